Context: an optimization exercise on an open-source flow, tuned for small area, a short achievable clock period and few clock cycles per item. The choices shown serve that exercise and are no tape-out recipe. RTL that was checked went through simulation tests only; none was proved equivalent to the original. Order is by start time. A run may have started before the one above it ended, and the first run may already hold edits. The series may have gaps, and a smaller design here may also do less where the tests do not look. No functional check of the RTL was part of runs 2 to 5, 9 and 13. Power figures rest on the tool's default switching activity, not on a simulated workload.

--- flow/design.v ---
module sha256_hash_engine (
    input  wire         clk,
    input  wire         rst_n,       
    input  wire         start,
    input  wire         in_valid,
    output wire         in_ready,
    input  wire [7:0]   in_byte,
    input  wire         in_last,
    input  wire         in_empty,
    output reg          dig_valid,
    output wire [255:0] dig
);
    localparam [2:0] S_IDLE = 3'd0,
                     S_LOAD = 3'd1,    
                     S_PAD  = 3'd2,    
                     S_COMP = 3'd3,    
                     S_ADD  = 3'd4;    
    reg [2:0]   state;
    reg [511:0] blk;         
    reg [5:0]   blk_pos;     
    reg [15:0]  msg_len;     
    reg [1:0]   pad_step;    
    reg [2:0]   len_idx;     
    reg         last_blk;    
    reg         after_pad;   
    reg [5:0]   round;
    reg [31:0]  H0, H1, H2, H3, H4, H5, H6, H7;
    reg [31:0]  a, b, c, d, e, f, g, h;
    assign in_ready = (state == S_LOAD);
    assign dig = {H0, H1, H2, H3, H4, H5, H6, H7};
    localparam [2047:0] K_TAB = {
        32'hc67178f2, 32'hbef9a3f7, 32'ha4506ceb, 32'h90befffa,
        32'h8cc70208, 32'h84c87814, 32'h78a5636f, 32'h748f82ee,
        32'h682e6ff3, 32'h5b9cca4f, 32'h4ed8aa4a, 32'h391c0cb3,
        32'h34b0bcb5, 32'h2748774c, 32'h1e376c08, 32'h19a4c116,
        32'h106aa070, 32'hf40e3585, 32'hd6990624, 32'hd192e819,
        32'hc76c51a3, 32'hc24b8b70, 32'ha81a664b, 32'ha2bfe8a1,
        32'h92722c85, 32'h81c2c92e, 32'h766a0abb, 32'h650a7354,
        32'h53380d13, 32'h4d2c6dfc, 32'h2e1b2138, 32'h27b70a85,
        32'h14292967, 32'h06ca6351, 32'hd5a79147, 32'hc6e00bf3,
        32'hbf597fc7, 32'hb00327c8, 32'ha831c66d, 32'h983e5152,
        32'h76f988da, 32'h5cb0a9dc, 32'h4a7484aa, 32'h2de92c6f,
        32'h240ca1cc, 32'h0fc19dc6, 32'hefbe4786, 32'he49b69c1,
        32'hc19bf174, 32'h9bdc06a7, 32'h80deb1fe, 32'h72be5d74,
        32'h550c7dc3, 32'h243185be, 32'h12835b01, 32'hd807aa98,
        32'hab1c5ed5, 32'h923f82a4, 32'h59f111f1, 32'h3956c25b,
        32'he9b5dba5, 32'hb5c0fbcf, 32'h71374491, 32'h428a2f98
    };
    wire [31:0] w0  = blk[511:480];
    wire [31:0] w1  = blk[479:448];
    wire [31:0] w9  = blk[223:192];
    wire [31:0] w14 = blk[63:32];
    wire [31:0] s0w = {w1[6:0], w1[31:7]} ^ {w1[17:0], w1[31:18]} ^ (w1 >> 3);
    wire [31:0] s1w = {w14[16:0], w14[31:17]} ^ {w14[18:0], w14[31:19]} ^ (w14 >> 10);
    wire [31:0] w_new = s1w + w9 + s0w + w0;
    wire [31:0] S1  = {e[5:0], e[31:6]} ^ {e[10:0], e[31:11]} ^ {e[24:0], e[31:25]};
    wire [31:0] ch  = (e & f) ^ (~e & g);
    wire [31:0] t1  = h + S1 + ch + K_TAB[32 * round +: 32] + w0;
    wire [31:0] S0  = {a[1:0], a[31:2]} ^ {a[12:0], a[31:13]} ^ {a[21:0], a[31:22]};
    wire [31:0] maj = (a & b) ^ (a & c) ^ (b & c);
    wire [31:0] t2  = S0 + maj;
    wire [63:0] bit_len = {45'd0, msg_len, 3'b000};
    reg  [7:0]  pad_byte;
    always @(*) begin
        case (pad_step)
            2'd0:    pad_byte = 8'h80;
            2'd1:    pad_byte = 8'h00;
            default: pad_byte = bit_len[63 - 8 * len_idx -: 8];
        endcase
    end
    always @(posedge clk) begin
        if (!rst_n) begin
            state     <= S_IDLE;
            dig_valid <= 1'b0;
        end else begin
            dig_valid <= 1'b0;
            case (state)
                S_IDLE: begin
                    if (start) begin
                        {H0, H1, H2, H3} <= {32'h6a09e667, 32'hbb67ae85, 32'h3c6ef372, 32'ha54ff53a};
                        {H4, H5, H6, H7} <= {32'h510e527f, 32'h9b05688c, 32'h1f83d9ab, 32'h5be0cd19};
                        blk_pos  <= 6'd0;
                        msg_len  <= 16'd0;
                        pad_step <= 2'd0;
                        len_idx  <= 3'd0;
                        state    <= in_empty ? S_PAD : S_LOAD;
                    end
                end
                S_LOAD: begin
                    if (in_valid) begin
                        blk     <= {blk[503:0], in_byte};
                        blk_pos <= blk_pos + 6'd1;
                        msg_len <= msg_len + 16'd1;
                        if (blk_pos == 6'd63) begin
                            state     <= S_COMP;
                            round     <= 6'd0;
                            last_blk  <= 1'b0;
                            after_pad <= in_last;
                            {a, b, c, d, e, f, g, h} <= {H0, H1, H2, H3, H4, H5, H6, H7};
                        end
                        else if (in_last)
                            state <= S_PAD;
                    end
                end
                S_PAD: begin
                    blk     <= {blk[503:0], pad_byte};
                    blk_pos <= blk_pos + 6'd1;
                    case (pad_step)
                        2'd0: pad_step <= (blk_pos == 6'd55) ? 2'd2 : 2'd1;
                        2'd1: if (blk_pos == 6'd55) pad_step <= 2'd2;
                        default: len_idx <= len_idx + 3'd1;
                    endcase
                    if (blk_pos == 6'd63) begin
                        state     <= S_COMP;
                        round     <= 6'd0;
                        last_blk  <= pad_step == 2'd2;
                        after_pad <= pad_step != 2'd2;
                        {a, b, c, d, e, f, g, h} <= {H0, H1, H2, H3, H4, H5, H6, H7};
                    end
                end
                S_COMP: begin
                    {a, b, c, d, e, f, g, h} <= {t1 + t2, a, b, c, d + t1, e, f, g};
                    blk   <= {blk[479:0], w_new};
                    round <= round + 6'd1;
                    if (round == 6'd63)
                        state <= S_ADD;
                end
                S_ADD: begin
                    H0 <= H0 + a; H1 <= H1 + b; H2 <= H2 + c; H3 <= H3 + d;
                    H4 <= H4 + e; H5 <= H5 + f; H6 <= H6 + g; H7 <= H7 + h;
                    if (last_blk) begin
                        dig_valid <= 1'b1;
                        state     <= S_IDLE;
                    end else if (after_pad) begin
                        state <= S_PAD;
                    end else begin
                        state <= S_LOAD;
                    end
                end
                default: state <= S_IDLE;
            endcase
        end
    end
endmodule
--- flow/run.sh ---
#!/bin/bash
# synth_recipe.tcl (not shown) runs the flow's synth.tcl, then flattens the netlist and writes it again
# the make line also repeats each setting of config.mk as NAME=value (left out here)
make -C /OpenROAD-flow-scripts/flow DESIGN_CONFIG=/design/flow/config.mk WORK_HOME=/design/flow/orfs CLKGATE_MAP_FILE= SYNTH_SCRIPT=/design/flow/synth_recipe.tcl finish
--- flow/config.mk ---
export PLATFORM = sky130hd
export DESIGN_NAME = sha256_hash_engine
export DESIGN_NICKNAME = sha256_hash_engine
export VERILOG_FILES = /design/flow/design.v
export SDC_FILE = /design/flow/constraint.sdc
export NUM_CORES = 4
export LEC_CHECK = 0
export CAP_MARGIN = 20
export CORE_MARGIN = 2
export CORE_UTILIZATION = 40
export SLEW_MARGIN = 20
--- flow/constraint.sdc ---
create_clock -name core_clock -period 10.0 [get_ports {clk}]
set_input_delay 2.0000 -clock core_clock [delete_from_list [all_inputs] [get_ports {clk}]]
set_output_delay 2.0000 -clock core_clock [all_outputs]
set_load 0.01 [all_outputs]
==> flow_results.xml, run 1 <==
<?xml version="1.0" encoding="UTF-8"?>
<metrics>
  <group name="global_route">
    <metric name="number_of_global_route_vias_before_repair" unit="">54500</metric>
    <metric name="antenna_found_initial" unit="">6</metric>
    <metric name="grt_overflow" unit="">0</metric>
    <metric name="busiest_layer" unit="">met2</metric>
    <metric name="groute.usage.overall" unit="%">26.6</metric>
    <metric name="global_routing_met2_resource_utilization" unit="%">41.0</metric>
    <metric name="first_pass_grt_wire_length" unit="um">361000</metric>
    <metric name="grt_use_met1" unit="%">37.3</metric>
    <metric name="grt_use_met3" unit="%">4.38</metric>
    <metric name="grt_start_max_net_pins" unit="">218</metric>
  </group>
  <group name="sta">
    <metric name="timing.fmax" unit="MHz">112</metric>
    <metric name="setup_repair_after_global_routing_missed_its_margin" unit="">no</metric>
    <metric name="layout_min_cycle_time" unit="ns">8.92</metric>
    <metric name="max-slew-margin-rel" unit="%">17.5</metric>
    <metric name="drv_slew" unit="">0</metric>
    <metric name="final.period_utilization" unit="%">89.2</metric>
    <metric name="fin_skew" unit="ns">0.0367</metric>
    <metric name="setup-violations-final" unit="">0</metric>
    <metric name="finalHoldViolations" unit="">0</metric>
    <metric name="worst-slew-pin-transition" unit="ns">1.24</metric>
  </group>
  <group name="hold_path">
    <metric name="hold_start" unit="">blk[145]$_DFFE_PP_</metric>
    <metric name="hold_class" unit="">register to register</metric>
    <metric name="min_path_cells" unit="">2</metric>
    <metric name="hold_end" unit="">blk[153]$_DFFE_PP_</metric>
  </group>
  <group name="outcome">
    <metric name="result_of_the_run" unit="">finished clean</metric>
  </group>
  <group name="critical_path">
    <metric name="worst_r2r_path_depth" unit="">35</metric>
    <metric name="endpoint_class_of_the_critical_path" unit="">register</metric>
    <metric name="worstReg2RegEnd" unit="">a[31]$_DFFE_PP_</metric>
    <metric name="critical_path.reg2reg.startpoint" unit="">round[1]$_SDFFCE_PN0P_</metric>
    <metric name="worst-endpoint-arrival" unit="ns">9.46</metric>
    <metric name="slowest_stage" unit="">sky130_fd_sc_hd__nor2_1</metric>
    <metric name="worst_path_most_repeated_cell" unit="">sky130_fd_sc_hd__nor2_1</metric>
    <metric name="required" unit="ns">10.55</metric>
    <metric name="max_stage_delay" unit="ns">0.57</metric>
    <metric name="timing_worst_setup_path_type" unit="">register to register</metric>
    <metric name="startpoint_type" unit="">register</metric>
    <metric name="worst_path_max_fanout" unit="">9</metric>
    <metric name="regToRegSetupSlack" unit="ns">1.08</metric>
  </group>
  <group name="synth">
    <metric name="dominantRegCellSynth" unit="">sky130_fd_sc_hd__edfxtp_1</metric>
    <metric name="postSynthRegisterBits" unit="">1063</metric>
    <metric name="synth.yosys.seq_area_share" unit="%">44.5</metric>
    <metric name="synthArstFlopShare" unit="%">0</metric>
    <metric name="postSynthAreaPerCell" unit="sq um">9.32</metric>
    <metric name="number_of_unique_standard_cell_types_used_by_synthesis" unit="">90</metric>
    <metric name="leading_cell_type_by_number_of_instances_after_synthesis" unit="">sky130_fd_sc_hd__nand2_1</metric>
    <metric name="synth-edff-count" unit="">1059</metric>
    <metric name="synth.top_cells.by_count" unit="">sky130_fd_sc_hd__nand2_1 (2270), sky130_fd_sc_hd__edfxtp_1 (1059), sky130_fd_sc_hd__inv_1 (441), sky130_fd_sc_hd__ha_1 (407), sky130_fd_sc_hd__o21ai_0 (382)</metric>
    <metric name="yosys_warnings" unit="">1</metric>
    <metric name="synth_top_cells_by_area" unit="">sky130_fd_sc_hd__edfxtp_1 (44%), sky130_fd_sc_hd__nand2_1 (12%), sky130_fd_sc_hd__ha_1 (7.1%), sky130_fd_sc_hd__fa_1 (5.4%), sky130_fd_sc_hd__xnor2_1 (3.9%)</metric>
    <metric name="synth_net_count" unit="">8305</metric>
    <metric name="synth_area" unit="sq mm">0.0717</metric>
    <metric name="netlist.top_cell.by_area" unit="">sky130_fd_sc_hd__edfxtp_1</metric>
    <metric name="netlist.area_leader.share" unit="%">44.4</metric>
    <metric name="syn_inst" unit="">7689</metric>
  </group>
  <group name="clock_tree">
    <metric name="cts.clk_slew.worst_paths" unit="ns">0.06</metric>
    <metric name="cts.path.max_buffers" unit="">3</metric>
    <metric name="postCtsSetupBuffers" unit="">0</metric>
    <metric name="cts_tree" unit="">done</metric>
    <metric name="cts.root.buffer_cell" unit="">sky130_fd_sc_hd__clkbuf_16</metric>
    <metric name="number_of_buffers_inserted_for_hold_repair_after_clock_tree_synthesis" unit="">0</metric>
    <metric name="cts_resized" unit="">0</metric>
    <metric name="htree_levels" unit="">4</metric>
    <metric name="clk-insertion-delay-late" unit="ns">0.81</metric>
    <metric name="cts-buffers-inserted" unit="">130</metric>
    <metric name="num_clock_sinks" unit="">1063</metric>
  </group>
  <group name="drt">
    <metric name="wl" unit="um">247000</metric>
    <metric name="post_route_ant_nets" unit="">0</metric>
    <metric name="drc" unit="">0</metric>
    <metric name="wl_per_cell" unit="um">24.1</metric>
    <metric name="detailroute.via_count" unit="">57000</metric>
    <metric name="routed_via_density" unit="">5.55</metric>
    <metric name="drtIter0Drc" unit="">6003</metric>
    <metric name="first_pass_iters" unit="">8</metric>
  </group>
  <group name="floorplanning">
    <metric name="num_io_pins" unit="">272</metric>
    <metric name="die-area" unit="sq mm">0.183</metric>
    <metric name="num_rows" unit="">155</metric>
    <metric name="core" unit="sq mm">0.178</metric>
    <metric name="die-height" unit="um">427</metric>
    <metric name="initial_core_util" unit="%">40.2</metric>
    <metric name="die_width" unit="um">427</metric>
  </group>
  <group name="power">
    <metric name="design_power_total" unit="mW">27.1</metric>
    <metric name="max-vdd-ir-drop" unit="uV">282</metric>
    <metric name="cellLeakagePower" unit="nW">32.7</metric>
    <metric name="power.density" unit="mW/mm^2">334</metric>
  </group>
  <group name="placement">
    <metric name="placed_cell_area" unit="sq mm">0.0767</metric>
    <metric name="placement.io_buffers" unit="">271</metric>
    <metric name="gp_congestion" unit="">0.980</metric>
    <metric name="dp_hpwl" unit="um">185000</metric>
  </group>
  <group name="layout">
    <metric name="share_of_post_route_cells_with_drive_strength_above_1" unit="%">4.47</metric>
    <metric name="final_util" unit="%">45.5</metric>
    <metric name="fillers" unit="">17000</metric>
    <metric name="layout.nets" unit="">8415</metric>
    <metric name="syn_to_final_growth" unit="%">13.1</metric>
    <metric name="design_area" unit="sq mm">0.0811</metric>
  </group>
  <group name="run">
    <metric name="max-cap-violations" unit="">0</metric>
  </group>
</metrics>
==> registers in the layout (all words and copies together) (netlist names), 6 cells and up <==
signal and flops:
blk 512, H6 32, h 32, f 32
H5 32, blk_pos 6, msg_len 16, H1 32
H3 32, round 6, H2 32, c 32
e 32, a 32, H4 32, H7 32
g 32, b 32, H0 32, d 32
==> critical path, delay by kind of cell (launching register included) <==
kind / cells / cell delay, ns
flip-flops: 1 / 0.56
XOR/XNOR: 1 / 0.20
buffers and inverters: 5 / 0.71
AO/OA/AOI/OAI: 14 / 3.31
adder cells (fa/ha/maj): 5 / 1.85
AND/OR/NAND/NOR: 10 / 2.04
==> area by class of cell <==
type,instances,area (sq um),share of cell area [%]
clock inverter,74,917,1.13
multi-input combinational,5805,36800,45.4
timing repair buffer,356,3510,4.33
sequential,1063,31900,39.3
inverter,443,1660,2.05
antenna,9,22.5,0.0278
clock buffer,156,3370,4.16
tap,2355,2950,3.63
==> how the worst max path moves through the flow <==
| stage | start | to | slack [ns] | depth (start not counted) |
|---|---|---|---|---|
| 2_1_floorplan | in_valid | a[0]$_DFFE_PP_ | -19.92 | 3 |
| 4_1_cts | round[1]$_SDFFCE_PN0P_ | a[31]$_DFFE_PP_ | 1.11 | 35 |
| 5_1_grt | round[1]$_SDFFCE_PN0P_ | a[31]$_DFFE_PP_ | 0.45 | 35 |
| 6_report | round[1]$_SDFFCE_PN0P_ | a[31]$_DFFE_PP_ | 1.08 | 35 |
| 3_5_place_dp | round[1]$_SDFFCE_PN0P_ | a[31]$_DFFE_PP_ | 1.16 | 35 |
| 3_3_place_gp | round[1]$_SDFFCE_PN0P_ | a[31]$_DFFE_PP_ | 1.26 | 35 |
==> per-layer routing <==
metal  vias to the layer above  wire, um
met5                         -         8
met4                         2     10500
met3                       381     16900
met2                      2040    111000
met1                     27900    109000
li1                      26600         -
==> where the power goes <==
part	internal, mW	switching (mW)	leakage, nW	total, mW
Clock	2.80	2.06	2.06	4.86
Sequential	5.97	0.541	9.32	6.51
Combinational	5.74	10.0	21.3	15.7
Total	14.5	12.6	32.7	27.1
==> placed cells by master (no fill, tap or decap), types with 29 or more instances in the layout <==
cell	Yosys	layout
sky130_fd_sc_hd__nand2b_1	81	80
sky130_fd_sc_hd__edfxtp_1	1059	1059
sky130_fd_sc_hd__a21o_1	180	180
sky130_fd_sc_hd__o21ai_0	382	382
sky130_fd_sc_hd__nor3_1	106	105
sky130_fd_sc_hd__nor2_1	333	331
sky130_fd_sc_hd__o211ai_1	33	33
sky130_fd_sc_hd__mux2_2	29	29
sky130_fd_sc_hd__inv_1	441	441
sky130_fd_sc_hd__clkbuf_16	0	131
sky130_fd_sc_hd__o21bai_1	43	43
sky130_fd_sc_hd__nor2b_1	55	55
sky130_fd_sc_hd__xnor2_1	320	320
sky130_fd_sc_hd__buf_4	0	72
sky130_fd_sc_hd__ha_1	407	407
sky130_fd_sc_hd__nand2_1	2270	2268
sky130_fd_sc_hd__nand3_1	80	80
sky130_fd_sc_hd__and3_1	45	45
sky130_fd_sc_hd__fa_1	195	195
sky130_fd_sc_hd__a211oi_1	52	52
sky130_fd_sc_hd__o31ai_1	33	33
sky130_fd_sc_hd__clkdlybuf4s50_1	0	271
sky130_fd_sc_hd__a31oi_1	47	47
sky130_fd_sc_hd__o21a_1	58	58
sky130_fd_sc_hd__mux2i_1	29	29
sky130_fd_sc_hd__or3_1	43	43
sky130_fd_sc_hd__xor2_1	239	239
sky130_fd_sc_hd__a21oi_1	347	346
sky130_fd_sc_hd__o21ai_1	62	62
==> per-stage QoR <==
step	hold WS, ns	setup TNS, ns	setup WS [ns]	cells
finish	0.526	0	1.08	10300
global route	0.549	0	0.449	10300
CTS	0.528	0	1.11	10300
detailed placement	0.521	0	1.16	10000
global placement	0.515	0	1.26	10000
floorplan	0.487	-5254.27	-19.92	7689
==> cell families after synthesis <==
family	after synthesis	synth area share, %
buf+inv	821	4.30
fa+ha+maj	605	12.6
compound gates	1440	12.6
xor+xnor	559	6.83
mux	63	1.00
flops	1063	44.5
simple gates	3138	18.1
Testbench counts, summed over its fixed seeds: cycles 44,576, bytes 14,064.
==> run 2: changes to the inputs <==
==> flow/design.v (replaced) <==
module sha256_hash_engine (
    input  wire         clk,
    input  wire         rst_n,       
    input  wire         start,
    input  wire         in_valid,
    output wire         in_ready,
    input  wire [7:0]   in_byte,
    input  wire         in_last,
    input  wire         in_empty,
    output reg          dig_valid,
    output wire [255:0] dig
);
    reg         busy;        
    reg         fin;         
    reg         fin_last;    
    reg         rdy;         
    reg         last_in;     
    reg         p80;         
    reg         final_blk;   
    reg [2:0]   acn;         
    reg [31:0]  acc;         
    reg [4:0]   wc;          
    reg [6:0]   pq;          
    reg         hv;          
    reg [31:0]  hkw;
    reg [15:0]  msg_len;
    reg [511:0] win;         
    reg [31:0]  H0, H1, H2, H3, H4, H5, H6, H7;
    reg [31:0]  a, b, c, d, e, f, g, h;
    assign in_ready = rdy;
    assign dig = {H0, H1, H2, H3, H4, H5, H6, H7};
    function [31:0] kconst(input [5:0] i);
        case (i)
            6'd0:  kconst = 32'h428a2f98; 6'd1:  kconst = 32'h71374491;
            6'd2:  kconst = 32'hb5c0fbcf; 6'd3:  kconst = 32'he9b5dba5;
            6'd4:  kconst = 32'h3956c25b; 6'd5:  kconst = 32'h59f111f1;
            6'd6:  kconst = 32'h923f82a4; 6'd7:  kconst = 32'hab1c5ed5;
            6'd8:  kconst = 32'hd807aa98; 6'd9:  kconst = 32'h12835b01;
            6'd10: kconst = 32'h243185be; 6'd11: kconst = 32'h550c7dc3;
            6'd12: kconst = 32'h72be5d74; 6'd13: kconst = 32'h80deb1fe;
            6'd14: kconst = 32'h9bdc06a7; 6'd15: kconst = 32'hc19bf174;
            6'd16: kconst = 32'he49b69c1; 6'd17: kconst = 32'hefbe4786;
            6'd18: kconst = 32'h0fc19dc6; 6'd19: kconst = 32'h240ca1cc;
            6'd20: kconst = 32'h2de92c6f; 6'd21: kconst = 32'h4a7484aa;
            6'd22: kconst = 32'h5cb0a9dc; 6'd23: kconst = 32'h76f988da;
            6'd24: kconst = 32'h983e5152; 6'd25: kconst = 32'ha831c66d;
            6'd26: kconst = 32'hb00327c8; 6'd27: kconst = 32'hbf597fc7;
            6'd28: kconst = 32'hc6e00bf3; 6'd29: kconst = 32'hd5a79147;
            6'd30: kconst = 32'h06ca6351; 6'd31: kconst = 32'h14292967;
            6'd32: kconst = 32'h27b70a85; 6'd33: kconst = 32'h2e1b2138;
            6'd34: kconst = 32'h4d2c6dfc; 6'd35: kconst = 32'h53380d13;
            6'd36: kconst = 32'h650a7354; 6'd37: kconst = 32'h766a0abb;
            6'd38: kconst = 32'h81c2c92e; 6'd39: kconst = 32'h92722c85;
            6'd40: kconst = 32'ha2bfe8a1; 6'd41: kconst = 32'ha81a664b;
            6'd42: kconst = 32'hc24b8b70; 6'd43: kconst = 32'hc76c51a3;
            6'd44: kconst = 32'hd192e819; 6'd45: kconst = 32'hd6990624;
            6'd46: kconst = 32'hf40e3585; 6'd47: kconst = 32'h106aa070;
            6'd48: kconst = 32'h19a4c116; 6'd49: kconst = 32'h1e376c08;
            6'd50: kconst = 32'h2748774c; 6'd51: kconst = 32'h34b0bcb5;
            6'd52: kconst = 32'h391c0cb3; 6'd53: kconst = 32'h4ed8aa4a;
            6'd54: kconst = 32'h5b9cca4f; 6'd55: kconst = 32'h682e6ff3;
            6'd56: kconst = 32'h748f82ee; 6'd57: kconst = 32'h78a5636f;
            6'd58: kconst = 32'h84c87814; 6'd59: kconst = 32'h8cc70208;
            6'd60: kconst = 32'h90befffa; 6'd61: kconst = 32'ha4506ceb;
            6'd62: kconst = 32'hbef9a3f7; default: kconst = 32'hc67178f2;
        endcase
    endfunction
    wire [31:0] S1  = {e[5:0], e[31:6]} ^ {e[10:0], e[31:11]} ^ {e[24:0], e[31:25]};
    wire [31:0] ch  = (e & f) ^ (~e & g);
    wire [31:0] S0  = {a[1:0], a[31:2]} ^ {a[12:0], a[31:13]} ^ {a[21:0], a[31:22]};
    wire [31:0] maj = (a & b) ^ (a & c) ^ (b & c);
    wire [31:0] a_new = hkw + S1 + ch + S0 + maj;
    wire [31:0] e_new = d + hkw + S1 + ch;
    wire [31:0] p15 = win[31:0];
    wire [31:0] p14 = win[63:32];
    wire [31:0] p9  = win[223:192];
    wire [31:0] p1  = win[479:448];
    wire [31:0] p0  = win[511:480];
    wire [31:0] s0w = {p1[6:0], p1[31:7]} ^ {p1[17:0], p1[31:18]} ^ (p1 >> 3);
    wire [31:0] s1w = {p14[16:0], p14[31:17]} ^ {p14[18:0], p14[31:19]} ^ (p14 >> 10);
    wire [31:0] w_sch = s1w + p9 + s0w + p0;
    wire do_round = hv;
    wire sched    = (pq[5:4] != 2'd0);                 
    wire pre      = busy && !fin && !pq[6] && (sched || (wc == pq[4:0] + 5'd1));
    wire win_free = busy && !wc[4];                     
    wire xfer     = win_free && (acn == 3'd4);          
    wire padw     = win_free && last_in && (acn != 3'd4);  
    wire take     = in_valid && rdy;
    wire t63      = do_round && pq[6];                  
    wire ring     = fin || (do_round && (pq == 7'd62 || pq == 7'd63 || pq == 7'd64));
    reg  [31:0] pad_word;
    always @(*) begin
        if (!p80) begin
            case (acn[1:0])
                2'd0:    pad_word = 32'h80000000;
                2'd1:    pad_word = {acc[7:0], 24'h800000};
                2'd2:    pad_word = {acc[15:0], 16'h8000};
                default: pad_word = {acc[23:0], 8'h80};
            endcase
        end else if (final_blk && wc[3:0] == 4'd15)
            pad_word = {13'd0, msg_len, 3'b000};
        else
            pad_word = 32'h0;
    end
    wire [31:0] w_in  = sched ? w_sch : (xfer ? acc : pad_word);
    wire        shift = (pre && sched) || xfer || padw;
    wire [31:0] w_q   = sched ? w_sch : p15;
    wire [31:0] x_h   = do_round ? g : h;
    wire [31:0] ff_a = H3 + a;
    wire [31:0] ff_e = H7 + e;
    reg        busy_n, last_in_n;
    reg [2:0]  acn_n;
    reg [4:0]  wc_n;
    always @(*) begin
        busy_n    = busy;
        last_in_n = last_in;
        acn_n     = acn;
        wc_n      = wc;
        if (xfer)  acn_n = 3'd0;
        if (padw)  acn_n = 3'd0;
        if (take) begin
            acn_n = acn_n + 3'd1;
            if (in_last) last_in_n = 1'b1;
        end
        if (xfer || padw) wc_n = wc + 5'd1;
        if (t63) begin
            wc_n = 5'd0;
            if (final_blk) busy_n = 1'b0;
        end
        if (!busy && !fin && start) begin
            busy_n    = 1'b1;
            last_in_n = in_empty;
            acn_n     = 3'd0;
            wc_n      = 5'd0;
        end
    end
    always @(posedge clk) begin
        if (!rst_n) begin
            busy      <= 1'b0;
            fin       <= 1'b0;
            hv        <= 1'b0;
            rdy       <= 1'b0;
            dig_valid <= 1'b0;
        end else begin
            busy      <= busy_n;
            last_in   <= last_in_n;
            acn       <= acn_n;
            wc        <= wc_n;
            rdy       <= busy_n && !last_in_n && !(acn_n == 3'd4 && wc_n[4]);
            fin       <= t63;
            dig_valid <= fin && fin_last;
            hv        <= pre;
            if (pre) pq <= pq + 7'd1;
            if (t63) begin
                pq       <= 7'd0;
                fin_last <= final_blk;
            end
            if (take) msg_len <= msg_len + 16'd1;
            if (padw && !p80) begin
                p80 <= 1'b1;
                if (!wc[3] || wc[2:0] < 3'd6) final_blk <= 1'b1;    
            end
            if (fin && p80) final_blk <= 1'b1;
            if (!busy && !fin && start) begin
                pq        <= 7'd0;
                msg_len   <= 16'd0;
                p80       <= 1'b0;
                final_blk <= 1'b0;
            end
        end
    end
    always @(posedge clk) begin
        if (take) acc <= {acc[23:0], in_byte};
        if (shift) win <= {win[479:0], w_in};
        if (pre) hkw <= x_h + kconst(pq[5:0]) + w_q;
        if (!busy && !fin && start) begin
            {H0, H1, H2, H3} <= {32'h6a09e667, 32'hbb67ae85, 32'h3c6ef372, 32'ha54ff53a};
            {H4, H5, H6, H7} <= {32'h510e527f, 32'h9b05688c, 32'h1f83d9ab, 32'h5be0cd19};
            {a, b, c, d} <= {32'h6a09e667, 32'hbb67ae85, 32'h3c6ef372, 32'ha54ff53a};
            {e, f, g, h} <= {32'h510e527f, 32'h9b05688c, 32'h1f83d9ab, 32'h5be0cd19};
        end else begin
            if (ring) begin
                {H0, H1, H2, H3} <= {ff_a, H0, H1, H2};
                {H4, H5, H6, H7} <= {ff_e, H4, H5, H6};
            end
            if (fin)
                {a, b, c, d, e, f, g, h} <= {ff_a, H0, H1, H2, ff_e, H4, H5, H6};
            else if (do_round)
                {a, b, c, d, e, f, g, h} <= {a_new, a, b, c, e_new, e, f, g};
        end
    end
endmodule
==> run 2 against run 1 <==
Net effect:
- still clean on timing, DRC and antenna
- die area decreased by 14%
- hold slack worse by 0.13 ns
- register-to-register slack better by 0.65 ns
- highest routed layer is now met4
==> flow_results.xml, run 2 <==
<?xml version="1.0" encoding="UTF-8"?>
<metrics>
  <group name="synth">
    <metric name="dominantRegCellSynth" unit="">sky130_fd_sc_hd__edfxtp_1</metric>
    <metric name="synth-edff-count" unit="">611</metric>
    <metric name="yosys.area_share.xor_xnor" unit="%">6.28</metric>
    <metric name="synth_comb_area_leader" unit="">compound AO/OA/AOI/OAI gates</metric>
    <metric name="yosys_warnings" unit="">1</metric>
    <metric name="synth_area" unit="sq mm">0.0616</metric>
    <metric name="netlist.area_leader.share" unit="%">29.8</metric>
    <metric name="synth_compound_area_share" unit="%">14.2</metric>
    <metric name="synthAdderAreaFrac" unit="%">12.4</metric>
    <metric name="synth-simple-area-share" unit="%">9.51</metric>
    <metric name="synth.yosys.seq_area_share" unit="%">47.6</metric>
    <metric name="postSynthAreaPerCell" unit="sq um">10.4</metric>
    <metric name="synthArstFlopShare" unit="%">0</metric>
    <metric name="postSynthRegisterBits" unit="">1160</metric>
    <metric name="syn_inst" unit="">5944</metric>
    <metric name="synth_top_cells_by_area" unit="">sky130_fd_sc_hd__edfxtp_1 (30%), sky130_fd_sc_hd__dfxtp_1 (18%), sky130_fd_sc_hd__fa_1 (8.1%), sky130_fd_sc_hd__nand2_1 (4.7%), sky130_fd_sc_hd__xnor2_1 (4.5%)</metric>
    <metric name="synth.top_cells.by_count" unit="">sky130_fd_sc_hd__nand2_1 (779), sky130_fd_sc_hd__edfxtp_1 (611), sky130_fd_sc_hd__dfxtp_1 (549), sky130_fd_sc_hd__inv_1 (541), sky130_fd_sc_hd__a21oi_1 (382)</metric>
    <metric name="synth.area.mux_share" unit="%">4.50</metric>
    <metric name="leading_cell_type_by_number_of_instances_after_synthesis" unit="">sky130_fd_sc_hd__nand2_1</metric>
    <metric name="number_of_unique_standard_cell_types_used_by_synthesis" unit="">85</metric>
    <metric name="synth_net_count" unit="">6416</metric>
    <metric name="netlist.top_cell.by_area" unit="">sky130_fd_sc_hd__edfxtp_1</metric>
  </group>
  <group name="critical_path">
    <metric name="worst_path_max_fanout" unit="">6</metric>
    <metric name="worst_path_dominant_cell_family" unit="">compound AO/OA/AOI/OAI gates</metric>
    <metric name="required" unit="ns">10.48</metric>
    <metric name="worst-path-buf-inv" unit="">3</metric>
    <metric name="worst-endpoint-arrival" unit="ns">8.75</metric>
    <metric name="max_stage_delay" unit="ns">0.55</metric>
    <metric name="startpoint_type" unit="">register</metric>
    <metric name="slowest_stage" unit="">sky130_fd_sc_hd__fa_1</metric>
    <metric name="timing_worst_setup_path_type" unit="">register to register</metric>
    <metric name="endpoint_class_of_the_critical_path" unit="">register</metric>
  </group>
  <group name="placement">
    <metric name="placement.io_buffers" unit="">271</metric>
    <metric name="place.detailed.instances" unit="">7975</metric>
    <metric name="dp_hpwl" unit="um">145000</metric>
    <metric name="gp_congestion" unit="">0.942</metric>
    <metric name="placed_cell_area" unit="sq mm">0.0661</metric>
  </group>
  <group name="floorplanning">
    <metric name="die-height" unit="um">396</metric>
    <metric name="die-area" unit="sq mm">0.157</metric>
    <metric name="initial_core_util" unit="%">40.1</metric>
    <metric name="die_width" unit="um">396</metric>
    <metric name="num_rows" unit="">144</metric>
    <metric name="num_io_pins" unit="">272</metric>
    <metric name="core" unit="sq mm">0.154</metric>
  </group>
  <group name="sta">
    <metric name="max-slew-margin-rel" unit="%">29.6</metric>
    <metric name="timing.fmax" unit="MHz">121</metric>
    <metric name="final.period_utilization" unit="%">82.7</metric>
    <metric name="worst-slew-pin-transition" unit="ns">1.06</metric>
    <metric name="setup_repair_after_global_routing_missed_its_margin" unit="">no</metric>
    <metric name="layout_min_cycle_time" unit="ns">8.27</metric>
    <metric name="fin_skew" unit="ns">0.0592</metric>
    <metric name="setup-violations-final" unit="">0</metric>
    <metric name="finalHoldViolations" unit="">0</metric>
    <metric name="drv_slew" unit="">0</metric>
    <metric name="finalSetupTns" unit="ns">0</metric>
  </group>
  <group name="global_route">
    <metric name="grt_start_max_net_pins" unit="">183</metric>
    <metric name="grt_overflow" unit="">0</metric>
    <metric name="antenna_found_initial" unit="">2</metric>
    <metric name="number_of_global_route_vias_before_repair" unit="">43000</metric>
    <metric name="groute.usage.overall" unit="%">24.8</metric>
    <metric name="first_pass_grt_wire_length" unit="um">291000</metric>
  </group>
  <group name="clock_tree">
    <metric name="clk-insertion-delay-late" unit="ns">0.79</metric>
    <metric name="number_of_buffers_inserted_for_hold_repair_after_clock_tree_synthesis" unit="">0</metric>
    <metric name="cts-buffers-inserted" unit="">131</metric>
    <metric name="cts.root.buffer_cell" unit="">sky130_fd_sc_hd__clkbuf_16</metric>
    <metric name="cts.clk_slew.worst_paths" unit="ns">0.06</metric>
    <metric name="cts.path.max_buffers" unit="">3</metric>
    <metric name="postCtsSetupBuffers" unit="">0</metric>
    <metric name="htree_levels" unit="">4</metric>
    <metric name="cts_tree" unit="">done</metric>
    <metric name="cts_resized" unit="">0</metric>
    <metric name="num_clock_sinks" unit="">1160</metric>
  </group>
  <group name="layout">
    <metric name="layout.nets" unit="">6537</metric>
    <metric name="final_util" unit="%">45.9</metric>
    <metric name="top_register_by_number_of_flip_flops" unit="">win</metric>
    <metric name="layout.cells.most_common_list" unit="">sky130_fd_sc_hd__nand2_1 (777), sky130_fd_sc_hd__edfxtp_1 (611), sky130_fd_sc_hd__dfxtp_1 (547)</metric>
    <metric name="most_common_library_cell_in_the_layout_ignoring_fill_and_taps" unit="">sky130_fd_sc_hd__nand2_1</metric>
    <metric name="number_of_inserted_diodes" unit="">0</metric>
    <metric name="share_of_post_route_cells_with_drive_strength_above_1" unit="%">5.24</metric>
    <metric name="final-instance-count-excl-fill" unit="">8211</metric>
    <metric name="syn_to_final_growth" unit="%">14.5</metric>
    <metric name="design_area" unit="sq mm">0.0705</metric>
    <metric name="largest_register_ffs" unit="">512</metric>
  </group>
  <group name="drt">
    <metric name="drc" unit="">0</metric>
    <metric name="first_pass_iters" unit="">6</metric>
    <metric name="detailroute.via_count" unit="">45000</metric>
    <metric name="wl" unit="um">198000</metric>
    <metric name="routed_via_density" unit="">5.48</metric>
    <metric name="drtIter0Drc" unit="">4365</metric>
    <metric name="post_route_ant_nets" unit="">0</metric>
    <metric name="wl_per_cell" unit="um">24.1</metric>
  </group>
  <group name="hold_path">
    <metric name="hold_class" unit="">register to register</metric>
  </group>
  <group name="outcome">
    <metric name="result_of_the_run" unit="">finished clean</metric>
  </group>
  <group name="run">
    <metric name="max-cap-violations" unit="">0</metric>
  </group>
</metrics>
-- run 2: logic make-up after synthesis --
group                      count (synthesis)
buffers and inverters                    879
adders and majority gates                461
and+or+nand+nor                         1379
xor gates and xnor gates                 442
DFF                                     1160
AOI/OAI and AO/OA                       1351
muxes                                    272
-- run 2: layout make-up --
cell class              instances  area (sq um)
clock buffers                 177          3660
clock inverters                58           763
fillers                     14400         83000
inverters                     543          2050
multi-input cells            3905         29000
flip-flops and latches       1160         29300
well taps                    2044          2560
repair buffers                324          3190
-- run 2: stage by stage --
step / hold WS (ns) / worst slack [ns]
after detailed placement: 0.405 / 2.03
after CTS: 0.393 / 1.89
after global placement: 0.401 / 2.10
after global routing: 0.406 / 1.32
final: 0.398 / 1.73
after floorplan: 0.400 / 0.429
-- run 2: worst paths after layout --
check,depth (start not counted),end,start,slack [ns]
hold reg to reg,0,win[270]$_DFFE_PP_,win[238]$_DFFE_PP_,0.40
hold / removal,0,win[270]$_DFFE_PP_,win[238]$_DFFE_PP_,0.40
setup / recovery,32,hkw[31]$_DFFE_PP_,win[456]$_DFFE_PP_,1.73
setup reg to reg,32,hkw[31]$_DFFE_PP_,win[456]$_DFFE_PP_,1.73
-- run 2: per-layer routing --
metal | global-route usage, % | vias up | share of wire (%)
li1 | - | 20800 | -
met1 | 34.3 | 22400 | 44
met2 | 39.7 | 1552 | 46
met3 | 4.25 | 253 | 6.8
met4 | 7.62 | 0 | 2.9
met5 | 0 | - | 0
-- run 2: worst register-to-register path: cells and delay by family (launching register included) --
kind | cells | cell delay (ns)
AO/OA/AOI/OAI | 12 | 3.16
XOR/XNOR | 5 | 0.85
adder cells (fa/ha/maj) | 6 | 2.59
buffers and inverters | 3 | 0.18
flip-flops | 1 | 0.48
AND/OR/NAND/NOR | 6 | 0.69
Power of run 2 is not shown: the default activity estimate is doubtful for this run.
==> run 3: changes to the inputs <==
--- a/flow/design.v
+++ b/flow/design.v
@@ -16,7 +16,9 @@
     reg         rdy;         
     reg         last_in;     
+    reg         af;          
+    reg         a80;         
     reg         p80;         
     reg         final_blk;   
-    reg [2:0]   acn;         
+    reg [1:0]   acn;         
     reg [31:0]  acc;         
     reg [4:0]   wc;          
@@ -66,10 +68,37 @@
         endcase
     endfunction
+    function [63:0] csa(input [31:0] x, input [31:0] y, input [31:0] z);
+        csa = {x ^ y ^ z, ((x & y) | (x & z) | (y & z)) << 1};
+    endfunction
+    function [31:0] add_bk(input [31:0] x, input [31:0] y);
+        reg [31:0] gg, pp;
+        integer i, k;
+        begin
+            gg = x & y;
+            pp = x ^ y;
+            for (k = 1; k < 32; k = k * 2)
+                for (i = 2 * k - 1; i < 32; i = i + 2 * k) begin
+                    gg[i] = gg[i] | (pp[i] & gg[i - k]);
+                    pp[i] = pp[i] & pp[i - k];
+                end
+            for (k = 8; k >= 1; k = k / 2)
+                for (i = 3 * k - 1; i < 32; i = i + 2 * k) begin
+                    gg[i] = gg[i] | (pp[i] & gg[i - k]);
+                    pp[i] = pp[i] & pp[i - k];
+                end
+            add_bk = (x ^ y) ^ {gg[30:0], 1'b0};
+        end
+    endfunction
     wire [31:0] S1  = {e[5:0], e[31:6]} ^ {e[10:0], e[31:11]} ^ {e[24:0], e[31:25]};
     wire [31:0] ch  = (e & f) ^ (~e & g);
     wire [31:0] S0  = {a[1:0], a[31:2]} ^ {a[12:0], a[31:13]} ^ {a[21:0], a[31:22]};
     wire [31:0] maj = (a & b) ^ (a & c) ^ (b & c);
-    wire [31:0] a_new = hkw + S1 + ch + S0 + maj;
-    wire [31:0] e_new = d + hkw + S1 + ch;
+    wire [63:0] ac1 = csa(hkw, ch, maj);
+    wire [63:0] ac2 = csa(ac1[31:0], S1, S0);
+    wire [63:0] ac3 = csa(ac2[63:32], ac2[31:0], ac1[63:32]);
+    wire [63:0] ec1 = csa(hkw, ch, d);
+    wire [63:0] ec2 = csa(ec1[63:32], ec1[31:0], S1);
+    wire [31:0] a_new = ac3[63:32] + ac3[31:0];
+    wire [31:0] e_new = ec2[63:32] + ec2[31:0];
     wire [31:0] p15 = win[31:0];
     wire [31:0] p14 = win[63:32];
@@ -79,57 +108,53 @@
     wire [31:0] s0w = {p1[6:0], p1[31:7]} ^ {p1[17:0], p1[31:18]} ^ (p1 >> 3);
     wire [31:0] s1w = {p14[16:0], p14[31:17]} ^ {p14[18:0], p14[31:19]} ^ (p14 >> 10);
-    wire [31:0] w_sch = s1w + p9 + s0w + p0;
+    wire [63:0] wc1 = csa(p9, p0, s1w);
+    wire [63:0] wc2 = csa(wc1[63:32], wc1[31:0], s0w);
+    wire [31:0] w_sch = wc2[63:32] + wc2[31:0];      
     wire do_round = hv;
     wire sched    = (pq[5:4] != 2'd0);                 
     wire pre      = busy && !fin && !pq[6] && (sched || (wc == pq[4:0] + 5'd1));
     wire win_free = busy && !wc[4];                     
-    wire xfer     = win_free && (acn == 3'd4);          
-    wire padw     = win_free && last_in && (acn != 3'd4);  
+    wire xfer     = win_free && af;                     
+    wire nxt_w    = pre && (sched || pq[3:0] == 4'd15) && pq != 7'd63;
     wire take     = in_valid && rdy;
     wire t63      = do_round && pq[6];                  
     wire ring     = fin || (do_round && (pq == 7'd62 || pq == 7'd63 || pq == 7'd64));
-    reg  [31:0] pad_word;
-    always @(*) begin
-        if (!p80) begin
-            case (acn[1:0])
-                2'd0:    pad_word = 32'h80000000;
-                2'd1:    pad_word = {acc[7:0], 24'h800000};
-                2'd2:    pad_word = {acc[15:0], 16'h8000};
-                default: pad_word = {acc[23:0], 8'h80};
-            endcase
-        end else if (final_blk && wc[3:0] == 4'd15)
-            pad_word = {13'd0, msg_len, 3'b000};
-        else
-            pad_word = 32'h0;
-    end
-    wire [31:0] w_in  = sched ? w_sch : (xfer ? acc : pad_word);
-    wire        shift = (pre && sched) || xfer || padw;
-    wire [31:0] w_q   = sched ? w_sch : p15;
+    wire start_ok = !busy && !fin && start;
+    wire [31:0] w_in  = nxt_w ? w_sch : acc;
+    wire        shift = nxt_w || xfer;
     wire [31:0] x_h   = do_round ? g : h;
-    wire [31:0] ff_a = H3 + a;
-    wire [31:0] ff_e = H7 + e;
-    reg        busy_n, last_in_n;
-    reg [2:0]  acn_n;
+    wire [63:0] hc1   = csa(x_h, kconst(pq[5:0]), p15);
+    wire [31:0] hkw_n = add_bk(hc1[63:32], hc1[31:0]);
+    wire [31:0] ff_a = add_bk(H3, a);
+    wire [31:0] ff_e = add_bk(H7, e);
+    wire        fin_now  = final_blk || (a80 && (!wc[3] || wc[2:0] < 3'd6));
+    wire [31:0] pad_next = (!p80 && !a80) ? 32'h80000000 :
+                           (fin_now && wc[3:0] == 4'd14) ? {13'd0, msg_len, 3'b000} : 32'h0;
+    reg        busy_n, last_in_n, af_n;
     reg [4:0]  wc_n;
     always @(*) begin
         busy_n    = busy;
         last_in_n = last_in;
-        acn_n     = acn;
+        af_n      = af;
         wc_n      = wc;
-        if (xfer)  acn_n = 3'd0;
-        if (padw)  acn_n = 3'd0;
+        if (xfer) begin
+            wc_n = wc + 5'd1;
+            af_n = last_in;
+        end
         if (take) begin
-            acn_n = acn_n + 3'd1;
-            if (in_last) last_in_n = 1'b1;
-        end
-        if (xfer || padw) wc_n = wc + 5'd1;
+            if (in_last) begin
+                last_in_n = 1'b1;
+                af_n      = 1'b1;
+            end else if (acn == 2'd3)
+                af_n = 1'b1;
+        end
         if (t63) begin
             wc_n = 5'd0;
             if (final_blk) busy_n = 1'b0;
         end
-        if (!busy && !fin && start) begin
+        if (start_ok) begin
             busy_n    = 1'b1;
             last_in_n = in_empty;
-            acn_n     = 3'd0;
+            af_n      = in_empty;
             wc_n      = 5'd0;
         end
@@ -145,7 +170,7 @@
             busy      <= busy_n;
             last_in   <= last_in_n;
-            acn       <= acn_n;
+            af        <= af_n;
             wc        <= wc_n;
-            rdy       <= busy_n && !last_in_n && !(acn_n == 3'd4 && wc_n[4]);
+            rdy       <= busy_n && !last_in_n && !(af_n && wc_n[4]);
             fin       <= t63;
             dig_valid <= fin && fin_last;
@@ -156,13 +181,26 @@
                 fin_last <= final_blk;
             end
-            if (take) msg_len <= msg_len + 16'd1;
-            if (padw && !p80) begin
-                p80 <= 1'b1;
-                if (!wc[3] || wc[2:0] < 3'd6) final_blk <= 1'b1;    
+            if (xfer) begin
+                acn <= 2'd0;
+                if (last_in) begin
+                    if (!p80 && !a80) a80 <= 1'b1;
+                end
+                if (a80) begin
+                    a80 <= 1'b0;
+                    p80 <= 1'b1;
+                    if (!wc[3] || wc[2:0] < 3'd6) final_blk <= 1'b1;    
+                end
+            end
+            if (take) begin
+                msg_len <= msg_len + 16'd1;
+                acn     <= (xfer ? 2'd0 : acn) + 2'd1;
+                if (in_last && (xfer ? 2'd0 : acn) != 2'd3) a80 <= 1'b1;
             end
             if (fin && p80) final_blk <= 1'b1;
-            if (!busy && !fin && start) begin
+            if (start_ok) begin
                 pq        <= 7'd0;
                 msg_len   <= 16'd0;
+                acn       <= 2'd0;
+                a80       <= in_empty;
                 p80       <= 1'b0;
                 final_blk <= 1'b0;
@@ -170,9 +208,22 @@
         end
     end
+    wire [1:0] lane = xfer ? 2'd0 : acn;
     always @(posedge clk) begin
-        if (take) acc <= {acc[23:0], in_byte};
+        if (start_ok)
+            acc <= 32'h80000000;
+        else if (take) begin
+            case (lane)
+                2'd0: acc <= in_last ? {in_byte, 24'h800000} : {in_byte, acc[23:0]};
+                2'd1: acc <= in_last ? {acc[31:24], in_byte, 16'h8000} : {acc[31:24], in_byte, acc[15:0]};
+                2'd2: acc <= in_last ? {acc[31:16], in_byte, 8'h80} : {acc[31:16], in_byte, acc[7:0]};
+                default: acc <= {acc[31:8], in_byte};
+            endcase
+        end else if (xfer && last_in)
+            acc <= pad_next;
+    end
+    always @(posedge clk) begin
         if (shift) win <= {win[479:0], w_in};
-        if (pre) hkw <= x_h + kconst(pq[5:0]) + w_q;
-        if (!busy && !fin && start) begin
+        if (pre) hkw <= hkw_n;
+        if (start_ok) begin
             {H0, H1, H2, H3} <= {32'h6a09e667, 32'hbb67ae85, 32'h3c6ef372, 32'ha54ff53a};
             {H4, H5, H6, H7} <= {32'h510e527f, 32'h9b05688c, 32'h1f83d9ab, 32'h5be0cd19};
--- a/flow/config.mk
+++ b/flow/config.mk
@@ -9,3 +9,4 @@
 export CORE_MARGIN = 2
 export CORE_UTILIZATION = 40
+export SETUP_SLACK_MARGIN = 5
 export SLEW_MARGIN = 20
==> run 3 against run 2 <==
Net effect:
- still clean on timing, DRC and antenna
- clock skew is 0.0063 ns higher
- critical path type unchanged
- cell area is 1.3% lower
- global-route usage is 0.25 points higher
- hold slack worse by 0.0055 ns
- core utilization is 1.3 points higher
- synthesized cell count is 8.3% lower
==> flow_results.xml, run 3 <==
<?xml version="1.0" encoding="UTF-8"?>
<metrics>
  <group name="outcome">
    <metric name="result_of_the_run" unit="">finished clean</metric>
  </group>
  <group name="sta">
    <metric name="setup-violations-final" unit="">0</metric>
    <metric name="layout_min_cycle_time" unit="ns">5.16</metric>
    <metric name="timing.fmax" unit="MHz">194</metric>
    <metric name="setup_repair_after_global_routing_missed_its_margin" unit="">yes</metric>
    <metric name="fin_skew" unit="ns">0.0655</metric>
    <metric name="final.period_utilization" unit="%">51.6</metric>
    <metric name="worst-slew-pin-transition" unit="ns">1.15</metric>
    <metric name="max-slew-margin-rel" unit="%">23.6</metric>
    <metric name="worst_hold_check_slack" unit="ns">0.393</metric>
    <metric name="finalHoldViolations" unit="">0</metric>
    <metric name="drv_slew" unit="">0</metric>
    <metric name="finalSetupTns" unit="ns">0</metric>
  </group>
  <group name="layout">
    <metric name="most_common_library_cell_in_the_layout_ignoring_fill_and_taps" unit="">sky130_fd_sc_hd__nand2_1</metric>
    <metric name="layout.cells.most_common_list" unit="">sky130_fd_sc_hd__nand2_1 (757), sky130_fd_sc_hd__edfxtp_1 (580), sky130_fd_sc_hd__dfxtp_1 (528)</metric>
    <metric name="design_area" unit="sq mm">0.0696</metric>
    <metric name="layout.nets" unit="">6167</metric>
    <metric name="largest_register_ffs" unit="">512</metric>
    <metric name="final_util" unit="%">47.2</metric>
    <metric name="share_of_post_route_cells_with_drive_strength_above_1" unit="%">9.90</metric>
    <metric name="fillers" unit="">13400</metric>
    <metric name="top_register_by_number_of_flip_flops" unit="">win</metric>
    <metric name="final-instance-count-excl-fill" unit="">7689</metric>
    <metric name="syn_to_final_growth" unit="%">17.4</metric>
  </group>
  <group name="synth">
    <metric name="leading_cell_type_by_number_of_instances_after_synthesis" unit="">sky130_fd_sc_hd__nand2_1</metric>
    <metric name="synth.yosys.seq_area_share" unit="%">49.0</metric>
    <metric name="yosys_warnings" unit="">1</metric>
    <metric name="postSynthAreaPerCell" unit="sq um">10.9</metric>
    <metric name="synth_area" unit="sq mm">0.0593</metric>
    <metric name="synth_top_cells_by_area" unit="">sky130_fd_sc_hd__edfxtp_1 (29%), sky130_fd_sc_hd__dfxtp_1 (20%), sky130_fd_sc_hd__fa_1 (9.9%), sky130_fd_sc_hd__nand2_1 (4.8%), sky130_fd_sc_hd__xnor2_1 (4.6%)</metric>
    <metric name="synthArstFlopShare" unit="%">0</metric>
    <metric name="netlist.area_leader.share" unit="%">29.4</metric>
    <metric name="number_of_unique_standard_cell_types_used_by_synthesis" unit="">85</metric>
    <metric name="dominantRegCellSynth" unit="">sky130_fd_sc_hd__dfxtp_1</metric>
    <metric name="synth.top_cells.by_count" unit="">sky130_fd_sc_hd__nand2_1 (762), sky130_fd_sc_hd__dfxtp_1 (581), sky130_fd_sc_hd__edfxtp_1 (580), sky130_fd_sc_hd__a21oi_1 (327), sky130_fd_sc_hd__xnor2_1 (309)</metric>
    <metric name="postSynthRegisterBits" unit="">1161</metric>
    <metric name="synth_net_count" unit="">5963</metric>
    <metric name="syn_inst" unit="">5448</metric>
    <metric name="synth-edff-count" unit="">580</metric>
    <metric name="netlist.top_cell.by_area" unit="">sky130_fd_sc_hd__edfxtp_1</metric>
  </group>
  <group name="placement">
    <metric name="dp_hpwl" unit="um">141000</metric>
    <metric name="placement.io_buffers" unit="">271</metric>
    <metric name="gp_congestion" unit="">0.915</metric>
    <metric name="placed_cell_area" unit="sq mm">0.0639</metric>
    <metric name="place.detailed.instances" unit="">7392</metric>
  </group>
  <group name="clock_tree">
    <metric name="cts.root.buffer_cell" unit="">sky130_fd_sc_hd__clkbuf_16</metric>
    <metric name="number_of_buffers_inserted_for_hold_repair_after_clock_tree_synthesis" unit="">0</metric>
    <metric name="num_clock_sinks" unit="">1161</metric>
    <metric name="cts.clk_slew.worst_paths" unit="ns">0.06</metric>
    <metric name="cts-buffers-inserted" unit="">121</metric>
    <metric name="cts.path.max_buffers" unit="">3</metric>
    <metric name="cts_tree" unit="">done</metric>
    <metric name="clk-insertion-delay-late" unit="ns">0.78</metric>
    <metric name="htree_levels" unit="">3</metric>
  </group>
  <group name="drt">
    <metric name="wl" unit="um">193000</metric>
    <metric name="routed_via_density" unit="">5.54</metric>
    <metric name="first_pass_iters" unit="">6</metric>
    <metric name="detailroute.via_count" unit="">42600</metric>
    <metric name="post_route_ant_nets" unit="">0</metric>
    <metric name="drtIter0Drc" unit="">4191</metric>
    <metric name="drc" unit="">0</metric>
    <metric name="wl_per_cell" unit="um">25.1</metric>
  </group>
  <group name="hold_path">
    <metric name="hold_class" unit="">register to register</metric>
  </group>
  <group name="floorplanning">
    <metric name="initial_core_util" unit="%">40.2</metric>
    <metric name="die-height" unit="um">389</metric>
    <metric name="die-area" unit="sq mm">0.151</metric>
    <metric name="core" unit="sq mm">0.147</metric>
    <metric name="num_rows" unit="">141</metric>
    <metric name="die_width" unit="um">389</metric>
    <metric name="num_io_pins" unit="">272</metric>
  </group>
  <group name="critical_path">
    <metric name="worst_path_max_fanout" unit="">7</metric>
    <metric name="max_stage_delay" unit="ns">0.57</metric>
    <metric name="startpoint_type" unit="">register</metric>
    <metric name="worst-path-buf-inv" unit="">1</metric>
    <metric name="worst_path_dominant_cell_family" unit="">compound AO/OA/AOI/OAI gates</metric>
    <metric name="required" unit="ns">10.62</metric>
    <metric name="worst-endpoint-arrival" unit="ns">5.78</metric>
    <metric name="slowest_stage" unit="">sky130_fd_sc_hd__fa_1</metric>
    <metric name="endpoint_class_of_the_critical_path" unit="">register</metric>
    <metric name="timing_worst_setup_path_type" unit="">register to register</metric>
    <metric name="crit_chain" unit="">xor2_1 &gt; xnor2_1 &gt; fa_1 &gt; inv_1 &gt; fa_1 &gt; ha_1 &gt; or3_4 &gt; o21ba_4 &gt; o31a_1 &gt; a31o_1 &gt; a41o_1 &gt; o31a_1 &gt; or4_4 &gt; a31oi_4 &gt; xnor2_1 &gt; o221ai_1</metric>
  </group>
  <group name="global_route">
    <metric name="first_pass_grt_wire_length" unit="um">281000</metric>
    <metric name="groute.usage.overall" unit="%">25.1</metric>
    <metric name="busiest_layer" unit="">met2</metric>
    <metric name="grt_start_max_net_pins" unit="">147</metric>
    <metric name="number_of_global_route_vias_before_repair" unit="">40600</metric>
    <metric name="antenna_found_initial" unit="">9</metric>
    <metric name="grt_overflow" unit="">0</metric>
    <metric name="grt_use_met3" unit="%">4.56</metric>
    <metric name="global_routing_met2_resource_utilization" unit="%">39.3</metric>
    <metric name="grt_use_met1" unit="%">35.1</metric>
  </group>
  <group name="run">
    <metric name="max-cap-violations" unit="">0</metric>
  </group>
  <group name="power">
    <metric name="max-vdd-ir-drop" unit="uV">641</metric>
    <metric name="cellLeakagePower" unit="nW">26.1</metric>
    <metric name="power.density" unit="mW/mm^2">364</metric>
  </group>
</metrics>
==> run 3: changes by cell type after synthesis, sizes merged, moves of 19 or more <==
| cell | before | now |
|---|---|---|
| inv | 542 | 293 |
| a21oi | 382 | 327 |
| nor2 | 241 | 196 |
| fa | 250 | 294 |
| dfxtp | 549 | 581 |
| edfxtp | 611 | 580 |
| nand3 | 167 | 193 |
| o22a | 0 | 25 |
| xor2 | 123 | 98 |
| a21o | 123 | 103 |
| mux2i | 234 | 215 |
| o211ai | 45 | 26 |
==> run 3: final cells by class <==
type | instances | area, sq um | share of cell area (%)
flip-flops and latches | 1161 | 29200 | 41.9
multi-input cells | 3673 | 28800 | 41.4
repair buffers | 400 | 3960 | 5.69
clock buffers | 159 | 3340 | 4.80
well taps | 1930 | 2410 | 3.47
inverters | 295 | 1130 | 1.62
clock inverters | 70 | 800 | 1.15
diodes | 1 | 2.50 | 0.00360
==> run 3: what timing repair did <==
action                                  4_1_cts  5_1_grt
pin swaps                                    17       39
setup buffers                                22       41
endpoints found under the setup margin      201      300
gates cloned                                  3        1
gates resized for setup                     168      101
==> run 3: worst paths after layout <==
check / slack (ns) / start / cells past startpoint / endpoint
hold reg to reg: 0.39 / win[164]$_DFFE_PP_ / 0 / win[196]$_DFFE_PP_
setup reg to reg: 4.84 / a[29]$_SDFFE_PP1P_ / 16 / a[31]$_SDFFE_PP0P_
hold / removal: 0.39 / win[164]$_DFFE_PP_ / 0 / win[196]$_DFFE_PP_
setup / recovery: 4.84 / a[29]$_SDFFE_PP1P_ / 16 / a[31]$_SDFFE_PP0P_
==> run 3: logic make-up after synthesis <==
group                    count (synthesis)  synth area share, %
multiplexers                           252                 4.37
AO/OA/AOI/OAI                         1190                 12.9
XOR/XNOR                               408                 6.05
flip-flops                            1161                 49.0
buffers and inverters                  615                 3.95
AND/OR/NAND/NOR                       1320                 9.45
adder cells (fa/ha/maj)                502                 14.3
==> run 3: where the power goes <==
| group | internal [mW] | leakage, nW | switching (mW) |
|---|---|---|---|
| clock | 2.68 | 2.03 | 2.00 |
| combinational | 6.43 | 14.0 | 8.21 |
| sequential | 5.48 | 10.1 | 0.533 |
==> run 3: through the flow <==
stage                     power (mW)  setup slack, ns
after floorplan                 15.7             5.03
after global placement          19.0             2.99
after detailed placement        19.1             3.03
after global routing            27.0             4.80
final                           25.3             4.84
after CTS                       24.5             4.79
==> run 3: routing by layer <==
layer / wire [um] / vias to the layer above
li1: - / 19500
met1: 84300 / 21400
met2: 88200 / 1459
met3: 13800 / 230
met4: 6530 / 2
met5: 7 / -
==> run 4: changes to the inputs <==
--- a/flow/design.v
+++ b/flow/design.v
@@ -198,11 +198,11 @@
             end
             if (fin && p80) final_blk <= 1'b1;
-            if (start_ok) begin
+            if (!busy) begin
                 pq        <= 7'd0;
                 msg_len   <= 16'd0;
                 acn       <= 2'd0;
-                a80       <= in_empty;
                 p80       <= 1'b0;
                 final_blk <= 1'b0;
+                a80       <= start && in_empty;
             end
         end
@@ -210,5 +210,5 @@
     wire [1:0] lane = xfer ? 2'd0 : acn;
     always @(posedge clk) begin
-        if (start_ok)
+        if (!busy)
             acc <= 32'h80000000;
         else if (take) begin
@@ -228,16 +228,15 @@
             {H0, H1, H2, H3} <= {32'h6a09e667, 32'hbb67ae85, 32'h3c6ef372, 32'ha54ff53a};
             {H4, H5, H6, H7} <= {32'h510e527f, 32'h9b05688c, 32'h1f83d9ab, 32'h5be0cd19};
+        end else if (ring) begin
+            {H0, H1, H2, H3} <= {ff_a, H0, H1, H2};
+            {H4, H5, H6, H7} <= {ff_e, H4, H5, H6};
+        end
+        if (!busy) begin
             {a, b, c, d} <= {32'h6a09e667, 32'hbb67ae85, 32'h3c6ef372, 32'ha54ff53a};
             {e, f, g, h} <= {32'h510e527f, 32'h9b05688c, 32'h1f83d9ab, 32'h5be0cd19};
-        end else begin
-            if (ring) begin
-                {H0, H1, H2, H3} <= {ff_a, H0, H1, H2};
-                {H4, H5, H6, H7} <= {ff_e, H4, H5, H6};
-            end
-            if (fin)
-                {a, b, c, d, e, f, g, h} <= {ff_a, H0, H1, H2, ff_e, H4, H5, H6};
-            else if (do_round)
-                {a, b, c, d, e, f, g, h} <= {a_new, a, b, c, e_new, e, f, g};
-        end
+        end else if (fin)
+            {a, b, c, d, e, f, g, h} <= {ff_a, H0, H1, H2, ff_e, H4, H5, H6};
+        else if (do_round)
+            {a, b, c, d, e, f, g, h} <= {a_new, a, b, c, e_new, e, f, g};
     end
 endmodule
==> flow/flow/run.sh (new file) <==
#!/bin/bash
set -euo pipefail
bash standard.sh SETUP_SLACK_MARGIN=6.0 finish > make_finish.log 2>&1
==> flow/standard.sh (new file) <==
#!/bin/bash
# synth_recipe.tcl (not shown) runs the flow's synth.tcl, then flattens the netlist and writes it again
# the make line also repeats each setting of config.mk as NAME=value (left out here)
make -C /OpenROAD-flow-scripts/flow DESIGN_CONFIG=/design/flow/config.mk WORK_HOME=/design/flow/orfs CLKGATE_MAP_FILE= SYNTH_SCRIPT=/design/flow/synth_recipe.tcl "${@:-finish}"
--- a/flow/config.mk
+++ b/flow/config.mk
@@ -9,4 +9,3 @@
 export CORE_MARGIN = 2
 export CORE_UTILIZATION = 40
-export SETUP_SLACK_MARGIN = 5
 export SLEW_MARGIN = 20
removed: flow/run.sh
==> run 4 against run 3 <==
Net effect:
- register-to-register slack better by 0.43 ns
- critical path depth is 1 lower
- flip-flop and latch count stayed put
- sequential power fell by 2%
- still clean
- hold slack improved by 0.013 ns
==> flow_results.xml, run 4 <==
<?xml version="1.0" encoding="UTF-8"?>
<metrics>
  <group name="outcome">
    <metric name="result_of_the_run" unit="">finished clean</metric>
  </group>
  <group name="clock_tree">
    <metric name="cts.root.buffer_cell" unit="">sky130_fd_sc_hd__clkbuf_16</metric>
    <metric name="htree_levels" unit="">4</metric>
    <metric name="number_of_buffers_inserted_for_hold_repair_after_clock_tree_synthesis" unit="">0</metric>
    <metric name="cts.path.max_buffers" unit="">3</metric>
    <metric name="cts-buffers-inserted" unit="">133</metric>
    <metric name="num_clock_sinks" unit="">1161</metric>
    <metric name="clk-insertion-delay-late" unit="ns">0.81</metric>
    <metric name="cts_tree" unit="">done</metric>
    <metric name="cts.clk_slew.worst_paths" unit="ns">0.06</metric>
  </group>
  <group name="critical_path">
    <metric name="worst-endpoint-arrival" unit="ns">5.25</metric>
    <metric name="timing_worst_setup_path_type" unit="">register to register</metric>
    <metric name="required" unit="ns">10.52</metric>
    <metric name="critical_path.reg2reg.startpoint" unit="">win[61]$_DFFE_PP_</metric>
    <metric name="crit_chain" unit="">xnor2_2 &gt; xnor2_2 &gt; fa_1 &gt; fa_1 &gt; ha_4 &gt; a211oi_2 &gt; nand2_1 &gt; or3_1 &gt; o221a_4 &gt; a22o_4 &gt; o41ai_4 &gt; buf_4 &gt; o21bai_1 &gt; xnor2_1 &gt; o21ai_0</metric>
    <metric name="startpoint_type" unit="">register</metric>
    <metric name="worst_path_dominant_cell_family" unit="">adder cells</metric>
    <metric name="max_stage_delay" unit="ns">0.60</metric>
    <metric name="cp-startpoint" unit="">win[61]$_DFFE_PP_</metric>
    <metric name="slowest_stage" unit="">sky130_fd_sc_hd__fa_1</metric>
    <metric name="worst-path-buf-inv" unit="">1</metric>
    <metric name="endpoint_class_of_the_critical_path" unit="">register</metric>
    <metric name="worstSetupPathDepth" unit="">15</metric>
    <metric name="worst_r2r_path_depth" unit="">15</metric>
    <metric name="worst_path_max_fanout" unit="">5</metric>
  </group>
  <group name="sta">
    <metric name="layout_setup_ws" unit="ns">5.28</metric>
    <metric name="timing.fmax" unit="MHz">212</metric>
    <metric name="drv_slew" unit="">0</metric>
    <metric name="finalSetupTns" unit="ns">0</metric>
    <metric name="setup-violations-final" unit="">0</metric>
    <metric name="final.period_utilization" unit="%">47.2</metric>
    <metric name="setup_repair_after_global_routing_missed_its_margin" unit="">yes</metric>
    <metric name="max-slew-margin-rel" unit="%">28.2</metric>
    <metric name="fin_skew" unit="ns">0.0435</metric>
    <metric name="worst-slew-pin-transition" unit="ns">1.06</metric>
    <metric name="finalHoldViolations" unit="">0</metric>
    <metric name="layout_min_cycle_time" unit="ns">4.72</metric>
  </group>
  <group name="layout">
    <metric name="largest_register_ffs" unit="">512</metric>
    <metric name="layout.nets" unit="">6715</metric>
    <metric name="top_register_by_number_of_flip_flops" unit="">win</metric>
    <metric name="design_area" unit="sq mm">0.0750</metric>
    <metric name="final-instance-count-excl-fill" unit="">8321</metric>
    <metric name="syn_to_final_growth" unit="%">23.9</metric>
    <metric name="layout.cells.most_common_list" unit="">sky130_fd_sc_hd__nand2_1 (953), sky130_fd_sc_hd__edfxtp_1 (580), sky130_fd_sc_hd__dfxtp_1 (466)</metric>
    <metric name="fillers" unit="">13500</metric>
    <metric name="share_of_post_route_cells_with_drive_strength_above_1" unit="%">17.7</metric>
    <metric name="most_common_library_cell_in_the_layout_ignoring_fill_and_taps" unit="">sky130_fd_sc_hd__nand2_1</metric>
    <metric name="number_of_inserted_diodes" unit="">0</metric>
  </group>
  <group name="global_route">
    <metric name="number_of_global_route_vias_before_repair" unit="">44300</metric>
    <metric name="grt_overflow" unit="">0</metric>
    <metric name="antenna_found_initial" unit="">2</metric>
    <metric name="first_pass_grt_wire_length" unit="um">310000</metric>
    <metric name="grt_start_max_net_pins" unit="">156</metric>
    <metric name="groute.usage.overall" unit="%">27.6</metric>
  </group>
  <group name="floorplanning">
    <metric name="die-area" unit="sq mm">0.154</metric>
    <metric name="num_io_pins" unit="">272</metric>
    <metric name="num_rows" unit="">142</metric>
    <metric name="initial_core_util" unit="%">40.4</metric>
    <metric name="core" unit="sq mm">0.150</metric>
    <metric name="die_width" unit="um">393</metric>
    <metric name="die-height" unit="um">393</metric>
  </group>
  <group name="power">
    <metric name="max-vdd-ir-drop" unit="uV">258</metric>
    <metric name="cellLeakagePower" unit="nW">28.0</metric>
    <metric name="power.density" unit="mW/mm^2">284</metric>
  </group>
  <group name="drt">
    <metric name="first_pass_iters" unit="">6</metric>
    <metric name="post_route_ant_nets" unit="">0</metric>
    <metric name="drc" unit="">0</metric>
    <metric name="detailroute.via_count" unit="">46300</metric>
    <metric name="routed_via_density" unit="">5.56</metric>
    <metric name="wl_per_cell" unit="um">26.0</metric>
    <metric name="drtIter0Drc" unit="">4399</metric>
    <metric name="wl" unit="um">217000</metric>
  </group>
  <group name="synth">
    <metric name="number_of_unique_standard_cell_types_used_by_synthesis" unit="">84</metric>
    <metric name="syn_inst" unit="">5860</metric>
    <metric name="synth_area" unit="sq mm">0.0605</metric>
    <metric name="synth_top_cells_by_area" unit="">sky130_fd_sc_hd__edfxtp_1 (29%), sky130_fd_sc_hd__dfxtp_1 (19%), sky130_fd_sc_hd__fa_1 (9.7%), sky130_fd_sc_hd__nand2_1 (6.0%), sky130_fd_sc_hd__xnor2_1 (4.3%)</metric>
    <metric name="netlist.top_cell.by_area" unit="">sky130_fd_sc_hd__edfxtp_1</metric>
    <metric name="synth.top_cells.by_count" unit="">sky130_fd_sc_hd__nand2_1 (973), sky130_fd_sc_hd__dfxtp_1 (581), sky130_fd_sc_hd__edfxtp_1 (580), sky130_fd_sc_hd__a21oi_1 (395), sky130_fd_sc_hd__nor2_1 (346)</metric>
    <metric name="leading_cell_type_by_number_of_instances_after_synthesis" unit="">sky130_fd_sc_hd__nand2_1</metric>
    <metric name="yosys_warnings" unit="">1</metric>
    <metric name="postSynthAreaPerCell" unit="sq um">10.3</metric>
    <metric name="synth_net_count" unit="">6375</metric>
    <metric name="netlist.area_leader.share" unit="%">28.8</metric>
    <metric name="postSynthRegisterBits" unit="">1161</metric>
    <metric name="dominantRegCellSynth" unit="">sky130_fd_sc_hd__dfxtp_1</metric>
    <metric name="synth.yosys.seq_area_share" unit="%">48.0</metric>
    <metric name="synthArstFlopShare" unit="%">0</metric>
    <metric name="synth-edff-count" unit="">580</metric>
  </group>
  <group name="placement">
    <metric name="place.detailed.instances" unit="">7854</metric>
    <metric name="gp_congestion" unit="">0.968</metric>
    <metric name="dp_hpwl" unit="um">153000</metric>
    <metric name="placement.io_buffers" unit="">271</metric>
    <metric name="placed_cell_area" unit="sq mm">0.0651</metric>
    <metric name="place_ws" unit="ns">3.14</metric>
  </group>
  <group name="hold_path">
    <metric name="min_path_cells" unit="">0</metric>
    <metric name="hold_class" unit="">register to register</metric>
    <metric name="hold_start" unit="">win[249]$_DFFE_PP_</metric>
  </group>
  <group name="run">
    <metric name="max-cap-violations" unit="">0</metric>
  </group>
</metrics>
[run 4: through the flow]
stage,power [mW],hold WS [ns],utilization [%]
2_1_floorplan,11.1,0.400,-
3_3_place_gp,13.3,0.400,43.4
3_5_place_dp,13.3,0.405,43.4
4_1_cts,20.3,0.405,48.9
5_1_grt,22.4,0.414,50.0
6_report,21.3,0.405,50.0
[run 4: cell type report]
cell class	instances	area, sq um	share of cell area, %
repair inverters	1	5.00	0.00667
flip-flops and latches	1161	29300	39.1
clock buffers	162	3600	4.80
multi-input cells	4057	32000	42.7
well taps	2016	2520	3.36
clock inverters	78	980	1.31
repair buffers	557	5430	7.24
inverters	289	1120	1.49
[run 4: power breakdown]
| group | internal [mW] | switching [mW] | total [mW] |
|---|---|---|---|
| logic | 4.58 | 5.79 | 10.4 |
| registers | 5.48 | 0.399 | 5.88 |
| clock network | 2.92 | 2.15 | 5.07 |
| total | 13.0 | 8.33 | 21.3 |
[run 4: repair_timing]
item,CTS,global route
gates cloned,8,3
endpoints found under the hold margin,0,0
setup buffers,140,76
gates resized for setup,590,216
pin swaps,192,169
endpoints found under the setup margin,785,686
[run 4: cells by family (layout without fill, tap and decap cells)]
kind of cell             Yosys count  after routing  synth area share, %
multiplexers                     243            245                 4.11
buffers and inverters            645           1087                 4.08
AND/OR/NAND/NOR                 1707           1708                 11.8
adder cells (fa/ha/maj)          502            502                 14.0
flip-flops                      1161           1161                 48.0
XOR/XNOR                         402            402                 5.84
AO/OA/AOI/OAI                   1200           1200                 12.2
[run 4: path summary, 6_finish.rpt]
kind | endpoint | slack [ns]
worst max register to register | win[29]$_DFFE_PP_ | 5.28
worst max-delay path | win[29]$_DFFE_PP_ | 5.28
worst min register to register | win[281]$_DFFE_PP_ | 0.41
worst min-delay path | win[281]$_DFFE_PP_ | 0.41
[run 4: per-layer routing]
layer / vias to the layer above / wire (um) / GRT usage (%)
li1: 21000 / - / -
met1: 23200 / 92900 / 38.1
met2: 1751 / 96800 / 42.1
met3: 381 / 15100 / 4.79
met4: 0 / 11800 / 13.2
met5: - / 0 / 0
==> run 5: changes to the inputs <==
--- a/flow/config.mk
+++ b/flow/config.mk
@@ -8,4 +8,5 @@
 export CAP_MARGIN = 20
 export CORE_MARGIN = 2
-export CORE_UTILIZATION = 40
+export CORE_UTILIZATION = 60
+export PLACE_DENSITY = 0.7
 export SLEW_MARGIN = 20
==> run 5 against run 4 <==
Net effect:
- still clean
- hold slack worse by 0.0078 ns
- non-clock buffer count shrank 14
- cell area is 1.9% lower
- largest cell class unchanged
==> flow_results.xml, run 5 <==
<?xml version="1.0" encoding="UTF-8"?>
<metrics>
  <group name="layout">
    <metric name="layout.nets" unit="">6685</metric>
    <metric name="layout.cells.most_common_list" unit="">sky130_fd_sc_hd__nand2_1 (956), sky130_fd_sc_hd__edfxtp_1 (580), sky130_fd_sc_hd__dfxtp_1 (482)</metric>
    <metric name="syn_to_final_growth" unit="%">21.5</metric>
    <metric name="largest_register_ffs" unit="">512</metric>
    <metric name="top_register_by_number_of_flip_flops" unit="">win</metric>
    <metric name="fillers" unit="">6698</metric>
    <metric name="most_common_library_cell_in_the_layout_ignoring_fill_and_taps" unit="">sky130_fd_sc_hd__nand2_1</metric>
    <metric name="share_of_post_route_cells_with_drive_strength_above_1" unit="%">17.2</metric>
    <metric name="final_util" unit="%">73.5</metric>
  </group>
  <group name="synth">
    <metric name="dominantRegCellSynth" unit="">sky130_fd_sc_hd__dfxtp_1</metric>
    <metric name="syn_inst" unit="">5860</metric>
    <metric name="synth.top_cells.by_count" unit="">sky130_fd_sc_hd__nand2_1 (973), sky130_fd_sc_hd__dfxtp_1 (581), sky130_fd_sc_hd__edfxtp_1 (580), sky130_fd_sc_hd__a21oi_1 (395), sky130_fd_sc_hd__nor2_1 (346)</metric>
    <metric name="synth-simple-area-share" unit="%">11.8</metric>
    <metric name="synth-edff-count" unit="">580</metric>
    <metric name="yosys_warnings" unit="">1</metric>
    <metric name="postSynthRegisterBits" unit="">1161</metric>
    <metric name="synth.yosys.seq_area_share" unit="%">48.0</metric>
    <metric name="leading_cell_type_by_number_of_instances_after_synthesis" unit="">sky130_fd_sc_hd__nand2_1</metric>
    <metric name="yosys.area_share.xor_xnor" unit="%">5.84</metric>
    <metric name="synth.area.mux_share" unit="%">4.11</metric>
    <metric name="postSynthAreaPerCell" unit="sq um">10.3</metric>
    <metric name="netlist.area_leader.share" unit="%">28.8</metric>
    <metric name="number_of_unique_standard_cell_types_used_by_synthesis" unit="">84</metric>
    <metric name="netlist.top_cell.by_area" unit="">sky130_fd_sc_hd__edfxtp_1</metric>
    <metric name="synth_area" unit="sq mm">0.0605</metric>
    <metric name="synthAdderAreaFrac" unit="%">14.0</metric>
    <metric name="synthArstFlopShare" unit="%">0</metric>
    <metric name="synth_comb_area_leader" unit="">adder cells</metric>
    <metric name="synth_net_count" unit="">6375</metric>
    <metric name="synth_compound_area_share" unit="%">12.2</metric>
    <metric name="synth_top_cells_by_area" unit="">sky130_fd_sc_hd__edfxtp_1 (29%), sky130_fd_sc_hd__dfxtp_1 (19%), sky130_fd_sc_hd__fa_1 (9.7%), sky130_fd_sc_hd__nand2_1 (6.0%), sky130_fd_sc_hd__xnor2_1 (4.3%)</metric>
  </group>
  <group name="clock_tree">
    <metric name="htree_levels" unit="">3</metric>
    <metric name="num_clock_sinks" unit="">1161</metric>
    <metric name="cts.path.max_buffers" unit="">3</metric>
    <metric name="clk-insertion-delay-late" unit="ns">0.77</metric>
    <metric name="number_of_buffers_inserted_for_hold_repair_after_clock_tree_synthesis" unit="">0</metric>
    <metric name="cts.clk_slew.worst_paths" unit="ns">0.09</metric>
    <metric name="cts.root.buffer_cell" unit="">sky130_fd_sc_hd__clkbuf_16</metric>
    <metric name="cts_tree" unit="">done</metric>
    <metric name="cts-buffers-inserted" unit="">117</metric>
  </group>
  <group name="outcome">
    <metric name="result_of_the_run" unit="">finished clean</metric>
  </group>
  <group name="power">
    <metric name="power.net_switching" unit="mW">8.70</metric>
    <metric name="max-vdd-ir-drop" unit="uV">271</metric>
    <metric name="cellLeakagePower" unit="nW">27.6</metric>
    <metric name="switching_fraction_of_total_power" unit="%">40.2</metric>
    <metric name="power.combinational.fraction" unit="%">52.0</metric>
    <metric name="power_internal" unit="mW">12.9</metric>
    <metric name="seqPwrFrac" unit="%">27.3</metric>
    <metric name="pwr-share-clk" unit="%">20.7</metric>
    <metric name="power.density" unit="mW/mm^2">294</metric>
  </group>
  <group name="floorplanning">
    <metric name="num_io_pins" unit="">272</metric>
    <metric name="die_width" unit="um">322</metric>
    <metric name="core" unit="sq mm">0.100</metric>
    <metric name="num_rows" unit="">116</metric>
    <metric name="initial_core_util" unit="%">60.5</metric>
    <metric name="die-area" unit="sq mm">0.103</metric>
    <metric name="die-height" unit="um">322</metric>
  </group>
  <group name="sta">
    <metric name="timing.fmax" unit="MHz">201</metric>
    <metric name="final.period_utilization" unit="%">49.7</metric>
    <metric name="drv_slew" unit="">0</metric>
    <metric name="layout_min_cycle_time" unit="ns">4.97</metric>
    <metric name="worst_hold_check_slack" unit="ns">0.398</metric>
    <metric name="fin_skew" unit="ns">0.0877</metric>
    <metric name="setup-violations-final" unit="">0</metric>
    <metric name="finalSetupTns" unit="ns">0</metric>
    <metric name="setup_repair_after_global_routing_missed_its_margin" unit="">yes</metric>
    <metric name="finalHoldViolations" unit="">0</metric>
    <metric name="worst-slew-pin-transition" unit="ns">1.30</metric>
    <metric name="max-slew-margin-rel" unit="%">13.0</metric>
    <metric name="layout_setup_ws" unit="ns">5.03</metric>
  </group>
  <group name="hold_path">
    <metric name="min_path_cells" unit="">0</metric>
    <metric name="hold_start" unit="">win[305]$_DFFE_PP_</metric>
    <metric name="hold_class" unit="">register to register</metric>
  </group>
  <group name="placement">
    <metric name="gp_congestion" unit="">0.996</metric>
    <metric name="dp_hpwl" unit="um">140000</metric>
    <metric name="place_ws" unit="ns">3.49</metric>
    <metric name="placement.io_buffers" unit="">271</metric>
  </group>
  <group name="drt">
    <metric name="wl_per_cell" unit="um">28.1</metric>
    <metric name="detailroute.via_count" unit="">48100</metric>
    <metric name="wl" unit="um">213000</metric>
    <metric name="drtIter0Drc" unit="">5891</metric>
    <metric name="post_route_ant_nets" unit="">0</metric>
    <metric name="first_pass_iters" unit="">6</metric>
    <metric name="routed_via_density" unit="">6.35</metric>
    <metric name="drc" unit="">0</metric>
  </group>
  <group name="critical_path">
    <metric name="worst_path_dominant_cell_family" unit="">adder cells</metric>
    <metric name="worst_r2r_path_depth" unit="">17</metric>
    <metric name="critical_path.reg2reg.startpoint" unit="">win[52]$_DFFE_PP_</metric>
    <metric name="cp-startpoint" unit="">win[52]$_DFFE_PP_</metric>
    <metric name="worstSetupPathDepth" unit="">17</metric>
    <metric name="endpoint_class_of_the_critical_path" unit="">register</metric>
    <metric name="worst_path_max_fanout" unit="">3</metric>
    <metric name="slowest_stage" unit="">sky130_fd_sc_hd__edfxtp_1</metric>
    <metric name="worst-endpoint-arrival" unit="ns">5.45</metric>
    <metric name="startpoint_type" unit="">register</metric>
    <metric name="timing_worst_setup_path_type" unit="">register to register</metric>
    <metric name="worst_path_most_repeated_cell" unit="">sky130_fd_sc_hd__fa_1</metric>
    <metric name="worst-path-buf-inv" unit="">2</metric>
    <metric name="required" unit="ns">10.49</metric>
    <metric name="max_stage_delay" unit="ns">0.52</metric>
    <metric name="crit_chain" unit="">xnor2_4 &gt; xnor2_2 &gt; fa_1 &gt; fa_1 &gt; ha_2 &gt; inv_2 &gt; fa_2 &gt; nand2b_4 &gt; a211o_1 &gt; a211oi_2 &gt; o221a_4 &gt; buf_6 &gt; a31oi_4 &gt; o21bai_1 &gt; a21oi_1 &gt; xor2_1 &gt; o21ai_1</metric>
  </group>
  <group name="global_route">
    <metric name="groute.usage.overall" unit="%">39.3</metric>
    <metric name="number_of_global_route_vias_before_repair" unit="">45300</metric>
    <metric name="first_pass_grt_wire_length" unit="um">300000</metric>
    <metric name="antenna_found_initial" unit="">6</metric>
    <metric name="grt_overflow" unit="">0</metric>
    <metric name="grt_start_max_net_pins" unit="">165</metric>
  </group>
  <group name="run">
    <metric name="max-cap-violations" unit="">0</metric>
  </group>
</metrics>
run 5: changes by cell type in the layout (fill, tap and decap cells not counted), sizes merged:
cell           previous run  this run
clkinv                   50        38
clkinvlp                 15        13
dlygate4sd2               4         0
inv                     291       292
bufinv                   12         7
bufbuf                    4         5
diode                     0         1
nand2                   975       977
clkbuf                  165       159
mux2i                   202       201
buf                     280       265
clkdlybuf4s50           266       270
run 5: path summary, 6_finish.rpt:
check,to,slack (ns)
setup / recovery,win[23]$_DFFE_PP_,5.03
hold / removal,win[337]$_DFFE_PP_,0.40
setup reg to reg,win[23]$_DFFE_PP_,5.03
hold reg to reg,win[337]$_DFFE_PP_,0.40
run 5: power groups by stage:
stage	Combinational [mW]	Sequential (mW)	Clock (mW)
finish	11.2	5.91	4.48
global route	11.8	5.92	4.68
CTS	9.25	5.89	4.48
detailed placement	7.21	6.01	0
global placement	7.11	6.00	0
floorplan	5.33	5.76	0
run 5: cell families after synthesis:
logic type	Yosys count
and+or+nand+nor	1707
AOI/OAI and AO/OA	1200
muxes	243
adders and majority gates	502
xor gates and xnor gates	402
DFF	1161
buffers and inverters	645
run 5: final cells by class:
cell class | count | area (sq um) | share of cell area, %
flip-flops and latches | 1161 | 29300 | 39.8
repair buffers | 543 | 5310 | 7.23
clock buffers | 156 | 3250 | 4.42
well taps | 1298 | 1620 | 2.21
clock inverters | 61 | 653 | 0.888
diodes | 1 | 2.50 | 0.00340
multi-input cells | 4058 | 32300 | 43.9
inverters | 289 | 1120 | 1.52
run 5: timing repair:
action / 4_1_cts / 5_1_grt
cloned: 10 / 2
resized for setup: 557 / 311
setup buffers: 136 / 78
pin swaps: 227 / 201
endpoints found under the setup margin: 668 / 464
run 5: per-stage QoR:
step	area, sq um	instances	power (mW)
final	73500	7567	21.6
after global routing	73500	7566	22.4
after CTS	71600	7486	19.6
after detailed placement	64000	7123	13.2
after global placement	64000	7123	13.1
after floorplan	60600	5860	11.1
run 5: metal layers:
| layer | wire [um] | GRT usage (%) | vias to the layer above |
|---|---|---|---|
| li1 | - | - | 20900 |
| met1 | 83000 | 55.3 | 23700 |
| met2 | 94000 | 59.8 | 2927 |
| met3 | 24000 | 8.15 | 628 |
| met4 | 11900 | 15.6 | 2 |
| met5 | 13 | 0 | - |
==> run 6: changes to the inputs <==
--- a/flow/design.v
+++ b/flow/design.v
@@ -26,4 +26,5 @@
     reg         hv;          
     reg [31:0]  hkw;
+    reg [31:0]  kq;          
     reg [15:0]  msg_len;
     reg [511:0] win;         
@@ -32,40 +33,22 @@
     assign in_ready = rdy;
     assign dig = {H0, H1, H2, H3, H4, H5, H6, H7};
-    function [31:0] kconst(input [5:0] i);
-        case (i)
-            6'd0:  kconst = 32'h428a2f98; 6'd1:  kconst = 32'h71374491;
-            6'd2:  kconst = 32'hb5c0fbcf; 6'd3:  kconst = 32'he9b5dba5;
-            6'd4:  kconst = 32'h3956c25b; 6'd5:  kconst = 32'h59f111f1;
-            6'd6:  kconst = 32'h923f82a4; 6'd7:  kconst = 32'hab1c5ed5;
-            6'd8:  kconst = 32'hd807aa98; 6'd9:  kconst = 32'h12835b01;
-            6'd10: kconst = 32'h243185be; 6'd11: kconst = 32'h550c7dc3;
-            6'd12: kconst = 32'h72be5d74; 6'd13: kconst = 32'h80deb1fe;
-            6'd14: kconst = 32'h9bdc06a7; 6'd15: kconst = 32'hc19bf174;
-            6'd16: kconst = 32'he49b69c1; 6'd17: kconst = 32'hefbe4786;
-            6'd18: kconst = 32'h0fc19dc6; 6'd19: kconst = 32'h240ca1cc;
-            6'd20: kconst = 32'h2de92c6f; 6'd21: kconst = 32'h4a7484aa;
-            6'd22: kconst = 32'h5cb0a9dc; 6'd23: kconst = 32'h76f988da;
-            6'd24: kconst = 32'h983e5152; 6'd25: kconst = 32'ha831c66d;
-            6'd26: kconst = 32'hb00327c8; 6'd27: kconst = 32'hbf597fc7;
-            6'd28: kconst = 32'hc6e00bf3; 6'd29: kconst = 32'hd5a79147;
-            6'd30: kconst = 32'h06ca6351; 6'd31: kconst = 32'h14292967;
-            6'd32: kconst = 32'h27b70a85; 6'd33: kconst = 32'h2e1b2138;
-            6'd34: kconst = 32'h4d2c6dfc; 6'd35: kconst = 32'h53380d13;
-            6'd36: kconst = 32'h650a7354; 6'd37: kconst = 32'h766a0abb;
-            6'd38: kconst = 32'h81c2c92e; 6'd39: kconst = 32'h92722c85;
-            6'd40: kconst = 32'ha2bfe8a1; 6'd41: kconst = 32'ha81a664b;
-            6'd42: kconst = 32'hc24b8b70; 6'd43: kconst = 32'hc76c51a3;
-            6'd44: kconst = 32'hd192e819; 6'd45: kconst = 32'hd6990624;
-            6'd46: kconst = 32'hf40e3585; 6'd47: kconst = 32'h106aa070;
-            6'd48: kconst = 32'h19a4c116; 6'd49: kconst = 32'h1e376c08;
-            6'd50: kconst = 32'h2748774c; 6'd51: kconst = 32'h34b0bcb5;
-            6'd52: kconst = 32'h391c0cb3; 6'd53: kconst = 32'h4ed8aa4a;
-            6'd54: kconst = 32'h5b9cca4f; 6'd55: kconst = 32'h682e6ff3;
-            6'd56: kconst = 32'h748f82ee; 6'd57: kconst = 32'h78a5636f;
-            6'd58: kconst = 32'h84c87814; 6'd59: kconst = 32'h8cc70208;
-            6'd60: kconst = 32'h90befffa; 6'd61: kconst = 32'ha4506ceb;
-            6'd62: kconst = 32'hbef9a3f7; default: kconst = 32'hc67178f2;
-        endcase
-    endfunction
+    localparam [2047:0] K_TAB = {
+        32'hc67178f2, 32'hbef9a3f7, 32'ha4506ceb, 32'h90befffa,
+        32'h8cc70208, 32'h84c87814, 32'h78a5636f, 32'h748f82ee,
+        32'h682e6ff3, 32'h5b9cca4f, 32'h4ed8aa4a, 32'h391c0cb3,
+        32'h34b0bcb5, 32'h2748774c, 32'h1e376c08, 32'h19a4c116,
+        32'h106aa070, 32'hf40e3585, 32'hd6990624, 32'hd192e819,
+        32'hc76c51a3, 32'hc24b8b70, 32'ha81a664b, 32'ha2bfe8a1,
+        32'h92722c85, 32'h81c2c92e, 32'h766a0abb, 32'h650a7354,
+        32'h53380d13, 32'h4d2c6dfc, 32'h2e1b2138, 32'h27b70a85,
+        32'h14292967, 32'h06ca6351, 32'hd5a79147, 32'hc6e00bf3,
+        32'hbf597fc7, 32'hb00327c8, 32'ha831c66d, 32'h983e5152,
+        32'h76f988da, 32'h5cb0a9dc, 32'h4a7484aa, 32'h2de92c6f,
+        32'h240ca1cc, 32'h0fc19dc6, 32'hefbe4786, 32'he49b69c1,
+        32'hc19bf174, 32'h9bdc06a7, 32'h80deb1fe, 32'h72be5d74,
+        32'h550c7dc3, 32'h243185be, 32'h12835b01, 32'hd807aa98,
+        32'hab1c5ed5, 32'h923f82a4, 32'h59f111f1, 32'h3956c25b,
+        32'he9b5dba5, 32'hb5c0fbcf, 32'h71374491, 32'h428a2f98
+    };
     function [63:0] csa(input [31:0] x, input [31:0] y, input [31:0] z);
         csa = {x ^ y ^ z, ((x & y) | (x & z) | (y & z)) << 1};
@@ -124,5 +107,6 @@
     wire        shift = nxt_w || xfer;
     wire [31:0] x_h   = do_round ? g : h;
-    wire [63:0] hc1   = csa(x_h, kconst(pq[5:0]), p15);
+    wire [5:0]  pq1   = pq[5:0] + 6'd1;
+    wire [63:0] hc1   = csa(x_h, kq, p15);
     wire [31:0] hkw_n = add_bk(hc1[63:32], hc1[31:0]);
     wire [31:0] ff_a = add_bk(H3, a);
@@ -176,7 +160,11 @@
             dig_valid <= fin && fin_last;
             hv        <= pre;
-            if (pre) pq <= pq + 7'd1;
+            if (pre) begin
+                pq <= pq + 7'd1;
+                kq <= K_TAB[32 * pq1 +: 32];
+            end
             if (t63) begin
                 pq       <= 7'd0;
+                kq       <= K_TAB[31:0];
                 fin_last <= final_blk;
             end
@@ -200,4 +188,5 @@
             if (!busy) begin
                 pq        <= 7'd0;
+                kq        <= K_TAB[31:0];
                 msg_len   <= 16'd0;
                 acn       <= 2'd0;
==> flow/run.sh (new file) <==
#!/bin/bash
# synth_recipe.tcl (not shown) runs the flow's synth.tcl, then flattens the netlist and writes it again
# the make line also repeats each setting of config.mk as NAME=value (left out here)
make -C /OpenROAD-flow-scripts/flow DESIGN_CONFIG=/design/flow/config.mk WORK_HOME=/design/flow/orfs CLKGATE_MAP_FILE= SYNTH_SCRIPT=/design/flow/synth_recipe.tcl finish
--- a/flow/config.mk
+++ b/flow/config.mk
@@ -8,5 +8,5 @@
 export CAP_MARGIN = 20
 export CORE_MARGIN = 2
-export CORE_UTILIZATION = 60
-export PLACE_DENSITY = 0.7
+export CORE_UTILIZATION = 40
+export SETUP_SLACK_MARGIN = 5
 export SLEW_MARGIN = 20
removed: flow/flow/run.sh
removed: flow/standard.sh
==> run 6 against run 5 <==
Net effect:
- still clean
- total power fell by 21%
- synthesized area is 1.5% higher
- sequential share of layout area is 1.7 points higher
- sequential power fell by 2%
- first-iteration DRC count decreased by 19%
- combinational power fell by 42%
- routed wire length decreased by 6.5%
- core utilization decreased by 27 points
- die area increased by 52%
- clock skew rose by 0.027 ns
- fmax down 0.16%
- count of clock-buffer cells in the layout grew 10
- largest power group unchanged
==> flow_results.xml, run 6 <==
<?xml version="1.0" encoding="UTF-8"?>
<metrics>
  <group name="layout">
    <metric name="syn_to_final_growth" unit="%">15.4</metric>
    <metric name="share_of_post_route_cells_with_drive_strength_above_1" unit="%">7.17</metric>
    <metric name="number_of_inserted_diodes" unit="">0</metric>
    <metric name="layout.cells.most_common_list" unit="">sky130_fd_sc_hd__nand2_1 (1050), sky130_fd_sc_hd__edfxtp_1 (612), sky130_fd_sc_hd__dfxtp_1 (513)</metric>
    <metric name="layout.nets" unit="">6463</metric>
    <metric name="top_register_by_number_of_flip_flops" unit="">win</metric>
    <metric name="largest_register_ffs" unit="">512</metric>
    <metric name="final_util" unit="%">46.5</metric>
    <metric name="most_common_library_cell_in_the_layout_ignoring_fill_and_taps" unit="">sky130_fd_sc_hd__nand2_1</metric>
    <metric name="design_area" unit="sq mm">0.0709</metric>
  </group>
  <group name="placement">
    <metric name="placed_cell_area" unit="sq mm">0.0659</metric>
    <metric name="gp_congestion" unit="">0.986</metric>
    <metric name="placement.io_buffers" unit="">271</metric>
    <metric name="dp_hpwl" unit="um">143000</metric>
  </group>
  <group name="floorplanning">
    <metric name="die-height" unit="um">396</metric>
    <metric name="die_width" unit="um">396</metric>
    <metric name="num_io_pins" unit="">272</metric>
    <metric name="die-area" unit="sq mm">0.157</metric>
    <metric name="num_rows" unit="">143</metric>
    <metric name="initial_core_util" unit="%">40.3</metric>
    <metric name="core" unit="sq mm">0.152</metric>
  </group>
  <group name="power">
    <metric name="power.density" unit="mW/mm^2">240</metric>
    <metric name="max-vdd-ir-drop" unit="uV">161</metric>
    <metric name="cellLeakagePower" unit="nW">27.3</metric>
  </group>
  <group name="global_route">
    <metric name="grt_overflow" unit="">0</metric>
    <metric name="antenna_found_initial" unit="">6</metric>
    <metric name="first_pass_grt_wire_length" unit="um">290000</metric>
    <metric name="groute.usage.overall" unit="%">24.8</metric>
    <metric name="number_of_global_route_vias_before_repair" unit="">42500</metric>
    <metric name="grt_start_max_net_pins" unit="">186</metric>
  </group>
  <group name="sta">
    <metric name="setup_repair_after_global_routing_missed_its_margin" unit="">yes</metric>
    <metric name="setup-violations-final" unit="">0</metric>
    <metric name="finalHoldViolations" unit="">0</metric>
    <metric name="finalSetupTns" unit="ns">0</metric>
    <metric name="drv_slew" unit="">0</metric>
    <metric name="timing.fmax" unit="MHz">201</metric>
    <metric name="final.period_utilization" unit="%">49.8</metric>
    <metric name="worst-slew-pin-transition" unit="ns">1.18</metric>
    <metric name="fin_skew" unit="ns">0.115</metric>
    <metric name="max-slew-margin-rel" unit="%">21.5</metric>
    <metric name="layout_min_cycle_time" unit="ns">4.98</metric>
  </group>
  <group name="synth">
    <metric name="dominantRegCellSynth" unit="">sky130_fd_sc_hd__edfxtp_1</metric>
    <metric name="netlist.area_leader.share" unit="%">29.9</metric>
    <metric name="netlist.top_cell.by_area" unit="">sky130_fd_sc_hd__edfxtp_1</metric>
    <metric name="postSynthRegisterBits" unit="">1161</metric>
    <metric name="synth_net_count" unit="">6366</metric>
    <metric name="synth_area" unit="sq mm">0.0614</metric>
    <metric name="syn_inst" unit="">5852</metric>
    <metric name="number_of_unique_standard_cell_types_used_by_synthesis" unit="">83</metric>
    <metric name="synthArstFlopShare" unit="%">0</metric>
    <metric name="synth-edff-count" unit="">612</metric>
    <metric name="synth_top_cells_by_area" unit="">sky130_fd_sc_hd__edfxtp_1 (30%), sky130_fd_sc_hd__dfxtp_1 (18%), sky130_fd_sc_hd__fa_1 (9.6%), sky130_fd_sc_hd__nand2_1 (6.4%), sky130_fd_sc_hd__xnor2_1 (4.3%)</metric>
    <metric name="yosys_warnings" unit="">1</metric>
    <metric name="leading_cell_type_by_number_of_instances_after_synthesis" unit="">sky130_fd_sc_hd__nand2_1</metric>
    <metric name="postSynthAreaPerCell" unit="sq um">10.5</metric>
    <metric name="synth.top_cells.by_count" unit="">sky130_fd_sc_hd__nand2_1 (1053), sky130_fd_sc_hd__edfxtp_1 (612), sky130_fd_sc_hd__dfxtp_1 (549), sky130_fd_sc_hd__o21ai_0 (331), sky130_fd_sc_hd__clkbuf_1 (316)</metric>
    <metric name="synth.yosys.seq_area_share" unit="%">47.8</metric>
  </group>
  <group name="clock_tree">
    <metric name="clk-insertion-delay-late" unit="ns">0.82</metric>
    <metric name="cts.root.buffer_cell" unit="">sky130_fd_sc_hd__clkbuf_16</metric>
    <metric name="cts_tree" unit="">done</metric>
    <metric name="cts-buffers-inserted" unit="">121</metric>
    <metric name="htree_levels" unit="">3</metric>
    <metric name="num_clock_sinks" unit="">1161</metric>
    <metric name="cts.clk_slew.worst_paths" unit="ns">0.07</metric>
    <metric name="cts.path.max_buffers" unit="">3</metric>
  </group>
  <group name="drt">
    <metric name="detailroute.via_count" unit="">44900</metric>
    <metric name="first_pass_iters" unit="">6</metric>
    <metric name="post_route_ant_nets" unit="">0</metric>
    <metric name="drtIter0Drc" unit="">4783</metric>
    <metric name="routed_via_density" unit="">5.56</metric>
    <metric name="wl" unit="um">199000</metric>
    <metric name="wl_per_cell" unit="um">24.6</metric>
    <metric name="drc" unit="">0</metric>
  </group>
  <group name="critical_path">
    <metric name="crit_chain" unit="">buf_12 &gt; buf_16 &gt; mux2_2 &gt; fa_2 &gt; ha_4 &gt; and4_1 &gt; a221oi_2 &gt; o21ai_2 &gt; a41o_1 &gt; a21o_1 &gt; o41a_1 &gt; a31o_1 &gt; a31o_1 &gt; fa_1 &gt; xnor2_2 &gt; xnor2_1 &gt; xnor2_1</metric>
    <metric name="worst-endpoint-arrival" unit="ns">5.52</metric>
    <metric name="cp-startpoint" unit="">hv$_SDFF_PN0_</metric>
    <metric name="worst_path_max_fanout" unit="">11</metric>
    <metric name="timing_worst_setup_path_type" unit="">register to register</metric>
    <metric name="startpoint_type" unit="">register</metric>
    <metric name="required" unit="ns">10.54</metric>
    <metric name="slowest_stage" unit="">sky130_fd_sc_hd__fa_2</metric>
    <metric name="critical_path.reg2reg.startpoint" unit="">hv$_SDFF_PN0_</metric>
    <metric name="max_stage_delay" unit="ns">0.58</metric>
    <metric name="endpoint_class_of_the_critical_path" unit="">register</metric>
  </group>
  <group name="hold_path">
    <metric name="hold_class" unit="">register to register</metric>
    <metric name="hold_start" unit="">win[327]$_DFFE_PP_</metric>
  </group>
  <group name="outcome">
    <metric name="result_of_the_run" unit="">finished clean</metric>
  </group>
  <group name="run">
    <metric name="max-cap-violations" unit="">0</metric>
  </group>
</metrics>
-- run 6: cell count changes after synthesis, sizes merged, moves of 15 or more --
cell,before,now
nor2,349,188
dfxtp,581,549
a21oi,395,301
and2,9,38
a21boi,3,32
o211a,1,92
o21ai,315,338
o211ai,59,80
clkbuf,301,316
a211oi,81,58
edfxtp,580,612
nand2,974,1053
-- run 6: metrics by stage --
stage               setup WS, ns  std cells  total power, mW  hold slack [ns]
floorplan                   4.39       5852             10.1            0.400
global placement            3.90       7832             11.9            0.400
detailed placement          3.88       7832             12.0            0.405
CTS                         4.80       8063             16.8            0.364
global route                4.88       8080             17.9            0.370
finish                      5.02       8080             17.0            0.364
-- run 6: timing repair --
item / 4_1_cts / 5_1_grt
setup endpoints to repair: 448 / 456
pin swaps: 1 / 8
setup buffers: 2 / 15
gates resized for setup: 32 / 83
cloned: 5 / 2
hold buffers: 0 / 0
-- run 6: kinds of logic (layout without fill, tap and decap cells) --
| group | count (synthesis) | count (layout) | synth area share, % |
|---|---|---|---|
| adders and majority gates | 501 | 501 | 13.8 |
| DFF | 1161 | 1161 | 47.8 |
| buffers and inverters | 651 | 846 | 3.99 |
| muxes | 239 | 239 | 3.99 |
| and+or+nand+nor | 1659 | 1662 | 11.5 |
| xor gates and xnor gates | 408 | 408 | 5.83 |
| AOI/OAI and AO/OA | 1233 | 1233 | 13.1 |
-- run 6: final cells by class --
cell class / count / area [sq um]
Timing Repair Buffer: 342 / 3490
Inverter: 280 / 1060
Multi-Input combinational cell: 4043 / 30200
Sequential cell: 1161 / 29400
Fill cell: 14000 / 81400
Clock inverter: 58 / 781
Clock buffer: 166 / 3400
Tap cell: 2030 / 2540
-- run 6: metal layers --
layer	GRT usage, %	up-vias	wire length (um)
met4	8.12	4	7120
met5	0	-	31
met2	37.9	1705	88400
met1	35.9	22300	88300
li1	-	20600	-
met3	4.07	295	15300
-- run 6: critical path: cells and delay by family, from the launching register on --
kind	cells	cell delay (ns)
adders and majority gates	3	1.25
DFF	1	0.42
buffers and inverters	2	0.29
xor gates and xnor gates	3	0.42
and+or+nand+nor	1	0.19
muxes	1	0.37
AOI/OAI and AO/OA	7	1.76
-- run 6: final timing paths --
path         slack (ns)  depth (start not counted)            endpoint
max reg2reg        5.02                         17   hkw[31]$_DFFE_PP_
min                0.36                          0  win[359]$_DFFE_PP_
max                5.02                         17   hkw[31]$_DFFE_PP_
min reg2reg        0.36                          0  win[359]$_DFFE_PP_
-- run 6: report_power, final --
| part | switching, mW | internal, mW |
|---|---|---|
| sequential | 0.344 | 5.44 |
| combinational | 3.99 | 2.53 |
| clock | 2.01 | 2.71 |
Testbench counts for the RTL of run 6, summed over its fixed seeds: cycles 33,520, bytes 14,064.
==> run 7: changes to the inputs <==
--- a/flow/config.mk
+++ b/flow/config.mk
@@ -9,4 +9,6 @@
 export CORE_MARGIN = 2
 export CORE_UTILIZATION = 40
+export CTS_BUF_LIST = sky130_fd_sc_hd__clkbuf_8
+export CTS_CLUSTER_SIZE = 30
 export SETUP_SLACK_MARGIN = 5
 export SLEW_MARGIN = 20
==> run 7 against run 6 <==
Net effect:
- non-clock buffer count did not move
- routed wire length is essentially flat
- hold slack improved by 0.0052 ns
- critical path depth rose by 1
- count of clock-buffer cells in the layout increased by 55
- cell count increased by 1.6%
- via count up 0.80%
- clock power down 6.4%
- synthesized cell count is the same
- sequential share of layout area about the same
- critical endpoint unchanged
- largest power group unchanged
- highest routed layer unchanged
==> flow_results.xml, run 7 <==
<?xml version="1.0" encoding="UTF-8"?>
<metrics>
  <group name="synth">
    <metric name="synth.area.mux_share" unit="%">3.99</metric>
    <metric name="postSynthRegisterBits" unit="">1161</metric>
    <metric name="netlist.top_cell.by_area" unit="">sky130_fd_sc_hd__edfxtp_1</metric>
    <metric name="synthAdderAreaFrac" unit="%">13.8</metric>
    <metric name="synth.yosys.seq_area_share" unit="%">47.8</metric>
    <metric name="synth_top_cells_by_area" unit="">sky130_fd_sc_hd__edfxtp_1 (30%), sky130_fd_sc_hd__dfxtp_1 (18%), sky130_fd_sc_hd__fa_1 (9.6%), sky130_fd_sc_hd__nand2_1 (6.4%), sky130_fd_sc_hd__xnor2_1 (4.3%)</metric>
    <metric name="netlist.area_leader.share" unit="%">29.9</metric>
    <metric name="yosys.area_share.xor_xnor" unit="%">5.83</metric>
    <metric name="synth_area" unit="sq mm">0.0614</metric>
    <metric name="synth.top_cells.by_count" unit="">sky130_fd_sc_hd__nand2_1 (1053), sky130_fd_sc_hd__edfxtp_1 (612), sky130_fd_sc_hd__dfxtp_1 (549), sky130_fd_sc_hd__o21ai_0 (331), sky130_fd_sc_hd__clkbuf_1 (316)</metric>
    <metric name="postSynthAreaPerCell" unit="sq um">10.5</metric>
    <metric name="dominantRegCellSynth" unit="">sky130_fd_sc_hd__edfxtp_1</metric>
    <metric name="number_of_unique_standard_cell_types_used_by_synthesis" unit="">83</metric>
    <metric name="synth_comb_area_leader" unit="">adder cells</metric>
    <metric name="syn_inst" unit="">5852</metric>
    <metric name="synth_compound_area_share" unit="%">13.1</metric>
    <metric name="yosys_warnings" unit="">1</metric>
    <metric name="synth-simple-area-share" unit="%">11.5</metric>
    <metric name="synthArstFlopShare" unit="%">0</metric>
    <metric name="synth-edff-count" unit="">612</metric>
    <metric name="leading_cell_type_by_number_of_instances_after_synthesis" unit="">sky130_fd_sc_hd__nand2_1</metric>
    <metric name="synth_net_count" unit="">6366</metric>
  </group>
  <group name="drt">
    <metric name="routed_via_density" unit="">5.52</metric>
    <metric name="first_pass_iters" unit="">6</metric>
    <metric name="wl" unit="um">199000</metric>
    <metric name="drc" unit="">0</metric>
    <metric name="drtIter0Drc" unit="">4764</metric>
    <metric name="wl_per_cell" unit="um">24.3</metric>
    <metric name="detailroute.via_count" unit="">45300</metric>
    <metric name="post_route_ant_nets" unit="">0</metric>
  </group>
  <group name="global_route">
    <metric name="groute.usage.overall" unit="%">25.0</metric>
    <metric name="grt_overflow" unit="">0</metric>
    <metric name="first_pass_grt_wire_length" unit="um">291000</metric>
    <metric name="antenna_found_initial" unit="">7</metric>
    <metric name="grt_start_max_net_pins" unit="">186</metric>
    <metric name="number_of_global_route_vias_before_repair" unit="">43300</metric>
  </group>
  <group name="placement">
    <metric name="place.detailed.instances" unit="">7832</metric>
    <metric name="gp_congestion" unit="">0.986</metric>
    <metric name="dp_hpwl" unit="um">143000</metric>
    <metric name="placement.io_buffers" unit="">271</metric>
  </group>
  <group name="layout">
    <metric name="largest_register_ffs" unit="">512</metric>
    <metric name="share_of_post_route_cells_with_drive_strength_above_1" unit="%">8.50</metric>
    <metric name="most_common_library_cell_in_the_layout_ignoring_fill_and_taps" unit="">sky130_fd_sc_hd__nand2_1</metric>
    <metric name="final_util" unit="%">46.5</metric>
    <metric name="final-instance-count-excl-fill" unit="">8207</metric>
    <metric name="top_register_by_number_of_flip_flops" unit="">win</metric>
    <metric name="layout.nets" unit="">6536</metric>
    <metric name="syn_to_final_growth" unit="%">15.3</metric>
    <metric name="layout.cells.most_common_list" unit="">sky130_fd_sc_hd__nand2_1 (1050), sky130_fd_sc_hd__edfxtp_1 (612), sky130_fd_sc_hd__dfxtp_1 (514)</metric>
  </group>
  <group name="power">
    <metric name="seqPwrFrac" unit="%">34.6</metric>
    <metric name="power.combinational.fraction" unit="%">38.9</metric>
    <metric name="max-vdd-ir-drop" unit="uV">140</metric>
    <metric name="power.net_switching" unit="mW">6.40</metric>
    <metric name="cellLeakagePower" unit="nW">27.5</metric>
    <metric name="pwr-share-clk" unit="%">26.5</metric>
    <metric name="power.density" unit="mW/mm^2">236</metric>
    <metric name="design_power_total" unit="mW">16.7</metric>
    <metric name="power_internal" unit="mW">10.3</metric>
    <metric name="switching_fraction_of_total_power" unit="%">38.3</metric>
  </group>
  <group name="critical_path">
    <metric name="worst_path_max_fanout" unit="">8</metric>
    <metric name="endpoint_class_of_the_critical_path" unit="">register</metric>
    <metric name="startpoint_type" unit="">register</metric>
    <metric name="required" unit="ns">10.69</metric>
    <metric name="timing_worst_setup_path_type" unit="">register to register</metric>
    <metric name="worst-endpoint-arrival" unit="ns">5.66</metric>
    <metric name="worst_r2r_path_depth" unit="">18</metric>
  </group>
  <group name="sta">
    <metric name="setup_repair_after_global_routing_missed_its_margin" unit="">yes</metric>
    <metric name="worst_hold_check_slack" unit="ns">0.369</metric>
    <metric name="final.period_utilization" unit="%">49.8</metric>
    <metric name="worst-slew-pin-transition" unit="ns">1.23</metric>
    <metric name="setup-violations-final" unit="">0</metric>
    <metric name="max-slew-margin-rel" unit="%">17.8</metric>
    <metric name="finalHoldViolations" unit="">0</metric>
    <metric name="drv_slew" unit="">0</metric>
    <metric name="finalSetupTns" unit="ns">0</metric>
    <metric name="timing.fmax" unit="MHz">201</metric>
    <metric name="layout_min_cycle_time" unit="ns">4.98</metric>
    <metric name="fin_skew" unit="ns">0.0929</metric>
  </group>
  <group name="clock_tree">
    <metric name="number_of_buffers_inserted_for_hold_repair_after_clock_tree_synthesis" unit="">0</metric>
    <metric name="cts.path.max_buffers" unit="">3</metric>
    <metric name="num_clock_sinks" unit="">1161</metric>
    <metric name="cts_tree" unit="">done</metric>
    <metric name="cts.clk_slew.worst_paths" unit="ns">0.07</metric>
    <metric name="cts.root.buffer_cell" unit="">sky130_fd_sc_hd__clkbuf_8</metric>
    <metric name="cts-buffers-inserted" unit="">194</metric>
    <metric name="clk-insertion-delay-late" unit="ns">0.96</metric>
    <metric name="htree_levels" unit="">4</metric>
  </group>
  <group name="floorplanning">
    <metric name="die-height" unit="um">396</metric>
    <metric name="initial_core_util" unit="%">40.3</metric>
    <metric name="core" unit="sq mm">0.152</metric>
    <metric name="die_width" unit="um">396</metric>
    <metric name="die-area" unit="sq mm">0.157</metric>
    <metric name="num_io_pins" unit="">272</metric>
    <metric name="num_rows" unit="">143</metric>
  </group>
  <group name="hold_path">
    <metric name="hold_class" unit="">register to register</metric>
    <metric name="min_path_cells" unit="">0</metric>
  </group>
  <group name="run">
    <metric name="max-cap-violations" unit="">0</metric>
  </group>
  <group name="outcome">
    <metric name="result_of_the_run" unit="">finished clean</metric>
  </group>
</metrics>
[run 7: cell counts after synthesis]
No cell type changed its count.
[run 7: area by class of cell]
cell class / count / area (sq um)
Timing Repair Buffer: 342 / 3480
Sequential cell: 1161 / 29400
Antenna cell: 3 / 7.51
Clock inverter: 127 / 1080
Inverter: 280 / 1060
Multi-Input combinational cell: 4043 / 30200
Clock buffer: 221 / 3040
Tap cell: 2030 / 2540
Fill cell: 14000 / 81500
[run 7: cell families (layout without fill, tap and decap cells)]
| kind of cell | after synthesis | count (layout) |
|---|---|---|
| AND/OR/NAND/NOR | 1659 | 1662 |
| AO/OA/AOI/OAI | 1233 | 1233 |
| flip-flops | 1161 | 1161 |
| buffers and inverters | 651 | 970 |
| adder cells (fa/ha/maj) | 501 | 501 |
| XOR/XNOR | 408 | 408 |
| multiplexers | 239 | 239 |
| other | 0 | 3 |
[run 7: power by group through the flow]
stage	registers [mW]	logic, mW	clock network [mW]
6_report	5.78	6.50	4.42
5_1_grt	5.81	7.08	4.74
4_1_cts	5.78	6.25	4.53
3_5_place_dp	5.88	6.12	0
3_3_place_gp	5.87	6.06	0
2_1_floorplan	5.70	4.45	0
[run 7: worst paths after layout]
check | from | end | slack, ns
min | win[165]$_DFFE_PP_ | win[197]$_DFFE_PP_ | 0.37
max reg2reg | hv$_SDFF_PN0_ | hkw[31]$_DFFE_PP_ | 5.02
max | hv$_SDFF_PN0_ | hkw[31]$_DFFE_PP_ | 5.02
min reg2reg | win[165]$_DFFE_PP_ | win[197]$_DFFE_PP_ | 0.37
[run 7: routing by layer]
metal / up-vias / share of wire (%) / global-route usage [%]
li1: 20800 / - / -
met1: 22500 / 44 / 35.8
met2: 1752 / 44 / 37.7
met3: 308 / 7.9 / 4.73
met4: 6 / 3.6 / 8.64
met5: - / 0.023 / 0
[run 7: timing repair]
item,CTS,global route
setup buffers,7,10
setup endpoints to repair,449,441
pin swaps,1,9
resized for setup,36,81
gates cloned,5,2
[run 7: worst max-delay path, stage by stage, from the launching register on]
cell,delay (ns)
sky130_fd_sc_hd__dfxtp_4,0.37
sky130_fd_sc_hd__buf_12,0.15
sky130_fd_sc_hd__buf_4,0.13
sky130_fd_sc_hd__mux2_2,0.37
sky130_fd_sc_hd__fa_1,0.59
sky130_fd_sc_hd__ha_4,0.22
sky130_fd_sc_hd__a21o_1,0.18
sky130_fd_sc_hd__a21o_1,0.18
sky130_fd_sc_hd__a221oi_2,0.23
sky130_fd_sc_hd__o21ai_2,0.13
sky130_fd_sc_hd__a41o_1,0.26
sky130_fd_sc_hd__a21o_1,0.21
sky130_fd_sc_hd__o41a_1,0.41
sky130_fd_sc_hd__a31o_1,0.21
sky130_fd_sc_hd__a31o_1,0.25
sky130_fd_sc_hd__fa_2,0.40
sky130_fd_sc_hd__xnor2_2,0.14
sky130_fd_sc_hd__xnor2_1,0.20
sky130_fd_sc_hd__xnor2_1,0.08
[run 7: stage by stage]
stage | area [sq um] | setup slack (ns)
3_5_place_dp | 65900 | 3.88
2_1_floorplan | 61500 | 4.39
3_3_place_gp | 65900 | 3.90
4_1_cts | 70400 | 4.87
6_report | 70800 | 5.02
5_1_grt | 70800 | 4.83
==> run 8: changes to the inputs <==
--- a/flow/config.mk
+++ b/flow/config.mk
@@ -9,6 +9,5 @@
 export CORE_MARGIN = 2
 export CORE_UTILIZATION = 40
-export CTS_BUF_LIST = sky130_fd_sc_hd__clkbuf_8
-export CTS_CLUSTER_SIZE = 30
 export SETUP_SLACK_MARGIN = 5
 export SLEW_MARGIN = 20
+export TNS_END_PERCENT = 0
==> run 8 against run 7 <==
Net effect:
- cell count shrank 1.4%
- register-to-register slack lost 0.05 ns
- global-route usage shrank 0.24 points
- largest cell class unchanged
- critical path depth shrank 2
- sequential share of layout area shrank 0.16 points
- hold slack gained 0.0095 ns
- count of clock-buffer cells in the layout shrank 52
- synthesized area is the same
- routed wire length shrank 0.38%
- still clean
- non-clock buffer count shrank 1
==> flow_results.xml, run 8 <==
<?xml version="1.0" encoding="UTF-8"?>
<metrics>
  <group name="outcome">
    <metric name="result_of_the_run" unit="">finished clean</metric>
  </group>
  <group name="critical_path">
    <metric name="worst_r2r_path_depth" unit="">16</metric>
    <metric name="worst_path_most_repeated_cell" unit="">sky130_fd_sc_hd__fa_1</metric>
    <metric name="slowest_stage" unit="">sky130_fd_sc_hd__dfxtp_1</metric>
    <metric name="endpoint_class_of_the_critical_path" unit="">register</metric>
    <metric name="max_stage_delay" unit="ns">0.59</metric>
    <metric name="worst-endpoint-arrival" unit="ns">5.67</metric>
    <metric name="worst-path-buf-inv" unit="">1</metric>
    <metric name="startpoint_type" unit="">register</metric>
    <metric name="timing_worst_setup_path_type" unit="">register to register</metric>
    <metric name="worst_path_dominant_cell_family" unit="">compound AO/OA/AOI/OAI gates</metric>
    <metric name="required" unit="ns">10.64</metric>
    <metric name="worstReg2RegEnd" unit="">a[31]$_SDFFE_PN0P_</metric>
    <metric name="critical_path.reg2reg.startpoint" unit="">a[17]$_SDFFE_PN0P_</metric>
    <metric name="worst_path_max_fanout" unit="">7</metric>
    <metric name="crit_chain" unit="">a21o_1 &gt; o21ai_0 &gt; fa_1 &gt; inv_1 &gt; fa_1 &gt; fa_1 &gt; ha_1 &gt; a21o_1 &gt; a211oi_1 &gt; o211ai_1 &gt; o211ai_1 &gt; a31oi_4 &gt; a31o_2 &gt; a211oi_1 &gt; xnor2_1 &gt; a21oi_1</metric>
    <metric name="regToRegSetupSlack" unit="ns">4.97</metric>
  </group>
  <group name="power">
    <metric name="power.net_switching" unit="mW">6.38</metric>
    <metric name="pwr-share-clk" unit="%">28.9</metric>
    <metric name="cellLeakagePower" unit="nW">27.4</metric>
    <metric name="switching_fraction_of_total_power" unit="%">37.2</metric>
    <metric name="power.density" unit="mW/mm^2">242</metric>
    <metric name="power.combinational.fraction" unit="%">37.3</metric>
    <metric name="seqPwrFrac" unit="%">33.8</metric>
    <metric name="power_internal" unit="mW">10.8</metric>
    <metric name="max-vdd-ir-drop" unit="uV">186</metric>
  </group>
  <group name="drt">
    <metric name="routed_via_density" unit="">5.55</metric>
    <metric name="post_route_ant_nets" unit="">0</metric>
    <metric name="drc" unit="">0</metric>
    <metric name="drtIter0Drc" unit="">5090</metric>
    <metric name="first_pass_iters" unit="">6</metric>
    <metric name="detailroute.via_count" unit="">44900</metric>
    <metric name="wl_per_cell" unit="um">24.5</metric>
    <metric name="wl" unit="um">198000</metric>
  </group>
  <group name="layout">
    <metric name="multi_input_comb_area" unit="sq mm">0.0300</metric>
    <metric name="most_common_library_cell_in_the_layout_ignoring_fill_and_taps" unit="">sky130_fd_sc_hd__nand2_1</metric>
    <metric name="fillers" unit="">14000</metric>
    <metric name="seq_area" unit="sq mm">0.0294</metric>
    <metric name="layout.nets" unit="">6470</metric>
    <metric name="number_of_inserted_diodes" unit="">0</metric>
    <metric name="top_register_by_number_of_flip_flops" unit="">win</metric>
    <metric name="share_of_post_route_cells_with_drive_strength_above_1" unit="%">6.83</metric>
    <metric name="syn_to_final_growth" unit="%">15.6</metric>
    <metric name="layout.cells.most_common_list" unit="">sky130_fd_sc_hd__nand2_1 (1050), sky130_fd_sc_hd__edfxtp_1 (612), sky130_fd_sc_hd__dfxtp_1 (534)</metric>
    <metric name="largest_register_ffs" unit="">512</metric>
  </group>
  <group name="sta">
    <metric name="timing.fmax" unit="MHz">199</metric>
    <metric name="layout_setup_ws" unit="ns">4.97</metric>
    <metric name="final.period_utilization" unit="%">50.3</metric>
    <metric name="drv_slew" unit="">0</metric>
    <metric name="setup-violations-final" unit="">0</metric>
    <metric name="worst-slew-pin-transition" unit="ns">1.11</metric>
    <metric name="finalSetupTns" unit="ns">0</metric>
    <metric name="max-slew-margin-rel" unit="%">25.5</metric>
    <metric name="finalHoldViolations" unit="">0</metric>
    <metric name="layout_min_cycle_time" unit="ns">5.03</metric>
    <metric name="setup_repair_after_global_routing_missed_its_margin" unit="">yes</metric>
    <metric name="fin_skew" unit="ns">0.0645</metric>
  </group>
  <group name="clock_tree">
    <metric name="cts.clk_slew.worst_paths" unit="ns">0.06</metric>
    <metric name="htree_levels" unit="">4</metric>
    <metric name="cts-buffers-inserted" unit="">131</metric>
    <metric name="num_clock_sinks" unit="">1161</metric>
    <metric name="cts_tree" unit="">done</metric>
    <metric name="cts.path.max_buffers" unit="">3</metric>
    <metric name="number_of_buffers_inserted_for_hold_repair_after_clock_tree_synthesis" unit="">0</metric>
    <metric name="clk-insertion-delay-late" unit="ns">0.80</metric>
    <metric name="cts.root.buffer_cell" unit="">sky130_fd_sc_hd__clkbuf_16</metric>
  </group>
  <group name="synth">
    <metric name="synth_top_cells_by_area" unit="">sky130_fd_sc_hd__edfxtp_1 (30%), sky130_fd_sc_hd__dfxtp_1 (18%), sky130_fd_sc_hd__fa_1 (9.6%), sky130_fd_sc_hd__nand2_1 (6.4%), sky130_fd_sc_hd__xnor2_1 (4.3%)</metric>
    <metric name="netlist.area_leader.share" unit="%">29.9</metric>
    <metric name="synth_comb_area_leader" unit="">adder cells</metric>
    <metric name="synth.area.mux_share" unit="%">3.99</metric>
    <metric name="synthArstFlopShare" unit="%">0</metric>
    <metric name="postSynthRegisterBits" unit="">1161</metric>
    <metric name="number_of_unique_standard_cell_types_used_by_synthesis" unit="">83</metric>
    <metric name="syn_inst" unit="">5852</metric>
    <metric name="synth_area" unit="sq mm">0.0614</metric>
    <metric name="synth_net_count" unit="">6366</metric>
    <metric name="synth.yosys.seq_area_share" unit="%">47.8</metric>
    <metric name="synth_compound_area_share" unit="%">13.1</metric>
    <metric name="postSynthAreaPerCell" unit="sq um">10.5</metric>
    <metric name="yosys_warnings" unit="">1</metric>
    <metric name="dominantRegCellSynth" unit="">sky130_fd_sc_hd__edfxtp_1</metric>
    <metric name="synth-edff-count" unit="">612</metric>
    <metric name="leading_cell_type_by_number_of_instances_after_synthesis" unit="">sky130_fd_sc_hd__nand2_1</metric>
    <metric name="netlist.top_cell.by_area" unit="">sky130_fd_sc_hd__edfxtp_1</metric>
    <metric name="synthAdderAreaFrac" unit="%">13.8</metric>
    <metric name="synth.top_cells.by_count" unit="">sky130_fd_sc_hd__nand2_1 (1053), sky130_fd_sc_hd__edfxtp_1 (612), sky130_fd_sc_hd__dfxtp_1 (549), sky130_fd_sc_hd__o21ai_0 (331), sky130_fd_sc_hd__clkbuf_1 (316)</metric>
    <metric name="synth-simple-area-share" unit="%">11.5</metric>
    <metric name="yosys.area_share.xor_xnor" unit="%">5.83</metric>
  </group>
  <group name="placement">
    <metric name="place_ws" unit="ns">3.98</metric>
    <metric name="gp_congestion" unit="">0.960</metric>
    <metric name="placement.io_buffers" unit="">271</metric>
    <metric name="dp_hpwl" unit="um">142000</metric>
  </group>
  <group name="floorplanning">
    <metric name="core" unit="sq mm">0.152</metric>
    <metric name="num_io_pins" unit="">272</metric>
    <metric name="num_rows" unit="">143</metric>
    <metric name="die-height" unit="um">396</metric>
    <metric name="initial_core_util" unit="%">40.3</metric>
    <metric name="die_width" unit="um">396</metric>
    <metric name="die-area" unit="sq mm">0.157</metric>
  </group>
  <group name="global_route">
    <metric name="first_pass_grt_wire_length" unit="um">288000</metric>
    <metric name="grt_overflow" unit="">0</metric>
    <metric name="number_of_global_route_vias_before_repair" unit="">42300</metric>
    <metric name="groute.usage.overall" unit="%">24.7</metric>
    <metric name="antenna_found_initial" unit="">5</metric>
    <metric name="grt_start_max_net_pins" unit="">167</metric>
  </group>
  <group name="run">
    <metric name="max-cap-violations" unit="">0</metric>
  </group>
  <group name="hold_path">
    <metric name="hold_start" unit="">win[258]$_DFFE_PP_</metric>
    <metric name="min_path_cells" unit="">0</metric>
    <metric name="hold_class" unit="">register to register</metric>
    <metric name="hold_end" unit="">win[290]$_DFFE_PP_</metric>
  </group>
</metrics>
## run 8: worst max-delay path by stage
stage / from / endpoint / cells past startpoint
4_1_cts: e[16]$_SDFFE_PN0P_ / a[26]$_SDFFE_PN0P_ / 14
6_report: a[17]$_SDFFE_PN0P_ / a[31]$_SDFFE_PN0P_ / 16
3_3_place_gp: hv$_SDFF_PN0_ / hkw[31]$_DFFE_PP_ / 17
3_5_place_dp: hv$_SDFF_PN0_ / hkw[31]$_DFFE_PP_ / 17
2_1_floorplan: pq[1]$_SDFFCE_PP0P_ / win[0]$_DFFE_PP_ / 12
5_1_grt: a[11]$_SDFFE_PN0P_ / a[31]$_SDFFE_PN0P_ / 16
## run 8: timing repair
item	CTS	global route
setup endpoints to repair	440	484
hold endpoints to repair	0	0
setup buffers	5	9
pin swaps	1	10
cloned	4	3
gates resized for setup	9	56
## run 8: through the flow
step	total power [mW]	util, %	std cells	hold WS (ns)	cell area, sq um
floorplan	10.1	-	5852	0.400	61500
global placement	11.9	43.3	7832	0.400	65900
finish	17.2	46.6	8091	0.378	71000
detailed placement	12.0	43.3	7832	0.405	65900
global route	18.1	46.6	8091	0.375	71000
CTS	17.0	46.4	8079	0.373	70600
## run 8: cell type report
type / count / share of cell area, %
multi-input combinational: 4041 / 42.2
sequential: 1161 / 41.4
clock buffer: 169 / 5.06
timing repair buffer: 341 / 4.95
tap: 2030 / 3.58
inverter: 280 / 1.50
clock inverter: 69 / 1.29
## run 8: routing by layer
layer	GRT usage, %	routed length (um)	vias to the layer above
met3	4.55	16100	275
met2	37.4	88100	1826
met5	0	11	-
li1	-	-	20600
met4	8.22	6860	2
met1	35.6	87200	22200
## run 8: cell families after synthesis
group,count (synthesis)
compound gates,1233
xor+xnor,408
fa+ha+maj,501
buf+inv,651
flops,1161
mux,239
simple gates,1659
## run 8: power groups by stage
stage / logic (mW) / clock network [mW] / registers, mW
global route: 7.00 / 5.25 / 5.82
detailed placement: 6.09 / 0 / 5.89
CTS: 6.17 / 5.07 / 5.79
floorplan: 4.45 / 0 / 5.70
global placement: 6.05 / 0 / 5.89
finish: 6.40 / 4.96 / 5.80
==> run 9: changes to the inputs <==
--- a/flow/design.v
+++ b/flow/design.v
@@ -14,4 +14,5 @@
     reg         fin;         
     reg         fin_last;    
+    reg         fin0;        
     reg         rdy;         
     reg         last_in;     
@@ -110,6 +111,6 @@
     wire [63:0] hc1   = csa(x_h, kq, p15);
     wire [31:0] hkw_n = add_bk(hc1[63:32], hc1[31:0]);
-    wire [31:0] ff_a = add_bk(H3, a);
-    wire [31:0] ff_e = add_bk(H7, e);
+    wire [31:0] ff_a = add_bk(H3, fin0 ? 32'h0 : a);
+    wire [31:0] ff_e = add_bk(H7, fin0 ? 32'h0 : e);
     wire        fin_now  = final_blk || (a80 && (!wc[3] || wc[2:0] < 3'd6));
     wire [31:0] pad_next = (!p80 && !a80) ? 32'h80000000 :
@@ -157,5 +158,6 @@
             wc        <= wc_n;
             rdy       <= busy_n && !last_in_n && !(af_n && wc_n[4]);
-            fin       <= t63;
+            fin       <= t63 || start_ok;
+            fin0      <= start_ok;
             dig_valid <= fin && fin_last;
             hv        <= pre;
@@ -164,4 +166,5 @@
                 kq <= K_TAB[32 * pq1 +: 32];
             end
+            if (start_ok) fin_last <= 1'b0;
             if (t63) begin
                 pq       <= 7'd0;
@@ -215,14 +218,11 @@
         if (pre) hkw <= hkw_n;
         if (start_ok) begin
-            {H0, H1, H2, H3} <= {32'h6a09e667, 32'hbb67ae85, 32'h3c6ef372, 32'ha54ff53a};
-            {H4, H5, H6, H7} <= {32'h510e527f, 32'h9b05688c, 32'h1f83d9ab, 32'h5be0cd19};
+            {H0, H1, H2, H3} <= {32'hbb67ae85, 32'h3c6ef372, 32'ha54ff53a, 32'h6a09e667};
+            {H4, H5, H6, H7} <= {32'h9b05688c, 32'h1f83d9ab, 32'h5be0cd19, 32'h510e527f};
         end else if (ring) begin
             {H0, H1, H2, H3} <= {ff_a, H0, H1, H2};
             {H4, H5, H6, H7} <= {ff_e, H4, H5, H6};
         end
-        if (!busy) begin
-            {a, b, c, d} <= {32'h6a09e667, 32'hbb67ae85, 32'h3c6ef372, 32'ha54ff53a};
-            {e, f, g, h} <= {32'h510e527f, 32'h9b05688c, 32'h1f83d9ab, 32'h5be0cd19};
-        end else if (fin)
+        if (fin)
             {a, b, c, d, e, f, g, h} <= {ff_a, H0, H1, H2, ff_e, H4, H5, H6};
         else if (do_round)
--- a/flow/config.mk
+++ b/flow/config.mk
@@ -11,3 +11,2 @@
 export SETUP_SLACK_MARGIN = 5
 export SLEW_MARGIN = 20
-export TNS_END_PERCENT = 0
==> run 9 against run 8 <==
Net effect:
- still clean on timing, DRC and antenna
- highest routed layer unchanged
- clock skew up 0.0095 ns
- die area down 0.16%
- flip-flop and latch count up 1
- synthesized area down 0.17%
- cell area up 0.34%
- global-route usage down 0.30 points
- core utilization up 0.22 points
- cell count down 5.4%
==> flow_results.xml, run 9 <==
<?xml version="1.0" encoding="UTF-8"?>
<metrics>
  <group name="placement">
    <metric name="dp_hpwl" unit="um">144000</metric>
    <metric name="placement.io_buffers" unit="">271</metric>
    <metric name="gp_congestion" unit="">0.935</metric>
  </group>
  <group name="floorplanning">
    <metric name="die_width" unit="um">396</metric>
    <metric name="num_rows" unit="">143</metric>
    <metric name="initial_core_util" unit="%">40.3</metric>
    <metric name="die-height" unit="um">396</metric>
    <metric name="die-area" unit="sq mm">0.156</metric>
    <metric name="core" unit="sq mm">0.152</metric>
    <metric name="num_io_pins" unit="">272</metric>
  </group>
  <group name="layout">
    <metric name="syn_to_final_growth" unit="%">16.2</metric>
    <metric name="fillers" unit="">13900</metric>
    <metric name="top_register_by_number_of_flip_flops" unit="">win</metric>
    <metric name="largest_register_ffs" unit="">512</metric>
    <metric name="layout.cells.most_common_list" unit="">sky130_fd_sc_hd__edfxtp_1 (837), sky130_fd_sc_hd__nand2_1 (706), sky130_fd_sc_hd__dfxtp_1 (323)</metric>
    <metric name="most_common_library_cell_in_the_layout_ignoring_fill_and_taps" unit="">sky130_fd_sc_hd__edfxtp_1</metric>
    <metric name="layout.nets" unit="">6033</metric>
    <metric name="share_of_post_route_cells_with_drive_strength_above_1" unit="%">11.7</metric>
  </group>
  <group name="synth">
    <metric name="dominantRegCellSynth" unit="">sky130_fd_sc_hd__edfxtp_1</metric>
    <metric name="synth.yosys.seq_area_share" unit="%">51.6</metric>
    <metric name="postSynthAreaPerCell" unit="sq um">11.6</metric>
    <metric name="syn_inst" unit="">5303</metric>
    <metric name="yosys_warnings" unit="">1</metric>
    <metric name="netlist.area_leader.share" unit="%">41.0</metric>
    <metric name="leading_cell_type_by_number_of_instances_after_synthesis" unit="">sky130_fd_sc_hd__edfxtp_1</metric>
    <metric name="synth_area" unit="sq mm">0.0613</metric>
    <metric name="synthArstFlopShare" unit="%">0</metric>
    <metric name="synth-edff-count" unit="">837</metric>
    <metric name="number_of_unique_standard_cell_types_used_by_synthesis" unit="">83</metric>
    <metric name="netlist.top_cell.by_area" unit="">sky130_fd_sc_hd__edfxtp_1</metric>
    <metric name="synth_net_count" unit="">5817</metric>
    <metric name="postSynthRegisterBits" unit="">1162</metric>
    <metric name="synth.top_cells.by_count" unit="">sky130_fd_sc_hd__edfxtp_1 (837), sky130_fd_sc_hd__nand2_1 (709), sky130_fd_sc_hd__dfxtp_1 (325), sky130_fd_sc_hd__a21oi_1 (305), sky130_fd_sc_hd__fa_1 (294)</metric>
    <metric name="synth_top_cells_by_area" unit="">sky130_fd_sc_hd__edfxtp_1 (41%), sky130_fd_sc_hd__dfxtp_1 (11%), sky130_fd_sc_hd__fa_1 (9.6%), sky130_fd_sc_hd__nand2_1 (4.3%), sky130_fd_sc_hd__mux2_2 (4.2%)</metric>
  </group>
  <group name="run">
    <metric name="max-cap-violations" unit="">0</metric>
  </group>
  <group name="global_route">
    <metric name="groute.usage.overall" unit="%">24.4</metric>
    <metric name="number_of_global_route_vias_before_repair" unit="">40400</metric>
    <metric name="grt_start_max_net_pins" unit="">173</metric>
    <metric name="antenna_found_initial" unit="">16</metric>
    <metric name="grt_overflow" unit="">0</metric>
    <metric name="first_pass_grt_wire_length" unit="um">283000</metric>
  </group>
  <group name="clock_tree">
    <metric name="num_clock_sinks" unit="">1162</metric>
    <metric name="cts.path.max_buffers" unit="">3</metric>
    <metric name="cts.root.buffer_cell" unit="">sky130_fd_sc_hd__clkbuf_16</metric>
    <metric name="number_of_buffers_inserted_for_hold_repair_after_clock_tree_synthesis" unit="">0</metric>
    <metric name="cts.clk_slew.worst_paths" unit="ns">0.06</metric>
    <metric name="cts_tree" unit="">done</metric>
    <metric name="htree_levels" unit="">3</metric>
    <metric name="cts-buffers-inserted" unit="">120</metric>
    <metric name="clk-insertion-delay-late" unit="ns">0.78</metric>
  </group>
  <group name="drt">
    <metric name="drtIter0Drc" unit="">4558</metric>
    <metric name="wl" unit="um">196000</metric>
    <metric name="post_route_ant_nets" unit="">0</metric>
    <metric name="detailroute.via_count" unit="">42400</metric>
    <metric name="routed_via_density" unit="">5.53</metric>
    <metric name="drc" unit="">0</metric>
    <metric name="wl_per_cell" unit="um">25.6</metric>
    <metric name="first_pass_iters" unit="">6</metric>
  </group>
  <group name="sta">
    <metric name="fin_skew" unit="ns">0.0740</metric>
    <metric name="final.period_utilization" unit="%">49.4</metric>
    <metric name="finalHoldViolations" unit="">0</metric>
    <metric name="timing.fmax" unit="MHz">202</metric>
    <metric name="layout_min_cycle_time" unit="ns">4.94</metric>
    <metric name="finalSetupTns" unit="ns">0</metric>
    <metric name="setup_repair_after_global_routing_missed_its_margin" unit="">yes</metric>
    <metric name="drv_slew" unit="">0</metric>
    <metric name="max-slew-margin-rel" unit="%">25.6</metric>
    <metric name="worst-slew-pin-transition" unit="ns">1.10</metric>
    <metric name="setup-violations-final" unit="">0</metric>
  </group>
  <group name="hold_path">
    <metric name="hold_class" unit="">register to register</metric>
  </group>
  <group name="critical_path">
    <metric name="worst-endpoint-arrival" unit="ns">5.42</metric>
    <metric name="required" unit="ns">10.48</metric>
    <metric name="timing_worst_setup_path_type" unit="">register to register</metric>
    <metric name="startpoint_type" unit="">register</metric>
    <metric name="endpoint_class_of_the_critical_path" unit="">register</metric>
    <metric name="worst_path_max_fanout" unit="">8</metric>
  </group>
  <group name="outcome">
    <metric name="result_of_the_run" unit="">finished clean</metric>
  </group>
</metrics>
run 9: timing repair:
action	CTS	global route
pin swaps	2	3
setup buffers	29	40
setup endpoints to repair	235	353
gates cloned	1	4
resized for setup	46	54
run 9: final cells by class:
| type | count | area (sq um) | share of cell area [%] |
|---|---|---|---|
| diodes | 2 | 5.00 | 0.00702 |
| well taps | 2030 | 2540 | 3.56 |
| clock buffers | 164 | 3320 | 4.65 |
| flip-flops and latches | 1162 | 31600 | 44.4 |
| repair buffers | 392 | 3830 | 5.37 |
| inverters | 284 | 1070 | 1.50 |
| clock inverters | 62 | 801 | 1.12 |
| multi-input cells | 3559 | 28000 | 39.4 |
run 9: metrics by stage:
step | instances | worst slack, ns | hold slack, ns | utilization [%] | cell area [sq um]
final | 7655 | 5.06 | 0.403 | 46.8 | 71200
after detailed placement | 7351 | 4.32 | 0.405 | 43.4 | 66000
after global placement | 7351 | 4.40 | 0.400 | 43.4 | 66000
after floorplan | 5303 | 5.01 | 0.400 | - | 61400
after global routing | 7654 | 4.97 | 0.401 | 46.8 | 71200
after CTS | 7607 | 5.00 | 0.381 | 46.4 | 70500
run 9: per-layer routing:
metal	global-route usage, %	up-vias	part of all wire (%)
li1	-	19100	-
met5	0	-	0.0066
met4	6.59	2	2.8
met1	36.5	21300	45
met3	4.25	242	8.2
met2	36.5	1689	44
run 9: critical path, stage by stage (launching register included):
cell                       delay (ns)
sky130_fd_sc_hd__edfxtp_1        0.61
sky130_fd_sc_hd__xor2_1          0.28
sky130_fd_sc_hd__xnor2_2         0.44
sky130_fd_sc_hd__fa_1            0.50
sky130_fd_sc_hd__inv_1           0.08
sky130_fd_sc_hd__fa_1            0.43
sky130_fd_sc_hd__ha_1            0.41
sky130_fd_sc_hd__a21oi_1         0.17
sky130_fd_sc_hd__o21ai_0         0.22
sky130_fd_sc_hd__a221oi_1        0.48
sky130_fd_sc_hd__or3_1           0.20
sky130_fd_sc_hd__nand3_2         0.19
sky130_fd_sc_hd__a311oi_2        0.37
sky130_fd_sc_hd__xnor2_1         0.15
sky130_fd_sc_hd__o21ai_0         0.09
run 9: path summary, 6_finish.rpt:
path	cells past startpoint	slack [ns]	to	startpoint
max	14	5.06	a[31]$_DFFE_PP_	e[25]$_DFFE_PP_
max reg2reg	14	5.06	a[31]$_DFFE_PP_	e[25]$_DFFE_PP_
min reg2reg	0	0.40	win[473]$_DFFE_PP_	win[441]$_DFFE_PP_
min	0	0.40	win[473]$_DFFE_PP_	win[441]$_DFFE_PP_
run 9: cells by family (layout without fill, tap and decap cells):
logic type / count (synthesis) / after routing / share of synthesized area (%)
adder cells (fa/ha/maj): 501 / 501 / 13.8
multiplexers: 277 / 277 / 5.01
AO/OA/AOI/OAI: 993 / 993 / 10.2
buffers and inverters: 583 / 902 / 3.61
XOR/XNOR: 397 / 397 / 5.73
AND/OR/NAND/NOR: 1390 / 1391 / 10.0
flip-flops: 1162 / 1162 / 51.6
other: 0 / 2 / 0
Power of run 9 is not shown: default switching activity piles up to over one toggle a cycle in this logic, so the estimate is an artifact.
==> run 10: changes to the inputs <==
--- a/flow/design.v
+++ b/flow/design.v
@@ -17,10 +17,7 @@
     reg         rdy;         
     reg         last_in;     
-    reg         af;          
-    reg         a80;         
     reg         p80;         
     reg         final_blk;   
     reg [1:0]   acn;         
-    reg [31:0]  acc;         
     reg [4:0]   wc;          
     reg [6:0]   pq;          
@@ -97,14 +94,12 @@
     wire do_round = hv;
     wire sched    = (pq[5:4] != 2'd0);                 
-    wire pre      = busy && !fin && !pq[6] && (sched || (wc == pq[4:0] + 5'd1));
-    wire win_free = busy && !wc[4];                     
-    wire xfer     = win_free && af;                     
+    wire start_ok = !busy && !fin && start;
+    wire pre      = busy && !fin && !pq[6] && (sched || (acn == 2'd0 && wc == pq[4:0] + 5'd1));
     wire nxt_w    = pre && (sched || pq[3:0] == 4'd15) && pq != 7'd63;
     wire take     = in_valid && rdy;
+    wire newword  = take && acn == 2'd0;                 
+    wire padw     = busy && last_in && !wc[4];           
     wire t63      = do_round && pq[6];                  
     wire ring     = fin || (do_round && (pq == 7'd62 || pq == 7'd63 || pq == 7'd64));
-    wire start_ok = !busy && !fin && start;
-    wire [31:0] w_in  = nxt_w ? w_sch : acc;
-    wire        shift = nxt_w || xfer;
     wire [31:0] x_h   = do_round ? g : h;
     wire [5:0]  pq1   = pq[5:0] + 6'd1;
@@ -113,25 +108,43 @@
     wire [31:0] ff_a = add_bk(H3, fin0 ? 32'h0 : a);
     wire [31:0] ff_e = add_bk(H7, fin0 ? 32'h0 : e);
-    wire        fin_now  = final_blk || (a80 && (!wc[3] || wc[2:0] < 3'd6));
-    wire [31:0] pad_next = (!p80 && !a80) ? 32'h80000000 :
-                           (fin_now && wc[3:0] == 4'd14) ? {13'd0, msg_len, 3'b000} : 32'h0;
-    reg        busy_n, last_in_n, af_n;
+    wire [31:0] pad_word = !p80 ? 32'h80000000 :
+                           (final_blk && wc[3:0] == 4'd15) ? {13'd0, msg_len, 3'b000} : 32'h0;
+    reg  [31:0] p15_n;
+    reg         win_sh;
+    always @(*) begin
+        win_sh = 1'b0;
+        p15_n  = p15;
+        if (nxt_w) begin
+            win_sh = 1'b1;
+            p15_n  = w_sch;
+        end else if (take) begin
+            case (acn)
+                2'd0: begin
+                    win_sh = 1'b1;
+                    p15_n  = in_last ? {in_byte, 24'h800000} : {in_byte, 24'h0};
+                end
+                2'd1: p15_n = in_last ? {p15[31:24], in_byte, 16'h8000} : {p15[31:24], in_byte, p15[15:0]};
+                2'd2: p15_n = in_last ? {p15[31:16], in_byte, 8'h80} : {p15[31:16], in_byte, p15[7:0]};
+                default: p15_n = {p15[31:8], in_byte};
+            endcase
+        end else if (padw) begin
+            win_sh = 1'b1;
+            p15_n  = pad_word;
+        end
+    end
+    wire [4:0] bw = (newword || padw) ? wc : wc - 5'd1;
+    reg        busy_n, last_in_n;
+    reg [1:0]  acn_n;
     reg [4:0]  wc_n;
     always @(*) begin
         busy_n    = busy;
         last_in_n = last_in;
-        af_n      = af;
+        acn_n     = acn;
         wc_n      = wc;
-        if (xfer) begin
-            wc_n = wc + 5'd1;
-            af_n = last_in;
-        end
         if (take) begin
-            if (in_last) begin
-                last_in_n = 1'b1;
-                af_n      = 1'b1;
-            end else if (acn == 2'd3)
-                af_n = 1'b1;
-        end
+            acn_n = in_last ? 2'd0 : acn + 2'd1;
+            if (in_last) last_in_n = 1'b1;
+        end
+        if (newword || padw) wc_n = wc + 5'd1;
         if (t63) begin
             wc_n = 5'd0;
@@ -141,5 +154,5 @@
             busy_n    = 1'b1;
             last_in_n = in_empty;
-            af_n      = in_empty;
+            acn_n     = 2'd0;
             wc_n      = 5'd0;
         end
@@ -155,7 +168,7 @@
             busy      <= busy_n;
             last_in   <= last_in_n;
-            af        <= af_n;
+            acn       <= acn_n;
             wc        <= wc_n;
-            rdy       <= busy_n && !last_in_n && !(af_n && wc_n[4]);
+            rdy       <= busy_n && !last_in_n && !(acn_n == 2'd0 && wc_n[4]);
             fin       <= t63 || start_ok;
             fin0      <= start_ok;
@@ -172,19 +185,8 @@
                 fin_last <= final_blk;
             end
-            if (xfer) begin
-                acn <= 2'd0;
-                if (last_in) begin
-                    if (!p80 && !a80) a80 <= 1'b1;
-                end
-                if (a80) begin
-                    a80 <= 1'b0;
-                    p80 <= 1'b1;
-                    if (!wc[3] || wc[2:0] < 3'd6) final_blk <= 1'b1;    
-                end
-            end
-            if (take) begin
-                msg_len <= msg_len + 16'd1;
-                acn     <= (xfer ? 2'd0 : acn) + 2'd1;
-                if (in_last && (xfer ? 2'd0 : acn) != 2'd3) a80 <= 1'b1;
+            if (take) msg_len <= msg_len + 16'd1;
+            if ((take && in_last && acn != 2'd3) || (padw && !p80)) begin
+                p80 <= 1'b1;
+                if (bw <= 5'd13) final_blk <= 1'b1;
             end
             if (fin && p80) final_blk <= 1'b1;
@@ -193,27 +195,12 @@
                 kq        <= K_TAB[31:0];
                 msg_len   <= 16'd0;
-                acn       <= 2'd0;
                 p80       <= 1'b0;
                 final_blk <= 1'b0;
-                a80       <= start && in_empty;
-            end
-        end
-    end
-    wire [1:0] lane = xfer ? 2'd0 : acn;
+            end
+        end
+    end
     always @(posedge clk) begin
-        if (!busy)
-            acc <= 32'h80000000;
-        else if (take) begin
-            case (lane)
-                2'd0: acc <= in_last ? {in_byte, 24'h800000} : {in_byte, acc[23:0]};
-                2'd1: acc <= in_last ? {acc[31:24], in_byte, 16'h8000} : {acc[31:24], in_byte, acc[15:0]};
-                2'd2: acc <= in_last ? {acc[31:16], in_byte, 8'h80} : {acc[31:16], in_byte, acc[7:0]};
-                default: acc <= {acc[31:8], in_byte};
-            endcase
-        end else if (xfer && last_in)
-            acc <= pad_next;
-    end
-    always @(posedge clk) begin
-        if (shift) win <= {win[479:0], w_in};
+        if (win_sh) win <= {win[479:0], p15_n};
+        else if (take) win[31:0] <= p15_n;
         if (pre) hkw <= hkw_n;
         if (start_ok) begin
==> flow/flow/run.sh (new file) <==
#!/bin/bash
set -euo pipefail
bash standard.sh SETUP_SLACK_MARGIN=6.0 finish > make_finish.log 2>&1
==> flow/standard.sh (new file) <==
#!/bin/bash
# synth_recipe.tcl (not shown) runs the flow's synth.tcl, then flattens the netlist and writes it again
# the make line also repeats each setting of config.mk as NAME=value (left out here)
make -C /OpenROAD-flow-scripts/flow DESIGN_CONFIG=/design/flow/config.mk WORK_HOME=/design/flow/orfs CLKGATE_MAP_FILE= SYNTH_SCRIPT=/design/flow/synth_recipe.tcl "${@:-finish}"
--- a/flow/config.mk
+++ b/flow/config.mk
@@ -9,4 +9,3 @@
 export CORE_MARGIN = 2
 export CORE_UTILIZATION = 40
-export SETUP_SLACK_MARGIN = 5
 export SLEW_MARGIN = 20
removed: flow/run.sh
==> run 10 against run 9 <==
Net effect:
- still clean on timing, DRC and antenna
- die area decreased by 2.8%
- setup slack improved by 0.36 ns
- routed wire length decreased by 2.6%
- first-iteration DRC count decreased by 13%
- sequential share of layout area decreased by 2.5 points
- synthesized cell count decreased by 4.0%
- global-route usage increased by 0.14 points
- critical endpoint is now a[24]$_DFFE_PP_
- highest routed layer is now met4
==> flow_results.xml, run 10 <==
<?xml version="1.0" encoding="UTF-8"?>
<metrics>
  <group name="synth">
    <metric name="postSynthRegisterBits" unit="">1128</metric>
    <metric name="synth_compound_area_share" unit="%">9.50</metric>
    <metric name="synth_top_cells_by_area" unit="">sky130_fd_sc_hd__edfxtp_1 (42%), sky130_fd_sc_hd__fa_1 (9.9%), sky130_fd_sc_hd__dfxtp_1 (9.8%), sky130_fd_sc_hd__ha_1 (4.4%), sky130_fd_sc_hd__mux2_2 (4.3%)</metric>
    <metric name="yosys_warnings" unit="">1</metric>
    <metric name="synth.area.mux_share" unit="%">5.03</metric>
    <metric name="synth_area" unit="sq mm">0.0596</metric>
    <metric name="synth_comb_area_leader" unit="">adder cells</metric>
    <metric name="netlist.top_cell.by_area" unit="">sky130_fd_sc_hd__edfxtp_1</metric>
    <metric name="synth.top_cells.by_count" unit="">sky130_fd_sc_hd__edfxtp_1 (835), sky130_fd_sc_hd__nand2_1 (675), sky130_fd_sc_hd__a21oi_1 (298), sky130_fd_sc_hd__fa_1 (294), sky130_fd_sc_hd__dfxtp_1 (293)</metric>
    <metric name="synth.yosys.seq_area_share" unit="%">52.0</metric>
    <metric name="number_of_unique_standard_cell_types_used_by_synthesis" unit="">78</metric>
    <metric name="synthArstFlopShare" unit="%">0</metric>
    <metric name="synth_net_count" unit="">5608</metric>
    <metric name="yosys.area_share.xor_xnor" unit="%">6.00</metric>
    <metric name="synth-edff-count" unit="">835</metric>
    <metric name="leading_cell_type_by_number_of_instances_after_synthesis" unit="">sky130_fd_sc_hd__edfxtp_1</metric>
    <metric name="synthAdderAreaFrac" unit="%">14.3</metric>
    <metric name="syn_inst" unit="">5091</metric>
    <metric name="dominantRegCellSynth" unit="">sky130_fd_sc_hd__edfxtp_1</metric>
    <metric name="netlist.area_leader.share" unit="%">42.1</metric>
    <metric name="postSynthAreaPerCell" unit="sq um">11.7</metric>
    <metric name="synth-simple-area-share" unit="%">9.63</metric>
  </group>
  <group name="sta">
    <metric name="timing.fmax" unit="MHz">219</metric>
    <metric name="drv_slew" unit="">0</metric>
    <metric name="setup_repair_after_global_routing_missed_its_margin" unit="">yes</metric>
    <metric name="max-slew-margin-rel" unit="%">24.8</metric>
    <metric name="worst-slew-pin-transition" unit="ns">1.13</metric>
    <metric name="finalSetupTns" unit="ns">0</metric>
    <metric name="fin_skew" unit="ns">0.0846</metric>
    <metric name="worst_hold_check_slack" unit="ns">0.395</metric>
    <metric name="finalHoldViolations" unit="">0</metric>
    <metric name="setup-violations-final" unit="">0</metric>
    <metric name="final.period_utilization" unit="%">45.8</metric>
    <metric name="layout_min_cycle_time" unit="ns">4.58</metric>
  </group>
  <group name="critical_path">
    <metric name="timing_worst_setup_path_type" unit="">register to register</metric>
    <metric name="endpoint_class_of_the_critical_path" unit="">register</metric>
    <metric name="required" unit="ns">10.44</metric>
    <metric name="worst_path_max_fanout" unit="">4</metric>
    <metric name="worst-endpoint-arrival" unit="ns">5.02</metric>
    <metric name="startpoint_type" unit="">register</metric>
  </group>
  <group name="floorplanning">
    <metric name="die-area" unit="sq mm">0.152</metric>
    <metric name="initial_core_util" unit="%">40.3</metric>
    <metric name="num_io_pins" unit="">272</metric>
    <metric name="die-height" unit="um">390</metric>
    <metric name="core" unit="sq mm">0.148</metric>
    <metric name="die_width" unit="um">390</metric>
    <metric name="num_rows" unit="">141</metric>
  </group>
  <group name="layout">
    <metric name="layout.nets" unit="">6088</metric>
    <metric name="share_of_post_route_cells_with_drive_strength_above_1" unit="%">21.2</metric>
    <metric name="most_common_library_cell_in_the_layout_ignoring_fill_and_taps" unit="">sky130_fd_sc_hd__edfxtp_1</metric>
    <metric name="top_register_by_number_of_flip_flops" unit="">win</metric>
    <metric name="syn_to_final_growth" unit="%">23.9</metric>
    <metric name="fillers" unit="">12900</metric>
    <metric name="largest_register_ffs" unit="">512</metric>
    <metric name="seq_area" unit="sq mm">0.0310</metric>
    <metric name="layout.cells.most_common_list" unit="">sky130_fd_sc_hd__edfxtp_1 (835), sky130_fd_sc_hd__nand2_1 (657), sky130_fd_sc_hd__buf_4 (288)</metric>
    <metric name="final-instance-count-excl-fill" unit="">7607</metric>
    <metric name="number_of_inserted_diodes" unit="">0</metric>
    <metric name="multi_input_comb_area" unit="sq mm">0.0292</metric>
  </group>
  <group name="global_route">
    <metric name="first_pass_grt_wire_length" unit="um">275000</metric>
    <metric name="grt_overflow" unit="">0</metric>
    <metric name="number_of_global_route_vias_before_repair" unit="">40500</metric>
    <metric name="groute.usage.overall" unit="%">24.6</metric>
    <metric name="antenna_found_initial" unit="">8</metric>
    <metric name="grt_start_max_net_pins" unit="">186</metric>
  </group>
  <group name="hold_path">
    <metric name="hold_class" unit="">register to register</metric>
  </group>
  <group name="clock_tree">
    <metric name="htree_levels" unit="">3</metric>
    <metric name="cts.clk_slew.worst_paths" unit="ns">0.06</metric>
    <metric name="num_clock_sinks" unit="">1128</metric>
    <metric name="clk-insertion-delay-late" unit="ns">0.79</metric>
    <metric name="cts-buffers-inserted" unit="">119</metric>
    <metric name="cts.root.buffer_cell" unit="">sky130_fd_sc_hd__clkbuf_16</metric>
    <metric name="cts.path.max_buffers" unit="">3</metric>
    <metric name="cts_tree" unit="">done</metric>
  </group>
  <group name="drt">
    <metric name="wl_per_cell" unit="um">25.1</metric>
    <metric name="drc" unit="">0</metric>
    <metric name="post_route_ant_nets" unit="">0</metric>
    <metric name="wl" unit="um">191000</metric>
    <metric name="first_pass_iters" unit="">6</metric>
    <metric name="drtIter0Drc" unit="">3949</metric>
    <metric name="detailroute.via_count" unit="">41900</metric>
    <metric name="routed_via_density" unit="">5.51</metric>
  </group>
  <group name="outcome">
    <metric name="result_of_the_run" unit="">finished clean</metric>
  </group>
  <group name="run">
    <metric name="max-cap-violations" unit="">0</metric>
  </group>
  <group name="placement">
    <metric name="placement.io_buffers" unit="">271</metric>
    <metric name="place.detailed.instances" unit="">7056</metric>
    <metric name="dp_hpwl" unit="um">133000</metric>
    <metric name="gp_congestion" unit="">0.942</metric>
  </group>
</metrics>
==> run 10: final timing paths <==
path              slack (ns)               from                 end  depth (start not counted)
setup reg to reg        5.42     a[3]$_DFFE_PP_     a[24]$_DFFE_PP_                         16
setup / recovery        5.42     a[3]$_DFFE_PP_     a[24]$_DFFE_PP_                         16
hold reg to reg         0.39  win[70]$_DFFE_PP_  win[102]$_DFFE_PP_                          0
hold / removal          0.39  win[70]$_DFFE_PP_  win[102]$_DFFE_PP_                          0
==> run 10: cell families (layout without fill, tap and decap cells) <==
logic type,count (synthesis),after routing
adders and majority gates,505,505
AOI/OAI and AO/OA,916,916
xor gates and xnor gates,405,405
DFF,1128,1128
and+or+nand+nor,1307,1312
buffers and inverters,563,1144
muxes,267,267
==> run 10: through the flow <==
step	setup slack (ns)	cell area [sq um]	utilization, %
2_1_floorplan	5.24	60000	-
3_3_place_gp	4.52	64400	43.6
3_5_place_dp	4.49	64500	43.6
4_1_cts	5.54	72500	49.0
5_1_grt	5.34	73800	49.9
6_report	5.42	73800	49.9
==> run 10: area by class of cell <==
class	instances	share of cell area [%]
Sequential cell	1128	42.0
Clock buffer	174	4.63
Tap cell	1930	3.27
Timing Repair Buffer	637	8.33
Clock inverter	53	0.739
Multi-Input combinational cell	3405	39.6
Inverter	280	1.46
==> run 10: layer usage <==
metal / vias to the layer above / part of all wire (%) / track usage [%] / routed length [um]
met2: 1634 / 44 / 36.7 / 84200
met3: 277 / 7.9 / 4.32 / 15100
met5: - / 0 / 0 / 0
met4: 0 / 3.3 / 7.93 / 6300
li1: 18800 / - / - / -
met1: 21200 / 45 / 36.2 / 85300
==> run 10: what timing repair did <==
item	in CTS	in global routing
pin swaps	165	125
setup buffers	238	71
gates resized for setup	405	168
cloned	15	0
hold buffers	0	0
endpoints found under the setup margin	915	519
==> run 10: critical path: stages, from the launching register on <==
cell and delay, ns:
sky130_fd_sc_hd__edfxtp_1 0.46, sky130_fd_sc_hd__buf_6 0.18, sky130_fd_sc_hd__buf_4 0.15, sky130_fd_sc_hd__xor2_1 0.14, sky130_fd_sc_hd__xnor2_1 0.18, sky130_fd_sc_hd__fa_1 0.57
sky130_fd_sc_hd__inv_1 0.05, sky130_fd_sc_hd__fa_1 0.44, sky130_fd_sc_hd__ha_1 0.36, sky130_fd_sc_hd__a21oi_1 0.24, sky130_fd_sc_hd__o21ai_0 0.22, sky130_fd_sc_hd__a21o_1 0.24
sky130_fd_sc_hd__a311o_1 0.42, sky130_fd_sc_hd__a21o_1 0.23, sky130_fd_sc_hd__a21oi_2 0.13, sky130_fd_sc_hd__xor2_1 0.20, sky130_fd_sc_hd__o21ai_1 0.07
Testbench counts for the RTL of run 10, summed over its fixed seeds: cycles 33,574, bytes 14,064.
Power of run 10 is left out for the same reason.
==> run 11: changes to the inputs <==
==> flow/run.sh (new file) <==
#!/bin/bash
# synth_recipe.tcl (not shown) runs the flow's synth.tcl, then flattens the netlist and writes it again
# the make line also repeats each setting of config.mk as NAME=value (left out here)
make -C /OpenROAD-flow-scripts/flow DESIGN_CONFIG=/design/flow/config.mk WORK_HOME=/design/flow/orfs CLKGATE_MAP_FILE= SYNTH_SCRIPT=/design/flow/synth_recipe.tcl finish
--- a/flow/config.mk
+++ b/flow/config.mk
@@ -9,3 +9,4 @@
 export CORE_MARGIN = 2
 export CORE_UTILIZATION = 40
+export SETUP_SLACK_MARGIN = 5
 export SLEW_MARGIN = 20
removed: flow/flow/run.sh
removed: flow/standard.sh
==> run 11 against run 10 <==
Net effect:
- clock skew is 0.0018 ns lower
- cell count down 3.5%
- synthesized cell count unchanged
- routed wire length shrank 4.2%
- critical path depth fell by 2
- critical path type unchanged
- critical endpoint is now win[31]$_DFFE_PP_
- largest cell class unchanged
==> flow_results.xml, run 11 <==
<?xml version="1.0" encoding="UTF-8"?>
<metrics>
  <group name="clock_tree">
    <metric name="cts-buffers-inserted" unit="">120</metric>
    <metric name="cts_tree" unit="">done</metric>
    <metric name="num_clock_sinks" unit="">1128</metric>
    <metric name="cts.path.max_buffers" unit="">3</metric>
    <metric name="cts.root.buffer_cell" unit="">sky130_fd_sc_hd__clkbuf_16</metric>
    <metric name="clk-insertion-delay-late" unit="ns">0.80</metric>
    <metric name="cts.clk_slew.worst_paths" unit="ns">0.06</metric>
    <metric name="htree_levels" unit="">3</metric>
    <metric name="number_of_buffers_inserted_for_hold_repair_after_clock_tree_synthesis" unit="">0</metric>
  </group>
  <group name="drt">
    <metric name="post_route_ant_nets" unit="">0</metric>
    <metric name="wl_per_cell" unit="um">24.9</metric>
    <metric name="drtIter0Drc" unit="">4232</metric>
    <metric name="drc" unit="">0</metric>
    <metric name="first_pass_iters" unit="">6</metric>
    <metric name="routed_via_density" unit="">5.51</metric>
    <metric name="wl" unit="um">183000</metric>
    <metric name="detailroute.via_count" unit="">40400</metric>
  </group>
  <group name="synth">
    <metric name="synth_net_count" unit="">5608</metric>
    <metric name="synthAdderAreaFrac" unit="%">14.3</metric>
    <metric name="synthArstFlopShare" unit="%">0</metric>
    <metric name="synth_compound_area_share" unit="%">9.50</metric>
    <metric name="synth_comb_area_leader" unit="">adder cells</metric>
    <metric name="postSynthAreaPerCell" unit="sq um">11.7</metric>
    <metric name="dominantRegCellSynth" unit="">sky130_fd_sc_hd__edfxtp_1</metric>
    <metric name="synth_top_cells_by_area" unit="">sky130_fd_sc_hd__edfxtp_1 (42%), sky130_fd_sc_hd__fa_1 (9.9%), sky130_fd_sc_hd__dfxtp_1 (9.8%), sky130_fd_sc_hd__ha_1 (4.4%), sky130_fd_sc_hd__mux2_2 (4.3%)</metric>
    <metric name="synth.yosys.seq_area_share" unit="%">52.0</metric>
    <metric name="synth-simple-area-share" unit="%">9.63</metric>
    <metric name="synth_area" unit="sq mm">0.0596</metric>
    <metric name="netlist.area_leader.share" unit="%">42.1</metric>
    <metric name="synth.top_cells.by_count" unit="">sky130_fd_sc_hd__edfxtp_1 (835), sky130_fd_sc_hd__nand2_1 (675), sky130_fd_sc_hd__a21oi_1 (298), sky130_fd_sc_hd__fa_1 (294), sky130_fd_sc_hd__dfxtp_1 (293)</metric>
    <metric name="syn_inst" unit="">5091</metric>
    <metric name="yosys_warnings" unit="">1</metric>
    <metric name="netlist.top_cell.by_area" unit="">sky130_fd_sc_hd__edfxtp_1</metric>
    <metric name="synth.area.mux_share" unit="%">5.03</metric>
    <metric name="postSynthRegisterBits" unit="">1128</metric>
    <metric name="leading_cell_type_by_number_of_instances_after_synthesis" unit="">sky130_fd_sc_hd__edfxtp_1</metric>
    <metric name="number_of_unique_standard_cell_types_used_by_synthesis" unit="">78</metric>
    <metric name="synth-edff-count" unit="">835</metric>
    <metric name="yosys.area_share.xor_xnor" unit="%">6.00</metric>
  </group>
  <group name="layout">
    <metric name="share_of_post_route_cells_with_drive_strength_above_1" unit="%">11.2</metric>
    <metric name="final_util" unit="%">46.8</metric>
    <metric name="final-instance-count-excl-fill" unit="">7341</metric>
    <metric name="layout.cells.most_common_list" unit="">sky130_fd_sc_hd__edfxtp_1 (835), sky130_fd_sc_hd__nand2_1 (673), sky130_fd_sc_hd__fa_1 (294)</metric>
    <metric name="fillers" unit="">13400</metric>
    <metric name="top_register_by_number_of_flip_flops" unit="">win</metric>
    <metric name="syn_to_final_growth" unit="%">16.2</metric>
    <metric name="most_common_library_cell_in_the_layout_ignoring_fill_and_taps" unit="">sky130_fd_sc_hd__edfxtp_1</metric>
    <metric name="largest_register_ffs" unit="">512</metric>
    <metric name="layout.nets" unit="">5820</metric>
  </group>
  <group name="placement">
    <metric name="place.detailed.instances" unit="">7057</metric>
    <metric name="placement.io_buffers" unit="">271</metric>
    <metric name="dp_hpwl" unit="um">135000</metric>
    <metric name="gp_congestion" unit="">0.931</metric>
  </group>
  <group name="hold_path">
    <metric name="hold_class" unit="">register to register</metric>
  </group>
  <group name="critical_path">
    <metric name="worst-endpoint-arrival" unit="ns">5.38</metric>
    <metric name="endpoint_class_of_the_critical_path" unit="">register</metric>
    <metric name="startpoint_type" unit="">register</metric>
    <metric name="timing_worst_setup_path_type" unit="">register to register</metric>
    <metric name="crit_chain" unit="">xnor2_1 &gt; xnor2_1 &gt; fa_1 &gt; fa_1 &gt; ha_1 &gt; a21o_1 &gt; a21o_1 &gt; a221o_1 &gt; o211ai_1 &gt; a21oi_1 &gt; or4_1 &gt; a31oi_2 &gt; xnor2_2 &gt; a21oi_1</metric>
    <metric name="max_stage_delay" unit="ns">0.52</metric>
    <metric name="slowest_stage" unit="">sky130_fd_sc_hd__edfxtp_1</metric>
    <metric name="required" unit="ns">10.53</metric>
    <metric name="worst_path_max_fanout" unit="">5</metric>
  </group>
  <group name="sta">
    <metric name="finalSetupTns" unit="ns">0</metric>
    <metric name="final.period_utilization" unit="%">48.6</metric>
    <metric name="finalHoldViolations" unit="">0</metric>
    <metric name="worst-slew-pin-transition" unit="ns">1.10</metric>
    <metric name="timing.fmax" unit="MHz">206</metric>
    <metric name="max-slew-margin-rel" unit="%">26.7</metric>
    <metric name="setup_repair_after_global_routing_missed_its_margin" unit="">yes</metric>
    <metric name="layout_min_cycle_time" unit="ns">4.86</metric>
    <metric name="drv_slew" unit="">0</metric>
    <metric name="setup-violations-final" unit="">0</metric>
    <metric name="fin_skew" unit="ns">0.0828</metric>
  </group>
  <group name="global_route">
    <metric name="grt_overflow" unit="">0</metric>
    <metric name="number_of_global_route_vias_before_repair" unit="">38900</metric>
    <metric name="groute.usage.overall" unit="%">23.7</metric>
    <metric name="antenna_found_initial" unit="">8</metric>
    <metric name="first_pass_grt_wire_length" unit="um">266000</metric>
    <metric name="grt_start_max_net_pins" unit="">166</metric>
  </group>
  <group name="floorplanning">
    <metric name="num_rows" unit="">141</metric>
    <metric name="die-area" unit="sq mm">0.152</metric>
    <metric name="core" unit="sq mm">0.148</metric>
    <metric name="initial_core_util" unit="%">40.3</metric>
    <metric name="die-height" unit="um">390</metric>
    <metric name="die_width" unit="um">390</metric>
    <metric name="num_io_pins" unit="">272</metric>
  </group>
  <group name="outcome">
    <metric name="result_of_the_run" unit="">finished clean</metric>
  </group>
  <group name="run">
    <metric name="max-cap-violations" unit="">0</metric>
  </group>
</metrics>
==> run 11: logic make-up (layout without fill, tap and decap cells) <==
family / after synthesis / count (layout)
mux: 267 / 267
simple gates: 1307 / 1309
other cells: 0 / 2
compound gates: 916 / 916
flops: 1128 / 1128
fa+ha+maj: 505 / 505
buf+inv: 563 / 879
xor+xnor: 405 / 405
==> run 11: metrics by stage <==
step	area, sq um	hold slack (ns)	worst slack (ns)
6_report	69200	0.385	5.14
5_1_grt	69200	0.404	4.94
4_1_cts	68600	0.386	4.92
3_5_place_dp	64200	0.405	4.54
3_3_place_gp	64100	0.400	4.60
2_1_floorplan	59600	0.400	5.00
==> run 11: worst max-delay path: cells and delay by family, from the launching register on <==
family / cells / cell delay [ns]
DFF: 1 / 0.52
xor gates and xnor gates: 3 / 0.78
AOI/OAI and AO/OA: 7 / 1.48
adders and majority gates: 3 / 1.30
and+or+nand+nor: 1 / 0.50
==> run 11: cell type report <==
cell class | count | area, sq um | area share, %
multi-input cells | 3402 | 26900 | 38.9
clock buffers | 159 | 3380 | 4.88
repair buffers | 371 | 3590 | 5.18
diodes | 2 | 5.00 | 0.00723
flip-flops and latches | 1128 | 30900 | 44.7
well taps | 1930 | 2410 | 3.49
inverters | 280 | 1060 | 1.53
clock inverters | 69 | 921 | 1.33
==> run 11: repair_timing <==
action	4_1_cts	5_1_grt
resized for setup	16	56
gates cloned	3	0
pin swaps	1	4
setup endpoints to repair	370	386
setup buffers	7	44
==> run 11: layer usage <==
metal  vias up  GRT usage (%)  part of all wire, %
li1      18300              -                    -
met1     20400           35.2                   45
met2      1479           35.7                   44
met3       212           4.62                  8.0
met4         6           5.80                  2.4
met5         -              0                0.024
==> run 11: worst paths after layout <==
path | to | depth (start not counted) | slack, ns | start
setup reg to reg | win[31]$_DFFE_PP_ | 14 | 5.14 | win[51]$_DFFE_PP_
hold / removal | win[175]$_DFFE_PP_ | 0 | 0.39 | win[143]$_DFFE_PP_
hold reg to reg | win[175]$_DFFE_PP_ | 0 | 0.39 | win[143]$_DFFE_PP_
setup / recovery | win[31]$_DFFE_PP_ | 14 | 5.14 | win[51]$_DFFE_PP_
Power of run 11 is left out for the same reason.
==> run 12: changes to the inputs <==
--- a/flow/config.mk
+++ b/flow/config.mk
@@ -8,5 +8,5 @@
 export CAP_MARGIN = 20
 export CORE_MARGIN = 2
-export CORE_UTILIZATION = 40
+export CORE_UTILIZATION = 50
 export SETUP_SLACK_MARGIN = 5
 export SLEW_MARGIN = 20
==> run 12 against run 11 <==
Net effect:
- count of clock-buffer cells in the layout increased by 1
- die area decreased by 20%
- routed wire length increased by 1.2%
- core utilization increased by 11 points
- critical path depth increased by 2
- synthesized area unchanged
- via count increased by 1.4%
- register-to-register slack got worse by 0.09 ns
- non-clock buffer count decreased by 6
- setup slack got worse by 0.086 ns
- cell area decreased by 1.0%
- synthesized cell count unchanged
==> flow_results.xml, run 12 <==
<?xml version="1.0" encoding="UTF-8"?>
<metrics>
  <group name="floorplanning">
    <metric name="initial_core_util" unit="%">50.4</metric>
    <metric name="die-area" unit="sq mm">0.122</metric>
    <metric name="die-height" unit="um">349</metric>
    <metric name="core" unit="sq mm">0.118</metric>
    <metric name="die_width" unit="um">349</metric>
    <metric name="num_rows" unit="">126</metric>
    <metric name="num_io_pins" unit="">272</metric>
  </group>
  <group name="drt">
    <metric name="post_route_ant_nets" unit="">0</metric>
    <metric name="drtIter0Drc" unit="">4711</metric>
    <metric name="first_pass_iters" unit="">6</metric>
    <metric name="routed_via_density" unit="">5.91</metric>
    <metric name="wl" unit="um">185000</metric>
    <metric name="detailroute.via_count" unit="">41000</metric>
    <metric name="drc" unit="">0</metric>
    <metric name="wl_per_cell" unit="um">26.7</metric>
  </group>
  <group name="run">
    <metric name="max-cap-violations" unit="">0</metric>
  </group>
  <group name="synth">
    <metric name="synth_area" unit="sq mm">0.0596</metric>
    <metric name="number_of_unique_standard_cell_types_used_by_synthesis" unit="">78</metric>
    <metric name="syn_inst" unit="">5091</metric>
    <metric name="synth_top_cells_by_area" unit="">sky130_fd_sc_hd__edfxtp_1 (42%), sky130_fd_sc_hd__fa_1 (9.9%), sky130_fd_sc_hd__dfxtp_1 (9.8%), sky130_fd_sc_hd__ha_1 (4.4%), sky130_fd_sc_hd__mux2_2 (4.3%)</metric>
    <metric name="synth.yosys.seq_area_share" unit="%">52.0</metric>
    <metric name="synth.top_cells.by_count" unit="">sky130_fd_sc_hd__edfxtp_1 (835), sky130_fd_sc_hd__nand2_1 (675), sky130_fd_sc_hd__a21oi_1 (298), sky130_fd_sc_hd__fa_1 (294), sky130_fd_sc_hd__dfxtp_1 (293)</metric>
    <metric name="netlist.top_cell.by_area" unit="">sky130_fd_sc_hd__edfxtp_1</metric>
    <metric name="synth-edff-count" unit="">835</metric>
    <metric name="dominantRegCellSynth" unit="">sky130_fd_sc_hd__edfxtp_1</metric>
    <metric name="postSynthAreaPerCell" unit="sq um">11.7</metric>
    <metric name="netlist.area_leader.share" unit="%">42.1</metric>
    <metric name="synth_net_count" unit="">5608</metric>
    <metric name="postSynthRegisterBits" unit="">1128</metric>
    <metric name="yosys_warnings" unit="">1</metric>
    <metric name="leading_cell_type_by_number_of_instances_after_synthesis" unit="">sky130_fd_sc_hd__edfxtp_1</metric>
    <metric name="synthArstFlopShare" unit="%">0</metric>
  </group>
  <group name="placement">
    <metric name="placement.io_buffers" unit="">271</metric>
    <metric name="dp_hpwl" unit="um">135000</metric>
    <metric name="placed_cell_area" unit="sq mm">0.0638</metric>
    <metric name="gp_congestion" unit="">0.933</metric>
  </group>
  <group name="sta">
    <metric name="layout_min_cycle_time" unit="ns">4.94</metric>
    <metric name="worst_hold_check_slack" unit="ns">0.388</metric>
    <metric name="drv_slew" unit="">0</metric>
    <metric name="setup-violations-final" unit="">0</metric>
    <metric name="final.period_utilization" unit="%">49.4</metric>
    <metric name="max-slew-margin-rel" unit="%">14.4</metric>
    <metric name="setup_repair_after_global_routing_missed_its_margin" unit="">yes</metric>
    <metric name="timing.fmax" unit="MHz">202</metric>
    <metric name="fin_skew" unit="ns">0.0576</metric>
    <metric name="finalSetupTns" unit="ns">0</metric>
    <metric name="finalHoldViolations" unit="">0</metric>
    <metric name="worst-slew-pin-transition" unit="ns">1.28</metric>
  </group>
  <group name="clock_tree">
    <metric name="cts.root.buffer_cell" unit="">sky130_fd_sc_hd__clkbuf_16</metric>
    <metric name="cts-buffers-inserted" unit="">118</metric>
    <metric name="htree_levels" unit="">3</metric>
    <metric name="clk-insertion-delay-late" unit="ns">0.75</metric>
    <metric name="cts_tree" unit="">done</metric>
    <metric name="cts.clk_slew.worst_paths" unit="ns">0.07</metric>
    <metric name="cts.path.max_buffers" unit="">3</metric>
    <metric name="num_clock_sinks" unit="">1128</metric>
  </group>
  <group name="critical_path">
    <metric name="endpoint_class_of_the_critical_path" unit="">register</metric>
    <metric name="worst_path_most_repeated_cell" unit="">sky130_fd_sc_hd__fa_1</metric>
    <metric name="worst-endpoint-arrival" unit="ns">5.42</metric>
    <metric name="worst_path_dominant_cell_family" unit="">adder cells</metric>
    <metric name="timing_worst_setup_path_type" unit="">register to register</metric>
    <metric name="worst_path_max_fanout" unit="">4</metric>
    <metric name="max_stage_delay" unit="ns">0.57</metric>
    <metric name="worst-path-buf-inv" unit="">1</metric>
    <metric name="startpoint_type" unit="">register</metric>
    <metric name="crit_chain" unit="">xnor2_2 &gt; xnor2_1 &gt; fa_1 &gt; fa_1 &gt; ha_1 &gt; inv_1 &gt; fa_1 &gt; nor2b_1 &gt; o2111ai_1 &gt; a21oi_2 &gt; o211ai_1 &gt; a21oi_1 &gt; or4_1 &gt; a31oi_1 &gt; xnor2_1 &gt; a21oi_1</metric>
    <metric name="required" unit="ns">10.48</metric>
    <metric name="slowest_stage" unit="">sky130_fd_sc_hd__edfxtp_1</metric>
  </group>
  <group name="hold_path">
    <metric name="hold_class" unit="">register to register</metric>
  </group>
  <group name="layout">
    <metric name="share_of_post_route_cells_with_drive_strength_above_1" unit="%">11.1</metric>
    <metric name="design_area" unit="sq mm">0.0685</metric>
    <metric name="layout.nets" unit="">5812</metric>
    <metric name="syn_to_final_growth" unit="%">15.1</metric>
    <metric name="top_register_by_number_of_flip_flops" unit="">win</metric>
    <metric name="most_common_library_cell_in_the_layout_ignoring_fill_and_taps" unit="">sky130_fd_sc_hd__edfxtp_1</metric>
    <metric name="final_util" unit="%">58.0</metric>
    <metric name="layout.cells.most_common_list" unit="">sky130_fd_sc_hd__edfxtp_1 (835), sky130_fd_sc_hd__nand2_1 (673), sky130_fd_sc_hd__fa_1 (294)</metric>
    <metric name="largest_register_ffs" unit="">512</metric>
  </group>
  <group name="global_route">
    <metric name="grt_start_max_net_pins" unit="">175</metric>
    <metric name="first_pass_grt_wire_length" unit="um">269000</metric>
    <metric name="number_of_global_route_vias_before_repair" unit="">38900</metric>
    <metric name="grt_overflow" unit="">0</metric>
    <metric name="antenna_found_initial" unit="">5</metric>
    <metric name="groute.usage.overall" unit="%">30.1</metric>
  </group>
  <group name="outcome">
    <metric name="result_of_the_run" unit="">finished clean</metric>
  </group>
</metrics>
## run 12: final cells by class
type,count,area (sq um)
Clock buffer,160,3300
Inverter,280,1060
Tap cell,1536,1920
Antenna cell,1,2.50
Clock inverter,65,738
Sequential cell,1128,30900
Multi-Input combinational cell,3402,26900
Timing Repair Buffer,365,3650
Fill cell,9784,49600
## run 12: cells by family (layout without fill, tap and decap cells)
group | count (synthesis) | in the layout | share of synthesized area, %
flops | 1128 | 1128 | 52.0
fa+ha+maj | 505 | 505 | 14.3
xor+xnor | 405 | 405 | 6.00
simple gates | 1307 | 1309 | 9.63
other cells | 0 | 1 | 0
buf+inv | 563 | 870 | 3.58
compound gates | 916 | 916 | 9.50
mux | 267 | 267 | 5.03
## run 12: metrics by stage
step,instances,setup WS (ns)
finish,6937,5.06
global route,6936,4.91
CTS,6898,4.92
detailed placement,6666,4.47
global placement,6664,4.59
floorplan,5091,5.00
## run 12: worst paths after layout
| kind | start | endpoint | slack (ns) | depth (start not counted) |
|---|---|---|---|---|
| hold / removal | win[350]$_DFFE_PP_ | win[382]$_DFFE_PP_ | 0.39 | 0 |
| setup / recovery | win[50]$_DFFE_PP_ | win[31]$_DFFE_PP_ | 5.06 | 16 |
| setup reg to reg | win[50]$_DFFE_PP_ | win[31]$_DFFE_PP_ | 5.06 | 16 |
| hold reg to reg | win[350]$_DFFE_PP_ | win[382]$_DFFE_PP_ | 0.39 | 0 |
## run 12: what timing repair did
item	CTS	global route
gates resized for setup	24	54
cloned	4	0
pin swaps	2	3
hold buffers	0	0
setup buffers	3	38
setup endpoints to repair	485	353
## run 12: routing by layer
metal,track usage [%],part of all wire (%),vias up
met3,5.01,8.6,232
li1,-,-,18300
met5,0,0.017,-
met4,7.29,2.4,4
met2,43.7,43,1705
met1,47.0,46,20800
Power of run 12 is left out for the same reason.
==> run 13: changes to the inputs <==
--- a/flow/design.v
+++ b/flow/design.v
@@ -23,5 +23,4 @@
     reg [6:0]   pq;          
     reg         hv;          
-    reg [31:0]  hkw;
     reg [31:0]  kq;          
     reg [15:0]  msg_len;
@@ -75,8 +74,8 @@
     wire [31:0] S0  = {a[1:0], a[31:2]} ^ {a[12:0], a[31:13]} ^ {a[21:0], a[31:22]};
     wire [31:0] maj = (a & b) ^ (a & c) ^ (b & c);
-    wire [63:0] ac1 = csa(hkw, ch, maj);
+    wire [63:0] ac1 = csa(h, ch, maj);
     wire [63:0] ac2 = csa(ac1[31:0], S1, S0);
     wire [63:0] ac3 = csa(ac2[63:32], ac2[31:0], ac1[63:32]);
-    wire [63:0] ec1 = csa(hkw, ch, d);
+    wire [63:0] ec1 = csa(h, ch, d);
     wire [63:0] ec2 = csa(ec1[63:32], ec1[31:0], S1);
     wire [31:0] a_new = ac3[63:32] + ac3[31:0];
@@ -203,5 +202,4 @@
         if (win_sh) win <= {win[479:0], p15_n};
         else if (take) win[31:0] <= p15_n;
-        if (pre) hkw <= hkw_n;
         if (start_ok) begin
             {H0, H1, H2, H3} <= {32'hbb67ae85, 32'h3c6ef372, 32'ha54ff53a, 32'h6a09e667};
@@ -213,6 +211,12 @@
         if (fin)
             {a, b, c, d, e, f, g, h} <= {ff_a, H0, H1, H2, ff_e, H4, H5, H6};
-        else if (do_round)
-            {a, b, c, d, e, f, g, h} <= {a_new, a, b, c, e_new, e, f, g};
+        else begin
+            if (do_round)
+                {a, b, c, d, e, f, g} <= {a_new, a, b, c, e_new, e, f};
+            if (pre)
+                h <= hkw_n;
+            else if (do_round)
+                h <= g;
+        end
     end
 endmodule
--- a/flow/config.mk
+++ b/flow/config.mk
@@ -8,5 +8,5 @@
 export CAP_MARGIN = 20
 export CORE_MARGIN = 2
-export CORE_UTILIZATION = 50
+export CORE_UTILIZATION = 40
 export SETUP_SLACK_MARGIN = 5
 export SLEW_MARGIN = 20
==> run 13 against run 12 <==
Net effect:
- core utilization shrank 11 points
- cell area up 0.29%
- synthesized area shrank 0.52%
==> flow_results.xml, run 13 <==
<?xml version="1.0" encoding="UTF-8"?>
<metrics>
  <group name="clock_tree">
    <metric name="cts_tree" unit="">done</metric>
    <metric name="cts.clk_slew.worst_paths" unit="ns">0.06</metric>
    <metric name="cts.root.buffer_cell" unit="">sky130_fd_sc_hd__clkbuf_16</metric>
    <metric name="cts-buffers-inserted" unit="">117</metric>
    <metric name="htree_levels" unit="">3</metric>
    <metric name="clk-insertion-delay-late" unit="ns">0.77</metric>
    <metric name="num_clock_sinks" unit="">1096</metric>
    <metric name="cts.path.max_buffers" unit="">3</metric>
  </group>
  <group name="synth">
    <metric name="synth_top_cells_by_area" unit="">sky130_fd_sc_hd__edfxtp_1 (41%), sky130_fd_sc_hd__fa_1 (9.9%), sky130_fd_sc_hd__dfxtp_1 (9.9%), sky130_fd_sc_hd__nand2_1 (4.6%), sky130_fd_sc_hd__ha_1 (4.4%)</metric>
    <metric name="synthArstFlopShare" unit="%">0</metric>
    <metric name="netlist.top_cell.by_area" unit="">sky130_fd_sc_hd__edfxtp_1</metric>
    <metric name="netlist.area_leader.share" unit="%">40.7</metric>
    <metric name="synth_area" unit="sq mm">0.0592</metric>
    <metric name="synth.yosys.seq_area_share" unit="%">50.6</metric>
    <metric name="postSynthRegisterBits" unit="">1096</metric>
    <metric name="synth.top_cells.by_count" unit="">sky130_fd_sc_hd__edfxtp_1 (803), sky130_fd_sc_hd__nand2_1 (731), sky130_fd_sc_hd__a21oi_1 (324), sky130_fd_sc_hd__fa_1 (294), sky130_fd_sc_hd__dfxtp_1 (293)</metric>
    <metric name="synth-edff-count" unit="">803</metric>
    <metric name="syn_inst" unit="">5260</metric>
    <metric name="synth_net_count" unit="">5777</metric>
    <metric name="number_of_unique_standard_cell_types_used_by_synthesis" unit="">76</metric>
    <metric name="leading_cell_type_by_number_of_instances_after_synthesis" unit="">sky130_fd_sc_hd__edfxtp_1</metric>
    <metric name="dominantRegCellSynth" unit="">sky130_fd_sc_hd__edfxtp_1</metric>
    <metric name="yosys_warnings" unit="">1</metric>
    <metric name="postSynthAreaPerCell" unit="sq um">11.3</metric>
  </group>
  <group name="layout">
    <metric name="final-instance-count-excl-fill" unit="">7500</metric>
    <metric name="largest_register_ffs" unit="">512</metric>
    <metric name="multi_input_comb_area" unit="sq mm">0.0276</metric>
    <metric name="number_of_inserted_diodes" unit="">0</metric>
    <metric name="layout.nets" unit="">5983</metric>
    <metric name="top_register_by_number_of_flip_flops" unit="">win</metric>
    <metric name="design_area" unit="sq mm">0.0687</metric>
    <metric name="most_common_library_cell_in_the_layout_ignoring_fill_and_taps" unit="">sky130_fd_sc_hd__edfxtp_1</metric>
    <metric name="seq_area" unit="sq mm">0.0300</metric>
    <metric name="fillers" unit="">13500</metric>
    <metric name="syn_to_final_growth" unit="%">16.0</metric>
    <metric name="layout.cells.most_common_list" unit="">sky130_fd_sc_hd__edfxtp_1 (803), sky130_fd_sc_hd__nand2_1 (728), sky130_fd_sc_hd__a21oi_1 (317)</metric>
    <metric name="share_of_post_route_cells_with_drive_strength_above_1" unit="%">10.4</metric>
  </group>
  <group name="global_route">
    <metric name="grt_start_max_net_pins" unit="">189</metric>
    <metric name="groute.usage.overall" unit="%">25.3</metric>
    <metric name="first_pass_grt_wire_length" unit="um">282000</metric>
    <metric name="number_of_global_route_vias_before_repair" unit="">40500</metric>
    <metric name="grt_overflow" unit="">0</metric>
    <metric name="antenna_found_initial" unit="">3</metric>
  </group>
  <group name="placement">
    <metric name="place.detailed.instances" unit="">7206</metric>
    <metric name="placed_cell_area" unit="sq mm">0.0638</metric>
    <metric name="placement.io_buffers" unit="">271</metric>
    <metric name="dp_hpwl" unit="um">143000</metric>
    <metric name="gp_congestion" unit="">0.959</metric>
  </group>
  <group name="sta">
    <metric name="setup-violations-final" unit="">0</metric>
    <metric name="layout_min_cycle_time" unit="ns">4.93</metric>
    <metric name="worst-slew-pin-transition" unit="ns">1.23</metric>
    <metric name="setup_repair_after_global_routing_missed_its_margin" unit="">yes</metric>
    <metric name="drv_slew" unit="">0</metric>
    <metric name="fin_skew" unit="ns">0.0497</metric>
    <metric name="finalHoldViolations" unit="">0</metric>
    <metric name="max-slew-margin-rel" unit="%">17.8</metric>
    <metric name="final.period_utilization" unit="%">49.3</metric>
    <metric name="finalSetupTns" unit="ns">0</metric>
    <metric name="timing.fmax" unit="MHz">203</metric>
  </group>
  <group name="critical_path">
    <metric name="startpoint_type" unit="">register</metric>
    <metric name="endpoint_class_of_the_critical_path" unit="">register</metric>
    <metric name="critical_path.reg2reg.startpoint" unit="">pq[0]$_SDFFCE_PP0P_</metric>
    <metric name="worst_r2r_path_depth" unit="">11</metric>
    <metric name="worst_path_most_repeated_cell" unit="">sky130_fd_sc_hd__nand2_1</metric>
    <metric name="required" unit="ns">10.60</metric>
    <metric name="crit_end" unit="">H0[15]$_SDFFE_PP1P_</metric>
    <metric name="worstReg2RegEnd" unit="">H0[15]$_SDFFE_PP1P_</metric>
    <metric name="regToRegSetupSlack" unit="ns">5.07</metric>
    <metric name="worst_path_dominant_cell_family" unit="">simple AND/OR/NAND/NOR gates</metric>
    <metric name="max_stage_delay" unit="ns">0.74</metric>
    <metric name="worst_path_max_fanout" unit="">188</metric>
    <metric name="worstSetupPathDepth" unit="">11</metric>
    <metric name="worst-endpoint-arrival" unit="ns">5.54</metric>
    <metric name="crit_chain" unit="">buf_4 &gt; ha_4 &gt; or2_2 &gt; nand2_1 &gt; o31ai_1 &gt; nand2_1 &gt; nand2_4 &gt; buf_12 &gt; nand2_1 &gt; o21ai_0 &gt; nand2_1</metric>
    <metric name="worst-path-buf-inv" unit="">2</metric>
    <metric name="timing_worst_setup_path_type" unit="">register to register</metric>
    <metric name="slowest_stage" unit="">sky130_fd_sc_hd__nand2_4</metric>
    <metric name="cp-startpoint" unit="">pq[0]$_SDFFCE_PP0P_</metric>
  </group>
  <group name="floorplanning">
    <metric name="die-area" unit="sq mm">0.151</metric>
    <metric name="die-height" unit="um">389</metric>
    <metric name="num_rows" unit="">141</metric>
    <metric name="die_width" unit="um">389</metric>
    <metric name="num_io_pins" unit="">272</metric>
    <metric name="core" unit="sq mm">0.147</metric>
    <metric name="initial_core_util" unit="%">40.2</metric>
  </group>
  <group name="drt">
    <metric name="wl_per_cell" unit="um">26.0</metric>
    <metric name="drc" unit="">0</metric>
    <metric name="first_pass_iters" unit="">6</metric>
    <metric name="routed_via_density" unit="">5.57</metric>
    <metric name="wl" unit="um">195000</metric>
    <metric name="post_route_ant_nets" unit="">0</metric>
    <metric name="detailroute.via_count" unit="">41800</metric>
    <metric name="drtIter0Drc" unit="">4306</metric>
  </group>
  <group name="outcome">
    <metric name="result_of_the_run" unit="">finished clean</metric>
  </group>
  <group name="run">
    <metric name="max-cap-violations" unit="">0</metric>
  </group>
  <group name="hold_path">
    <metric name="hold_class" unit="">register to register</metric>
  </group>
</metrics>
==> run 13: final cells by class <==
class / instances / area share, %
clock inverters: 61 / 0.692
well taps: 1930 / 3.51
flip-flops and latches: 1096 / 43.6
multi-input cells: 3561 / 40.1
clock buffers: 162 / 4.85
repair buffers: 394 / 5.56
inverters: 296 / 1.62
==> run 13: repair_timing <==
| item | 4_1_cts | 5_1_grt |
|---|---|---|
| hold buffers | 0 | 0 |
| endpoints found under the setup margin | 407 | 366 |
| gates resized for setup | 32 | 78 |
| cloned | 4 | 2 |
| pin swaps | 6 | 26 |
| setup buffers | 23 | 42 |
==> run 13: logic make-up (layout without fill, tap and decap cells) <==
kind of cell | Yosys count | after routing | synth area share, %
XOR/XNOR | 407 | 407 | 6.03
AND/OR/NAND/NOR | 1379 | 1381 | 10.1
buffers and inverters | 605 | 913 | 3.85
AO/OA/AOI/OAI | 1040 | 1040 | 10.8
flip-flops | 1096 | 1096 | 50.6
multiplexers | 229 | 229 | 4.22
adder cells (fa/ha/maj) | 504 | 504 | 14.4
==> run 13: worst min-delay path by stage <==
| stage | slack, ns | to | start | cells past startpoint |
|---|---|---|---|---|
| 2_1_floorplan | 0.40 | win[100]$_DFFE_PP_ | win[68]$_DFFE_PP_ | 0 |
| 3_3_place_gp | 0.40 | win[307]$_DFFE_PP_ | win[275]$_DFFE_PP_ | 0 |
| 3_5_place_dp | 0.40 | win[108]$_DFFE_PP_ | win[76]$_DFFE_PP_ | 0 |
| 4_1_cts | 0.40 | win[335]$_DFFE_PP_ | win[303]$_DFFE_PP_ | 0 |
| 5_1_grt | 0.41 | win[171]$_DFFE_PP_ | win[139]$_DFFE_PP_ | 0 |
| 6_report | 0.39 | win[335]$_DFFE_PP_ | win[303]$_DFFE_PP_ | 0 |
==> run 13: metal layers <==
| metal | global-route usage (%) | vias to the layer above | part of all wire [%] |
|---|---|---|---|
| met5 | 0 | - | 0.0067 |
| li1 | - | 18900 | - |
| met2 | 40.1 | 1667 | 46 |
| met1 | 34.8 | 20900 | 43 |
| met3 | 4.03 | 354 | 6.7 |
| met4 | 10.1 | 2 | 4.6 |
==> run 13: per-stage QoR <==
stage,hold WS (ns),utilization [%],setup WS (ns)
floorplan,0.400,-,5.02
global placement,0.401,43.3,4.25
detailed placement,0.405,43.3,4.20
CTS,0.396,46.1,4.98
global route,0.407,46.6,4.81
finish,0.387,46.6,5.07
Power of run 13 is left out for the same reason.
==> run 14: changes to the inputs <==
--- a/flow/design.v
+++ b/flow/design.v
@@ -14,5 +14,5 @@
     reg         fin;         
     reg         fin_last;    
-    reg         fin0;        
+    reg [2:0]   npush;       
     reg         rdy;         
     reg         last_in;     
@@ -94,17 +94,19 @@
     wire sched    = (pq[5:4] != 2'd0);                 
     wire start_ok = !busy && !fin && start;
-    wire pre      = busy && !fin && !pq[6] && (sched || (acn == 2'd0 && wc == pq[4:0] + 5'd1));
+    wire push     = (npush != 3'd0);
+    wire pre      = busy && !fin && !push && !pq[6] && (sched || (acn == 2'd0 && wc == pq[4:0] + 5'd1));
     wire nxt_w    = pre && (sched || pq[3:0] == 4'd15) && pq != 7'd63;
     wire take     = in_valid && rdy;
     wire newword  = take && acn == 2'd0;                 
-    wire padw     = busy && last_in && !wc[4];           
+    wire wfree    = (wc == pq[4:0]) || pre;              
+    wire padw     = busy && last_in && !wc[4] && wfree;  
     wire t63      = do_round && pq[6];                  
-    wire ring     = fin || (do_round && (pq == 7'd62 || pq == 7'd63 || pq == 7'd64));
+    wire ring     = fin || push || (do_round && (pq == 7'd62 || pq == 7'd63 || pq == 7'd64));
     wire [31:0] x_h   = do_round ? g : h;
     wire [5:0]  pq1   = pq[5:0] + 6'd1;
     wire [63:0] hc1   = csa(x_h, kq, p15);
     wire [31:0] hkw_n = add_bk(hc1[63:32], hc1[31:0]);
-    wire [31:0] ff_a = add_bk(H3, fin0 ? 32'h0 : a);
-    wire [31:0] ff_e = add_bk(H7, fin0 ? 32'h0 : e);
+    wire [31:0] ff_a = add_bk(H3, push ? 32'h0 : a);
+    wire [31:0] ff_e = add_bk(H7, push ? 32'h0 : e);
     wire [31:0] pad_word = !p80 ? 32'h80000000 :
                            (final_blk && wc[3:0] == 4'd15) ? {13'd0, msg_len, 3'b000} : 32'h0;
@@ -133,4 +135,6 @@
     end
     wire [4:0] bw = (newword || padw) ? wc : wc - 5'd1;
+    wire       push_n = start_ok || (fin && busy) || npush[2:1] != 2'd0;
+    wire [4:0] pq_n   = (t63 || !busy) ? 5'd0 : pq[4:0] + {4'd0, pre};
     reg        busy_n, last_in_n;
     reg [1:0]  acn_n;
@@ -161,4 +165,5 @@
             busy      <= 1'b0;
             fin       <= 1'b0;
+            npush     <= 3'd0;
             hv        <= 1'b0;
             rdy       <= 1'b0;
@@ -169,7 +174,8 @@
             acn       <= acn_n;
             wc        <= wc_n;
-            rdy       <= busy_n && !last_in_n && !(acn_n == 2'd0 && wc_n[4]);
-            fin       <= t63 || start_ok;
-            fin0      <= start_ok;
+            rdy       <= busy_n && !last_in_n && !(acn_n == 2'd0 && (wc_n[4] || (push_n && wc_n != pq_n)));
+            fin       <= t63;
+            if (push) npush <= npush - 3'd1;
+            if ((fin && busy) || start_ok) npush <= 3'd4;
             dig_valid <= fin && fin_last;
             hv        <= pre;
@@ -203,20 +209,16 @@
         else if (take) win[31:0] <= p15_n;
         if (start_ok) begin
-            {H0, H1, H2, H3} <= {32'hbb67ae85, 32'h3c6ef372, 32'ha54ff53a, 32'h6a09e667};
-            {H4, H5, H6, H7} <= {32'h9b05688c, 32'h1f83d9ab, 32'h5be0cd19, 32'h510e527f};
+            {H0, H1, H2, H3} <= {32'h6a09e667, 32'hbb67ae85, 32'h3c6ef372, 32'ha54ff53a};
+            {H4, H5, H6, H7} <= {32'h510e527f, 32'h9b05688c, 32'h1f83d9ab, 32'h5be0cd19};
         end else if (ring) begin
             {H0, H1, H2, H3} <= {ff_a, H0, H1, H2};
             {H4, H5, H6, H7} <= {ff_e, H4, H5, H6};
         end
-        if (fin)
-            {a, b, c, d, e, f, g, h} <= {ff_a, H0, H1, H2, ff_e, H4, H5, H6};
-        else begin
-            if (do_round)
-                {a, b, c, d, e, f, g} <= {a_new, a, b, c, e_new, e, f};
-            if (pre)
-                h <= hkw_n;
-            else if (do_round)
-                h <= g;
-        end
+        if (do_round || push)
+            {a, b, c, d, e, f, g} <= {push ? ff_a : a_new, a, b, c, push ? ff_e : e_new, e, f};
+        if (pre)
+            h <= hkw_n;
+        else if (do_round || push)
+            h <= g;
     end
 endmodule
==> run 14 against run 13 <==
Net effect:
- critical path type unchanged
- synthesized area fell by 3.4%
- count of clock-buffer cells in the layout shrank 9
- hold slack better by 0.027 ns
- flip-flop and latch count up 2
- still clean on timing, DRC and antenna
- critical path depth grew 5
- cell count shrank 5.6%
- core utilization up 0.49 points
- cell area fell by 2.9%
==> flow_results.xml, run 14 <==
<?xml version="1.0" encoding="UTF-8"?>
<metrics>
  <group name="critical_path">
    <metric name="cp-startpoint" unit="">e[9]$_DFFE_PP_</metric>
    <metric name="worst-path-buf-inv" unit="">2</metric>
    <metric name="endpoint_class_of_the_critical_path" unit="">register</metric>
    <metric name="startpoint_type" unit="">register</metric>
    <metric name="worst_path_max_fanout" unit="">6</metric>
    <metric name="timing_worst_setup_path_type" unit="">register to register</metric>
    <metric name="worst_path_dominant_cell_family" unit="">adder cells</metric>
    <metric name="crit_chain" unit="">buf_4 &gt; mux2_2 &gt; fa_1 &gt; fa_1 &gt; fa_1 &gt; ha_1 &gt; nand2_1 &gt; nor4_1 &gt; a21oi_2 &gt; o2111ai_4 &gt; a211oi_2 &gt; buf_4 &gt; o31a_1 &gt; o21ai_1 &gt; xor2_1 &gt; mux2_2</metric>
    <metric name="worst_path_most_repeated_cell" unit="">sky130_fd_sc_hd__fa_1</metric>
    <metric name="slowest_stage" unit="">sky130_fd_sc_hd__fa_1</metric>
    <metric name="max_stage_delay" unit="ns">0.52</metric>
    <metric name="critical_path.reg2reg.startpoint" unit="">e[9]$_DFFE_PP_</metric>
    <metric name="required" unit="ns">10.46</metric>
    <metric name="worst-endpoint-arrival" unit="ns">5.43</metric>
  </group>
  <group name="placement">
    <metric name="gp_congestion" unit="">0.956</metric>
    <metric name="placement.io_buffers" unit="">271</metric>
    <metric name="dp_hpwl" unit="um">125000</metric>
  </group>
  <group name="synth">
    <metric name="syn_inst" unit="">4852</metric>
    <metric name="synth_comb_area_leader" unit="">adder cells</metric>
    <metric name="postSynthAreaPerCell" unit="sq um">11.8</metric>
    <metric name="synth-simple-area-share" unit="%">10.7</metric>
    <metric name="dominantRegCellSynth" unit="">sky130_fd_sc_hd__edfxtp_1</metric>
    <metric name="number_of_unique_standard_cell_types_used_by_synthesis" unit="">90</metric>
    <metric name="synth_net_count" unit="">5371</metric>
    <metric name="postSynthRegisterBits" unit="">1098</metric>
    <metric name="synth-edff-count" unit="">834</metric>
    <metric name="synth_area" unit="sq mm">0.0572</metric>
    <metric name="synthAdderAreaFrac" unit="%">15.4</metric>
    <metric name="yosys.area_share.xor_xnor" unit="%">6.34</metric>
    <metric name="synthArstFlopShare" unit="%">0</metric>
    <metric name="synth_top_cells_by_area" unit="">sky130_fd_sc_hd__edfxtp_1 (44%), sky130_fd_sc_hd__fa_1 (10%), sky130_fd_sc_hd__dfxtp_1 (9.2%), sky130_fd_sc_hd__xnor2_1 (5.0%), sky130_fd_sc_hd__nand2_1 (4.7%)</metric>
    <metric name="yosys_warnings" unit="">1</metric>
    <metric name="leading_cell_type_by_number_of_instances_after_synthesis" unit="">sky130_fd_sc_hd__edfxtp_1</metric>
    <metric name="netlist.top_cell.by_area" unit="">sky130_fd_sc_hd__edfxtp_1</metric>
    <metric name="synth.yosys.seq_area_share" unit="%">53.0</metric>
    <metric name="synth.area.mux_share" unit="%">1.79</metric>
    <metric name="netlist.area_leader.share" unit="%">43.8</metric>
    <metric name="synth.top_cells.by_count" unit="">sky130_fd_sc_hd__edfxtp_1 (834), sky130_fd_sc_hd__nand2_1 (709), sky130_fd_sc_hd__a21oi_1 (333), sky130_fd_sc_hd__xnor2_1 (325), sky130_fd_sc_hd__fa_1 (294)</metric>
    <metric name="synth_compound_area_share" unit="%">10.1</metric>
  </group>
  <group name="run">
    <metric name="max-cap-violations" unit="">0</metric>
  </group>
  <group name="drt">
    <metric name="drc" unit="">0</metric>
    <metric name="detailroute.via_count" unit="">39000</metric>
    <metric name="drtIter0Drc" unit="">3732</metric>
    <metric name="wl_per_cell" unit="um">24.7</metric>
    <metric name="first_pass_iters" unit="">6</metric>
    <metric name="wl" unit="um">175000</metric>
    <metric name="routed_via_density" unit="">5.50</metric>
    <metric name="post_route_ant_nets" unit="">0</metric>
  </group>
  <group name="clock_tree">
    <metric name="num_clock_sinks" unit="">1098</metric>
    <metric name="cts-buffers-inserted" unit="">110</metric>
    <metric name="cts.path.max_buffers" unit="">3</metric>
    <metric name="cts.clk_slew.worst_paths" unit="ns">0.06</metric>
    <metric name="cts_tree" unit="">done</metric>
    <metric name="htree_levels" unit="">3</metric>
    <metric name="clk-insertion-delay-late" unit="ns">0.72</metric>
    <metric name="cts.root.buffer_cell" unit="">sky130_fd_sc_hd__clkbuf_16</metric>
  </group>
  <group name="layout">
    <metric name="layout.cells.most_common_list" unit="">sky130_fd_sc_hd__edfxtp_1 (834), sky130_fd_sc_hd__nand2_1 (706), sky130_fd_sc_hd__a21oi_1 (325)</metric>
    <metric name="largest_register_ffs" unit="">512</metric>
    <metric name="syn_to_final_growth" unit="%">16.7</metric>
    <metric name="top_register_by_number_of_flip_flops" unit="">win</metric>
    <metric name="share_of_post_route_cells_with_drive_strength_above_1" unit="%">9.62</metric>
    <metric name="most_common_library_cell_in_the_layout_ignoring_fill_and_taps" unit="">sky130_fd_sc_hd__edfxtp_1</metric>
    <metric name="layout.nets" unit="">5611</metric>
  </group>
  <group name="hold_path">
    <metric name="hold_class" unit="">register to register</metric>
    <metric name="hold_start" unit="">win[187]$_DFFE_PP_</metric>
  </group>
  <group name="floorplanning">
    <metric name="num_io_pins" unit="">272</metric>
    <metric name="die-height" unit="um">382</metric>
    <metric name="die-area" unit="sq mm">0.146</metric>
    <metric name="initial_core_util" unit="%">40.4</metric>
    <metric name="core" unit="sq mm">0.142</metric>
    <metric name="die_width" unit="um">382</metric>
    <metric name="num_rows" unit="">138</metric>
  </group>
  <group name="sta">
    <metric name="setup-violations-final" unit="">0</metric>
    <metric name="max-slew-margin-rel" unit="%">30.0</metric>
    <metric name="final.period_utilization" unit="%">49.7</metric>
    <metric name="setup_repair_after_global_routing_missed_its_margin" unit="">yes</metric>
    <metric name="layout_min_cycle_time" unit="ns">4.97</metric>
    <metric name="worst-slew-pin-transition" unit="ns">1.05</metric>
    <metric name="finalHoldViolations" unit="">0</metric>
    <metric name="finalSetupTns" unit="ns">0</metric>
    <metric name="drv_slew" unit="">0</metric>
    <metric name="timing.fmax" unit="MHz">201</metric>
    <metric name="fin_skew" unit="ns">0.0204</metric>
  </group>
  <group name="global_route">
    <metric name="grt_overflow" unit="">0</metric>
    <metric name="antenna_found_initial" unit="">6</metric>
    <metric name="first_pass_grt_wire_length" unit="um">257000</metric>
    <metric name="grt_start_max_net_pins" unit="">180</metric>
    <metric name="number_of_global_route_vias_before_repair" unit="">37800</metric>
    <metric name="groute.usage.overall" unit="%">23.5</metric>
  </group>
  <group name="outcome">
    <metric name="result_of_the_run" unit="">finished clean</metric>
  </group>
</metrics>
[run 14: worst register-to-register path: stages, from the launching register on]
cell	delay, ns
sky130_fd_sc_hd__edfxtp_1	0.42
sky130_fd_sc_hd__buf_4	0.23
sky130_fd_sc_hd__mux2_2	0.41
sky130_fd_sc_hd__fa_1	0.41
sky130_fd_sc_hd__fa_1	0.52
sky130_fd_sc_hd__fa_1	0.42
sky130_fd_sc_hd__ha_1	0.43
sky130_fd_sc_hd__nand2_1	0.11
sky130_fd_sc_hd__nor4_1	0.31
sky130_fd_sc_hd__a21oi_2	0.13
sky130_fd_sc_hd__o2111ai_4	0.16
sky130_fd_sc_hd__a211oi_2	0.11
sky130_fd_sc_hd__buf_4	0.18
sky130_fd_sc_hd__o31a_1	0.32
sky130_fd_sc_hd__o21ai_1	0.18
sky130_fd_sc_hd__xor2_1	0.11
sky130_fd_sc_hd__mux2_2	0.27
[run 14: what timing repair did]
action / CTS / global route
pin swaps: 15 / 43
setup buffers: 30 / 43
gates resized for setup: 43 / 67
cloned: 4 / 0
hold buffers: 0 / 0
setup endpoints to repair: 546 / 469
[run 14: worst paths after layout]
kind	cells after the start	to	slack, ns
worst min-delay path	0	win[219]$_DFFE_PP_	0.41
worst max-delay path	16	a[28]$_DFFE_PP_	5.03
worst min register to register	0	win[219]$_DFFE_PP_	0.41
worst max register to register	16	a[28]$_DFFE_PP_	5.03
[run 14: cell families after synthesis]
group	count (synthesis)
adder cells (fa/ha/maj)	535
multiplexers	91
AO/OA/AOI/OAI	926
flip-flops	1098
XOR/XNOR	414
buffers and inverters	396
AND/OR/NAND/NOR	1392
[run 14: cell type report]
type,count,area (sq um)
Fill cell,12800,75000
Sequential cell,1098,30300
Multi-Input combinational cell,3360,26000
Timing Repair Buffer,401,3960
Clock buffer,153,3160
Tap cell,1890,2360
Clock inverter,54,480
Inverter,121,460
Antenna cell,2,5.00
[run 14: through the flow]
stage               setup slack (ns)  cells  util, %  area (sq um)  hold slack (ns)
global placement                4.05   6792     43.6         61800            0.400
finish                          5.03   7079     47.1         66700            0.414
CTS                             4.70   7034     46.6         66100            0.411
floorplan                       5.01   4852        -         57300            0.400
global route                    4.85   7078     47.1         66700            0.419
detailed placement              4.06   6793     43.6         61800            0.405
[run 14: per-layer routing]
metal / GRT usage [%] / share of wire [%] / vias to the layer above
met4: 7.69 / 3.6 / 4
met3: 4.29 / 6.7 / 280
met5: 0 / 0.012 / -
li1: - / - / 17700
met1: 33.2 / 44 / 19500
met2: 36.5 / 46 / 1488
Testbench counts for the RTL of run 14, summed over its fixed seeds: cycles 33,936, bytes 14,064.
Power of run 14 is left out for the same reason.
==> run 15: changes to the inputs <==
--- a/flow/config.mk
+++ b/flow/config.mk
@@ -9,4 +9,6 @@
 export CORE_MARGIN = 2
 export CORE_UTILIZATION = 40
+export CTS_CLUSTER_DIAMETER = 60
+export CTS_CLUSTER_SIZE = 24
 export SETUP_SLACK_MARGIN = 5
 export SLEW_MARGIN = 20
==> run 15 against run 14 <==
Net effect:
- sequential share of layout area rose by 0.50 points
- fmax fell by 0.64%
- count of clock-buffer cells in the layout fell by 64
- via count fell by 0.88%
- still clean
- first-iteration DRC count rose by 9.8%
- global-route usage fell by 0.082 points
- cell count fell by 0.86%
- hold slack barely moved
- critical path depth fell by 1
- synthesized cell count did not move
- register-to-register slack got worse by 0.03 ns
- cell area fell by 1.1%
==> flow_results.xml, run 15 <==
<?xml version="1.0" encoding="UTF-8"?>
<metrics>
  <group name="outcome">
    <metric name="result_of_the_run" unit="">finished clean</metric>
  </group>
  <group name="synth">
    <metric name="synth.yosys.seq_area_share" unit="%">53.0</metric>
    <metric name="dominantRegCellSynth" unit="">sky130_fd_sc_hd__edfxtp_1</metric>
    <metric name="synth-edff-count" unit="">834</metric>
    <metric name="syn_inst" unit="">4852</metric>
    <metric name="synth_top_cells_by_area" unit="">sky130_fd_sc_hd__edfxtp_1 (44%), sky130_fd_sc_hd__fa_1 (10%), sky130_fd_sc_hd__dfxtp_1 (9.2%), sky130_fd_sc_hd__xnor2_1 (5.0%), sky130_fd_sc_hd__nand2_1 (4.7%)</metric>
    <metric name="postSynthAreaPerCell" unit="sq um">11.8</metric>
    <metric name="synthArstFlopShare" unit="%">0</metric>
    <metric name="synth.top_cells.by_count" unit="">sky130_fd_sc_hd__edfxtp_1 (834), sky130_fd_sc_hd__nand2_1 (709), sky130_fd_sc_hd__a21oi_1 (333), sky130_fd_sc_hd__xnor2_1 (325), sky130_fd_sc_hd__fa_1 (294)</metric>
    <metric name="postSynthRegisterBits" unit="">1098</metric>
    <metric name="synth_area" unit="sq mm">0.0572</metric>
    <metric name="synth_net_count" unit="">5371</metric>
    <metric name="yosys_warnings" unit="">1</metric>
    <metric name="number_of_unique_standard_cell_types_used_by_synthesis" unit="">90</metric>
    <metric name="leading_cell_type_by_number_of_instances_after_synthesis" unit="">sky130_fd_sc_hd__edfxtp_1</metric>
    <metric name="netlist.top_cell.by_area" unit="">sky130_fd_sc_hd__edfxtp_1</metric>
    <metric name="netlist.area_leader.share" unit="%">43.8</metric>
  </group>
  <group name="floorplanning">
    <metric name="die_width" unit="um">382</metric>
    <metric name="initial_core_util" unit="%">40.4</metric>
    <metric name="num_io_pins" unit="">272</metric>
    <metric name="die-height" unit="um">382</metric>
    <metric name="core" unit="sq mm">0.142</metric>
    <metric name="num_rows" unit="">138</metric>
    <metric name="die-area" unit="sq mm">0.146</metric>
  </group>
  <group name="clock_tree">
    <metric name="cts_tree" unit="">done</metric>
    <metric name="cts-buffers-inserted" unit="">83</metric>
    <metric name="num_clock_sinks" unit="">1098</metric>
    <metric name="cts.root.buffer_cell" unit="">sky130_fd_sc_hd__clkbuf_16</metric>
    <metric name="clk-insertion-delay-late" unit="ns">0.71</metric>
    <metric name="cts.clk_slew.worst_paths" unit="ns">0.09</metric>
    <metric name="number_of_buffers_inserted_for_hold_repair_after_clock_tree_synthesis" unit="">0</metric>
    <metric name="htree_levels" unit="">3</metric>
    <metric name="cts.path.max_buffers" unit="">3</metric>
  </group>
  <group name="global_route">
    <metric name="grt_start_max_net_pins" unit="">180</metric>
    <metric name="antenna_found_initial" unit="">4</metric>
    <metric name="groute.usage.overall" unit="%">23.4</metric>
    <metric name="grt_overflow" unit="">0</metric>
    <metric name="number_of_global_route_vias_before_repair" unit="">37500</metric>
    <metric name="first_pass_grt_wire_length" unit="um">256000</metric>
  </group>
  <group name="sta">
    <metric name="max-slew-margin-rel" unit="%">31.8</metric>
    <metric name="setup-violations-final" unit="">0</metric>
    <metric name="setup_repair_after_global_routing_missed_its_margin" unit="">yes</metric>
    <metric name="drv_slew" unit="">0</metric>
    <metric name="fin_skew" unit="ns">0.0330</metric>
    <metric name="worst-slew-pin-transition" unit="ns">1.02</metric>
    <metric name="layout_min_cycle_time" unit="ns">5.00</metric>
    <metric name="finalHoldViolations" unit="">0</metric>
    <metric name="finalSetupTns" unit="ns">0</metric>
    <metric name="final.period_utilization" unit="%">50.0</metric>
    <metric name="timing.fmax" unit="MHz">200</metric>
  </group>
  <group name="placement">
    <metric name="placement.io_buffers" unit="">271</metric>
    <metric name="gp_congestion" unit="">0.956</metric>
    <metric name="dp_hpwl" unit="um">125000</metric>
  </group>
  <group name="critical_path">
    <metric name="startpoint_type" unit="">register</metric>
    <metric name="worstSetupPathDepth" unit="">15</metric>
    <metric name="worst_path_max_fanout" unit="">4</metric>
    <metric name="slowest_stage" unit="">sky130_fd_sc_hd__edfxtp_1</metric>
    <metric name="timing_worst_setup_path_type" unit="">register to register</metric>
    <metric name="worst_r2r_path_depth" unit="">15</metric>
    <metric name="worst_path_most_repeated_cell" unit="">sky130_fd_sc_hd__fa_1</metric>
    <metric name="max_stage_delay" unit="ns">0.55</metric>
    <metric name="worst-endpoint-arrival" unit="ns">5.47</metric>
    <metric name="endpoint_class_of_the_critical_path" unit="">register</metric>
    <metric name="crit_chain" unit="">mux2_2 &gt; fa_1 &gt; fa_1 &gt; fa_1 &gt; ha_1 &gt; o21ai_0 &gt; nor2_1 &gt; nand3_1 &gt; o2111ai_2 &gt; a211oi_2 &gt; buf_4 &gt; o31a_1 &gt; o21ai_1 &gt; xor2_1 &gt; mux2_2</metric>
    <metric name="required" unit="ns">10.46</metric>
    <metric name="worst_path_dominant_cell_family" unit="">adder cells</metric>
    <metric name="worst-path-buf-inv" unit="">1</metric>
  </group>
  <group name="layout">
    <metric name="share_of_post_route_cells_with_drive_strength_above_1" unit="%">9.21</metric>
    <metric name="most_common_library_cell_in_the_layout_ignoring_fill_and_taps" unit="">sky130_fd_sc_hd__edfxtp_1</metric>
    <metric name="top_register_by_number_of_flip_flops" unit="">win</metric>
    <metric name="syn_to_final_growth" unit="%">15.4</metric>
    <metric name="layout.cells.most_common_list" unit="">sky130_fd_sc_hd__edfxtp_1 (834), sky130_fd_sc_hd__nand2_1 (706), sky130_fd_sc_hd__a21oi_1 (322)</metric>
    <metric name="layout.nets" unit="">5578</metric>
    <metric name="largest_register_ffs" unit="">512</metric>
  </group>
  <group name="drt">
    <metric name="drc" unit="">0</metric>
    <metric name="post_route_ant_nets" unit="">0</metric>
    <metric name="wl_per_cell" unit="um">24.8</metric>
    <metric name="first_pass_iters" unit="">5</metric>
    <metric name="detailroute.via_count" unit="">38600</metric>
    <metric name="routed_via_density" unit="">5.50</metric>
    <metric name="wl" unit="um">174000</metric>
    <metric name="drtIter0Drc" unit="">4096</metric>
  </group>
  <group name="hold_path">
    <metric name="min_path_cells" unit="">0</metric>
    <metric name="hold_class" unit="">register to register</metric>
  </group>
  <group name="run">
    <metric name="max-cap-violations" unit="">0</metric>
  </group>
</metrics>
[run 15: cell types whose count changed in the layout (fill, tap and decap cells not counted), sizes merged]
cell | previous run | this run
bufbuf | 2 | 1
clkinv | 39 | 30
nand2 | 712 | 713
clkinvlp | 9 | 5
clkbuf | 154 | 91
inv | 122 | 144
buf | 127 | 120
[run 15: metrics by stage]
stage,cell area (sq um),hold WS (ns),utilization (%),instances,worst slack [ns]
finish,66000,0.413,46.6,7018,5.00
detailed placement,61800,0.405,43.6,6793,4.06
global placement,61800,0.400,43.6,6792,4.05
floorplan,57300,0.400,-,4852,5.01
global route,66000,0.416,46.6,7017,4.82
CTS,65400,0.417,46.2,6983,4.90
[run 15: metal layers]
| layer | wire (um) | GRT usage [%] | vias up |
|---|---|---|---|
| met2 | 79400 | 36.6 | 1407 |
| met1 | 76600 | 33.2 | 19300 |
| met4 | 6500 | 7.41 | 4 |
| met5 | 21 | 0 | - |
| met3 | 11500 | 4.07 | 280 |
| li1 | - | - | 17600 |
[run 15: cell families after synthesis]
| family | synth area share (%) |
|---|---|
| flip-flops | 53.0 |
| buffers and inverters | 2.69 |
| XOR/XNOR | 6.34 |
| AO/OA/AOI/OAI | 10.1 |
| adder cells (fa/ha/maj) | 15.4 |
| multiplexers | 1.79 |
| AND/OR/NAND/NOR | 10.7 |
[run 15: path summary, 6_finish.rpt]
kind	from	to	slack [ns]
max	e[6]$_DFFE_PP_	a[28]$_DFFE_PP_	5.00
min	win[92]$_DFFE_PP_	win[124]$_DFFE_PP_	0.41
max reg2reg	e[6]$_DFFE_PP_	a[28]$_DFFE_PP_	5.00
min reg2reg	win[92]$_DFFE_PP_	win[124]$_DFFE_PP_	0.41
[run 15: cell type report]
cell class              instances  area (sq um)
diodes                          2          5.00
clock buffers                  89          2170
repair buffers                394          3850
fillers                     12800         75700
flip-flops and latches       1098         30300
inverters                     121           460
multi-input cells            3361         26000
clock inverters                63           838
well taps                    1890          2360
[run 15: repair_timing]
action                     CTS  global route
gates resized for setup     47            65
gates cloned                 4             1
pin swaps                   14            39
setup endpoints to repair  545           343
setup buffers               34            32
Power of run 15 is left out for the same reason.
==> run 16: changes to the inputs <==
==> flow/flow/run.sh (new file) <==
#!/bin/bash
# The standard layout, except that the port buffers are buf_1 cells rather
# than the delay buffers buffer_ports picks by itself. Every input and output
# port still gets its own buffer.
set -euo pipefail
bash standard.sh "BUFFER_PORTS_ARGS=-buffer_cell sky130_fd_sc_hd__buf_1" finish > make_finish.log 2>&1
==> flow/standard.sh (new file) <==
#!/bin/bash
# synth_recipe.tcl (not shown) runs the flow's synth.tcl, then flattens the netlist and writes it again
# the make line also repeats each setting of config.mk as NAME=value (left out here)
make -C /OpenROAD-flow-scripts/flow DESIGN_CONFIG=/design/flow/config.mk WORK_HOME=/design/flow/orfs CLKGATE_MAP_FILE= SYNTH_SCRIPT=/design/flow/synth_recipe.tcl "${@:-finish}"
removed: flow/run.sh
==> run 16 against run 15 <==
Net effect:
- synthesized cell count did not move
- sequential share of layout area grew 1.1 points
- via count increased by 0.44%
- critical path depth is 6 higher
- highest routed layer unchanged
- first-iteration DRC count decreased by 3.6%
- routed wire length shrank 1.8%
- global-route usage shrank 0.56 points
- cell area shrank 2.4%
==> flow_results.xml, run 16 <==
<?xml version="1.0" encoding="UTF-8"?>
<metrics>
  <group name="global_route">
    <metric name="grt_overflow" unit="">0</metric>
    <metric name="grt_start_max_net_pins" unit="">189</metric>
    <metric name="first_pass_grt_wire_length" unit="um">249000</metric>
    <metric name="groute.usage.overall" unit="%">22.9</metric>
    <metric name="antenna_found_initial" unit="">3</metric>
    <metric name="number_of_global_route_vias_before_repair" unit="">37000</metric>
  </group>
  <group name="synth">
    <metric name="yosys.area_share.xor_xnor" unit="%">6.34</metric>
    <metric name="synth_top_cells_by_area" unit="">sky130_fd_sc_hd__edfxtp_1 (44%), sky130_fd_sc_hd__fa_1 (10%), sky130_fd_sc_hd__dfxtp_1 (9.2%), sky130_fd_sc_hd__xnor2_1 (5.0%), sky130_fd_sc_hd__nand2_1 (4.7%)</metric>
    <metric name="postSynthAreaPerCell" unit="sq um">11.8</metric>
    <metric name="synth.area.mux_share" unit="%">1.79</metric>
    <metric name="netlist.top_cell.by_area" unit="">sky130_fd_sc_hd__edfxtp_1</metric>
    <metric name="number_of_unique_standard_cell_types_used_by_synthesis" unit="">90</metric>
    <metric name="postSynthRegisterBits" unit="">1098</metric>
    <metric name="synth_comb_area_leader" unit="">adder cells</metric>
    <metric name="syn_inst" unit="">4852</metric>
    <metric name="yosys_warnings" unit="">1</metric>
    <metric name="synth_compound_area_share" unit="%">10.1</metric>
    <metric name="synth_area" unit="sq mm">0.0572</metric>
    <metric name="netlist.area_leader.share" unit="%">43.8</metric>
    <metric name="dominantRegCellSynth" unit="">sky130_fd_sc_hd__edfxtp_1</metric>
    <metric name="synth.yosys.seq_area_share" unit="%">53.0</metric>
    <metric name="synth.top_cells.by_count" unit="">sky130_fd_sc_hd__edfxtp_1 (834), sky130_fd_sc_hd__nand2_1 (709), sky130_fd_sc_hd__a21oi_1 (333), sky130_fd_sc_hd__xnor2_1 (325), sky130_fd_sc_hd__fa_1 (294)</metric>
    <metric name="synthAdderAreaFrac" unit="%">15.4</metric>
    <metric name="synth-simple-area-share" unit="%">10.7</metric>
    <metric name="synth-edff-count" unit="">834</metric>
    <metric name="leading_cell_type_by_number_of_instances_after_synthesis" unit="">sky130_fd_sc_hd__edfxtp_1</metric>
    <metric name="synthArstFlopShare" unit="%">0</metric>
    <metric name="synth_net_count" unit="">5371</metric>
  </group>
  <group name="drt">
    <metric name="drtIter0Drc" unit="">3948</metric>
    <metric name="wl_per_cell" unit="um">24.3</metric>
    <metric name="detailroute.via_count" unit="">38800</metric>
    <metric name="first_pass_iters" unit="">6</metric>
    <metric name="drc" unit="">0</metric>
    <metric name="wl" unit="um">171000</metric>
    <metric name="routed_via_density" unit="">5.51</metric>
    <metric name="post_route_ant_nets" unit="">0</metric>
  </group>
  <group name="floorplanning">
    <metric name="initial_core_util" unit="%">40.4</metric>
    <metric name="die_width" unit="um">382</metric>
    <metric name="num_rows" unit="">138</metric>
    <metric name="die-area" unit="sq mm">0.146</metric>
    <metric name="core" unit="sq mm">0.142</metric>
    <metric name="die-height" unit="um">382</metric>
    <metric name="num_io_pins" unit="">272</metric>
  </group>
  <group name="clock_tree">
    <metric name="cts_tree" unit="">done</metric>
    <metric name="cts.path.max_buffers" unit="">3</metric>
    <metric name="number_of_buffers_inserted_for_hold_repair_after_clock_tree_synthesis" unit="">0</metric>
    <metric name="num_clock_sinks" unit="">1098</metric>
    <metric name="htree_levels" unit="">3</metric>
    <metric name="cts-buffers-inserted" unit="">90</metric>
    <metric name="cts.clk_slew.worst_paths" unit="ns">0.08</metric>
    <metric name="clk-insertion-delay-late" unit="ns">0.73</metric>
    <metric name="cts.root.buffer_cell" unit="">sky130_fd_sc_hd__clkbuf_16</metric>
  </group>
  <group name="sta">
    <metric name="fin_skew" unit="ns">0.0319</metric>
    <metric name="max-slew-margin-rel" unit="%">29.7</metric>
    <metric name="worst-slew-pin-transition" unit="ns">1.05</metric>
    <metric name="setup_repair_after_global_routing_missed_its_margin" unit="">yes</metric>
    <metric name="setup-violations-final" unit="">0</metric>
    <metric name="layout_min_cycle_time" unit="ns">5.02</metric>
    <metric name="drv_slew" unit="">0</metric>
    <metric name="layout_setup_ws" unit="ns">4.98</metric>
    <metric name="final.period_utilization" unit="%">50.2</metric>
    <metric name="finalHoldViolations" unit="">0</metric>
    <metric name="finalSetupTns" unit="ns">0</metric>
    <metric name="worst_hold_check_slack" unit="ns">0.412</metric>
    <metric name="timing.fmax" unit="MHz">199</metric>
  </group>
  <group name="critical_path">
    <metric name="max_stage_delay" unit="ns">0.41</metric>
    <metric name="worst-endpoint-arrival" unit="ns">5.55</metric>
    <metric name="startpoint_type" unit="">register</metric>
    <metric name="worst_path_max_fanout" unit="">7</metric>
    <metric name="endpoint_class_of_the_critical_path" unit="">register</metric>
    <metric name="crit_chain" unit="">buf_12 &gt; buf_12 &gt; buf_8 &gt; mux2_2 &gt; fa_1 &gt; ha_1 &gt; a21oi_1 &gt; nor2_1 &gt; a211oi_2 &gt; o21ai_4 &gt; a31o_4 &gt; o311a_1 &gt; o41a_1 &gt; a21boi_2 &gt; o21ai_2 &gt; fa_2 &gt; xnor2_2 &gt; xnor2_2 &gt; xor2_1 &gt; nor3_1 &gt; a211oi_1</metric>
    <metric name="timing_worst_setup_path_type" unit="">register to register</metric>
    <metric name="worst_path_dominant_cell_family" unit="">compound AO/OA/AOI/OAI gates</metric>
    <metric name="worst-path-buf-inv" unit="">3</metric>
    <metric name="required" unit="ns">10.53</metric>
    <metric name="slowest_stage" unit="">sky130_fd_sc_hd__o41a_1</metric>
  </group>
  <group name="placement">
    <metric name="dp_hpwl" unit="um">123000</metric>
    <metric name="place_ws" unit="ns">4.25</metric>
    <metric name="placement.io_buffers" unit="">271</metric>
    <metric name="gp_congestion" unit="">0.950</metric>
  </group>
  <group name="layout">
    <metric name="layout.cells.most_common_list" unit="">sky130_fd_sc_hd__edfxtp_1 (834), sky130_fd_sc_hd__nand2_1 (706), sky130_fd_sc_hd__a21oi_1 (328)</metric>
    <metric name="share_of_post_route_cells_with_drive_strength_above_1" unit="%">9.22</metric>
    <metric name="top_register_by_number_of_flip_flops" unit="">win</metric>
    <metric name="fillers" unit="">12900</metric>
    <metric name="layout.nets" unit="">5588</metric>
    <metric name="most_common_library_cell_in_the_layout_ignoring_fill_and_taps" unit="">sky130_fd_sc_hd__edfxtp_1</metric>
    <metric name="syn_to_final_growth" unit="%">12.6</metric>
    <metric name="largest_register_ffs" unit="">512</metric>
  </group>
  <group name="hold_path">
    <metric name="hold_class" unit="">register to register</metric>
  </group>
  <group name="run">
    <metric name="max-cap-violations" unit="">0</metric>
  </group>
  <group name="outcome">
    <metric name="result_of_the_run" unit="">finished clean</metric>
  </group>
</metrics>
==> run 16: changes by cell type in the layout (fill, tap and decap cells not counted), sizes merged <==
| cell | previous run | this run |
|---|---|---|
| buf | 120 | 398 |
| bufinv | 5 | 2 |
| clkbuf | 91 | 95 |
| clkdlybuf4s50 | 271 | 0 |
| clkinv | 30 | 29 |
| clkinvlp | 5 | 9 |
| inv | 144 | 151 |
| nand2 | 713 | 711 |
==> run 16: repair_timing <==
action | CTS | global route
pin swaps | 12 | 30
endpoints found under the setup margin | 433 | 405
setup buffers | 29 | 44
resized for setup | 27 | 57
cloned | 2 | 0
==> run 16: per-stage QoR <==
step	util [%]	std cells	area, sq um
6_report	45.5	7034	64400
2_1_floorplan	-	4852	57300
4_1_cts	45.0	6987	63800
3_5_place_dp	42.4	6791	60100
5_1_grt	45.5	7032	64400
3_3_place_gp	42.4	6791	60100
==> run 16: logic make-up after synthesis <==
group / Yosys count
adders and majority gates: 535
DFF: 1098
buffers and inverters: 396
xor gates and xnor gates: 414
and+or+nand+nor: 1392
muxes: 91
AOI/OAI and AO/OA: 926
==> run 16: worst paths after layout <==
| check | endpoint | cells past startpoint | start | slack (ns) |
|---|---|---|---|---|
| max | h[31]$_DFFE_PP_ | 21 | hv$_SDFF_PN0_ | 4.98 |
| min | win[369]$_DFFE_PP_ | 0 | win[337]$_DFFE_PP_ | 0.41 |
| max reg2reg | h[31]$_DFFE_PP_ | 21 | hv$_SDFF_PN0_ | 4.98 |
| min reg2reg | win[369]$_DFFE_PP_ | 0 | win[337]$_DFFE_PP_ | 0.41 |
==> run 16: layer usage <==
metal	track usage, %	share of wire, %	vias up
met2	35.1	45	1509
li1	-	-	17600
met5	0	0.013	-
met3	3.30	6.4	308
met4	8.42	4.2	4
met1	32.9	44	19300
==> run 16: cell type report <==
class                      count  area, sq um  area share, %
antenna                        2         5.00        0.00777
sequential                  1098        30300           47.1
multi-input combinational   3359        25900           40.2
clock buffer                  95         2320           3.61
timing repair buffer         399         2170           3.36
tap                         1890         2360           3.67
clock inverter                70          907           1.41
inverter                     121          460          0.715
Power of run 16 is left out for the same reason.
==> run 17: changes to the inputs <==
==> flow/flow/run.sh (replaced) <==
#!/bin/bash
set -euo pipefail
bash standard.sh "BUFFER_PORTS_ARGS=-buffer_cell sky130_fd_sc_hd__buf_1" SETUP_SLACK_MARGIN=5.6 finish > make_finish.log 2>&1
==> run 17 against run 16 <==
Net effect:
- count of clock-buffer cells in the layout rose by 3
- still clean
- synthesized area stayed put
- critical endpoint unchanged
- hold slack improved by 0.0023 ns
- via count up 3.8%
- fmax increased by 2.2%
- non-clock buffer count rose by 186
- largest cell class unchanged
- critical path depth fell by 2
- first-iteration DRC count up 12%
==> flow_results.xml, run 17 <==
<?xml version="1.0" encoding="UTF-8"?>
<metrics>
  <group name="outcome">
    <metric name="result_of_the_run" unit="">finished clean</metric>
  </group>
  <group name="synth">
    <metric name="number_of_unique_standard_cell_types_used_by_synthesis" unit="">90</metric>
    <metric name="yosys.area_share.xor_xnor" unit="%">6.34</metric>
    <metric name="dominantRegCellSynth" unit="">sky130_fd_sc_hd__edfxtp_1</metric>
    <metric name="synthArstFlopShare" unit="%">0</metric>
    <metric name="synth-simple-area-share" unit="%">10.7</metric>
    <metric name="synth_net_count" unit="">5371</metric>
    <metric name="synth.area.mux_share" unit="%">1.79</metric>
    <metric name="synth_area" unit="sq mm">0.0572</metric>
    <metric name="synth_top_cells_by_area" unit="">sky130_fd_sc_hd__edfxtp_1 (44%), sky130_fd_sc_hd__fa_1 (10%), sky130_fd_sc_hd__dfxtp_1 (9.2%), sky130_fd_sc_hd__xnor2_1 (5.0%), sky130_fd_sc_hd__nand2_1 (4.7%)</metric>
    <metric name="synth.top_cells.by_count" unit="">sky130_fd_sc_hd__edfxtp_1 (834), sky130_fd_sc_hd__nand2_1 (709), sky130_fd_sc_hd__a21oi_1 (333), sky130_fd_sc_hd__xnor2_1 (325), sky130_fd_sc_hd__fa_1 (294)</metric>
    <metric name="postSynthAreaPerCell" unit="sq um">11.8</metric>
    <metric name="synth_compound_area_share" unit="%">10.1</metric>
    <metric name="synth_comb_area_leader" unit="">adder cells</metric>
    <metric name="syn_inst" unit="">4852</metric>
    <metric name="netlist.area_leader.share" unit="%">43.8</metric>
    <metric name="synthAdderAreaFrac" unit="%">15.4</metric>
    <metric name="synth-edff-count" unit="">834</metric>
    <metric name="postSynthRegisterBits" unit="">1098</metric>
    <metric name="netlist.top_cell.by_area" unit="">sky130_fd_sc_hd__edfxtp_1</metric>
    <metric name="yosys_warnings" unit="">1</metric>
    <metric name="synth.yosys.seq_area_share" unit="%">53.0</metric>
    <metric name="leading_cell_type_by_number_of_instances_after_synthesis" unit="">sky130_fd_sc_hd__edfxtp_1</metric>
  </group>
  <group name="clock_tree">
    <metric name="cts.clk_slew.worst_paths" unit="ns">0.08</metric>
    <metric name="cts.root.buffer_cell" unit="">sky130_fd_sc_hd__clkbuf_16</metric>
    <metric name="cts.path.max_buffers" unit="">3</metric>
    <metric name="cts_tree" unit="">done</metric>
    <metric name="number_of_buffers_inserted_for_hold_repair_after_clock_tree_synthesis" unit="">0</metric>
    <metric name="num_clock_sinks" unit="">1098</metric>
    <metric name="clk-insertion-delay-late" unit="ns">0.75</metric>
    <metric name="htree_levels" unit="">3</metric>
    <metric name="cts-buffers-inserted" unit="">94</metric>
  </group>
  <group name="floorplanning">
    <metric name="die_width" unit="um">382</metric>
    <metric name="initial_core_util" unit="%">40.4</metric>
    <metric name="core" unit="sq mm">0.142</metric>
    <metric name="die-height" unit="um">382</metric>
    <metric name="die-area" unit="sq mm">0.146</metric>
    <metric name="num_io_pins" unit="">272</metric>
    <metric name="num_rows" unit="">138</metric>
  </group>
  <group name="drt">
    <metric name="wl" unit="um">180000</metric>
    <metric name="routed_via_density" unit="">5.57</metric>
    <metric name="drc" unit="">0</metric>
    <metric name="detailroute.via_count" unit="">40200</metric>
    <metric name="drtIter0Drc" unit="">4428</metric>
    <metric name="first_pass_iters" unit="">8</metric>
    <metric name="post_route_ant_nets" unit="">0</metric>
    <metric name="wl_per_cell" unit="um">24.9</metric>
  </group>
  <group name="critical_path">
    <metric name="worst_r2r_path_depth" unit="">19</metric>
    <metric name="worst_path_most_repeated_cell" unit="">sky130_fd_sc_hd__xnor2_2</metric>
    <metric name="worst_path_max_fanout" unit="">6</metric>
    <metric name="worst-endpoint-arrival" unit="ns">5.38</metric>
    <metric name="cp-startpoint" unit="">hv$_SDFF_PN0_</metric>
    <metric name="timing_worst_setup_path_type" unit="">register to register</metric>
    <metric name="crit_chain" unit="">buf_12 &gt; mux2_4 &gt; fa_1 &gt; ha_1 &gt; a21o_1 &gt; a31o_2 &gt; a21oi_4 &gt; o21ai_4 &gt; a31o_4 &gt; o311a_1 &gt; o41a_1 &gt; a21boi_2 &gt; o21ai_2 &gt; fa_2 &gt; xnor2_2 &gt; xnor2_2 &gt; xor2_1 &gt; nor3_1 &gt; a211oi_1</metric>
    <metric name="worstReg2RegEnd" unit="">h[31]$_DFFE_PP_</metric>
    <metric name="worst_path_dominant_cell_family" unit="">compound AO/OA/AOI/OAI gates</metric>
    <metric name="startpoint_type" unit="">register</metric>
    <metric name="endpoint_class_of_the_critical_path" unit="">register</metric>
    <metric name="required" unit="ns">10.47</metric>
    <metric name="regToRegSetupSlack" unit="ns">5.09</metric>
    <metric name="max_stage_delay" unit="ns">0.57</metric>
    <metric name="slowest_stage" unit="">sky130_fd_sc_hd__fa_1</metric>
    <metric name="critical_path.reg2reg.startpoint" unit="">hv$_SDFF_PN0_</metric>
    <metric name="worst-path-buf-inv" unit="">1</metric>
  </group>
  <group name="run">
    <metric name="max-cap-violations" unit="">0</metric>
  </group>
  <group name="hold_path">
    <metric name="hold_start" unit="">win[348]$_DFFE_PP_</metric>
    <metric name="hold_end" unit="">win[380]$_DFFE_PP_</metric>
    <metric name="hold_class" unit="">register to register</metric>
    <metric name="min_path_cells" unit="">0</metric>
  </group>
  <group name="sta">
    <metric name="max-slew-margin-rel" unit="%">28.8</metric>
    <metric name="fin_skew" unit="ns">0.0343</metric>
    <metric name="worst-slew-pin-transition" unit="ns">1.07</metric>
    <metric name="drv_slew" unit="">0</metric>
    <metric name="setup_repair_after_global_routing_missed_its_margin" unit="">yes</metric>
    <metric name="setup-violations-final" unit="">0</metric>
    <metric name="final.period_utilization" unit="%">49.1</metric>
    <metric name="finalHoldViolations" unit="">0</metric>
    <metric name="timing.fmax" unit="MHz">204</metric>
    <metric name="finalSetupTns" unit="ns">0</metric>
    <metric name="worst_hold_check_slack" unit="ns">0.414</metric>
    <metric name="layout_min_cycle_time" unit="ns">4.91</metric>
  </group>
  <group name="placement">
    <metric name="gp_congestion" unit="">0.947</metric>
    <metric name="placed_cell_area" unit="sq mm">0.0603</metric>
    <metric name="placement.io_buffers" unit="">271</metric>
    <metric name="dp_hpwl" unit="um">125000</metric>
  </group>
  <group name="layout">
    <metric name="syn_to_final_growth" unit="%">19.3</metric>
    <metric name="share_of_post_route_cells_with_drive_strength_above_1" unit="%">16.6</metric>
    <metric name="multi_input_comb_area" unit="sq mm">0.0276</metric>
    <metric name="seq_area" unit="sq mm">0.0303</metric>
    <metric name="top_register_by_number_of_flip_flops" unit="">win</metric>
    <metric name="fillers" unit="">12500</metric>
    <metric name="final_util" unit="%">48.1</metric>
    <metric name="most_common_library_cell_in_the_layout_ignoring_fill_and_taps" unit="">sky130_fd_sc_hd__edfxtp_1</metric>
    <metric name="layout.cells.most_common_list" unit="">sky130_fd_sc_hd__edfxtp_1 (834), sky130_fd_sc_hd__nand2_1 (698), sky130_fd_sc_hd__a21oi_1 (297)</metric>
    <metric name="layout.nets" unit="">5781</metric>
    <metric name="largest_register_ffs" unit="">512</metric>
    <metric name="design_area" unit="sq mm">0.0682</metric>
  </group>
  <group name="global_route">
    <metric name="groute.usage.overall" unit="%">24.0</metric>
    <metric name="number_of_global_route_vias_before_repair" unit="">38700</metric>
    <metric name="grt_start_max_net_pins" unit="">181</metric>
    <metric name="antenna_found_initial" unit="">5</metric>
    <metric name="grt_overflow" unit="">0</metric>
    <metric name="first_pass_grt_wire_length" unit="um">261000</metric>
  </group>
</metrics>
[run 17: cell count changes in the layout (fill, tap and decap cells not counted), moves of 23 or more]
cell	change
sky130_fd_sc_hd__ha_4	+23
sky130_fd_sc_hd__ha_1	-28
sky130_fd_sc_hd__xnor2_1	-39
sky130_fd_sc_hd__a21oi_2	+29
sky130_fd_sc_hd__buf_6	+35
sky130_fd_sc_hd__xnor2_2	+33
sky130_fd_sc_hd__buf_4	+135
sky130_fd_sc_hd__a21oi_1	-31
[run 17: area by class of cell]
class                   count  share of cell area (%)
diodes                      1                 0.00367
repair buffers            585                    5.93
clock buffers              98                    3.51
multi-input cells        3362                    40.4
well taps                1890                    3.47
inverters                 121                   0.700
flip-flops and latches   1098                    44.4
clock inverters            74                    1.56
[run 17: repair_timing]
action                     CTS  global route
gates cloned                13             4
gates resized for setup    203           186
setup endpoints to repair  624           518
pin swaps                  128           150
setup buffers              148            98
[run 17: cell families (layout without fill, tap and decap cells)]
| family | after synthesis | in the layout |
|---|---|---|
| compound gates | 926 | 926 |
| buf+inv | 396 | 878 |
| flops | 1098 | 1098 |
| fa+ha+maj | 535 | 535 |
| xor+xnor | 414 | 414 |
| simple gates | 1392 | 1396 |
| mux | 91 | 91 |
| other cells | 0 | 1 |
[run 17: worst max path at each step]
stage	cells after the start	end	slack, ns
after global routing	19	h[31]$_DFFE_PP_	4.91
after floorplan	20	h[31]$_DFFE_PP_	5.18
final	19	h[31]$_DFFE_PP_	5.09
after global placement	20	a[30]$_DFFE_PP_	4.32
after CTS	19	h[31]$_DFFE_PP_	5.10
after detailed placement	20	a[30]$_DFFE_PP_	4.23
[run 17: worst register-to-register path: cells and delay by family, from the launching register on]
kind                     cells  cell delay (ns)
flip-flops                   1             0.40
XOR/XNOR                     3             0.48
buffers and inverters        1             0.15
AO/OA/AOI/OAI               10             1.98
multiplexers                 1             0.32
AND/OR/NAND/NOR              1             0.19
adder cells (fa/ha/maj)      3             1.15
[run 17: routing by layer]
metal	vias up	wire length, um	global-route usage, %	share of wire, %
met3	351	13700	3.93	7.6
met5	-	24	0	0.013
met2	1759	82600	37.7	46
met1	20100	76400	33.7	43
met4	4	7100	8.72	3.9
li1	18000	-	-	-
[run 17: stage by stage]
step	setup WS, ns	cells
2_1_floorplan	5.18	4852
3_3_place_gp	4.32	6793
3_5_place_dp	4.23	6793
4_1_cts	5.10	7126
5_1_grt	4.91	7229
6_report	5.09	7229
Power of run 17 is left out for the same reason.
==> run 18: changes to the inputs <==
==> flow/flow/run.sh (replaced) <==
#!/bin/bash
# The standard layout, except that the port buffers are buf_1 cells rather
# than the delay buffers buffer_ports picks by itself. Every input and output
# port still gets its own buffer.
set -euo pipefail
bash standard.sh "BUFFER_PORTS_ARGS=-buffer_cell sky130_fd_sc_hd__buf_1" finish > make_finish.log 2>&1
--- a/flow/config.mk
+++ b/flow/config.mk
@@ -9,6 +9,6 @@
 export CORE_MARGIN = 2
 export CORE_UTILIZATION = 40
-export CTS_CLUSTER_DIAMETER = 60
-export CTS_CLUSTER_SIZE = 24
+export CTS_CLUSTER_DIAMETER = 70
+export CTS_CLUSTER_SIZE = 30
 export SETUP_SLACK_MARGIN = 5
 export SLEW_MARGIN = 20
==> run 18 against run 17 <==
Net effect:
- cell count fell by 3.2%
- critical endpoint is now a[28]$_DFFE_PP_
- die area did not move
- critical path type unchanged
- global-route usage fell by 1.2 points
- highest routed layer unchanged
- non-clock buffer count is 181 lower
- fmax increased by 0.32%
- flip-flop and latch count unchanged
- clock skew up 0.015 ns
- first-iteration DRC count is 9.7% lower
==> flow_results.xml, run 18 <==
<?xml version="1.0" encoding="UTF-8"?>
<metrics>
  <group name="hold_path">
    <metric name="hold_end" unit="">win[369]$_DFFE_PP_</metric>
    <metric name="hold_class" unit="">register to register</metric>
    <metric name="min_path_cells" unit="">0</metric>
    <metric name="hold_start" unit="">win[337]$_DFFE_PP_</metric>
  </group>
  <group name="drt">
    <metric name="detailroute.via_count" unit="">38700</metric>
    <metric name="wl" unit="um">170000</metric>
    <metric name="first_pass_iters" unit="">5</metric>
    <metric name="post_route_ant_nets" unit="">0</metric>
    <metric name="drc" unit="">0</metric>
    <metric name="routed_via_density" unit="">5.53</metric>
    <metric name="drtIter0Drc" unit="">3999</metric>
    <metric name="wl_per_cell" unit="um">24.3</metric>
  </group>
  <group name="layout">
    <metric name="largest_register_ffs" unit="">512</metric>
    <metric name="most_common_library_cell_in_the_layout_ignoring_fill_and_taps" unit="">sky130_fd_sc_hd__edfxtp_1</metric>
    <metric name="top_register_by_number_of_flip_flops" unit="">win</metric>
    <metric name="syn_to_final_growth" unit="%">11.5</metric>
    <metric name="layout.cells.most_common_list" unit="">sky130_fd_sc_hd__edfxtp_1 (834), sky130_fd_sc_hd__nand2_1 (705), sky130_fd_sc_hd__a21oi_1 (327)</metric>
    <metric name="layout.nets" unit="">5572</metric>
    <metric name="share_of_post_route_cells_with_drive_strength_above_1" unit="%">8.72</metric>
  </group>
  <group name="global_route">
    <metric name="groute.usage.overall" unit="%">22.8</metric>
    <metric name="antenna_found_initial" unit="">4</metric>
    <metric name="grt_overflow" unit="">0</metric>
    <metric name="number_of_global_route_vias_before_repair" unit="">36900</metric>
    <metric name="grt_start_max_net_pins" unit="">189</metric>
    <metric name="first_pass_grt_wire_length" unit="um">248000</metric>
  </group>
  <group name="synth">
    <metric name="netlist.top_cell.by_area" unit="">sky130_fd_sc_hd__edfxtp_1</metric>
    <metric name="synth_top_cells_by_area" unit="">sky130_fd_sc_hd__edfxtp_1 (44%), sky130_fd_sc_hd__fa_1 (10%), sky130_fd_sc_hd__dfxtp_1 (9.2%), sky130_fd_sc_hd__xnor2_1 (5.0%), sky130_fd_sc_hd__nand2_1 (4.7%)</metric>
    <metric name="postSynthAreaPerCell" unit="sq um">11.8</metric>
    <metric name="dominantRegCellSynth" unit="">sky130_fd_sc_hd__edfxtp_1</metric>
    <metric name="synth_net_count" unit="">5371</metric>
    <metric name="postSynthRegisterBits" unit="">1098</metric>
    <metric name="synth.yosys.seq_area_share" unit="%">53.0</metric>
    <metric name="synthArstFlopShare" unit="%">0</metric>
    <metric name="yosys_warnings" unit="">1</metric>
    <metric name="synth-edff-count" unit="">834</metric>
    <metric name="leading_cell_type_by_number_of_instances_after_synthesis" unit="">sky130_fd_sc_hd__edfxtp_1</metric>
    <metric name="synth_area" unit="sq mm">0.0572</metric>
    <metric name="syn_inst" unit="">4852</metric>
    <metric name="number_of_unique_standard_cell_types_used_by_synthesis" unit="">90</metric>
    <metric name="netlist.area_leader.share" unit="%">43.8</metric>
    <metric name="synth.top_cells.by_count" unit="">sky130_fd_sc_hd__edfxtp_1 (834), sky130_fd_sc_hd__nand2_1 (709), sky130_fd_sc_hd__a21oi_1 (333), sky130_fd_sc_hd__xnor2_1 (325), sky130_fd_sc_hd__fa_1 (294)</metric>
  </group>
  <group name="critical_path">
    <metric name="worst_r2r_path_depth" unit="">15</metric>
    <metric name="worst_path_most_repeated_cell" unit="">sky130_fd_sc_hd__fa_1</metric>
    <metric name="worst-endpoint-arrival" unit="ns">5.35</metric>
    <metric name="worst_path_max_fanout" unit="">4</metric>
    <metric name="slowest_stage" unit="">sky130_fd_sc_hd__edfxtp_1</metric>
    <metric name="worst-path-buf-inv" unit="">1</metric>
    <metric name="startpoint_type" unit="">register</metric>
    <metric name="crit_chain" unit="">mux2_2 &gt; fa_1 &gt; fa_1 &gt; fa_1 &gt; ha_1 &gt; o21ai_0 &gt; nor2_2 &gt; nand3_1 &gt; o2111ai_4 &gt; a211oi_2 &gt; buf_4 &gt; o31a_1 &gt; o21ai_1 &gt; xor2_1 &gt; mux2_2</metric>
    <metric name="timing_worst_setup_path_type" unit="">register to register</metric>
    <metric name="worstReg2RegEnd" unit="">a[28]$_DFFE_PP_</metric>
    <metric name="regToRegSetupSlack" unit="ns">5.11</metric>
    <metric name="critical_path.reg2reg.startpoint" unit="">e[7]$_DFFE_PP_</metric>
    <metric name="endpoint_class_of_the_critical_path" unit="">register</metric>
    <metric name="worst_path_dominant_cell_family" unit="">adder cells</metric>
    <metric name="required" unit="ns">10.46</metric>
    <metric name="max_stage_delay" unit="ns">0.57</metric>
    <metric name="worstSetupPathDepth" unit="">15</metric>
  </group>
  <group name="floorplanning">
    <metric name="initial_core_util" unit="%">40.4</metric>
    <metric name="num_rows" unit="">138</metric>
    <metric name="die-height" unit="um">382</metric>
    <metric name="die_width" unit="um">382</metric>
    <metric name="core" unit="sq mm">0.142</metric>
    <metric name="num_io_pins" unit="">272</metric>
    <metric name="die-area" unit="sq mm">0.146</metric>
  </group>
  <group name="clock_tree">
    <metric name="cts.path.max_buffers" unit="">3</metric>
    <metric name="cts.root.buffer_cell" unit="">sky130_fd_sc_hd__clkbuf_16</metric>
    <metric name="clk-insertion-delay-late" unit="ns">0.71</metric>
    <metric name="number_of_buffers_inserted_for_hold_repair_after_clock_tree_synthesis" unit="">0</metric>
    <metric name="num_clock_sinks" unit="">1098</metric>
    <metric name="htree_levels" unit="">3</metric>
    <metric name="cts.clk_slew.worst_paths" unit="ns">0.10</metric>
    <metric name="cts-buffers-inserted" unit="">69</metric>
    <metric name="cts_tree" unit="">done</metric>
  </group>
  <group name="sta">
    <metric name="setup_repair_after_global_routing_missed_its_margin" unit="">yes</metric>
    <metric name="setup-violations-final" unit="">0</metric>
    <metric name="final.period_utilization" unit="%">48.9</metric>
    <metric name="timing.fmax" unit="MHz">204</metric>
    <metric name="finalHoldViolations" unit="">0</metric>
    <metric name="worst-slew-pin-transition" unit="ns">1.05</metric>
    <metric name="max-slew-margin-rel" unit="%">29.7</metric>
    <metric name="fin_skew" unit="ns">0.0496</metric>
    <metric name="finalSetupTns" unit="ns">0</metric>
    <metric name="drv_slew" unit="">0</metric>
    <metric name="layout_min_cycle_time" unit="ns">4.89</metric>
  </group>
  <group name="placement">
    <metric name="gp_congestion" unit="">0.950</metric>
    <metric name="placement.io_buffers" unit="">271</metric>
    <metric name="dp_hpwl" unit="um">123000</metric>
  </group>
  <group name="outcome">
    <metric name="result_of_the_run" unit="">finished clean</metric>
  </group>
  <group name="run">
    <metric name="max-cap-violations" unit="">0</metric>
  </group>
</metrics>
run 18: cell counts after synthesis:
No cell type changed its count.
run 18: how the worst max path moves through the flow:
stage | from | end | slack, ns
after floorplan | npush[0]$_SDFFE_PP0P_ | h[0]$_DFFE_PP_ | 5.01
after global placement | npush[1]$_SDFFE_PP0P_ | a[30]$_DFFE_PP_ | 4.31
after detailed placement | npush[1]$_SDFFE_PP0P_ | a[30]$_DFFE_PP_ | 4.25
after CTS | win[49]$_DFFE_PP_ | win[31]$_DFFE_PP_ | 5.00
after global routing | hv$_SDFF_PN0_ | h[31]$_DFFE_PP_ | 4.93
final | e[7]$_DFFE_PP_ | a[28]$_DFFE_PP_ | 5.11
run 18: stage by stage:
stage          hold slack, ns  cells  cell area (sq um)  setup WS, ns  util [%]
6_report                0.401   6996              63800          5.11      45.0
5_1_grt                 0.401   6993              63800          4.93      45.0
4_1_cts                 0.397   6952              63200          5.00      44.6
3_5_place_dp            0.405   6791              60100          4.25      42.4
3_3_place_gp            0.400   6791              60100          4.31      42.4
2_1_floorplan           0.400   4852              57300          5.01         -
run 18: layout make-up:
cell class,instances,area [sq um]
fillers,13000,78000
flip-flops and latches,1098,30300
multi-input cells,3359,26000
well taps,1890,2360
repair buffers,404,2190
clock buffers,77,1860
clock inverters,44,608
inverters,121,460
diodes,3,7.51
run 18: worst register-to-register path: cells and delay by family, from the launching register on:
family | cells | cell delay (ns)
AOI/OAI and AO/OA | 5 | 1.07
xor gates and xnor gates | 1 | 0.09
adders and majority gates | 4 | 1.68
buffers and inverters | 1 | 0.17
DFF | 1 | 0.57
muxes | 2 | 0.69
and+or+nand+nor | 2 | 0.40
run 18: repair_timing:
item / in CTS / in global routing
endpoints found under the setup margin: 432 / 405
setup buffers: 38 / 40
hold endpoints to repair: 0 / 0
gates cloned: 2 / 0
pin swaps: 24 / 35
resized for setup: 38 / 59
run 18: logic make-up (layout without fill, tap and decap cells):
kind of cell               count (synthesis)  count (layout)  synth area share [%]
and+or+nand+nor                         1392            1393                  10.7
xor gates and xnor gates                 414             414                  6.34
adders and majority gates                535             535                  15.4
other                                      0               3                     0
DFF                                     1098            1098                  53.0
AOI/OAI and AO/OA                        926             926                  10.1
buffers and inverters                    396             646                  2.69
muxes                                     91              91                  1.79
run 18: routing by layer:
| layer | global-route usage (%) | part of all wire [%] | wire length, um | vias to the layer above |
|---|---|---|---|---|
| li1 | - | - | - | 17500 |
| met1 | 32.7 | 44 | 74700 | 19300 |
| met2 | 35.4 | 45 | 77300 | 1554 |
| met3 | 3.28 | 6.6 | 11300 | 268 |
| met4 | 7.96 | 4.0 | 6840 | 4 |
| met5 | 0 | 0.013 | 22 | - |
Power of run 18 is left out for the same reason.
==> run 19: changes to the inputs <==
--- a/flow/config.mk
+++ b/flow/config.mk
@@ -6,5 +6,5 @@
 export NUM_CORES = 4
 export LEC_CHECK = 0
-export CAP_MARGIN = 20
+export CAP_MARGIN = 5
 export CORE_MARGIN = 2
 export CORE_UTILIZATION = 40
@@ -12,3 +12,3 @@
 export CTS_CLUSTER_SIZE = 30
 export SETUP_SLACK_MARGIN = 5
-export SLEW_MARGIN = 20
+export SLEW_MARGIN = 5
==> run 19 against run 18 <==
Net effect:
- still clean on timing, DRC and antenna
- fmax down 0.44%
- critical path depth shrank 2
- clock skew barely moved
- core utilization hardly changed
- synthesized cell count unchanged
- first-iteration DRC count shrank 0.70%
- setup slack worse by 0.022 ns
- critical path type unchanged
==> flow_results.xml, run 19 <==
<?xml version="1.0" encoding="UTF-8"?>
<metrics>
  <group name="outcome">
    <metric name="result_of_the_run" unit="">finished clean</metric>
  </group>
  <group name="sta">
    <metric name="timing.fmax" unit="MHz">203</metric>
    <metric name="max-slew-margin-rel" unit="%">20.6</metric>
    <metric name="final.period_utilization" unit="%">49.2</metric>
    <metric name="finalSetupTns" unit="ns">0</metric>
    <metric name="worst-slew-pin-transition" unit="ns">1.18</metric>
    <metric name="setup-violations-final" unit="">0</metric>
    <metric name="fin_skew" unit="ns">0.0500</metric>
    <metric name="finalHoldViolations" unit="">0</metric>
    <metric name="setup_repair_after_global_routing_missed_its_margin" unit="">yes</metric>
    <metric name="drv_slew" unit="">0</metric>
    <metric name="layout_min_cycle_time" unit="ns">4.92</metric>
  </group>
  <group name="synth">
    <metric name="synth_comb_area_leader" unit="">adder cells</metric>
    <metric name="synth_area" unit="sq mm">0.0572</metric>
    <metric name="synth.yosys.seq_area_share" unit="%">53.0</metric>
    <metric name="synth_top_cells_by_area" unit="">sky130_fd_sc_hd__edfxtp_1 (44%), sky130_fd_sc_hd__fa_1 (10%), sky130_fd_sc_hd__dfxtp_1 (9.2%), sky130_fd_sc_hd__xnor2_1 (5.0%), sky130_fd_sc_hd__nand2_1 (4.7%)</metric>
    <metric name="dominantRegCellSynth" unit="">sky130_fd_sc_hd__edfxtp_1</metric>
    <metric name="synth-simple-area-share" unit="%">10.7</metric>
    <metric name="yosys_warnings" unit="">1</metric>
    <metric name="number_of_unique_standard_cell_types_used_by_synthesis" unit="">90</metric>
    <metric name="postSynthRegisterBits" unit="">1098</metric>
    <metric name="netlist.area_leader.share" unit="%">43.8</metric>
    <metric name="synth-edff-count" unit="">834</metric>
    <metric name="syn_inst" unit="">4852</metric>
    <metric name="synth_compound_area_share" unit="%">10.1</metric>
    <metric name="leading_cell_type_by_number_of_instances_after_synthesis" unit="">sky130_fd_sc_hd__edfxtp_1</metric>
    <metric name="synth_net_count" unit="">5371</metric>
    <metric name="netlist.top_cell.by_area" unit="">sky130_fd_sc_hd__edfxtp_1</metric>
    <metric name="synth.area.mux_share" unit="%">1.79</metric>
    <metric name="synthArstFlopShare" unit="%">0</metric>
    <metric name="synth.top_cells.by_count" unit="">sky130_fd_sc_hd__edfxtp_1 (834), sky130_fd_sc_hd__nand2_1 (709), sky130_fd_sc_hd__a21oi_1 (333), sky130_fd_sc_hd__xnor2_1 (325), sky130_fd_sc_hd__fa_1 (294)</metric>
    <metric name="synthAdderAreaFrac" unit="%">15.4</metric>
    <metric name="postSynthAreaPerCell" unit="sq um">11.8</metric>
    <metric name="yosys.area_share.xor_xnor" unit="%">6.34</metric>
  </group>
  <group name="drt">
    <metric name="first_pass_iters" unit="">6</metric>
    <metric name="drtIter0Drc" unit="">3971</metric>
    <metric name="post_route_ant_nets" unit="">0</metric>
    <metric name="drc" unit="">0</metric>
    <metric name="wl" unit="um">170000</metric>
    <metric name="routed_via_density" unit="">5.53</metric>
    <metric name="wl_per_cell" unit="um">24.3</metric>
    <metric name="detailroute.via_count" unit="">38700</metric>
  </group>
  <group name="floorplanning">
    <metric name="die-area" unit="sq mm">0.146</metric>
    <metric name="die-height" unit="um">382</metric>
    <metric name="initial_core_util" unit="%">40.4</metric>
    <metric name="die_width" unit="um">382</metric>
    <metric name="core" unit="sq mm">0.142</metric>
    <metric name="num_io_pins" unit="">272</metric>
    <metric name="num_rows" unit="">138</metric>
  </group>
  <group name="global_route">
    <metric name="antenna_found_initial" unit="">4</metric>
    <metric name="first_pass_grt_wire_length" unit="um">248000</metric>
    <metric name="grt_start_max_net_pins" unit="">189</metric>
    <metric name="grt_overflow" unit="">0</metric>
    <metric name="groute.usage.overall" unit="%">22.8</metric>
    <metric name="number_of_global_route_vias_before_repair" unit="">36900</metric>
  </group>
  <group name="clock_tree">
    <metric name="num_clock_sinks" unit="">1098</metric>
    <metric name="cts.root.buffer_cell" unit="">sky130_fd_sc_hd__clkbuf_16</metric>
    <metric name="cts.clk_slew.worst_paths" unit="ns">0.10</metric>
    <metric name="htree_levels" unit="">3</metric>
    <metric name="cts.path.max_buffers" unit="">3</metric>
    <metric name="cts-buffers-inserted" unit="">69</metric>
    <metric name="clk-insertion-delay-late" unit="ns">0.72</metric>
    <metric name="cts_tree" unit="">done</metric>
  </group>
  <group name="placement">
    <metric name="gp_congestion" unit="">0.950</metric>
    <metric name="dp_hpwl" unit="um">123000</metric>
    <metric name="placement.io_buffers" unit="">271</metric>
  </group>
  <group name="critical_path">
    <metric name="endpoint_class_of_the_critical_path" unit="">register</metric>
    <metric name="worst_r2r_path_depth" unit="">13</metric>
    <metric name="crit_chain" unit="">xnor2_1 &gt; xnor2_1 &gt; fa_1 &gt; fa_1 &gt; ha_1 &gt; or3_1 &gt; o221ai_1 &gt; a21oi_2 &gt; o31a_1 &gt; o21ai_1 &gt; o21ai_0 &gt; xnor2_1 &gt; a21oi_1</metric>
    <metric name="worst_path_dominant_cell_family" unit="">compound AO/OA/AOI/OAI gates</metric>
    <metric name="timing_worst_setup_path_type" unit="">register to register</metric>
    <metric name="slowest_stage" unit="">sky130_fd_sc_hd__edfxtp_1</metric>
    <metric name="worst_path_max_fanout" unit="">5</metric>
    <metric name="worst-path-buf-inv" unit="">0</metric>
    <metric name="worstSetupPathDepth" unit="">13</metric>
    <metric name="worst_path_most_repeated_cell" unit="">sky130_fd_sc_hd__xnor2_1</metric>
    <metric name="required" unit="ns">10.41</metric>
    <metric name="startpoint_type" unit="">register</metric>
    <metric name="worst-endpoint-arrival" unit="ns">5.32</metric>
    <metric name="max_stage_delay" unit="ns">0.59</metric>
  </group>
  <group name="layout">
    <metric name="share_of_post_route_cells_with_drive_strength_above_1" unit="%">8.72</metric>
    <metric name="seq_area" unit="sq mm">0.0303</metric>
    <metric name="most_common_library_cell_in_the_layout_ignoring_fill_and_taps" unit="">sky130_fd_sc_hd__edfxtp_1</metric>
    <metric name="layout.cells.most_common_list" unit="">sky130_fd_sc_hd__edfxtp_1 (834), sky130_fd_sc_hd__nand2_1 (705), sky130_fd_sc_hd__a21oi_1 (327)</metric>
    <metric name="fillers" unit="">13000</metric>
    <metric name="syn_to_final_growth" unit="%">11.4</metric>
    <metric name="multi_input_comb_area" unit="sq mm">0.0260</metric>
    <metric name="layout.nets" unit="">5572</metric>
    <metric name="top_register_by_number_of_flip_flops" unit="">win</metric>
    <metric name="largest_register_ffs" unit="">512</metric>
  </group>
  <group name="hold_path">
    <metric name="hold_class" unit="">register to register</metric>
    <metric name="min_path_cells" unit="">0</metric>
  </group>
  <group name="run">
    <metric name="max-cap-violations" unit="">0</metric>
  </group>
</metrics>
run 19: path summary, 6_finish.rpt:
| path | endpoint | slack, ns | startpoint |
|---|---|---|---|
| setup / recovery | win[31]$_DFFE_PP_ | 5.08 | win[49]$_DFFE_PP_ |
| hold / removal | win[369]$_DFFE_PP_ | 0.40 | win[337]$_DFFE_PP_ |
| setup reg to reg | win[31]$_DFFE_PP_ | 5.08 | win[49]$_DFFE_PP_ |
| hold reg to reg | win[369]$_DFFE_PP_ | 0.40 | win[337]$_DFFE_PP_ |
run 19: cell type report:
| cell class | count | area share (%) |
|---|---|---|
| flip-flops and latches | 1098 | 47.6 |
| multi-input cells | 3359 | 40.7 |
| well taps | 1890 | 3.71 |
| repair buffers | 404 | 3.41 |
| clock buffers | 77 | 2.92 |
| clock inverters | 44 | 0.954 |
| inverters | 121 | 0.722 |
| diodes | 2 | 0.00785 |
run 19: cells by family after synthesis:
kind of cell             after synthesis
AND/OR/NAND/NOR                     1392
flip-flops                          1098
AO/OA/AOI/OAI                        926
adder cells (fa/ha/maj)              535
XOR/XNOR                             414
buffers and inverters                396
multiplexers                          91
run 19: worst reg2reg max path, cell delays in order (launching register included):
cell,delay (ns)
sky130_fd_sc_hd__edfxtp_1,0.59
sky130_fd_sc_hd__xnor2_1,0.23
sky130_fd_sc_hd__xnor2_1,0.44
sky130_fd_sc_hd__fa_1,0.52
sky130_fd_sc_hd__fa_1,0.47
sky130_fd_sc_hd__ha_1,0.28
sky130_fd_sc_hd__or3_1,0.38
sky130_fd_sc_hd__o221ai_1,0.25
sky130_fd_sc_hd__a21oi_2,0.15
sky130_fd_sc_hd__o31a_1,0.33
sky130_fd_sc_hd__o21ai_1,0.31
sky130_fd_sc_hd__o21ai_0,0.19
sky130_fd_sc_hd__xnor2_1,0.37
sky130_fd_sc_hd__a21oi_1,0.15
run 19: layer usage:
layer	up-vias	global-route usage, %	wire length [um]
li1	17500	-	-
met1	19300	32.7	74600
met2	1492	35.4	77400
met3	271	3.28	11400
met4	4	7.96	6590
met5	-	0	22
run 19: per-stage QoR:
stage	hold WS, ns	worst slack (ns)	util [%]	std cells	area [sq um]
final	0.405	5.08	45.0	6995	63800
after global routing	0.401	4.93	45.0	6993	63800
after CTS	0.397	5.00	44.6	6952	63200
after detailed placement	0.405	4.25	42.4	6791	60100
after global placement	0.400	4.31	42.4	6791	60100
after floorplan	0.400	5.01	-	4852	57300
run 19: what timing repair did:
item,4_1_cts,5_1_grt
hold endpoints to repair,0,0
gates resized for setup,38,59
gates cloned,2,0
pin swaps,24,35
setup endpoints to repair,432,405
hold buffers,0,0
setup buffers,38,40
Power of run 19 is left out for the same reason.

==> separate check: timing with driven ports <==
Ports are ideal in the flow. The routed layouts listed here were re-timed in OpenROAD. Step 1, drivers: a clkbuf_16 drives clk and a buf_2 each remaining input, both assumed. Step 2 also shifts input and output timing later by t, the mid clock arrival at the registers, as if the neighbouring blocks saw the same clock. Three values: ideal, step 1, step 2; two values: the first two.
run | t (ns) | slack for setup (ns) | hold slack, ns | worst setup path after step 2 | worst data-port slew with drivers (ns)
run 1 | 0.873 | 1.082 / 1.082 / 1.082 | 0.526 / 0.526 / 0.526 | register to register | 0.05
run 2 | 0.853 | 1.732 / 1.732 / 1.732 | 0.398 / 0.398 / 0.398 | register to register | 0.05
run 3 | 0.828 | 4.844 / 4.844 / 4.221 | 0.393 / 0.393 / 0.393 | input to register | 0.03
run 4 | 0.863 | 5.277 / 5.277 / 5.243 | 0.405 / 0.405 / 0.405 | input to register | 0.06
run 5 | 0.810 | 5.032 / 5.032 / 5.032 | 0.398 / 0.398 / 0.398 | register to register | 0.09
run 6 | 0.852 | 5.024 / 5.024 / 5.024 | 0.364 / 0.364 / 0.364 | register to register | 0.05
run 7 | 0.998 | 5.021 / 5.021 / 5.021 | 0.369 / 0.369 / 0.369 | register to register | 0.05
run 8 | 0.849 | 4.968 / 4.968 / 4.968 | 0.378 / 0.378 / 0.378 | register to register | 0.06
run 9 | 0.822 | 5.061 / 5.061 / 5.061 | 0.403 / 0.403 / 0.403 | register to register | 0.03
run 10 | 0.832 | 5.424 / 5.424 / 5.255 | 0.394 / 0.394 / 0.394 | input to register | 0.09
run 11 | 0.832 | 5.144 / 5.144 / 5.144 | 0.385 / 0.385 / 0.385 | register to register | 0.11
run 12 | 0.802 | 5.058 / 5.058 / 5.058 | 0.388 / 0.388 / 0.388 | register to register | 0.06
run 13 | 0.832 | 5.067 / 5.067 / 4.972 | 0.387 / 0.387 / 0.387 | input to register | 0.12
run 14 | 0.788 | 5.031 / 5.031 / 4.539 | 0.414 / 0.414 / 0.414 | input to register | 0.13
run 15 | 0.773 | 4.999 / 4.999 / 4.333 | 0.413 / 0.413 / 0.413 | input to register | 0.13
run 16 | 0.785 | 4.984 / 4.984 / 4.905 | 0.412 / 0.412 / 0.412 | input to register | 0.12
run 17 | 0.823 | 5.091 / 5.091 / 5.091 | 0.414 / 0.414 / 0.414 | register to register | 0.16
run 18 | 0.766 | 5.106 / 5.106 / 4.918 | 0.401 / 0.401 / 0.401 | input to register | 0.12
run 19 | 0.768 | 5.084 / 5.084 / 4.930 | 0.405 / 0.405 / 0.405 | input to register | 0.12
After both steps setup and hold are still met in every run listed. For run 15, which loses most, drivers alone change the setup slack by 0.000 ns; drivers and shift together by -0.666 ns.
